This is an optimization exercise on Yosys and OpenROAD, whose aim is small area, not a production implementation.
RTL that was checked went through simulation tests only; none was proved equivalent to the original.
Runs are listed by start time; runs that overlapped did not see each other's results, and the first one shown may already differ from the original design.
The series may have gaps, and a smaller design here may also do less where the tests do not look.
Function not checked in runs 7 and 8: the RTL went through the layout flow alone.
The flow treats the clock pin as an ideal source, which a real chip does not have.
Power is estimated from default activity; no workload was simulated.

## design/flow/run.sh

```bash
#!/bin/bash
# synth_recipe.tcl (not shown) runs the flow's synth.tcl, then flattens the netlist and writes it again
# the make line also repeats each setting of config.mk as NAME=value (left out here)
make -C /OpenROAD-flow-scripts/flow DESIGN_CONFIG=/design/flow/config.mk WORK_HOME=/design/flow/orfs CLKGATE_MAP_FILE= SYNTH_SCRIPT=/design/flow/synth_recipe.tcl finish
```

## design/flow/config.mk

```make
export PLATFORM = sky130hd
export DESIGN_NAME = pocsag_rx
export DESIGN_NICKNAME = pocsag_rx
export VERILOG_FILES = /design/flow/design.v
export SDC_FILE = /design/flow/constraint.sdc
export NUM_CORES = 4
export LEC_CHECK = 0
export CAP_MARGIN = 20
export CORE_MARGIN = 2
export CORE_UTILIZATION = 40
export SLEW_MARGIN = 20
```

## design/flow/constraint.sdc

```tcl
create_clock -name core_clock -period 14.0 [get_ports {clk}]
set_input_delay 2.8000 -clock core_clock [delete_from_list [all_inputs] [get_ports {clk}]]
set_output_delay 2.8000 -clock core_clock [all_outputs]
set_load 0.01 [all_outputs]
```

## design/flow/design.v

```verilog
module pocsag_slicer #(
    parameter SAMPLE_W = 16,
    parameter K        = 7,
    parameter SPB      = 4
) (
    input  wire                clk,
    input  wire                rst,
    input  wire                in_valid,
    input  wire [SAMPLE_W-1:0] in_sample,
    output wire                bit_valid,
    output wire                bit_val
);
    localparam MAG_W = SAMPLE_W + K;
    localparam SUM_W = SAMPLE_W + $clog2(SPB);
    localparam CNT_W = (SPB > 1) ? $clog2(SPB) : 1;
    localparam CMP_W = MAG_W + $clog2(SPB + 1) + 2;
    reg  [MAG_W-1:0] mag_acc;
    reg  [SUM_W-1:0] bit_sum;
    reg  [CNT_W-1:0] samp_cnt;
    wire [SAMPLE_W-1:0] abs_s = in_sample[SAMPLE_W-1] ? (~in_sample + 1'b1) : in_sample;
    wire [MAG_W-1:0] mag_next = mag_acc - (mag_acc >> K) + {{K{1'b0}}, abs_s};
    wire [SUM_W-1:0] sum_next = bit_sum + {{(SUM_W-SAMPLE_W){in_sample[SAMPLE_W-1]}}, in_sample};
    wire last_samp = (samp_cnt == SPB - 1);
    wire signed [CMP_W-1:0] lhs = $signed({{(CMP_W-SUM_W){sum_next[SUM_W-1]}}, sum_next}) <<< (K + 1);
    wire signed [CMP_W-1:0] rhs = $signed({{(CMP_W-MAG_W){1'b0}}, mag_next}) * SPB;
    assign bit_valid = in_valid & last_samp;
    assign bit_val   = (lhs > rhs);
    always @(posedge clk) begin
        if (rst) begin
            mag_acc  <= {MAG_W{1'b0}};
            bit_sum  <= {SUM_W{1'b0}};
            samp_cnt <= {CNT_W{1'b0}};
        end else if (in_valid) begin
            mag_acc <= mag_next;
            if (last_samp) begin
                bit_sum  <= {SUM_W{1'b0}};
                samp_cnt <= {CNT_W{1'b0}};
            end else begin
                bit_sum  <= sum_next;
                samp_cnt <= samp_cnt + 1'b1;
            end
        end
    end
endmodule
module pocsag_bch (
    input  wire [31:0] cw_in,
    output reg  [31:0] cw_out,
    output reg         fail
);
    localparam [32*11-1:0] SYN_TAB = {
        11'h769, 11'h3B5, 11'h1DB, 11'h785, 11'h3C3, 11'h689, 11'h345, 11'h1A3,
        11'h7B9, 11'h3DD, 11'h1EF, 11'h79F, 11'h4A7, 11'h53B, 11'h5F5, 11'h2FB,
        11'h615, 11'h30B, 11'h6ED, 11'h377, 11'h6D3, 11'h401, 11'h201, 11'h101,
        11'h081, 11'h041, 11'h021, 11'h011, 11'h009, 11'h005, 11'h003, 11'h001
    };
    reg [10:0] syn;
    reg [31:0] flip;
    integer p;
    always @* begin
        syn = 11'd0;
        for (p = 0; p < 32; p = p + 1)
            if (cw_in[p])
                syn = syn ^ SYN_TAB[p*11 +: 11];
        flip = 32'd0;
        for (p = 0; p < 32; p = p + 1)
            if (syn == SYN_TAB[p*11 +: 11])
                flip[p] = 1'b1;
        cw_out = cw_in ^ flip;
        fail   = (syn != 11'd0) && (flip == 32'd0);
    end
endmodule
module pocsag_rx (
    input  wire        clk,
    input  wire        rst,
    input  wire        in_valid,
    input  wire [15:0] in_sample,
    output reg         pre_found,
    output reg         sync_found,
    output wire        out_valid,
    output wire [3:0]  out_index,
    output wire [31:0] out_word,
    output wire        out_fail,
    output wire        out_addr
);
    localparam SPB = 4;
    localparam PRE_LEN   = 576;
    localparam PRE_MIN_T = 519;             
    localparam [31:0] SYNC_WORD = 32'h7CD215D8;
    localparam [1:0] S_PRE   = 2'd0,
                     S_SYNC  = 2'd1,
                     S_BATCH = 2'd2;
    wire bit_valid, bit_val;
    pocsag_slicer #(.SAMPLE_W(16), .K(7), .SPB(SPB)) u_slicer (
        .clk       (clk),
        .rst       (rst),
        .in_valid  (in_valid),
        .in_sample (in_sample),
        .bit_valid (bit_valid),
        .bit_val   (bit_val)
    );
    reg [1:0] state;
    reg [PRE_LEN-1:0] pwin;
    reg [9:0]         pheld;
    reg [9:0]         ptrans;
    wire       pfull     = (pheld == PRE_LEN);
    wire       t_add     = (pheld != 10'd0) & (bit_val ^ pwin[0]);
    wire       t_sub     = pfull & (pwin[PRE_LEN-1] ^ pwin[PRE_LEN-2]);
    wire [9:0] ptrans_n  = ptrans + {9'd0, t_add} - {9'd0, t_sub};
    wire [9:0] pheld_n   = pfull ? pheld : pheld + 10'd1;
    wire       pre_match = (pheld_n == PRE_LEN) && (ptrans_n >= PRE_MIN_T);
    reg  [31:0] sr;
    reg  [4:0]  scnt;         
    reg  [3:0]  widx;         
    reg  [31:0] batch [0:15];
    wire [31:0] sr_n = {sr[30:0], bit_val};
    reg        emit_active;
    reg  [3:0] eidx;
    always @(posedge clk) begin
        if (rst) begin
            state       <= S_PRE;
            pheld       <= 10'd0;
            ptrans      <= 10'd0;
            scnt        <= 5'd0;
            widx        <= 4'd0;
            pre_found   <= 1'b0;
            sync_found  <= 1'b0;
            emit_active <= 1'b0;
            eidx        <= 4'd0;
        end else begin
            pre_found  <= 1'b0;
            sync_found <= 1'b0;
            if (emit_active) begin
                eidx <= eidx + 4'd1;
                if (eidx == 4'd15)
                    emit_active <= 1'b0;
            end
            if (bit_valid) begin
                case (state)
                    S_PRE: begin
                        pwin <= {pwin[PRE_LEN-2:0], bit_val};
                        if (pre_match) begin
                            pheld     <= 10'd0;
                            ptrans    <= 10'd0;
                            scnt      <= 5'd0;
                            state     <= S_SYNC;
                            pre_found <= 1'b1;
                        end else begin
                            pheld  <= pheld_n;
                            ptrans <= ptrans_n;
                        end
                    end
                    S_SYNC: begin
                        sr <= sr_n;
                        if (scnt == 5'd31 && sr_n == SYNC_WORD) begin
                            scnt       <= 5'd0;
                            widx       <= 4'd0;
                            state      <= S_BATCH;
                            sync_found <= 1'b1;
                        end else if (scnt != 5'd31) begin
                            scnt <= scnt + 5'd1;
                        end
                    end
                    S_BATCH: begin
                        sr   <= sr_n;
                        scnt <= scnt + 5'd1;
                        if (scnt == 5'd31) begin
                            batch[widx] <= sr_n;
                            widx        <= widx + 4'd1;
                            if (widx == 4'd15) begin
                                state       <= S_SYNC;
                                emit_active <= 1'b1;
                                eidx        <= 4'd0;
                            end
                        end
                    end
                    default: state <= S_PRE;
                endcase
            end
        end
    end
    wire [31:0] raw = batch[eidx];
    pocsag_bch u_bch (
        .cw_in  (raw),
        .cw_out (out_word),
        .fail   (out_fail)
    );
    assign out_valid = emit_active;
    assign out_index = eidx;
    assign out_addr  = ~raw[31];
endmodule
```

==> results.cfg, run 1 <==
[setup_path]
crit-reg2reg-launch = u_slicer.mag_acc[8]
rr_worst_depth = 42
timing.critical_path.slowest_cell_delay_ns = 0.97
critPathBufInv = 4
crit_path_max_fanout = 22
cp_common_cell = a21oi_1
timing.critical_path.required_ns = 14.62
cp_slowest_cell = clkdlybuf4s50_1
timing.critical_path.to_type = flip-flop
worst-setup-path-type = in -> reg
startpoint_type = primary input
reg2reg_to = pheld[9]
worstPathArrival_ns = 12.84
timing.critical_path.max_delay_family = compound AO/OA/AOI/OAI gates
timing.reg2reg.setup_slack_ns = 4.78

[hold_path]
holdPathEnd = pwin[207]
min-delay-path-class = reg -> reg
whs_path_depth = 0
source_of_the_worst_hold_timing_path = pwin[206]

[final_layout]
filler_instances = 10300
layout.core_utilization = 0.458
final_cell_count_no_fill = 4635
design_area_mm2 = 0.0560
area_growth_pct = 13.3
post_route_cells_drive_above_1_share = 0.146
nets = 3026

[placement]
place_area_mm2 = 0.0520
io_buffers = 59
routabilityCongestion = 0.834
dpl.hpwl_um = 61800
post-place-cells = 4408

[drt]
routed_wirelength_um = 102000
drt_pre_antenna_iters = 5
wl_per_cell_um = 22.1
route.antenna.remaining_nets = 0
detailroute.via_count = 24300
drc = 0
dr_iter_0_viols = 2061
drt_via_density = 5.24

[cts]
postCtsSetupRepairBufs = 0
clk_transition_reported_paths_ns = 0.06
cts-resized-gates = 0
clock_path_buffers = 3
tritoncts_clock_tree = built
cts_buffers = 121
clock-sinks = 1200
worstSkewPairLatency_ns = 0.69
cts_hold_fix_bufs = 0
clock_tree.htree_level_count = 3
clock_tree.root_cell = clkbuf_16

[floorplan]
core.rowCount = 128
die-area_mm2 = 0.126
io_pins = 60
die_width_um = 355
core_region_area_mm2 = 0.122
floorplan.initialDensity = 0.404
floorplan.die.height_um = 355

[global_route]
grt_pass1_vias = 24700
grt_start_max_net_pins = 217
grt_first_pass_wirelength_um = 156000
groute.layer.met1.usage = 0.227
grt_usage = 0.162
globalRouteMet3Util = 0.0219
grt_met2_use = 0.267
grt_antenna_before_repair = 1
gr-max-usage-layer = met2
grt_overflow = 0

[synthesis]
netlist_area_mm2 = 0.0494
synthArstFlopShare = 0
number_of_enable_type_register_cells_in_the_synthesized_netlist = 1119
postSynthNetCount = 2891
synthesis.yosys.warnings = 3
ys_seq_area_frac = 0.713
synth-seq-cells = 1200
post_synth_num_cell_types = 79
synth_cells = 2771
netlist.area_leader.share = 0.680
post-synth-top-area-cell = edfxtp_1
ys_dominant_reg_cell = edfxtp_1
netlist_top_cells_area = edfxtp_1, mux4_2, xnor2_1
syn-mean-instance-area_um2 = 17.8

[sta]
slew_viol_final = 0
period_needed_ns = 12.22
finalSetupViolations = 0
timing.fmax_mhz = 81.8
max_slew.worst_pin.slew_ns = 1.15
hold_viol = 0
share_of_the_clock_period_used_by_the_worst_path_after_layout = 0.873
whs_ns = 0.398
grt_setup_unrepaired = no
timing.slew.headroom = 0.213
worst_clock_skew_ns = 0.0260

[power]
leakagePower_nw = 16.2
power_per_cell_area_mw_per_mm2 = 146
switching_power_w = 0.00193
power.internal_w = 0.00625
p_seq_frac = 0.482
power.share.combinational = 0.125
power_w = 0.00818
worst_case_vdd_ir_drop_uv = 101
clockPowerShare = 0.393
power.share.switching = 0.236

[job]
cap_viol_max_count = 0

[outcome]
run_status = no timing/DRC/antenna violations
==> worst max path at each step <==
stage                       start        end  depth (start not counted)  slack, ns
finish              in_sample[15]   pheld[9]                         43       1.78
global route        in_sample[15]    scnt[3]                         44       0.87
CTS                 in_sample[15]    scnt[3]                         44       1.83
detailed placement  in_sample[15]   pheld[9]                         43       1.15
global placement    in_sample[15]    scnt[2]                         44       1.31
floorplan                in_valid  pre_found                          4      -3.10
==> flip-flops by register name (all words and copies together), names as in the netlist <==
signal             count
pwin                 576
batch                512
sr                    31
u_slicer.mag_acc      23
u_slicer.bit_sum      18
pheld                 10
ptrans                10
scnt                   5
eidx                   4
widx                   4
state                  2
u_slicer.samp_cnt      2
emit_active            1
pre_found              1
sync_found             1
==> power by group through the flow <==
stage / combinational, W / sequential [W] / clock (W)
after floorplan: 0.000776 / 0.00401 / 0
after global placement: 0.00100 / 0.00401 / 0
after detailed placement: 0.00101 / 0.00402 / 0
after CTS: 0.00102 / 0.00394 / 0.00331
after global routing: 0.00117 / 0.00394 / 0.00345
final: 0.00102 / 0.00394 / 0.00322
==> routing by layer <==
| metal | up-vias | routed length [µm] |
|---|---|---|
| met5 | - | 0 |
| met3 | 130 | 4560 |
| met2 | 561 | 49900 |
| met1 | 12600 | 46100 |
| met4 | 0 | 1790 |
| li1 | 11000 | - |
==> area by class of cell <==
type	instances	area, µm²	area share
tap	1625	2030	0.0363
antenna	1	2.50	0.0000447
sequential	1200	35200	0.629
multi-input combinational	1417	13600	0.242
clock buffer	154	3190	0.0571
inverter	71	269	0.00480
timing repair buffer	95	885	0.0158
clock inverter	72	793	0.0142
==> metrics by stage <==
stage / setup WS, ns / setup TNS (ns)
floorplan: -3.10 / -1779.40
global placement: 1.31 / 0
detailed placement: 1.15 / 0
CTS: 1.83 / 0
global route: 0.873 / 0
finish: 1.78 / 0
==> cells in the mapped netlist (11+ instances only) <==
master / count
a21o_1: 16
a21oi_1: 79
a22oi_1: 21
and3_1: 14
buf_1: 11
buf_2: 17
buf_4: 13
clkbuf_1: 29
dfxtp_1: 81
edfxtp_1: 1119
fa_1: 18
ha_1: 83
inv_1: 68
mux2_2: 17
mux2i_1: 112
mux4_2: 159
nand2_1: 92
nand2b_1: 22
nand3_1: 24
nor2_1: 145
nor2b_1: 23
nor3_1: 34
o21ai_0: 38
o21bai_1: 13
or3_1: 19
xnor2_1: 198
xor2_1: 134
==> cells in the final DEF, fill, tap and decap left out, drive strengths merged, types with 17 or more instances in the layout <==
master / Yosys / final
edfxtp: 1119 / 1119
xnor2: 200 / 200
mux4: 166 / 166
clkbuf: 29 / 154
nor2: 145 / 145
xor2: 135 / 135
mux2i: 123 / 123
nand2: 93 / 93
ha: 83 / 83
dfxtp: 81 / 81
a21oi: 79 / 79
inv: 71 / 75
clkdlybuf4s50: 0 / 58
clkinv: 0 / 49
o21ai: 38 / 38
buf: 54 / 37
nor3: 37 / 37
nand3: 24 / 24
nor2b: 23 / 23
nand2b: 22 / 22
a22oi: 21 / 21
or3: 19 / 19
fa: 18 / 18
mux2: 17 / 17
==> logic make-up (layout without fill, tap and decap cells) <==
logic type / after synthesis / in the layout / share of synthesized area
mux: 306 / 306 / 0.107
buf+inv: 154 / 392 / 0.0155
other cells: 0 / 1 / 0
fa+ha+maj: 101 / 101 / 0.0283
simple gates: 435 / 435 / 0.0435
xor+xnor: 341 / 341 / 0.0628
flops: 1200 / 1200 / 0.713
compound gates: 234 / 234 / 0.0303
==> run 2: changes to the inputs <==
==> design/flow/design.v (replaced) <==
module pocsag_slicer (
    input  wire        clk,
    input  wire        rst,
    input  wire        in_valid,
    input  wire [15:0] in_sample,
    output wire        bit_valid,
    output wire        bit_val
);
    reg  [22:0] mag_acc;
    reg  [17:0] bit_sum;
    reg  [1:0]  samp_cnt;
    wire        neg      = in_sample[15];
    wire [15:0] abs_s    = neg ? (~in_sample + 16'd1) : in_sample;
    wire [22:0] mag_next = mag_acc - {7'd0, mag_acc[22:7]} + {7'd0, abs_s};
    wire [17:0] sum_next = bit_sum + {{2{neg}}, in_sample};
    assign bit_valid = in_valid & (&samp_cnt);
    assign bit_val   = ~sum_next[17] & (sum_next[16:0] > mag_next[22:6]);
    always @(posedge clk) begin
        if (rst) begin
            mag_acc  <= 23'd0;
            bit_sum  <= 18'd0;
            samp_cnt <= 2'd0;
        end else if (in_valid) begin
            mag_acc  <= mag_next;
            samp_cnt <= samp_cnt + 2'd1;
            bit_sum  <= (&samp_cnt) ? 18'd0 : sum_next;
        end
    end
endmodule
module pocsag_bch (
    input  wire [31:0] cw_in,
    output reg  [31:0] cw_out,
    output reg         fail
);
    localparam [32*11-1:0] SYN_TAB = {
        11'h769, 11'h3B5, 11'h1DB, 11'h785, 11'h3C3, 11'h689, 11'h345, 11'h1A3,
        11'h7B9, 11'h3DD, 11'h1EF, 11'h79F, 11'h4A7, 11'h53B, 11'h5F5, 11'h2FB,
        11'h615, 11'h30B, 11'h6ED, 11'h377, 11'h6D3, 11'h401, 11'h201, 11'h101,
        11'h081, 11'h041, 11'h021, 11'h011, 11'h009, 11'h005, 11'h003, 11'h001
    };
    reg [10:0] syn;
    reg [31:0] flip;
    integer p;
    always @* begin
        syn = 11'd0;
        for (p = 0; p < 32; p = p + 1)
            if (cw_in[p])
                syn = syn ^ SYN_TAB[p*11 +: 11];
        flip = 32'd0;
        for (p = 0; p < 32; p = p + 1)
            if (syn == SYN_TAB[p*11 +: 11])
                flip[p] = 1'b1;
        cw_out = cw_in ^ flip;
        fail   = (syn != 11'd0) && (flip == 32'd0);
    end
endmodule
module pocsag_rx (
    input  wire        clk,
    input  wire        rst,
    input  wire        in_valid,
    input  wire [15:0] in_sample,
    output reg         pre_found,
    output reg         sync_found,
    output wire        out_valid,
    output wire [3:0]  out_index,
    output wire [31:0] out_word,
    output wire        out_fail,
    output wire        out_addr
);
    localparam PRE_MIN_T = 519;
    localparam [31:0]  KMP_P  = 32'h1BA84B3E;
    localparam [159:0] KMP_FB = {5'd2, 5'd2, 5'd4, 5'd1, 5'd1, 5'd5, 5'd1, 5'd1,
                                 5'd1, 5'd3, 5'd1, 5'd3, 5'd1, 5'd2, 5'd2, 5'd2,
                                 5'd3, 5'd1, 5'd2, 5'd3, 5'd1, 5'd4, 5'd1, 5'd1,
                                 5'd2, 5'd0, 5'd1, 5'd1, 5'd1, 5'd1, 5'd1, 5'd0};
    localparam [1:0] S_PRE   = 2'd0,
                     S_SYNC  = 2'd1,
                     S_BATCH = 2'd2;
    wire bit_valid, bit_val;
    pocsag_slicer u_slicer (
        .clk       (clk),
        .rst       (rst),
        .in_valid  (in_valid),
        .in_sample (in_sample),
        .bit_valid (bit_valid),
        .bit_val   (bit_val)
    );
    reg  [1:0]  state;
    reg  [4:0]  cnt;       
    reg  [4:0]  hi;        
    reg  [9:0]  ptrans;
    reg         prev;      
    reg         emit;
    reg  [17:0] lane [0:31];
    wire in_pre   = (state == S_PRE);
    wire in_sync  = (state == S_SYNC);
    wire in_batch = (state == S_BATCH);
    wire [31:0] tails;
    genvar g;
    generate
        for (g = 0; g < 32; g = g + 1) begin : g_tail
            assign tails[g] = lane[(g + 1) % 32][17];
        end
    endgenerate
    wire       pfull     = hi[4] & hi[1];
    wire       pempty    = (hi == 5'd0) & (cnt == 5'd0);
    wire       t_add     = ~pempty & (bit_val ^ prev);
    wire       t_sub     = pfull & tails[cnt];
    wire [9:0] ptrans_n  = ptrans + {9'd0, t_add} - {9'd0, t_sub};
    wire       full_n    = pfull | (hi[4] & hi[0] & (&cnt));
    wire       pre_match = full_n & (ptrans_n >= PRE_MIN_T);
    wire       kmp_hit   = (bit_val == KMP_P[cnt]);
    wire       sync_hit  = kmp_hit & (&cnt);
    wire        store    = bit_valid & ~in_sync;
    wire        lane_in  = in_pre ? (bit_val ^ prev) : bit_val;
    wire [31:0] lane_sel = 32'd1 << cnt;
    integer i;
    always @(posedge clk) begin
        for (i = 0; i < 32; i = i + 1)
            if (emit | (store & lane_sel[i]))
                lane[i] <= {lane[i][16:0], lane_in};
    end
    always @(posedge clk) begin
        if (rst) begin
            state      <= S_PRE;
            cnt        <= 5'd0;
            hi         <= 5'd0;
            ptrans     <= 10'd0;
            pre_found  <= 1'b0;
            sync_found <= 1'b0;
            emit       <= 1'b0;
        end else begin
            pre_found  <= 1'b0;
            sync_found <= 1'b0;
            if (emit) begin
                hi <= hi + 5'd1;
                if (hi[3:0] == 4'd15) begin
                    emit <= 1'b0;
                    hi   <= 5'd0;
                end
            end
            if (bit_valid) begin
                case (state)
                    S_PRE: begin
                        prev <= bit_val;
                        cnt  <= cnt + 5'd1;
                        if (pre_match) begin
                            state     <= S_SYNC;
                            cnt       <= 5'd0;
                            hi        <= 5'd0;
                            ptrans    <= 10'd0;
                            pre_found <= 1'b1;
                        end else begin
                            ptrans <= ptrans_n;
                            if (!pfull && (&cnt))
                                hi <= hi + 5'd1;
                        end
                    end
                    S_SYNC: begin
                        cnt <= kmp_hit ? cnt + 5'd1 : KMP_FB[cnt*5 +: 5];
                        if (sync_hit) begin
                            state      <= S_BATCH;
                            sync_found <= 1'b1;
                        end
                    end
                    default: begin
                        cnt <= cnt + 5'd1;
                        if (&cnt) begin
                            hi <= hi + 5'd1;
                            if (hi[3:0] == 4'd15) begin
                                state <= S_SYNC;
                                hi    <= 5'd0;
                                emit  <= 1'b1;
                            end
                        end
                    end
                endcase
            end
        end
    end
    wire [31:0] raw;
    generate
        for (g = 0; g < 32; g = g + 1) begin : g_raw
            assign raw[31 - g] = lane[g][15];
        end
    endgenerate
    pocsag_bch u_bch (
        .cw_in  (raw),
        .cw_out (out_word),
        .fail   (out_fail)
    );
    assign out_valid = emit;
    assign out_index = hi[3:0];
    assign out_addr  = ~raw[31];
endmodule
==> run 2 against run 1 <==
  * Largest power group unchanged
  * Combinational power grew 9.8%
  * Sequential power shrank 45%
  * Largest cell class unchanged
  * Clock skew grew 0.030 ns
  * First-iteration DRC count shrank 44%
==> results.cfg, run 2 <==
[final_layout]
mostFrequentLayoutCell = edfxtp_1
post_route_cells_drive_above_1_share = 0.104
filler_instances = 5706
nets = 1933
design_area_mm2 = 0.0304
layout.core_utilization = 0.464
largest_register_ffs = 576
most-common-layout-cells = edfxtp_1, nand2_1, nor2_1, xnor2_1, ha_1
area_growth_pct = 15.1
largest-register = lane
reg_top3 = lane: 576 flops, u_slicer.mag_acc: 23 flops, u_slicer.bit_sum: 18 flops
diodes = 0

[synthesis]
post-synth-top-count-cell = edfxtp_1
synthArstFlopShare = 0
ys_seq_area_frac = 0.707
synth-seq-cells = 645
netlist.area_leader.share = 0.655
post_synth_num_cell_types = 84
leading_cell_types_by_count_after_synthesis = edfxtp_1, nand2_1, nor2_1
netlist_area_mm2 = 0.0264
synthesis.yosys.warnings = 4
netlist_top_cells_area = edfxtp_1, dfxtp_1, ha_1
number_of_enable_type_register_cells_in_the_synthesized_netlist = 577
syn-mean-instance-area_um2 = 15.4
synth_cells = 1712
ys_dominant_reg_cell = edfxtp_1
postSynthNetCount = 1831
post-synth-top-area-cell = edfxtp_1

[cts]
cts-resized-gates = 0
cts_buffers = 69
clock-sinks = 645
clk_transition_reported_paths_ns = 0.06
clock_path_buffers = 3
worstSkewPairLatency_ns = 0.62
clock_tree.htree_level_count = 3
tritoncts_clock_tree = built
postCtsSetupRepairBufs = 0
cts_hold_fix_bufs = 0
clock_tree.root_cell = clkbuf_16

[hold_path]
min-delay-path-class = reg -> reg
holdPathEnd = lane[1][2]
source_of_the_worst_hold_timing_path = lane[1][1]
whs_path_depth = 0

[drt]
wl_per_cell_um = 19.2
routed_wirelength_um = 52300
drt_pre_antenna_iters = 7
route.antenna.remaining_nets = 0
drc = 0
drt_via_density = 5.13
dr_iter_0_viols = 1149
detailroute.via_count = 14000

[global_route]
grt_pass1_vias = 13900
grt_first_pass_wirelength_um = 80500
grt_overflow = 0
grt_start_max_net_pins = 58
grt_antenna_before_repair = 1
grt_usage = 0.153

[sta]
period_needed_ns = 11.79
finalSetupViolations = 0
grt_setup_unrepaired = no
setup_total_neg_slack_ns = 0
slew_viol_final = 0
timing.slew.headroom = 0.309
worst_clock_skew_ns = 0.0558
hold_viol = 0
layout_setup_ws_ns = 2.21
max_slew.worst_pin.slew_ns = 1.04
timing.fmax_mhz = 84.8
share_of_the_clock_period_used_by_the_worst_path_after_layout = 0.842

[setup_path]
crit-reg2reg-launch = u_slicer.mag_acc[8]
cp_common_cell = ha_1
cp_slowest_cell = a2111oi_0
timing.critical_path.required_ns = 14.47
rr_worst_depth = 35
worst-setup-path-type = in -> reg
timing.critical_path.slowest_cell_delay_ns = 0.64
crit_path_max_fanout = 14
timing.critical_path.to_type = flip-flop
reg2reg_to = hi[3]
worstPathArrival_ns = 12.26
timing.reg2reg.setup_slack_ns = 5.02
startpoint_type = primary input

[floorplan]
die_width_um = 261
core_region_area_mm2 = 0.0656
core.rowCount = 94
die-area_mm2 = 0.0682
floorplan.die.height_um = 261
floorplan.initialDensity = 0.403
io_pins = 60

[placement]
place_area_mm2 = 0.0281
place_worst_setup_slack_ns = 1.67
routabilityCongestion = 0.900
dpl.hpwl_um = 35100
io_buffers = 59

[power]
leakagePower_nw = 10.4
power_per_cell_area_mw_per_mm2 = 169
worst_case_vdd_ir_drop_uv = 126

[outcome]
run_status = no timing/DRC/antenna violations

[job]
cap_viol_max_count = 0
[run 2: where the power goes]
group | internal (W) | total (W) | switching [W] | leakage (nW)
registers | 0.00214 | 0.00217 | 0.0000272 | 5.74
clock network | 0.00109 | 0.00185 | 0.000759 | 1.15
logic | 0.000460 | 0.00112 | 0.000662 | 3.47
total | 0.00369 | 0.00514 | 0.00145 | 10.4
[run 2: how the worst max path moves through the flow]
| stage | start | endpoint | slack [ns] | cells after the start |
|---|---|---|---|---|
| after floorplan | in_sample[3] | hi[0] | 3.44 | 37 |
| after global placement | in_sample[1] | hi[3] | 1.86 | 39 |
| after detailed placement | in_sample[1] | hi[3] | 1.67 | 39 |
| after CTS | in_sample[1] | hi[3] | 2.22 | 39 |
| after global routing | in_sample[1] | hi[3] | 1.44 | 38 |
| final | in_sample[1] | hi[3] | 2.21 | 38 |
[run 2: final cells by class]
type,instances,area [µm²],area share
tap,864,1080,0.0355
clock inverter,43,554,0.0182
inverter,56,210,0.00690
timing repair buffer,84,768,0.0252
clock buffer,81,1800,0.0592
multi-input combinational,958,7340,0.241
sequential,645,18700,0.614
[run 2: metal layers]
metal	global-route usage	wire length, µm
met2	0.237	23700
met1	0.216	24400
met4	0.0502	1370
met3	0.0337	2950
met5	0	0
[run 2: critical path, delay by kind of cell]
family,cells,cell delay [ns]
XOR/XNOR,4,0.84
AND/OR/NAND/NOR,6,1.41
adder cells (fa/ha/maj),7,2.20
AO/OA/AOI/OAI,18,4.32
buffers and inverters,3,0.70
[run 2: cell families after synthesis]
| kind of cell | share of synthesized area |
|---|---|
| flops | 0.707 |
| mux | 0.0200 |
| fa+ha+maj | 0.0524 |
| xor+xnor | 0.0671 |
| buf+inv | 0.0166 |
| compound gates | 0.0601 |
| simple gates | 0.0772 |
[run 2: metrics by stage]
step                      power, W  std cells  hold slack (ns)
final                      0.00514       2731            0.398
after global routing       0.00543       2731            0.412
after CTS                  0.00520       2731            0.407
after detailed placement   0.00332       2607            0.405
after global placement     0.00332       2607            0.401
after floorplan            0.00303       1712            0.400
==> run 3: changes to the inputs <==
--- a/design/flow/config.mk
+++ b/design/flow/config.mk
@@ -8,4 +8,5 @@
 export CAP_MARGIN = 20
 export CORE_MARGIN = 2
 export CORE_UTILIZATION = 40
+export CTS_BUF_LIST = sky130_fd_sc_hd__clkbuf_4
 export SLEW_MARGIN = 20
==> run 3 against run 2 <==
  * Synthesized cell count did not move
  * Sequential share of layout area is 0.36 points higher
  * Clock power fell by 13%
  * Critical path depth unchanged
  * Still clean on timing, DRC and antenna
  * Power shrank 4.5%
  * Via count is 4.2% higher
==> results.cfg, run 3 <==
[floorplan]
die_width_um = 261
floorplan.initialDensity = 0.403
core.rowCount = 94
floorplan.die.height_um = 261
io_pins = 60
core_region_area_mm2 = 0.0656
die-area_mm2 = 0.0682

[synthesis]
synth_cells = 1712
post_synth_num_cell_types = 84
synthArstFlopShare = 0
leading_cell_types_by_count_after_synthesis = edfxtp_1, nand2_1, nor2_1
synthesis.yosys.warnings = 4
synth-seq-cells = 645
postSynthNetCount = 1831
netlist_area_mm2 = 0.0264
netlist_top_cells_area = edfxtp_1, dfxtp_1, ha_1
post-synth-top-count-cell = edfxtp_1
netlist.area_leader.share = 0.655
number_of_enable_type_register_cells_in_the_synthesized_netlist = 577
ys_dominant_reg_cell = edfxtp_1
ys_seq_area_frac = 0.707
syn-mean-instance-area_um2 = 15.4
post-synth-top-area-cell = edfxtp_1

[drt]
drt_via_density = 5.02
drt_pre_antenna_iters = 5
routed_wirelength_um = 53500
route.antenna.remaining_nets = 0
drc = 0
dr_iter_0_viols = 1089
wl_per_cell_um = 18.4
detailroute.via_count = 14600

[outcome]
run_status = no timing/DRC/antenna violations

[cts]
cts_buffers = 164
cts_hold_fix_bufs = 0
tritoncts_clock_tree = built
postCtsSetupRepairBufs = 0
clock-sinks = 645
cts-resized-gates = 0
clock_tree.root_cell = clkbuf_4
clk_transition_reported_paths_ns = 0.07
clock_tree.htree_level_count = 4
clock_path_buffers = 3
worstSkewPairLatency_ns = 1.00

[power]
power_w = 0.00491
leakagePower_nw = 10.5
power_per_cell_area_mw_per_mm2 = 162
worst_case_vdd_ir_drop_uv = 116

[final_layout]
largest_register_ffs = 576
post_route_cells_drive_above_1_share = 0.172
largest-register = lane
layout.core_utilization = 0.461
nets = 2028
area_growth_pct = 14.5
reg_top3 = lane: 576 flops, u_slicer.mag_acc: 23 flops, u_slicer.bit_sum: 18 flops
mostFrequentLayoutCell = edfxtp_1
most-common-layout-cells = edfxtp_1, clkbuf_4, nand2_1, nor2_1, xnor2_1

[global_route]
grt_usage = 0.158
grt_pass1_vias = 14800
grt_start_max_net_pins = 58
grt_first_pass_wirelength_um = 82600
grt_overflow = 0
grt_antenna_before_repair = 4

[sta]
max_slew.worst_pin.slew_ns = 1.02
worst_clock_skew_ns = 0.0877
period_needed_ns = 11.38
slew_viol_final = 0
timing.fmax_mhz = 87.9
hold_viol = 0
timing.slew.headroom = 0.320
grt_setup_unrepaired = no
setup_total_neg_slack_ns = 0
whs_ns = 0.382
finalSetupViolations = 0
share_of_the_clock_period_used_by_the_worst_path_after_layout = 0.813

[setup_path]
startpoint_type = primary input
worst-setup-path-type = in -> reg
timing.critical_path.required_ns = 14.86
crit_path_max_fanout = 14
timing.critical_path.slowest_cell_delay_ns = 0.63
worstPathArrival_ns = 12.24
cp_common_cell = ha_1
timing.critical_path.to_type = flip-flop
cp_slowest_cell = a2111oi_0

[job]
cap_viol_max_count = 0

[placement]
routabilityCongestion = 0.900
dpl.hpwl_um = 35100
io_buffers = 59

[hold_path]
min-delay-path-class = reg -> reg
run 3: cell counts after synthesis:
Identical to the previous run, type by type.
run 3: final timing paths:
kind                  startpoint            to  cells past startpoint  slack, ns
max                 in_sample[1]         hi[3]                     38       2.62
max reg2reg  u_slicer.mag_acc[8]         hi[3]                     35       5.08
min                 lane[13][16]  lane[13][17]                      0       0.38
min reg2reg         lane[13][16]  lane[13][17]                      0       0.38
run 3: through the flow:
| step | instance area [µm²] | setup slack (ns) | std cells |
|---|---|---|---|
| 2_1_floorplan | 26400 | 3.44 | 1712 |
| 3_3_place_gp | 28100 | 1.86 | 2607 |
| 3_5_place_dp | 28100 | 1.67 | 2607 |
| 4_1_cts | 30300 | 2.71 | 2900 |
| 5_1_grt | 30300 | 1.89 | 2904 |
| 6_report | 30300 | 2.62 | 2904 |
run 3: layout make-up:
class	count	area, µm²
fill	5802	35400
sequential	645	18700
multi-input combinational	958	7340
clock buffer	240	1800
tap	864	1080
timing repair buffer	84	768
clock inverter	53	369
inverter	56	210
antenna	4	10.0
run 3: report_power, final:
group / total [W] / leakage [nW] / switching, W / internal, W
clock: 0.00161 / 1.28 / 0.000787 / 0.000827
sequential: 0.00217 / 5.74 / 0.0000271 / 0.00214
combinational: 0.00112 / 3.47 / 0.000663 / 0.000460
run 3: critical path: cells and delay by family:
family | cells | cell delay (ns)
AO/OA/AOI/OAI | 18 | 4.33
XOR/XNOR | 4 | 0.85
adder cells (fa/ha/maj) | 7 | 2.20
buffers and inverters | 3 | 0.70
AND/OR/NAND/NOR | 6 | 1.38
run 3: cell families (layout without fill, tap and decap cells):
logic type / Yosys count / after routing / share of synthesized area
flip-flops: 645 / 645 / 0.707
AND/OR/NAND/NOR: 406 / 406 / 0.0772
AO/OA/AOI/OAI: 245 / 245 / 0.0601
XOR/XNOR: 168 / 168 / 0.0671
buffers and inverters: 109 / 433 / 0.0166
adder cells (fa/ha/maj): 100 / 100 / 0.0524
multiplexers: 39 / 39 / 0.0200
other: 0 / 4 / 0
run 3: per-layer routing:
layer	track usage	vias to the layer above	part of all wire
li1	-	6895	-
met1	0.217	7205	0.47
met2	0.238	410	0.45
met3	0.0428	79	0.058
met4	0.0693	0	0.022
met5	0	-	0
==> run 4: changes to the inputs <==
--- a/design/flow/config.mk
+++ b/design/flow/config.mk
@@ -5,8 +5,8 @@
 export SDC_FILE = /design/flow/constraint.sdc
 export NUM_CORES = 4
 export LEC_CHECK = 0
+export ABC_AREA = 1
 export CAP_MARGIN = 20
 export CORE_MARGIN = 2
 export CORE_UTILIZATION = 40
-export CTS_BUF_LIST = sky130_fd_sc_hd__clkbuf_4
 export SLEW_MARGIN = 20
==> run 4 against run 3 <==
  * Critical path depth increased by 11
  * Sequential cell count did not move
  * Clock power rose by 15%
  * Critical path type unchanged
  * Non-clock buffer count grew 8
  * Still clean on timing, DRC and antenna
  * Largest cell class unchanged
  * Via count grew 15%
  * Count of clock-buffer cells in the layout is 161 lower
  * Critical endpoint is now ptrans[7]
==> results.cfg, run 4 <==
[outcome]
run_status = no timing/DRC/antenna violations

[synthesis]
synth-adder-area-share = 0.0499
ys_seq_area_frac = 0.673
synth_cells = 2317
synthArstFlopShare = 0
post-synth-top-count-cell = edfxtp_1
synthesis.yosys.warnings = 4
post-synth-top-area-cell = edfxtp_1
syn-mean-instance-area_um2 = 12.0
ys_dominant_reg_cell = edfxtp_1
synth_compound_area_frac = 0.0584
netlist_area_mm2 = 0.0278
netlist_top_cells_area = edfxtp_1, nand2_1, dfxtp_1
leading_cell_types_by_count_after_synthesis = edfxtp_1, nand2_1, inv_1
post_synth_num_cell_types = 53
synth-seq-cells = 645
postSynthNetCount = 2436
netlist.area_leader.share = 0.624
dominant_combinational_cell_family_by_area_after_synthesis = simple AND/OR/NAND/NOR gates
synth_xor_area_frac = 0.0439
muxShareOfSynthArea = 0
synth_simple_gate_area_share = 0.130
number_of_enable_type_register_cells_in_the_synthesized_netlist = 577

[final_layout]
largest_register_ffs = 576
nets = 2539
most-common-layout-cells = edfxtp_1, nand2_1, inv_1, nor2_1, a21oi_1
mostFrequentLayoutCell = edfxtp_1
reg_top3 = lane: 576 flops, u_slicer.mag_acc: 23 flops, u_slicer.bit_sum: 18 flops
post_route_cells_drive_above_1_share = 0.0877
largest-register = lane
diodes = 0
area_growth_pct = 14.5

[drt]
wl_per_cell_um = 16.9
detailroute.via_count = 16800
route.antenna.remaining_nets = 0
drt_via_density = 4.93
routed_wirelength_um = 57600
drt_pre_antenna_iters = 5
dr_iter_0_viols = 1195
drc = 0

[sta]
setup_total_neg_slack_ns = 0
slew_viol_final = 0
worst_clock_skew_ns = 0.0319
share_of_the_clock_period_used_by_the_worst_path_after_layout = 0.756
hold_viol = 0
timing.slew.headroom = 0.311
period_needed_ns = 10.58
grt_setup_unrepaired = no
max_slew.worst_pin.slew_ns = 1.03
whs_ns = 0.399
timing.fmax_mhz = 94.5
finalSetupViolations = 0

[floorplan]
core.rowCount = 96
floorplan.die.height_um = 267
die-area_mm2 = 0.0715
io_pins = 60
core_region_area_mm2 = 0.0687
die_width_um = 267
floorplan.initialDensity = 0.404

[setup_path]
timing.reg2reg.setup_slack_ns = 6.81
startpoint_type = primary input
worst-setup-path-type = in -> reg
cp_common_cell = nand2_1
critPathBufInv = 5
worstPathArrival_ns = 11.10
cp_slowest_cell = clkdlybuf4s50_1
timing.critical_path.required_ns = 14.52
rr_worst_depth = 39
crit_path_max_fanout = 7
timing.critical_path.to_type = flip-flop
timing.critical_path.slowest_cell_delay_ns = 0.50
crit_cells = 49
timing.critical_path.max_delay_family = simple AND/OR/NAND/NOR gates

[global_route]
grt_first_pass_wirelength_um = 90800
grt_pass1_vias = 16100
groute.layer.met1.usage = 0.238
gr-max-usage-layer = met2
grt_overflow = 0
globalRouteMet3Util = 0.0280
grt_antenna_before_repair = 1
grt_usage = 0.163
grt_start_max_net_pins = 47
grt_met2_use = 0.248

[cts]
cts-resized-gates = 0
postCtsSetupRepairBufs = 0
cts_buffers = 68
worstSkewPairLatency_ns = 0.60
clock_tree.htree_level_count = 3
cts_hold_fix_bufs = 0
tritoncts_clock_tree = built
clock_path_buffers = 3
clock_tree.root_cell = clkbuf_16
clk_transition_reported_paths_ns = 0.06
clock-sinks = 645

[placement]
routabilityCongestion = 0.936
dpl.hpwl_um = 40800
io_buffers = 59

[job]
cap_viol_max_count = 0

[hold_path]
min-delay-path-class = reg -> reg
whs_path_depth = 0

[power]
worst_case_vdd_ir_drop_uv = 109
power_per_cell_area_mw_per_mm2 = 171
leakagePower_nw = 12.0
## run 4: metal layers
layer  part of all wire  vias to the layer above
met5            0.00023                        -
li1                   -                     8206
met2               0.44                      395
met1               0.49                     8103
met4              0.024                        2
met3              0.046                       90
## run 4: metrics by stage
stage / setup WS [ns] / power [W] / instances / utilization / instance area (µm²)
after floorplan: 4.52 / 0.00323 / 2317 / - / 27800
after global placement: 3.04 / 0.00359 / 3281 / 0.429 / 29500
final: 3.42 / 0.00543 / 3405 / 0.463 / 31800
after CTS: 3.44 / 0.00550 / 3405 / 0.462 / 31800
after global routing: 2.41 / 0.00576 / 3405 / 0.463 / 31800
after detailed placement: 2.83 / 0.00362 / 3281 / 0.429 / 29500
## run 4: cell families (layout without fill, tap and decap cells)
| logic type | after synthesis | count (layout) |
|---|---|---|
| xor gates and xnor gates | 135 | 135 |
| adders and majority gates | 100 | 100 |
| AOI/OAI and AO/OA | 291 | 291 |
| DFF | 645 | 645 |
| and+or+nand+nor | 846 | 846 |
| buffers and inverters | 300 | 457 |
## run 4: where the power goes
| group | switching [W] | total (W) | internal [W] |
|---|---|---|---|
| sequential | 0.0000310 | 0.00219 | 0.00216 |
| clock | 0.000732 | 0.00185 | 0.00111 |
| combinational | 0.000897 | 0.00139 | 0.000493 |
## run 4: cell type report
class / count / area [µm²]
well taps: 931 / 1160
clock buffers: 79 / 1760
multi-input cells: 1372 / 7870
fillers: 6226 / 36900
clock inverters: 45 / 546
inverters: 241 / 917
repair buffers: 92 / 833
flip-flops and latches: 645 / 18700
## run 4: final timing paths
kind / to / from
worst min-delay path: lane[11][11] / lane[11][10]
worst min register to register: lane[11][11] / lane[11][10]
worst max register to register: ptrans[7] / u_slicer.mag_acc[10]
worst max-delay path: ptrans[7] / in_sample[3]
==> run 5: changes to the inputs <==
--- a/design/flow/config.mk
+++ b/design/flow/config.mk
@@ -5,8 +5,9 @@
 export SDC_FILE = /design/flow/constraint.sdc
 export NUM_CORES = 4
 export LEC_CHECK = 0
-export ABC_AREA = 1
 export CAP_MARGIN = 20
 export CORE_MARGIN = 2
 export CORE_UTILIZATION = 40
+export CTS_BUF_LIST = sky130_fd_sc_hd__clkbuf_8
+export CTS_CLUSTER_SIZE = 30
 export SLEW_MARGIN = 20
==> run 5 against run 4 <==
  * Count of clock-buffer cells in the layout up 27
  * Sequential power is essentially flat
  * Critical path depth down 11
  * Synthesized area is 4.7% lower
==> results.cfg, run 5 <==
[cts]
clock-sinks = 645
postCtsSetupRepairBufs = 0
clk_transition_reported_paths_ns = 0.07
cts_buffers = 102
tritoncts_clock_tree = built
worstSkewPairLatency_ns = 0.72
clock_tree.htree_level_count = 3
cts_hold_fix_bufs = 0
clock_tree.root_cell = clkbuf_8
clock_path_buffers = 3
cts-resized-gates = 0

[sta]
period_needed_ns = 11.77
hold_viol = 0
setup_total_neg_slack_ns = 0
timing.fmax_mhz = 85.0
slew_viol_final = 0
grt_setup_unrepaired = no
max_slew.worst_pin.slew_ns = 1.03
worst_clock_skew_ns = 0.0839
share_of_the_clock_period_used_by_the_worst_path_after_layout = 0.841
layout_setup_ws_ns = 2.23
finalSetupViolations = 0
timing.slew.headroom = 0.313

[setup_path]
worst-setup-path-type = in -> reg
timing.critical_path.slowest_cell_delay_ns = 0.63
cp_common_cell = ha_1
timing.reg2reg.setup_slack_ns = 4.94
reg2reg_to = hi[3]
rr_worst_depth = 35
cp_slowest_cell = a2111oi_0
crit-reg2reg-launch = u_slicer.mag_acc[8]
timing.critical_path.to_type = flip-flop
startpoint_type = primary input
timing.critical_path.required_ns = 14.55
worstSetupEndpoint = hi[3]
crit_path_max_fanout = 14
worstPathArrival_ns = 12.32
setup.worst_path.start = in_sample[1]

[global_route]
grt_usage = 0.155
grt_overflow = 0
grt_first_pass_wirelength_um = 81500
grt_antenna_before_repair = 1
grt_start_max_net_pins = 58
grt_pass1_vias = 14200

[synthesis]
synthArstFlopShare = 0
number_of_enable_type_register_cells_in_the_synthesized_netlist = 577
ys_dominant_reg_cell = edfxtp_1
postSynthNetCount = 1831
syn-mean-instance-area_um2 = 15.4
netlist.area_leader.share = 0.655
synth_cells = 1712
netlist_area_mm2 = 0.0264
synth-seq-cells = 645
post-synth-top-count-cell = edfxtp_1
leading_cell_types_by_count_after_synthesis = edfxtp_1, nand2_1, nor2_1
post-synth-top-area-cell = edfxtp_1
netlist_top_cells_area = edfxtp_1, dfxtp_1, ha_1
synthesis.yosys.warnings = 4
ys_seq_area_frac = 0.707
post_synth_num_cell_types = 84

[drt]
drc = 0
dr_iter_0_viols = 1214
drt_pre_antenna_iters = 5
routed_wirelength_um = 53100
detailroute.via_count = 14200
wl_per_cell_um = 19.0
route.antenna.remaining_nets = 0
drt_via_density = 5.09

[floorplan]
core_region_area_mm2 = 0.0656
io_pins = 60
core.rowCount = 94
floorplan.die.height_um = 261
die-area_mm2 = 0.0682
die_width_um = 261
floorplan.initialDensity = 0.403

[power]
power.share.switching = 0.300
clockPowerShare = 0.313
switching_power_w = 0.00143
leakagePower_nw = 10.3
power.internal_w = 0.00335
worst_case_vdd_ir_drop_uv = 106
p_seq_frac = 0.453
power_per_cell_area_mw_per_mm2 = 160
power.share.combinational = 0.234

[placement]
place_worst_setup_slack_ns = 1.67
routabilityCongestion = 0.900
io_buffers = 59
dpl.hpwl_um = 35100

[final_layout]
filler_instances = 5780
largest_register_ffs = 576
area_growth_pct = 13.5
nets = 1966
most-common-layout-cells = edfxtp_1, nand2_1, nor2_1, clkbuf_8, xnor2_1
largest-register = lane
post_route_cells_drive_above_1_share = 0.112
diodes = 0
reg_top3 = lane: 576 flops, u_slicer.mag_acc: 23 flops, u_slicer.bit_sum: 18 flops
seq_area_mm2 = 0.0187
multi_input_area_mm2 = 0.00734
mostFrequentLayoutCell = edfxtp_1

[job]
cap_viol_max_count = 0

[outcome]
run_status = no timing/DRC/antenna violations

[hold_path]
min-delay-path-class = reg -> reg
-- run 5: worst max-delay path: cells and delay by family --
family,cells,cell delay (ns)
compound gates,18,4.37
xor+xnor,4,0.84
fa+ha+maj,7,2.20
buf+inv,3,0.70
simple gates,6,1.39
-- run 5: logic make-up (layout without fill, tap and decap cells) --
family                   after synthesis  in the layout  synth area share
flip-flops                           645            645             0.707
AND/OR/NAND/NOR                      406            406            0.0772
AO/OA/AOI/OAI                        245            245            0.0601
XOR/XNOR                             168            168            0.0671
buffers and inverters                109            320            0.0166
adder cells (fa/ha/maj)              100            100            0.0524
multiplexers                          39             39            0.0200
-- run 5: final cells by class --
| cell class | instances | share of cell area |
|---|---|---|
| timing repair buffer | 84 | 0.0256 |
| tap | 864 | 0.0360 |
| clock buffer | 106 | 0.0486 |
| sequential | 645 | 0.623 |
| inverter | 56 | 0.00700 |
| multi-input combinational | 958 | 0.245 |
| clock inverter | 74 | 0.0153 |
-- run 5: per-stage QoR --
step	instance area, µm²	hold slack (ns)	total power (W)	utilization	cells
6_report	30000	0.376	0.00479	0.457	2787
5_1_grt	30000	0.395	0.00508	0.457	2787
4_1_cts	30000	0.379	0.00485	0.457	2787
3_5_place_dp	28100	0.405	0.00332	0.428	2607
3_3_place_gp	28100	0.401	0.00332	0.428	2607
2_1_floorplan	26400	0.400	0.00303	-	1712
-- run 5: how the worst min path moves through the flow --
stage,start,endpoint,cells past startpoint
2_1_floorplan,lane[0][9],lane[0][10],0
3_3_place_gp,lane[30][7],lane[30][8],0
3_5_place_dp,lane[13][11],lane[13][12],0
4_1_cts,lane[2][12],lane[2][13],0
5_1_grt,lane[2][12],lane[2][13],0
6_report,lane[2][12],lane[2][13],0
-- run 5: layer usage --
layer / global-route usage / up-vias / share of wire / wire length, µm
met5: 0 / - / 0 / 0
met4: 0.0551 / 0 / 0.027 / 1450
met3: 0.0349 / 100 / 0.059 / 3140
met2: 0.238 / 402 / 0.45 / 23800
met1: 0.218 / 7019 / 0.47 / 24700
li1: - / 6672 / - / -
-- run 5: power by group through the flow --
stage	Combinational (W)	Clock [W]	Sequential [W]
finish	0.00112	0.00150	0.00217
global route	0.00127	0.00164	0.00217
CTS	0.00112	0.00156	0.00217
detailed placement	0.00111	0	0.00221
global placement	0.00111	0	0.00221
floorplan	0.000829	0	0.00220
==> run 6: changes to the inputs <==
--- a/design/flow/design.v
+++ b/design/flow/design.v
@@ -86,90 +86,152 @@
         .bit_val   (bit_val)
     );
     reg  [1:0]  state;
-    reg  [4:0]  cnt;       
-    reg  [4:0]  hi;        
+    reg  [5:0]  cnt;       
+    reg  [3:0]  rnd;       
+    reg         full;      
     reg  [9:0]  ptrans;
     reg         prev;      
     reg         emit;
-    reg  [17:0] lane [0:31];
+    reg  [3:0]  ph;
+    reg  [3:0]  stg;       
+    reg  [3:0]  stv;
+    reg  [3:0]  pf;        
+    reg  [15:0] ring [0:35];
     wire in_pre   = (state == S_PRE);
     wire in_sync  = (state == S_SYNC);
-    wire in_batch = (state == S_BATCH);
-    wire [31:0] tails;
+    wire [3:0] grp = cnt[5:2];
+    wire [1:0] c4  = cnt[1:0];
+    wire [35:0] taps;
     genvar g;
     generate
-        for (g = 0; g < 32; g = g + 1) begin : g_tail
-            assign tails[g] = lane[(g + 1) % 32][17];
+        for (g = 0; g < 36; g = g + 1) begin : g_tap
+            assign taps[g] = ring[g][0];
         end
     endgenerate
-    wire       pfull     = hi[4] & hi[1];
-    wire       pempty    = (hi == 5'd0) & (cnt == 5'd0);
+    wire [3:0] grp_e  = in_sync ? 4'd0 : grp;
+    wire [1:0] c4_e   = in_sync ? 2'd0 : c4;
+    wire [3:0] rnd_e  = in_sync ? 4'd0 : rnd;
+    wire [3:0] last_g = in_pre ? 4'd8 : 4'd7;
+    wire [3:0] prev_g = (grp_e == 4'd0) ? last_g : grp_e - 4'd1;
+    wire       ok_cur = (ph + 4'd1 == rnd_e);
+    wire       ok_old = (ph + 4'd2 == rnd_e);
+    reg  [3:0] wr;
+    reg  [3:0] wgrp [0:3];
+    integer r;
+    always @* begin
+        for (r = 0; r < 4; r = r + 1) begin
+            if (r < c4_e) begin
+                wgrp[r] = grp_e;
+                wr[r]   = stv[r] & ok_cur;
+            end else begin
+                wgrp[r] = prev_g;
+                wr[r]   = stv[r] & ((grp_e == 4'd0) ? ok_old : ok_cur);
+            end
+        end
+    end
+    wire [3:0] next_g = (grp == 4'd8) ? 4'd0 : grp + 4'd1;
+    wire       at_cur = (ph == rnd);
+    wire       at_nxt = (ph == rnd + 4'd1);
+    reg  [3:0] fhit;
+    reg  [3:0] ftap;
+    always @* begin
+        for (r = 0; r < 4; r = r + 1) begin
+            if (r > c4) begin
+                ftap[r] = taps[4 * grp + r];
+                fhit[r] = at_cur;
+            end else begin
+                ftap[r] = taps[4 * next_g + r];
+                fhit[r] = (grp == 4'd8) ? at_nxt : at_cur;
+            end
+        end
+    end
+    wire [1:0] rs        = c4 + 2'd1;
+    wire       t_sub     = full & (fhit[rs] ? ftap[rs] : pf[rs]);
+    wire       pempty    = ~full & (rnd == 4'd0) & (cnt == 6'd0);
     wire       t_add     = ~pempty & (bit_val ^ prev);
-    wire       t_sub     = pfull & tails[cnt];
     wire [9:0] ptrans_n  = ptrans + {9'd0, t_add} - {9'd0, t_sub};
-    wire       full_n    = pfull | (hi[4] & hi[0] & (&cnt));
+    wire       full_n    = full | ((rnd == 4'd15) & (cnt == 6'd35));
     wire       pre_match = full_n & (ptrans_n >= PRE_MIN_T);
-    wire       kmp_hit   = (bit_val == KMP_P[cnt]);
-    wire       sync_hit  = kmp_hit & (&cnt);
-    wire        store    = bit_valid & ~in_sync;
-    wire        lane_in  = in_pre ? (bit_val ^ prev) : bit_val;
-    wire [31:0] lane_sel = 32'd1 << cnt;
-    integer i;
+    wire       kmp_hit   = (bit_val == KMP_P[cnt[4:0]]);
+    wire       sync_hit  = kmp_hit & (&cnt[4:0]);
+    wire       lane_in   = in_pre ? (bit_val ^ prev) : bit_val;
+    wire       store     = bit_valid & ~in_sync;
+    integer j;
     always @(posedge clk) begin
-        for (i = 0; i < 32; i = i + 1)
-            if (emit | (store & lane_sel[i]))
-                lane[i] <= {lane[i][16:0], lane_in};
+        for (j = 0; j < 36; j = j + 1) begin
+            ring[j][15:1] <= ring[j][14:0];
+            ring[j][0]    <= (wr[j % 4] && wgrp[j % 4] == j / 4) ? stg[j % 4] : ring[j][15];
+        end
+        for (r = 0; r < 4; r = r + 1) begin
+            if (fhit[r])
+                pf[r] <= ftap[r];
+            if (store && c4 == r)
+                stg[r] <= lane_in;
+        end
     end
     always @(posedge clk) begin
         if (rst) begin
             state      <= S_PRE;
-            cnt        <= 5'd0;
-            hi         <= 5'd0;
+            cnt        <= 6'd0;
+            rnd        <= 4'd0;
+            full       <= 1'b0;
             ptrans     <= 10'd0;
             pre_found  <= 1'b0;
             sync_found <= 1'b0;
             emit       <= 1'b0;
+            ph         <= 4'd0;
+            stv        <= 4'd0;
         end else begin
             pre_found  <= 1'b0;
             sync_found <= 1'b0;
-            if (emit) begin
-                hi <= hi + 5'd1;
-                if (hi[3:0] == 4'd15) begin
+            ph         <= ph + 4'd1;
+            for (r = 0; r < 4; r = r + 1)
+                if (wr[r])
+                    stv[r] <= 1'b0;
+            if (store)
+                stv[c4] <= 1'b1;
+            if (out_valid) begin
+                rnd <= rnd + 4'd1;
+                if (rnd == 4'd15)
                     emit <= 1'b0;
-                    hi   <= 5'd0;
-                end
             end
             if (bit_valid) begin
                 case (state)
                     S_PRE: begin
                         prev <= bit_val;
-                        cnt  <= cnt + 5'd1;
                         if (pre_match) begin
                             state     <= S_SYNC;
-                            cnt       <= 5'd0;
-                            hi        <= 5'd0;
+                            cnt       <= 6'd0;
+                            rnd       <= 4'd0;
+                            full      <= 1'b0;
                             ptrans    <= 10'd0;
                             pre_found <= 1'b1;
                         end else begin
                             ptrans <= ptrans_n;
-                            if (!pfull && (&cnt))
-                                hi <= hi + 5'd1;
+                            if (cnt == 6'd35) begin
+                                cnt <= 6'd0;
+                                rnd <= rnd + 4'd1;
+                                if (rnd == 4'd15)
+                                    full <= 1'b1;
+                            end else begin
+                                cnt <= cnt + 6'd1;
+                            end
                         end
                     end
                     S_SYNC: begin
-                        cnt <= kmp_hit ? cnt + 5'd1 : KMP_FB[cnt*5 +: 5];
+                        cnt[4:0] <= kmp_hit ? cnt[4:0] + 5'd1 : KMP_FB[cnt[4:0]*5 +: 5];
                         if (sync_hit) begin
                             state      <= S_BATCH;
+                            rnd        <= 4'd0;
                             sync_found <= 1'b1;
                         end
                     end
                     default: begin
-                        cnt <= cnt + 5'd1;
-                        if (&cnt) begin
-                            hi <= hi + 5'd1;
-                            if (hi[3:0] == 4'd15) begin
+                        cnt[4:0] <= cnt[4:0] + 5'd1;
+                        if (&cnt[4:0]) begin
+                            rnd <= rnd + 4'd1;
+                            if (rnd == 4'd15) begin
                                 state <= S_SYNC;
-                                hi    <= 5'd0;
                                 emit  <= 1'b1;
                             end
                         end
@@ -181,7 +243,7 @@
     wire [31:0] raw;
     generate
         for (g = 0; g < 32; g = g + 1) begin : g_raw
-            assign raw[31 - g] = lane[g][15];
+            assign raw[31 - g] = taps[g];
         end
     endgenerate
     pocsag_bch u_bch (
@@ -189,7 +251,7 @@
         .cw_out (out_word),
         .fail   (out_fail)
     );
-    assign out_valid = emit;
-    assign out_index = hi[3:0];
+    assign out_valid = emit & (ph == rnd);
+    assign out_index = rnd;
     assign out_addr  = ~raw[31];
 endmodule
--- a/design/flow/config.mk
+++ b/design/flow/config.mk
@@ -8,6 +8,4 @@
 export CAP_MARGIN = 20
 export CORE_MARGIN = 2
 export CORE_UTILIZATION = 40
-export CTS_BUF_LIST = sky130_fd_sc_hd__clkbuf_8
-export CTS_CLUSTER_SIZE = 30
 export SLEW_MARGIN = 20
==> run 6 against run 5 <==
  * Still clean on timing, DRC and antenna
  * Global-route usage grew 1.1 points
  * Register-to-register slack got worse by 0.17 ns
  * Hold slack got worse by 0.058 ns
  * Count of clock-buffer cells in the layout decreased by 9
  * Sequential cell count is 17 higher
  * Fmax is 3.2% lower
  * First-iteration DRC count is 22% lower
  * Core utilization rose by 1.4 points
  * Setup slack lost 0.39 ns
  * Clock skew down 0.063 ns
  * Critical endpoint is now cnt[0]
==> results.cfg, run 6 <==
[synthesis]
synth_cells = 1944
netlist_top_cells_area = dfxtp_1, xnor2_1, ha_1
post_synth_num_cell_types = 77
postSynthNetCount = 2064
number_of_enable_type_register_cells_in_the_synthesized_netlist = 9
synthesis.yosys.warnings = 5
post-synth-top-area-cell = dfxtp_1
ys_dominant_reg_cell = dfxtp_1
netlist_area_mm2 = 0.0224
synthArstFlopShare = 0
syn-mean-instance-area_um2 = 11.5
ys_seq_area_frac = 0.595
netlist.area_leader.share = 0.583
post-synth-top-count-cell = dfxtp_1
leading_cell_types_by_count_after_synthesis = dfxtp_1, nor2_1, xnor2_1
synth-seq-cells = 662

[cts]
clock_tree.root_cell = clkbuf_16
tritoncts_clock_tree = built
clock-sinks = 662
clock_path_buffers = 3
postCtsSetupRepairBufs = 0
cts-resized-gates = 0
clk_transition_reported_paths_ns = 0.07
clock_tree.htree_level_count = 3
cts_buffers = 67
worstSkewPairLatency_ns = 0.60
cts_hold_fix_bufs = 0

[sta]
slew_viol_final = 0
finalSetupViolations = 0
share_of_the_clock_period_used_by_the_worst_path_after_layout = 0.869
hold_viol = 0
timing.fmax_mhz = 82.2
timing.slew.headroom = 0.322
setup_total_neg_slack_ns = 0
period_needed_ns = 12.16
grt_setup_unrepaired = no
max_slew.worst_pin.slew_ns = 1.02
worst_clock_skew_ns = 0.0204

[power]
power.internal_w = 0.00343
clockPowerShare = 0.365
leakagePower_nw = 10.3
worst_case_vdd_ir_drop_uv = 112
p_seq_frac = 0.406
power.share.combinational = 0.229
power_per_cell_area_mw_per_mm2 = 185
power.share.switching = 0.289
switching_power_w = 0.00139

[setup_path]
cp_slowest_cell = clkdlybuf4s50_1
critPathBufInv = 3
crit_path_max_fanout = 5
cp_common_cell = ha_1
timing.critical_path.required_ns = 14.50
timing.critical_path.to_type = flip-flop
timing.critical_path.slowest_cell_delay_ns = 0.59
startpoint_type = primary input
timing.critical_path.max_delay_family = compound AO/OA/AOI/OAI gates
worstPathArrival_ns = 12.66
worst-setup-path-type = in -> reg

[drt]
route.antenna.remaining_nets = 0
routed_wirelength_um = 47500
wl_per_cell_um = 16.8
drc = 0
detailroute.via_count = 13800
drt_via_density = 4.89
dr_iter_0_viols = 941
drt_pre_antenna_iters = 5

[placement]
io_buffers = 59
place_area_mm2 = 0.0238
dpl.hpwl_um = 32700
routabilityCongestion = 0.892

[final_layout]
reg_top3 = ring: 576 flops, u_slicer.mag_acc: 23 flops, u_slicer.bit_sum: 18 flops
largest_register_ffs = 576
design_area_mm2 = 0.0260
most-common-layout-cells = dfxtp_1, nor2_1, xnor2_1, nand2_1, a21oi_1
mostFrequentLayoutCell = dfxtp_1
post_route_cells_drive_above_1_share = 0.0938
largest-register = ring
nets = 2146
area_growth_pct = 16.2

[global_route]
grt_pass1_vias = 13600
grt_antenna_before_repair = 4
grt_usage = 0.166
grt_start_max_net_pins = 82
grt_overflow = 0
grt_first_pass_wirelength_um = 74500

[job]
cap_viol_max_count = 0

[floorplan]
floorplan.initialDensity = 0.406
core.rowCount = 86
floorplan.die.height_um = 241
die_width_um = 241
io_pins = 60
core_region_area_mm2 = 0.0552
die-area_mm2 = 0.0579

[outcome]
run_status = no timing/DRC/antenna violations

[hold_path]
min-delay-path-class = reg -> reg
## run 6: cell types whose count changed after synthesis, moves of 11 or more
cell | previous run | this run
a21oi_1 | 73 | 89
dfxtp_1 | 68 | 653
edfxtp_1 | 577 | 9
mux2_2 | 11 | 47
mux2i_1 | 18 | 44
nand2b_1 | 15 | 26
nor2_1 | 107 | 155
nor3_1 | 21 | 35
xnor2_1 | 106 | 123
xor2_1 | 40 | 53
## run 6: cells by family (layout without fill, tap and decap cells)
logic type                 after synthesis  in the layout  share of synthesized area
DFF                                    662            662                      0.595
AOI/OAI and AO/OA                      277            277                     0.0802
xor gates and xnor gates               189            189                     0.0816
and+or+nand+nor                        497            497                      0.108
other                                    0              1                          0
adders and majority gates              101            101                     0.0624
muxes                                  100            100                     0.0523
buffers and inverters                  118            252                     0.0203
## run 6: final timing paths
check / start / end / slack [ns] / cells past startpoint
setup / recovery: in_sample[1] / cnt[0] / 1.84 / 38
hold / removal: ring[7][2] / ring[7][3] / 0.32 / 0
setup reg to reg: u_slicer.mag_acc[9] / cnt[0] / 4.77 / 34
hold reg to reg: ring[7][2] / ring[7][3] / 0.32 / 0
## run 6: per-layer routing
layer,track usage,routed length [µm]
met3,0.0352,2270
met4,0.0576,1370
met1,0.228,22900
met2,0.260,21000
met5,0,0
## run 6: layout make-up
type / count / area [µm²]
fillers: 4894 / 29200
flip-flops and latches: 662 / 13300
multi-input cells: 1164 / 8620
clock buffers: 97 / 1970
well taps: 748 / 936
repair buffers: 68 / 648
clock inverters: 24 / 285
inverters: 63 / 236
diodes: 1 / 2.50
## run 6: metrics by stage
step,utilization,setup WS [ns],power (W),hold WS (ns),cells
after global routing,0.472,1.19,0.00508,0.326,2826
after CTS,0.472,1.96,0.00486,0.321,2826
final,0.472,1.84,0.00482,0.318,2827
after detailed placement,0.431,1.36,0.00309,0.312,2705
after global placement,0.431,1.61,0.00307,0.309,2705
after floorplan,-,2.73,0.00283,0.310,1944
## run 6: power by group through the flow
stage                     Combinational, W  Sequential [W]  Clock [W]
final                              0.00110         0.00196    0.00176
after CTS                          0.00110         0.00196    0.00181
after global placement             0.00107         0.00200          0
after global routing               0.00123         0.00196    0.00189
after floorplan                   0.000835         0.00199          0
after detailed placement           0.00109         0.00200          0
==> run 7: changes to the inputs <==
--- a/design/flow/design.v
+++ b/design/flow/design.v
@@ -9,21 +9,53 @@
     reg  [22:0] mag_acc;
     reg  [17:0] bit_sum;
     reg  [1:0]  samp_cnt;
-    wire        neg      = in_sample[15];
-    wire [15:0] abs_s    = neg ? (~in_sample + 16'd1) : in_sample;
-    wire [22:0] mag_next = mag_acc - {7'd0, mag_acc[22:7]} + {7'd0, abs_s};
-    wire [17:0] sum_next = bit_sum + {{2{neg}}, in_sample};
-    assign bit_valid = in_valid & (&samp_cnt);
-    assign bit_val   = ~sum_next[17] & (sum_next[16:0] > mag_next[22:6]);
+    wire        v   = in_valid;
+    wire        neg = in_sample[15];
+    wire [22:0] op_b = {{7{v}}, ~mag_acc[22:7] & {16{v}}};
+    wire [22:0] op_c = {7'd0, (in_sample ^ {16{neg}}) & {16{v}}};
+    wire [22:0] cs_s = mag_acc ^ op_b ^ op_c;
+    wire [23:0] cs_c = {(mag_acc & op_b) | (mag_acc & op_c) | (op_b & op_c), neg & v};
+    wire [22:0] mag_next;
+    wire [23:0] mc;
+    assign mc[0] = v;
+    genvar k;
+    generate
+        for (k = 0; k < 23; k = k + 1) begin : g_mag
+            assign mag_next[k] = cs_s[k] ^ cs_c[k] ^ mc[k];
+            assign mc[k + 1]   = (cs_s[k] & cs_c[k]) | (cs_s[k] & mc[k]) | (cs_c[k] & mc[k]);
+        end
+    endgenerate
+    wire [17:0] op_s = {{2{neg}}, in_sample} & {18{v}};
+    wire [17:0] sum_next;
+    wire [18:0] sc;
+    assign sc[0] = 1'b0;
+    generate
+        for (k = 0; k < 18; k = k + 1) begin : g_sum
+            assign sum_next[k] = bit_sum[k] ^ op_s[k] ^ sc[k];
+            assign sc[k + 1]   = (bit_sum[k] & op_s[k]) | (bit_sum[k] & sc[k]) | (op_s[k] & sc[k]);
+        end
+    endgenerate
+    wire [16:0] mq = mag_next[22:6];
+    wire [17:0] gc;
+    assign gc[0] = 1'b0;
+    generate
+        for (k = 0; k < 17; k = k + 1) begin : g_cmp
+            assign gc[k + 1] = (sum_next[k] & ~mq[k]) | (sum_next[k] & gc[k]) | (~mq[k] & gc[k]);
+        end
+    endgenerate
+    wire last = &samp_cnt;
+    assign bit_valid = v & last;
+    assign bit_val   = ~sum_next[17] & gc[17];
     always @(posedge clk) begin
         if (rst) begin
             mag_acc  <= 23'd0;
             bit_sum  <= 18'd0;
             samp_cnt <= 2'd0;
-        end else if (in_valid) begin
+        end else begin
             mag_acc  <= mag_next;
-            samp_cnt <= samp_cnt + 2'd1;
-            bit_sum  <= (&samp_cnt) ? 18'd0 : sum_next;
+            bit_sum  <= (v & last) ? 18'd0 : sum_next;
+            if (v)
+                samp_cnt <= samp_cnt + 2'd1;
         end
     end
 endmodule
--- a/design/flow/config.mk
+++ b/design/flow/config.mk
@@ -8,4 +8,7 @@
 export CAP_MARGIN = 20
 export CORE_MARGIN = 2
 export CORE_UTILIZATION = 40
+export CTS_BUF_LIST = sky130_fd_sc_hd__clkbuf_16
+export CTS_CLUSTER_DIAMETER = 120
+export CTS_CLUSTER_SIZE = 30
 export SLEW_MARGIN = 20
==> run 7 against run 6 <==
  * Final cell count down 11%
  * Cell area down 8.5%
  * Sequential power about the same
  * Fmax down 17%
  * Largest cell class unchanged
  * First-iteration DRC count down 3.1%
  * Routed wire length down 14%
  * Largest power group unchanged
  * Register-to-register slack worse by 3.2 ns
  * Now fails the layout checks on setup timing
==> results.cfg, run 7 <==
[floorplan]
core_region_area_mm2 = 0.0527
floorplan.initialDensity = 0.406
floorplan.die.height_um = 235
die_width_um = 235
io_pins = 60
core.rowCount = 84
die-area_mm2 = 0.0553

[job]
cap_viol_max_count = 0

[synthesis]
netlist_top_cells_area = dfxtp_1, fa_1, xor2_1
post-synth-top-count-cell = dfxtp_1
number_of_enable_type_register_cells_in_the_synthesized_netlist = 9
post-synth-top-area-cell = dfxtp_1
synth_cells = 1750
syn-mean-instance-area_um2 = 12.2
post_synth_num_cell_types = 81
postSynthNetCount = 1863
synthArstFlopShare = 0
synth-seq-cells = 662
ys_seq_area_frac = 0.625
netlist.area_leader.share = 0.612
netlist_area_mm2 = 0.0214
leading_cell_types_by_count_after_synthesis = dfxtp_1, nor2_1, nand2_1
ys_dominant_reg_cell = dfxtp_1
synthesis.yosys.warnings = 5

[power]
power_per_cell_area_mw_per_mm2 = 147
power_w = 0.00350
leakagePower_nw = 9.54
worst_case_vdd_ir_drop_uv = 102

[global_route]
grt_start_max_net_pins = 64
grt_first_pass_wirelength_um = 64300
grt_overflow = 0
grt_usage = 0.145
grt_antenna_before_repair = 5
grt_pass1_vias = 11500

[placement]
place_area_mm2 = 0.0230
routabilityCongestion = 0.864
dpl.hpwl_um = 28800
post-place-cells = 2482
io_buffers = 59

[final_layout]
post_route_cells_drive_above_1_share = 0.0961
filler_instances = 4788
largest-register = ring
reg_top3 = ring: 576 flops, u_slicer.mag_acc: 23 flops, u_slicer.bit_sum: 18 flops
design_area_mm2 = 0.0238
nets = 1938
multi_input_area_mm2 = 0.00764
largest_register_ffs = 576
area_growth_pct = 11.5
seq_area_mm2 = 0.0133
most-common-layout-cells = dfxtp_1, nor2_1, nand2_1, inv_1, xor2_1
mostFrequentLayoutCell = dfxtp_1
final_cell_count_no_fill = 2519
diodes = 0

[setup_path]
startpoint_type = primary input
worstPathArrival_ns = 15.11
timing.critical_path.to_type = flip-flop
timing.critical_path.required_ns = 14.46
cp_slowest_cell = fa_1
worst-setup-path-type = in -> reg
timing.critical_path.slowest_cell_delay_ns = 0.53
crit_path_max_fanout = 5
timing.reg2reg.setup_slack_ns = 1.59
cp_common_cell = fa_2

[cts]
clock_tree.htree_level_count = 1
tritoncts_clock_tree = built
clock_tree.root_cell = clkbuf_16
cts_buffers = 26
worstSkewPairLatency_ns = 0.59
clock-sinks = 662
clk_transition_reported_paths_ns = 0.12
cts_hold_fix_bufs = 0
clock_path_buffers = 3

[sta]
hold_viol = 0
period_needed_ns = 14.65
finalSetupViolations = 23
grt_setup_unrepaired = yes
max_slew.worst_pin.slew_ns = 0.924
share_of_the_clock_period_used_by_the_worst_path_after_layout = 1.05
layout_setup_ws_ns = -0.653
timing.fmax_mhz = 68.2
setup_total_neg_slack_ns = -10.23
worst_clock_skew_ns = 0.0336
slew_viol_final = 0
timing.slew.headroom = 0.382

[hold_path]
min-delay-path-class = reg -> reg

[drt]
wl_per_cell_um = 16.3
drc = 0
drt_pre_antenna_iters = 6
dr_iter_0_viols = 912
drt_via_density = 4.80
routed_wirelength_um = 40900
detailroute.via_count = 12100
route.antenna.remaining_nets = 0

[outcome]
layout.failed_checks = setup timing
run_status = finished with violations
==> run 7: cell count changes in the layout (fill, tap and decap cells not counted), sizes merged, moves of 35 or more <==
cell	before	now
clkbuf	97	28
xnor2	124	73
nor2	155	107
ha	83	41
a21oi	89	51
buf	11	46
fa	18	53
==> run 7: final timing paths <==
path,cells past startpoint,from,end
hold reg to reg,0,ring[15][9],ring[15][10]
hold / removal,0,ring[15][9],ring[15][10]
setup reg to reg,49,u_slicer.mag_acc[7],cnt[2]
setup / recovery,51,in_sample[15],cnt[2]
==> run 7: layer usage <==
layer,vias to the layer above,GRT usage,wire (µm)
met5,-,0,0
met4,0,0.0332,853
met3,59,0.0196,1790
met2,252,0.237,18800
met1,5862,0.205,19500
li1,5907,-,-
==> run 7: cells by family (layout without fill, tap and decap cells) <==
group | count (synthesis) | after routing | synth area share
compound gates | 169 | 169 | 0.0512
xor+xnor | 162 | 162 | 0.0789
fa+ha+maj | 95 | 95 | 0.0741
buf+inv | 138 | 219 | 0.0249
flops | 662 | 662 | 0.625
mux | 84 | 84 | 0.0444
simple gates | 440 | 440 | 0.102
==> run 7: power by group <==
part / total [W] / internal [W] / leakage (nW) / switching, W
Combinational: 0.000623 / 0.000308 / 3.80 / 0.000315
Clock: 0.000919 / 0.000383 / 0.388 / 0.000536
Sequential: 0.00196 / 0.00193 / 5.35 / 0.0000223
Total: 0.00350 / 0.00262 / 9.54 / 0.000874
==> run 7: layout make-up <==
type | count | area share
clock buffer | 28 | 0.0294
clock inverter | 6 | 0.00289
inverter | 82 | 0.0129
multi-input combinational | 950 | 0.321
sequential | 662 | 0.560
tap | 688 | 0.0361
timing repair buffer | 103 | 0.0383
==> run 7: critical path, delay by kind of cell <==
family                   cells  cell delay (ns)
buffers and inverters        4             0.51
adder cells (fa/ha/maj)     26             8.05
XOR/XNOR                     3             0.54
AO/OA/AOI/OAI               12             2.14
AND/OR/NAND/NOR              6             1.05
==> run 7: per-stage QoR <==
stage | hold slack, ns | worst slack (ns) | utilization
floorplan | 0.310 | -0.936 | -
global placement | 0.310 | -1.39 | 0.437
detailed placement | 0.312 | -1.63 | 0.437
CTS | 0.320 | -0.666 | 0.452
global route | 0.323 | -1.09 | 0.453
finish | 0.315 | -0.653 | 0.453
==> run 7: timing repair <==
| item | CTS | global route |
|---|---|---|
| gates resized for setup | 6 | 6 |
| pin swaps | 6 | 7 |
| hold endpoints to repair | 0 | 0 |
| endpoints found under the setup margin | 23 | 23 |
| setup buffers | 3 | 1 |
==> run 8: changes to the inputs <==
--- a/design/flow/config.mk
+++ b/design/flow/config.mk
@@ -8,7 +8,7 @@
 export CAP_MARGIN = 20
 export CORE_MARGIN = 2
 export CORE_UTILIZATION = 40
-export CTS_BUF_LIST = sky130_fd_sc_hd__clkbuf_16
-export CTS_CLUSTER_DIAMETER = 120
-export CTS_CLUSTER_SIZE = 30
+export CTS_BUF_LIST = sky130_fd_sc_hd__clkbuf_8
+export CTS_CLUSTER_DIAMETER = 80
+export CTS_CLUSTER_SIZE = 16
 export SLEW_MARGIN = 20
==> run 8 against run 7 <==
  * Still fails the layout checks on setup timing
  * Via count rose by 0.29%
  * Hold slack lost 0.0049 ns
  * Clock power fell by 0.4%
  * Combinational power barely moved
  * Critical path depth is 1 higher
  * Critical endpoint is now rnd[0]
  * Largest cell class unchanged
==> results.cfg, run 8 <==
[outcome]
run_status = finished with violations
layout.failed_checks = setup timing

[synthesis]
post-synth-top-area-cell = dfxtp_1
synthesis.yosys.warnings = 5
muxShareOfSynthArea = 0.0444
synthArstFlopShare = 0
leading_cell_types_by_count_after_synthesis = dfxtp_1, nor2_1, nand2_1
post_synth_num_cell_types = 81
netlist_area_mm2 = 0.0214
ys_dominant_reg_cell = dfxtp_1
netlist.area_leader.share = 0.612
dominant_combinational_cell_family_by_area_after_synthesis = simple AND/OR/NAND/NOR gates
postSynthNetCount = 1863
synth_simple_gate_area_share = 0.102
synth_xor_area_frac = 0.0789
syn-mean-instance-area_um2 = 12.2
synth-adder-area-share = 0.0741
synth-seq-cells = 662
synth_cells = 1750
post-synth-top-count-cell = dfxtp_1
number_of_enable_type_register_cells_in_the_synthesized_netlist = 9
synth_compound_area_frac = 0.0512
netlist_top_cells_area = dfxtp_1, fa_1, xor2_1
ys_seq_area_frac = 0.625

[placement]
dpl.hpwl_um = 28800
routabilityCongestion = 0.864
io_buffers = 59
post-place-cells = 2482

[final_layout]
final_cell_count_no_fill = 2554
area_growth_pct = 12.2
post_route_cells_drive_above_1_share = 0.117
most-common-layout-cells = dfxtp_1, nor2_1, nand2_1, inv_1, xor2_1
reg_top3 = ring: 576 flops, u_slicer.mag_acc: 23 flops, u_slicer.bit_sum: 18 flops
largest_register_ffs = 576
nets = 1964
filler_instances = 4783
mostFrequentLayoutCell = dfxtp_1
largest-register = ring

[sta]
setup_total_neg_slack_ns = -9.35
whs_ns = 0.310
hold_viol = 0
timing.slew.headroom = 0.374
period_needed_ns = 14.64
worst_clock_skew_ns = 0.0389
layout_setup_ws_ns = -0.636
max_slew.worst_pin.slew_ns = 0.935
share_of_the_clock_period_used_by_the_worst_path_after_layout = 1.05
finalSetupViolations = 23
grt_setup_unrepaired = yes
slew_viol_final = 0
timing.fmax_mhz = 68.3

[floorplan]
die-area_mm2 = 0.0553
io_pins = 60
core.rowCount = 84
floorplan.initialDensity = 0.406
floorplan.die.height_um = 235
die_width_um = 235
core_region_area_mm2 = 0.0527

[setup_path]
crit_path_max_fanout = 4
timing.reg2reg.setup_slack_ns = 1.53
worstPathArrival_ns = 15.18
cp_slowest_cell = fa_1
timing.critical_path.to_type = flip-flop
worst-setup-path-type = in -> reg
timing.critical_path.slowest_cell_delay_ns = 0.50
rr_worst_depth = 50
cp_common_cell = fa_2
reg2reg_to = rnd[0]
crit-reg2reg-launch = u_slicer.mag_acc[7]
timing.critical_path.max_delay_family = adder cells
timing.critical_path.required_ns = 14.54
startpoint_type = primary input
critPathBufInv = 5

[cts]
cts_buffers = 49
cts_hold_fix_bufs = 0
clock-sinks = 662
clk_transition_reported_paths_ns = 0.10
clock_tree.root_cell = clkbuf_8
clock_tree.htree_level_count = 2
worstSkewPairLatency_ns = 0.67
tritoncts_clock_tree = built
clock_path_buffers = 3

[power]
power.share.switching = 0.258
worst_case_vdd_ir_drop_uv = 108
leakagePower_nw = 9.63
p_seq_frac = 0.559
power_per_cell_area_mw_per_mm2 = 146
clockPowerShare = 0.262
power.share.combinational = 0.179
power.internal_w = 0.00259
switching_power_w = 0.000901

[job]
cap_viol_max_count = 0

[global_route]
groute.layer.met1.usage = 0.205
globalRouteMet3Util = 0.0244
grt_first_pass_wirelength_um = 65100
grt_antenna_before_repair = 4
grt_pass1_vias = 11800
grt_usage = 0.149
grt_met2_use = 0.237
grt_overflow = 0
grt_start_max_net_pins = 64
gr-max-usage-layer = met2

[drt]
drc = 0
drt_pre_antenna_iters = 5
route.antenna.remaining_nets = 0
wl_per_cell_um = 16.3
drt_via_density = 4.74
detailroute.via_count = 12100
routed_wirelength_um = 41500
dr_iter_0_viols = 855

[hold_path]
source_of_the_worst_hold_timing_path = ring[35][13]
min-delay-path-class = reg -> reg
whs_path_depth = 0
holdPathEnd = ring[35][14]
[run 8: cell types whose count changed in the layout (fill, tap and decap cells not counted), moves of 2 or more]
cell / before / now
clkbuf_16: 28 / 0
clkinv_2: 0 / 2
xor2_2: 0 / 2
inv_6: 0 / 2
buf_4: 43 / 45
clkbuf_8: 0 / 53
xor2_1: 73 / 71
[run 8: logic make-up (layout without fill, tap and decap cells)]
kind of cell | after synthesis | in the layout
AO/OA/AOI/OAI | 169 | 169
XOR/XNOR | 162 | 162
adder cells (fa/ha/maj) | 95 | 95
buffers and inverters | 138 | 253
flip-flops | 662 | 662
multiplexers | 84 | 84
other | 0 | 1
AND/OR/NAND/NOR | 440 | 440
[run 8: how the worst max path moves through the flow]
stage	start	to	slack, ns	depth (start not counted)
2_1_floorplan	in_valid	cnt[0]	-0.94	50
4_1_cts	in_sample[15]	cnt[0]	-0.54	50
5_1_grt	in_sample[15]	rnd[0]	-1.0	52
3_3_place_gp	in_sample[15]	rnd[3]	-1.39	51
3_5_place_dp	in_sample[15]	rnd[3]	-1.63	51
6_report	in_sample[15]	rnd[0]	-0.64	52
[run 8: power groups by stage]
stage | logic, W | clock network (W) | registers, W
floorplan | 0.000432 | 0 | 0.00199
global placement | 0.000594 | 0 | 0.00200
detailed placement | 0.000610 | 0 | 0.00200
CTS | 0.000617 | 0.000964 | 0.00196
global route | 0.000705 | 0.00103 | 0.00196
finish | 0.000625 | 0.000915 | 0.00195
[run 8: per-layer routing]
metal,vias up,wire [µm]
met5,-,0
met4,0,1050
met3,75,1830
met2,263,19000
met1,5823,19700
li1,5954,-
[run 8: what timing repair did]
item	CTS	global route
setup buffers	6	4
setup endpoints to repair	23	23
pin swaps	11	23
gates resized for setup	9	18
[run 8: area by class of cell]
type / count / area [µm²] / share of cell area
timing repair buffer: 106 / 947 / 0.0395
tap: 688 / 861 / 0.0359
inverter: 82 / 308 / 0.0128
sequential: 662 / 13300 / 0.557
clock inverter: 12 / 81.3 / 0.00339
antenna: 1 / 2.50 / 0.000104
clock buffer: 53 / 729 / 0.0304
multi-input combinational: 950 / 7700 / 0.321
[run 8: stage by stage]
stage               power, W  setup WS (ns)   util  area, µm²
floorplan            0.00242         -0.936      -      21500
global placement     0.00259          -1.39  0.437      23000
detailed placement   0.00261          -1.63  0.437      23000
CTS                  0.00354         -0.536  0.453      23900
global route         0.00370         -0.999  0.455      24000
finish               0.00350         -0.636  0.455      24000
==> run 9: changes to the inputs <==
--- a/design/flow/design.v
+++ b/design/flow/design.v
@@ -3,7 +3,7 @@
     input  wire        rst,
     input  wire        in_valid,
     input  wire [15:0] in_sample,
-    output wire        bit_valid,
+    output reg         bit_valid,
     output wire        bit_val
 );
     reg  [22:0] mag_acc;
@@ -25,35 +25,37 @@
             assign mc[k + 1]   = (cs_s[k] & cs_c[k]) | (cs_s[k] & mc[k]) | (cs_c[k] & mc[k]);
         end
     endgenerate
-    wire [17:0] op_s = {{2{neg}}, in_sample} & {18{v}};
+    wire        first = (samp_cnt == 2'd0);
+    wire [17:0] acc   = bit_sum & {18{~first}};
+    wire [17:0] op_s  = {{2{neg}}, in_sample} & {18{v}};
     wire [17:0] sum_next;
     wire [18:0] sc;
     assign sc[0] = 1'b0;
     generate
         for (k = 0; k < 18; k = k + 1) begin : g_sum
-            assign sum_next[k] = bit_sum[k] ^ op_s[k] ^ sc[k];
-            assign sc[k + 1]   = (bit_sum[k] & op_s[k]) | (bit_sum[k] & sc[k]) | (op_s[k] & sc[k]);
-        end
-    endgenerate
-    wire [16:0] mq = mag_next[22:6];
+            assign sum_next[k] = acc[k] ^ op_s[k] ^ sc[k];
+            assign sc[k + 1]   = (acc[k] & op_s[k]) | (acc[k] & sc[k]) | (op_s[k] & sc[k]);
+        end
+    endgenerate
+    wire [16:0] mq = mag_acc[22:6];
     wire [17:0] gc;
     assign gc[0] = 1'b0;
     generate
         for (k = 0; k < 17; k = k + 1) begin : g_cmp
-            assign gc[k + 1] = (sum_next[k] & ~mq[k]) | (sum_next[k] & gc[k]) | (~mq[k] & gc[k]);
-        end
-    endgenerate
-    wire last = &samp_cnt;
-    assign bit_valid = v & last;
-    assign bit_val   = ~sum_next[17] & gc[17];
+            assign gc[k + 1] = (bit_sum[k] & ~mq[k]) | (bit_sum[k] & gc[k]) | (~mq[k] & gc[k]);
+        end
+    endgenerate
+    assign bit_val = ~bit_sum[17] & gc[17];
     always @(posedge clk) begin
         if (rst) begin
             mag_acc  <= 23'd0;
             bit_sum  <= 18'd0;
             samp_cnt <= 2'd0;
+            bit_valid <= 1'b0;
         end else begin
             mag_acc  <= mag_next;
-            bit_sum  <= (v & last) ? 18'd0 : sum_next;
+            bit_sum  <= sum_next;
+            bit_valid <= v & (&samp_cnt);
             if (v)
                 samp_cnt <= samp_cnt + 2'd1;
         end
@@ -91,8 +93,8 @@
     input  wire        rst,
     input  wire        in_valid,
     input  wire [15:0] in_sample,
-    output reg         pre_found,
-    output reg         sync_found,
+    output wire        pre_found,
+    output wire        sync_found,
     output wire        out_valid,
     output wire [3:0]  out_index,
     output wire [31:0] out_word,
@@ -131,7 +133,7 @@
     reg  [15:0] ring [0:35];
     wire in_pre   = (state == S_PRE);
     wire in_sync  = (state == S_SYNC);
-    wire [3:0] grp = cnt[5:2];
+    wire [3:0] grp = cnt[5:2];    
     wire [1:0] c4  = cnt[1:0];
     wire [35:0] taps;
     genvar g;
@@ -140,41 +142,43 @@
             assign taps[g] = ring[g][0];
         end
     endgenerate
-    wire [3:0] grp_e  = in_sync ? 4'd0 : grp;
+    reg  [8:0] dg;         
+    integer r;
+    always @* begin
+        for (r = 0; r < 9; r = r + 1)
+            dg[r] = (grp == r);
+    end
+    wire [8:0] dg_e   = in_sync ? 9'd1 : dg;
+    wire [8:0] dprv   = {in_pre & dg_e[0], dg_e[8] | (~in_pre & dg_e[0]), dg_e[7:1]};
     wire [1:0] c4_e   = in_sync ? 2'd0 : c4;
     wire [3:0] rnd_e  = in_sync ? 4'd0 : rnd;
-    wire [3:0] last_g = in_pre ? 4'd8 : 4'd7;
-    wire [3:0] prev_g = (grp_e == 4'd0) ? last_g : grp_e - 4'd1;
     wire       ok_cur = (ph + 4'd1 == rnd_e);
-    wire       ok_old = (ph + 4'd2 == rnd_e);
-    reg  [3:0] wr;
-    reg  [3:0] wgrp [0:3];
-    integer r;
+    wire       ok_prv = dg_e[0] ? (ph + 4'd2 == rnd_e) : ok_cur;
+    reg  [3:0] wcur, wold;
     always @* begin
         for (r = 0; r < 4; r = r + 1) begin
-            if (r < c4_e) begin
-                wgrp[r] = grp_e;
-                wr[r]   = stv[r] & ok_cur;
-            end else begin
-                wgrp[r] = prev_g;
-                wr[r]   = stv[r] & ((grp_e == 4'd0) ? ok_old : ok_cur);
-            end
-        end
-    end
-    wire [3:0] next_g = (grp == 4'd8) ? 4'd0 : grp + 4'd1;
+            wcur[r] = stv[r] & (r < c4_e) & ok_cur;
+            wold[r] = stv[r] & (r >= c4_e) & ok_prv;
+        end
+    end
+    wire [3:0] wr = wcur | wold;
+    reg  [35:0] we;
+    always @* begin
+        for (r = 0; r < 36; r = r + 1)
+            we[r] = (wcur[r % 4] & dg_e[r / 4]) | (wold[r % 4] & dprv[r / 4]);
+    end
+    wire [8:0] dnx    = {dg[7:0], dg[8]};
     wire       at_cur = (ph == rnd);
-    wire       at_nxt = (ph == rnd + 4'd1);
+    wire       at_nxt = dg[8] ? (ph == rnd + 4'd1) : at_cur;
     reg  [3:0] fhit;
     reg  [3:0] ftap;
+    integer q;
     always @* begin
         for (r = 0; r < 4; r = r + 1) begin
-            if (r > c4) begin
-                ftap[r] = taps[4 * grp + r];
-                fhit[r] = at_cur;
-            end else begin
-                ftap[r] = taps[4 * next_g + r];
-                fhit[r] = (grp == 4'd8) ? at_nxt : at_cur;
-            end
+            ftap[r] = 1'b0;
+            for (q = 0; q < 9; q = q + 1)
+                ftap[r] = ftap[r] | (taps[4 * q + r] & ((r > c4) ? dg[q] : dnx[q]));
+            fhit[r] = (r > c4) ? at_cur : at_nxt;
         end
     end
     wire [1:0] rs        = c4 + 2'd1;
@@ -192,7 +196,7 @@
     always @(posedge clk) begin
         for (j = 0; j < 36; j = j + 1) begin
             ring[j][15:1] <= ring[j][14:0];
-            ring[j][0]    <= (wr[j % 4] && wgrp[j % 4] == j / 4) ? stg[j % 4] : ring[j][15];
+            ring[j][0]    <= we[j] ? stg[j % 4] : ring[j][15];
         end
         for (r = 0; r < 4; r = r + 1) begin
             if (fhit[r])
@@ -208,14 +212,10 @@
             rnd        <= 4'd0;
             full       <= 1'b0;
             ptrans     <= 10'd0;
-            pre_found  <= 1'b0;
-            sync_found <= 1'b0;
             emit       <= 1'b0;
             ph         <= 4'd0;
             stv        <= 4'd0;
         end else begin
-            pre_found  <= 1'b0;
-            sync_found <= 1'b0;
             ph         <= ph + 4'd1;
             for (r = 0; r < 4; r = r + 1)
                 if (wr[r])
@@ -237,7 +237,6 @@
                             rnd       <= 4'd0;
                             full      <= 1'b0;
                             ptrans    <= 10'd0;
-                            pre_found <= 1'b1;
                         end else begin
                             ptrans <= ptrans_n;
                             if (cnt == 6'd35) begin
@@ -255,7 +254,6 @@
                         if (sync_hit) begin
                             state      <= S_BATCH;
                             rnd        <= 4'd0;
-                            sync_found <= 1'b1;
                         end
                     end
                     default: begin
@@ -283,7 +281,9 @@
         .cw_out (out_word),
         .fail   (out_fail)
     );
-    assign out_valid = emit & (ph == rnd);
+    assign pre_found  = bit_valid & in_pre & pre_match;
+    assign sync_found = bit_valid & in_sync & sync_hit;
+    assign out_valid  = emit & (ph == rnd);
     assign out_index = rnd;
     assign out_addr  = ~raw[31];
 endmodule
--- a/design/flow/config.mk
+++ b/design/flow/config.mk
@@ -8,7 +8,4 @@
 export CAP_MARGIN = 20
 export CORE_MARGIN = 2
 export CORE_UTILIZATION = 40
-export CTS_BUF_LIST = sky130_fd_sc_hd__clkbuf_8
-export CTS_CLUSTER_DIAMETER = 80
-export CTS_CLUSTER_SIZE = 16
 export SLEW_MARGIN = 20
==> run 9 against run 8 <==
  * Now clean on timing, DRC and antenna
  * Critical path depth shrank 22
  * Largest cell class unchanged
  * Core utilization is 1.5 points higher
  * Global-route usage up 0.77 points
  * Critical endpoint is now u_slicer.mag_acc[21]
  * Combinational power decreased by 46%
==> results.cfg, run 9 <==
[final_layout]
most-common-layout-cells = dfxtp_1, nor2_1, nand2_1, xnor2_1, xor2_1
largest-register = ring
post_route_cells_drive_above_1_share = 0.0950
area_growth_pct = 16.0
mostFrequentLayoutCell = dfxtp_1
largest_register_ffs = 576
nets = 1945
reg_top3 = ring: 576 flops, u_slicer.mag_acc: 23 flops, u_slicer.bit_sum: 18 flops

[setup_path]
rr_worst_depth = 27
worstSetupEndpoint = u_slicer.mag_acc[21]
cp_common_cell = fa_1
timing.critical_path.slowest_cell_delay_ns = 0.45
timing.critical_path.max_delay_family = adder cells
timing.critical_path.required_ns = 14.54
reg2reg_to = u_slicer.mag_acc[21]
worstPathArrival_ns = 12.05
setup.worst_path.start = in_sample[15]
worst-setup-path-type = in -> reg
critPathBufInv = 3
timing.critical_path.to_type = flip-flop
timing.reg2reg.setup_slack_ns = 5.18
crit-reg2reg-launch = u_slicer.mag_acc[7]
crit_path_max_fanout = 17
startpoint_type = primary input
cp_slowest_cell = clkdlybuf4s50_1
crit_cells = 30

[synthesis]
postSynthNetCount = 1888
ys_seq_area_frac = 0.623
netlist.area_leader.share = 0.610
netlist_area_mm2 = 0.0214
number_of_enable_type_register_cells_in_the_synthesized_netlist = 9
ys_dominant_reg_cell = dfxtp_1
synth_xor_area_frac = 0.0740
synthArstFlopShare = 0
synth-seq-cells = 661
synth_cells = 1777
post_synth_num_cell_types = 75
synth_simple_gate_area_share = 0.104
synth_compound_area_frac = 0.0720
leading_cell_types_by_count_after_synthesis = dfxtp_1, nor2_1, nand2_1
synth-adder-area-share = 0.0747
dominant_combinational_cell_family_by_area_after_synthesis = simple AND/OR/NAND/NOR gates
post-synth-top-area-cell = dfxtp_1
syn-mean-instance-area_um2 = 12.0
synthesis.yosys.warnings = 4
muxShareOfSynthArea = 0.0291
post-synth-top-count-cell = dfxtp_1
netlist_top_cells_area = dfxtp_1, fa_1, xnor2_1

[power]
power.internal_w = 0.00312
power_per_cell_area_mw_per_mm2 = 162
p_seq_frac = 0.487
switching_power_w = 0.000911
power.share.switching = 0.226
worst_case_vdd_ir_drop_uv = 120
leakagePower_nw = 9.74
clockPowerShare = 0.430
power.share.combinational = 0.083

[drt]
drt_via_density = 4.85
dr_iter_0_viols = 710
routed_wirelength_um = 43300
drt_pre_antenna_iters = 5
route.antenna.remaining_nets = 0
wl_per_cell_um = 16.8
drc = 0
detailroute.via_count = 12500

[global_route]
grt_overflow = 0
grt_antenna_before_repair = 1
grt_pass1_vias = 12500
grt_usage = 0.156
grt_start_max_net_pins = 78
grt_first_pass_wirelength_um = 68900

[placement]
routabilityCongestion = 0.857
dpl.hpwl_um = 29200
io_buffers = 59
place_worst_setup_slack_ns = 1.80

[cts]
cts_buffers = 60
cts_hold_fix_bufs = 0
tritoncts_clock_tree = built
clock-sinks = 661
clock_tree.htree_level_count = 2
postCtsSetupRepairBufs = 0
clk_transition_reported_paths_ns = 0.06
clock_path_buffers = 3
clock_tree.root_cell = clkbuf_16
worstSkewPairLatency_ns = 0.62
cts-resized-gates = 0

[sta]
layout_setup_ws_ns = 2.49
whs_ns = 0.314
max_slew.worst_pin.slew_ns = 1.11
timing.fmax_mhz = 86.9
period_needed_ns = 11.51
grt_setup_unrepaired = no
timing.slew.headroom = 0.259
slew_viol_final = 0
share_of_the_clock_period_used_by_the_worst_path_after_layout = 0.822
finalSetupViolations = 0
hold_viol = 0
setup_total_neg_slack_ns = 0
worst_clock_skew_ns = 0.0171

[floorplan]
floorplan.initialDensity = 0.406
floorplan.die.height_um = 235
io_pins = 60
core.rowCount = 84
die-area_mm2 = 0.0554
die_width_um = 235
core_region_area_mm2 = 0.0528

[outcome]
run_status = no timing/DRC/antenna violations

[job]
cap_viol_max_count = 0

[hold_path]
min-delay-path-class = reg -> reg
## run 9: cell types whose count changed after synthesis, sizes merged, moves of 8 or more
cell	delta
nand2b	+8
o22ai	+25
nand2	-15
mux2i	-21
clkbuf	+22
nor3	-19
inv	-20
nor2b	+38
and2	-12
## run 9: area by class of cell
class                      count  area (µm²)
antenna                        1        2.50
tap                          688         861
sequential                   661       13300
timing repair buffer          66         633
clock buffer                  72        1650
fill                        4775       27900
clock inverter                41         526
multi-input combinational    982        7590
inverter                      63         236
## run 9: worst min-delay path by stage
stage	startpoint	to	slack (ns)	depth (start not counted)
floorplan	ring[0][9]	ring[0][10]	0.31	0
global placement	ring[10][2]	ring[10][3]	0.31	0
detailed placement	ring[11][10]	ring[11][11]	0.31	0
CTS	ring[5][12]	ring[5][13]	0.31	0
global route	ring[4][8]	ring[4][9]	0.33	0
finish	ring[5][12]	ring[5][13]	0.31	0
## run 9: stage by stage
| stage | total power (W) | instances | instance area, µm² | utilization |
|---|---|---|---|---|
| 2_1_floorplan | 0.00225 | 1777 | 21400 | - |
| 3_3_place_gp | 0.00233 | 2460 | 22600 | 0.429 |
| 3_5_place_dp | 0.00234 | 2460 | 22600 | 0.429 |
| 4_1_cts | 0.00409 | 2573 | 24800 | 0.470 |
| 5_1_grt | 0.00421 | 2573 | 24800 | 0.470 |
| 6_report | 0.00403 | 2574 | 24800 | 0.470 |
## run 9: logic make-up after synthesis
kind of cell	count (synthesis)
XOR/XNOR	160
flip-flops	661
AND/OR/NAND/NOR	437
multiplexers	56
adder cells (fa/ha/maj)	97
AO/OA/AOI/OAI	232
buffers and inverters	134
## run 9: metal layers
layer  vias to the layer above  global-route usage  routed length [µm]
met4                         0              0.0504                 940
met1                      6010               0.210               19800
met3                        73              0.0295                2440
met5                         -                   0                   0
li1                       6084                   -                   -
met2                       321               0.254               20100
## run 9: power by group through the flow
stage          clock [W]  sequential [W]  combinational (W)
2_1_floorplan          0         0.00199           0.000261
3_3_place_gp           0         0.00200           0.000323
3_5_place_dp           0         0.00200           0.000340
4_1_cts          0.00179         0.00196           0.000343
5_1_grt          0.00186         0.00196           0.000391
6_report         0.00173         0.00196           0.000335
==> run 10: changes to the inputs <==
--- a/design/flow/config.mk
+++ b/design/flow/config.mk
@@ -8,4 +8,7 @@
 export CAP_MARGIN = 20
 export CORE_MARGIN = 2
 export CORE_UTILIZATION = 40
+export CTS_BUF_LIST = sky130_fd_sc_hd__clkbuf_16
+export CTS_CLUSTER_DIAMETER = 120
+export CTS_CLUSTER_SIZE = 30
 export SLEW_MARGIN = 20
==> run 10 against run 9 <==
  * Still clean
  * Register-to-register slack about the same
  * Cell area decreased by 5.8%
  * Critical path depth unchanged
  * Sequential cell count unchanged
  * Clock skew increased by 0.0082 ns
  * Synthesized area unchanged
  * Clock power decreased by 48%
  * Combinational power about the same
  * Setup slack got worse by 0.0071 ns
  * Critical path type unchanged
  * Critical endpoint unchanged
  * Largest cell class unchanged
==> results.cfg, run 10 <==
[synthesis]
synth_cells = 1777
syn-mean-instance-area_um2 = 12.0
synthesis.yosys.warnings = 4
number_of_enable_type_register_cells_in_the_synthesized_netlist = 9
postSynthNetCount = 1888
synth-seq-cells = 661
post-synth-top-count-cell = dfxtp_1
netlist.area_leader.share = 0.610
leading_cell_types_by_count_after_synthesis = dfxtp_1, nor2_1, nand2_1
netlist_area_mm2 = 0.0214
ys_dominant_reg_cell = dfxtp_1
ys_seq_area_frac = 0.623
synthArstFlopShare = 0
post_synth_num_cell_types = 75
post-synth-top-area-cell = dfxtp_1
netlist_top_cells_area = dfxtp_1, fa_1, xnor2_1

[final_layout]
largest_register_ffs = 576
largest-register = ring
diodes = 0
area_growth_pct = 9.21
mostFrequentLayoutCell = dfxtp_1
reg_top3 = ring: 576 flops, u_slicer.mag_acc: 23 flops, u_slicer.bit_sum: 18 flops
most-common-layout-cells = dfxtp_1, nor2_1, nand2_1, xnor2_1, xor2_1
nets = 1911
filler_instances = 4901
post_route_cells_drive_above_1_share = 0.0549

[setup_path]
crit-reg2reg-launch = u_slicer.mag_acc[7]
worstSetupEndpoint = u_slicer.mag_acc[21]
cp_slowest_cell = clkdlybuf4s50_1
reg2reg_to = u_slicer.mag_acc[21]
setup.worst_path.start = in_sample[15]
cp_common_cell = fa_1
timing.reg2reg.setup_slack_ns = 5.17
worst-setup-path-type = in -> reg
worstPathArrival_ns = 12.04
rr_worst_depth = 27
timing.critical_path.to_type = flip-flop
crit_path_max_fanout = 17
timing.critical_path.slowest_cell_delay_ns = 0.45
timing.critical_path.required_ns = 14.53
startpoint_type = primary input

[placement]
routabilityCongestion = 0.857
dpl.hpwl_um = 29200
io_buffers = 59
place_worst_setup_slack_ns = 1.80

[floorplan]
die-area_mm2 = 0.0554
core_region_area_mm2 = 0.0528
floorplan.die.height_um = 235
io_pins = 60
core.rowCount = 84
die_width_um = 235
floorplan.initialDensity = 0.406

[cts]
clk_transition_reported_paths_ns = 0.12
clock_path_buffers = 3
clock_tree.root_cell = clkbuf_16
cts-resized-gates = 0
postCtsSetupRepairBufs = 0
worstSkewPairLatency_ns = 0.60
clock-sinks = 661
clock_tree.htree_level_count = 1
cts_hold_fix_bufs = 0
tritoncts_clock_tree = built
cts_buffers = 26

[global_route]
grt_overflow = 0
grt_usage = 0.150
grt_antenna_before_repair = 0
grt_first_pass_wirelength_um = 66600
grt_pass1_vias = 12000
grt_start_max_net_pins = 78

[power]
power.internal_w = 0.00245
p_seq_frac = 0.614
switching_power_w = 0.000746
power_per_cell_area_mw_per_mm2 = 137
worst_case_vdd_ir_drop_uv = 111
clockPowerShare = 0.281
power.share.switching = 0.234
leakagePower_nw = 9.03
power.share.combinational = 0.105

[drt]
drc = 0
dr_iter_0_viols = 789
route.antenna.remaining_nets = 0
detailroute.via_count = 12100
drt_pre_antenna_iters = 6
drt_via_density = 4.86
routed_wirelength_um = 42000
wl_per_cell_um = 16.9

[sta]
grt_setup_unrepaired = no
setup_total_neg_slack_ns = 0
layout_setup_ws_ns = 2.48
timing.slew.headroom = 0.259
max_slew.worst_pin.slew_ns = 1.10
timing.fmax_mhz = 86.8
finalSetupViolations = 0
slew_viol_final = 0
worst_clock_skew_ns = 0.0253
hold_viol = 0
period_needed_ns = 11.52
share_of_the_clock_period_used_by_the_worst_path_after_layout = 0.823

[hold_path]
min-delay-path-class = reg -> reg
whs_path_depth = 0

[job]
cap_viol_max_count = 0

[outcome]
run_status = no timing/DRC/antenna violations
-- run 10: changes by cell type in the layout (fill, tap and decap cells not counted), moves of 2 or more --
cell / change
clkbuf_1: -3
clkinv_2: -16
inv_6: -3
clkinv_8: +2
clkbuf_16: -35
clkinvlp_4: -4
clkbuf_8: -8
clkinv_4: -5
bufinv_16: -9
-- run 10: final cells by class --
class,count,area (µm²),share of cell area
inverter,63,236,0.0101
tap,688,861,0.0368
clock buffer,26,651,0.0278
multi-input combinational,982,7590,0.325
clock inverter,6,81.3,0.00348
sequential,661,13300,0.570
timing repair buffer,66,633,0.0271
-- run 10: worst min path at each step --
stage | startpoint | endpoint | slack, ns
global placement | ring[10][2] | ring[10][3] | 0.31
finish | ring[25][7] | ring[25][8] | 0.32
detailed placement | ring[11][10] | ring[11][11] | 0.31
global route | ring[31][5] | ring[31][6] | 0.33
floorplan | ring[0][9] | ring[0][10] | 0.31
CTS | ring[25][7] | ring[25][8] | 0.32
-- run 10: per-layer routing --
metal	wire (µm)	part of all wire	up-vias	GRT usage
met5	0	0	-	0
met4	1020	0.024	0	0.0428
met3	1900	0.045	65	0.0199
met2	19200	0.46	281	0.246
met1	19900	0.47	5812	0.208
li1	-	-	5948	-
-- run 10: cell families after synthesis --
logic type      count (synthesis)  share of synthesized area
flops                         661                      0.623
simple gates                  437                      0.104
xor+xnor                      160                     0.0740
mux                            56                     0.0291
fa+ha+maj                      97                     0.0747
buf+inv                       134                     0.0240
compound gates                232                     0.0720
-- run 10: power groups by stage --
stage                     clock network (W)  registers, W  logic (W)
after floorplan                           0       0.00199   0.000261
after global placement                    0       0.00200   0.000323
after detailed placement                  0       0.00200   0.000340
after CTS                          0.000930       0.00196   0.000344
after global routing               0.000995       0.00197   0.000392
final                              0.000898       0.00196   0.000335
-- run 10: metrics by stage --
step	area, µm²	hold WS, ns	power [W]	util	cells
2_1_floorplan	21400	0.310	0.00225	-	1777
3_3_place_gp	22600	0.309	0.00233	0.429	2460
3_5_place_dp	22600	0.312	0.00234	0.429	2460
4_1_cts	23400	0.324	0.00323	0.443	2492
5_1_grt	23400	0.327	0.00335	0.443	2492
6_report	23400	0.316	0.00319	0.443	2492
-- run 10: worst max-delay path: cells and delay by family --
kind,cells,cell delay [ns]
xor+xnor,1,0.17
fa+ha+maj,23,7.85
simple gates,3,0.41
buf+inv,3,0.79
==> run 11: changes to the inputs <==
--- a/design/flow/config.mk
+++ b/design/flow/config.mk
@@ -9,6 +9,6 @@
 export CORE_MARGIN = 2
 export CORE_UTILIZATION = 40
 export CTS_BUF_LIST = sky130_fd_sc_hd__clkbuf_16
-export CTS_CLUSTER_DIAMETER = 120
-export CTS_CLUSTER_SIZE = 30
+export CTS_CLUSTER_DIAMETER = 100
+export CTS_CLUSTER_SIZE = 24
 export SLEW_MARGIN = 20
==> run 11 against run 10 <==
  * Still clean
  * Critical path depth unchanged
  * Power is 5.6% higher
  * Synthesized area stayed put
  * Critical path type unchanged
  * Largest power group unchanged
==> results.cfg, run 11 <==
[synthesis]
synthesis.yosys.warnings = 4
synth_cells = 1777
postSynthNetCount = 1888
post-synth-top-area-cell = dfxtp_1
ys_seq_area_frac = 0.623
post_synth_num_cell_types = 75
netlist.area_leader.share = 0.610
syn-mean-instance-area_um2 = 12.0
netlist_top_cells_area = dfxtp_1, fa_1, xnor2_1
netlist_area_mm2 = 0.0214
post-synth-top-count-cell = dfxtp_1
synth-seq-cells = 661
synthArstFlopShare = 0
number_of_enable_type_register_cells_in_the_synthesized_netlist = 9
ys_dominant_reg_cell = dfxtp_1
leading_cell_types_by_count_after_synthesis = dfxtp_1, nor2_1, nand2_1

[hold_path]
source_of_the_worst_hold_timing_path = ring[15][14]
min-delay-path-class = reg -> reg

[drt]
drt_pre_antenna_iters = 7
route.antenna.remaining_nets = 0
dr_iter_0_viols = 793
routed_wirelength_um = 42200
drc = 0
detailroute.via_count = 12200
drt_via_density = 4.89
wl_per_cell_um = 16.8

[cts]
clk_transition_reported_paths_ns = 0.09
cts_buffers = 34
clock_tree.htree_level_count = 2
clock-sinks = 661
cts-resized-gates = 0
clock_path_buffers = 3
tritoncts_clock_tree = built
clock_tree.root_cell = clkbuf_16
worstSkewPairLatency_ns = 0.58
cts_hold_fix_bufs = 0
postCtsSetupRepairBufs = 0

[global_route]
grt_pass1_vias = 12100
gr-max-usage-layer = met2
grt_first_pass_wirelength_um = 66700
groute.layer.met1.usage = 0.210
grt_antenna_before_repair = 0
globalRouteMet3Util = 0.0216
grt_met2_use = 0.244
grt_usage = 0.152
grt_overflow = 0
grt_start_max_net_pins = 78

[setup_path]
worst-setup-path-type = in -> reg
timing.critical_path.to_type = flip-flop
cp_common_cell = fa_1
worstPathArrival_ns = 12.04
crit_path_max_fanout = 17
setup.worst_path.start = in_sample[15]
cp_slowest_cell = clkdlybuf4s50_1
startpoint_type = primary input
timing.critical_path.slowest_cell_delay_ns = 0.45
crit-reg2reg-launch = u_slicer.mag_acc[7]
timing.critical_path.required_ns = 14.49

[job]
cap_viol_max_count = 0

[final_layout]
diodes = 0
most-common-layout-cells = dfxtp_1, nor2_1, nand2_1, xnor2_1, xor2_1
area_growth_pct = 10.6
reg_top3 = ring: 576 flops, u_slicer.mag_acc: 23 flops, u_slicer.bit_sum: 18 flops
mostFrequentLayoutCell = dfxtp_1
post_route_cells_drive_above_1_share = 0.0606
nets = 1919
layout.core_utilization = 0.449
largest-register = ring
largest_register_ffs = 576
final_cell_count_no_fill = 2504

[floorplan]
core_region_area_mm2 = 0.0528
die-area_mm2 = 0.0554
core.rowCount = 84
io_pins = 60
floorplan.die.height_um = 235
floorplan.initialDensity = 0.406
die_width_um = 235

[placement]
place_worst_setup_slack_ns = 1.80
io_buffers = 59
post-place-cells = 2460
routabilityCongestion = 0.857
dpl.hpwl_um = 29200

[power]
power.share.switching = 0.231
clockPowerShare = 0.319
power.share.combinational = 0.099
worst_case_vdd_ir_drop_uv = 83.4
power_per_cell_area_mw_per_mm2 = 142
leakagePower_nw = 9.18
power.internal_w = 0.00259
p_seq_frac = 0.581
power_w = 0.00337
switching_power_w = 0.000777

[sta]
finalSetupViolations = 0
worst_clock_skew_ns = 0.0305
period_needed_ns = 11.55
grt_setup_unrepaired = no
timing.fmax_mhz = 86.6
layout_setup_ws_ns = 2.45
max_slew.worst_pin.slew_ns = 1.13
setup_total_neg_slack_ns = 0
hold_viol = 0
share_of_the_clock_period_used_by_the_worst_path_after_layout = 0.825
slew_viol_final = 0
timing.slew.headroom = 0.243

[outcome]
run_status = no timing/DRC/antenna violations
==> run 11: cell counts after synthesis <==
No cell type changed its count.
==> run 11: cell type report <==
type / count / area, µm²
Clock buffer: 36 / 901
Clock inverter: 8 / 125
Fill cell: 4876 / 29100
Inverter: 63 / 236
Multi-Input combinational cell: 982 / 7590
Sequential cell: 661 / 13300
Tap cell: 688 / 861
Timing Repair Buffer: 66 / 633
==> run 11: final timing paths <==
check | end | cells after the start | slack [ns]
setup reg to reg | u_slicer.mag_acc[21] | 27 | 5.19
setup / recovery | u_slicer.mag_acc[21] | 30 | 2.45
hold reg to reg | ring[15][15] | 0 | 0.32
hold / removal | ring[15][15] | 0 | 0.32
==> run 11: worst max-delay path, delay by kind of cell <==
family                     cells  cell delay (ns)
adders and majority gates     23             7.85
xor gates and xnor gates       1             0.17
buffers and inverters          3             0.79
and+or+nand+nor                3             0.41
==> run 11: power groups by stage <==
| stage | Combinational (W) | Clock, W | Sequential [W] |
|---|---|---|---|
| finish | 0.000335 | 0.00108 | 0.00196 |
| global placement | 0.000323 | 0 | 0.00200 |
| detailed placement | 0.000340 | 0 | 0.00200 |
| global route | 0.000390 | 0.00118 | 0.00196 |
| floorplan | 0.000261 | 0 | 0.00199 |
| CTS | 0.000342 | 0.00112 | 0.00196 |
==> run 11: routing by layer <==
layer	wire length, µm	up-vias
met5	0	-
met1	20100	5890
li1	-	5971
met4	1030	0
met3	1920	64
met2	19100	312
==> run 11: kinds of logic after synthesis <==
family	Yosys count	share of synthesized area
xor+xnor	160	0.0740
flops	661	0.623
fa+ha+maj	97	0.0747
compound gates	232	0.0720
simple gates	437	0.104
mux	56	0.0291
buf+inv	134	0.0240
==> run 11: stage by stage <==
stage | instance area, µm² | hold WS, ns
6_report | 23700 | 0.317
5_1_grt | 23700 | 0.325
4_1_cts | 23700 | 0.323
3_5_place_dp | 22600 | 0.312
3_3_place_gp | 22600 | 0.309
2_1_floorplan | 21400 | 0.310
==> run 12: changes to the inputs <==
--- a/design/flow/design.v
+++ b/design/flow/design.v
@@ -46,15 +46,15 @@
         end
     endgenerate
     assign bit_val = ~bit_sum[17] & gc[17];
+    always @(posedge clk)
+        bit_sum <= sum_next;
     always @(posedge clk) begin
         if (rst) begin
             mag_acc  <= 23'd0;
-            bit_sum  <= 18'd0;
             samp_cnt <= 2'd0;
             bit_valid <= 1'b0;
         end else begin
             mag_acc  <= mag_next;
-            bit_sum  <= sum_next;
             bit_valid <= v & (&samp_cnt);
             if (v)
                 samp_cnt <= samp_cnt + 2'd1;
--- a/design/flow/config.mk
+++ b/design/flow/config.mk
@@ -7,8 +7,9 @@
 export LEC_CHECK = 0
 export CAP_MARGIN = 20
 export CORE_MARGIN = 2
-export CORE_UTILIZATION = 40
+export CORE_UTILIZATION = 65
 export CTS_BUF_LIST = sky130_fd_sc_hd__clkbuf_16
-export CTS_CLUSTER_DIAMETER = 100
-export CTS_CLUSTER_SIZE = 24
+export CTS_CLUSTER_DIAMETER = 120
+export CTS_CLUSTER_SIZE = 30
+export PLACE_DENSITY = 0.75
 export SLEW_MARGIN = 20
==> run 12 against run 11 <==
  * Still clean
  * Routed wire length decreased by 1.2%
  * Clock skew increased by 0.0020 ns
  * Cell area decreased by 4.3%
  * Final cell count decreased by 16%
  * Critical path type unchanged
  * Largest cell class unchanged
  * Largest power group unchanged
==> results.cfg, run 12 <==
[outcome]
run_status = no timing/DRC/antenna violations

[sta]
slew_viol_final = 0
finalSetupViolations = 0
layout_setup_ws_ns = 2.45
timing.slew.headroom = 0.180
hold_viol = 0
period_needed_ns = 11.55
worst_clock_skew_ns = 0.0326
max_slew.worst_pin.slew_ns = 1.22
setup_total_neg_slack_ns = 0
grt_setup_unrepaired = no
share_of_the_clock_period_used_by_the_worst_path_after_layout = 0.825
timing.fmax_mhz = 86.6

[drt]
drc = 0
drt_via_density = 5.56
route.antenna.remaining_nets = 0
routed_wirelength_um = 41700
wl_per_cell_um = 19.8
detailroute.via_count = 11700
dr_iter_0_viols = 1082
drt_pre_antenna_iters = 6

[synthesis]
syn-mean-instance-area_um2 = 12.7
post_synth_num_cell_types = 91
post-synth-top-count-cell = dfxtp_1
post-synth-top-area-cell = dfxtp_1
leading_cell_types_by_count_after_synthesis = dfxtp_1, nor2_1, xnor2_1
synth_xor_area_frac = 0.0784
netlist.area_leader.share = 0.621
muxShareOfSynthArea = 0.0291
synthesis.yosys.warnings = 4
ys_dominant_reg_cell = dfxtp_1
synth-seq-cells = 661
synth-adder-area-share = 0.0773
dominant_combinational_cell_family_by_area_after_synthesis = simple AND/OR/NAND/NOR gates
postSynthNetCount = 1774
netlist_top_cells_area = dfxtp_1, fa_1, xnor2_1
ys_seq_area_frac = 0.634
synth_compound_area_frac = 0.0652
synth_cells = 1662
synth_simple_gate_area_share = 0.0929
synthArstFlopShare = 0
number_of_enable_type_register_cells_in_the_synthesized_netlist = 9
netlist_area_mm2 = 0.0210

[setup_path]
timing.critical_path.to_type = flip-flop
worstPathArrival_ns = 12.05
timing.critical_path.slowest_cell_delay_ns = 0.47
timing.reg2reg.setup_slack_ns = 5.18
cp_slowest_cell = clkdlybuf4s50_1
crit_path_max_fanout = 17
rr_worst_depth = 27
startpoint_type = primary input
timing.critical_path.required_ns = 14.50
timing.critical_path.max_delay_family = adder cells
crit-reg2reg-launch = u_slicer.mag_acc[7]
cp_common_cell = fa_1
worst-setup-path-type = in -> reg
critPathBufInv = 3
reg2reg_to = u_slicer.mag_acc[21]

[floorplan]
core_region_area_mm2 = 0.0317
die-area_mm2 = 0.0338
die_width_um = 184
floorplan.die.height_um = 184
core.rowCount = 65
io_pins = 60
floorplan.initialDensity = 0.663

[final_layout]
design_area_mm2 = 0.0226
largest_register_ffs = 576
layout.core_utilization = 0.714
most-common-layout-cells = dfxtp_1, nor2_1, xnor2_1, nand2_1, inv_1
diodes = 0
seq_area_mm2 = 0.0133
post_route_cells_drive_above_1_share = 0.0705
nets = 1810
area_growth_pct = 7.67
mostFrequentLayoutCell = dfxtp_1
filler_instances = 2124
multi_input_area_mm2 = 0.00722
reg_top3 = ring: 576 flops, u_slicer.mag_acc: 23 flops, u_slicer.bit_sum: 18 flops
largest-register = ring

[global_route]
grt_pass1_vias = 11700
grt_first_pass_wirelength_um = 65700
grt_antenna_before_repair = 4
grt_overflow = 0
grt_start_max_net_pins = 56
grt_usage = 0.252

[power]
clockPowerShare = 0.273
power.share.switching = 0.235
power.share.combinational = 0.111
worst_case_vdd_ir_drop_uv = 131
switching_power_w = 0.000751
p_seq_frac = 0.616
power.internal_w = 0.00245
leakagePower_nw = 8.91
power_per_cell_area_mw_per_mm2 = 141

[placement]
place_area_mm2 = 0.0219
place_worst_setup_slack_ns = 1.88
dpl.hpwl_um = 29000
routabilityCongestion = 0.931
io_buffers = 59

[cts]
postCtsSetupRepairBufs = 0
cts_hold_fix_bufs = 0
clock_tree.htree_level_count = 1
tritoncts_clock_tree = built
clk_transition_reported_paths_ns = 0.12
worstSkewPairLatency_ns = 0.58
cts-resized-gates = 0
clock_tree.root_cell = clkbuf_16
clock_path_buffers = 3
clock-sinks = 661
cts_buffers = 26

[hold_path]
holdPathEnd = ring[2][8]
whs_path_depth = 0
source_of_the_worst_hold_timing_path = ring[2][7]
min-delay-path-class = reg -> reg

[job]
cap_viol_max_count = 0
run 12: layer usage:
layer / vias up / GRT usage / routed length [µm]
met5: - / 0 / 0
met4: 0 / 0.0624 / 1120
met3: 83 / 0.0345 / 2360
met2: 377 / 0.414 / 19500
met1: 5644 / 0.354 / 18700
li1: 5597 / - / -
run 12: kinds of logic (layout without fill, tap and decap cells):
kind of cell | count (synthesis) | after routing
muxes | 55 | 55
AOI/OAI and AO/OA | 196 | 196
and+or+nand+nor | 369 | 369
adders and majority gates | 99 | 99
buffers and inverters | 121 | 160
DFF | 661 | 661
xor gates and xnor gates | 161 | 161
run 12: final cells by class:
type	count	area share
Sequential cell	661	0.588
Multi-Input combinational cell	880	0.319
Timing Repair Buffer	69	0.0291
Clock buffer	26	0.0287
Tap cell	402	0.0222
Inverter	60	0.00995
Clock inverter	5	0.00249
run 12: power by group through the flow:
stage / clock network, W / registers (W) / logic, W
final: 0.000874 / 0.00197 / 0.000355
after global routing: 0.000961 / 0.00198 / 0.000413
after CTS: 0.000898 / 0.00197 / 0.000359
after detailed placement: 0 / 0.00201 / 0.000357
after global placement: 0 / 0.00201 / 0.000334
after floorplan: 0 / 0.00200 / 0.000276
run 12: through the flow:
step | total power [W] | instances | hold WS [ns]
global placement | 0.00235 | 2071 | 0.310
global route | 0.00335 | 2103 | 0.331
CTS | 0.00323 | 2103 | 0.316
floorplan | 0.00227 | 1662 | 0.310
finish | 0.00320 | 2103 | 0.317
detailed placement | 0.00237 | 2072 | 0.312
run 12: how the worst max path moves through the flow:
stage	start	endpoint	slack [ns]	depth (start not counted)
2_1_floorplan	in_sample[15]	u_slicer.mag_acc[21]	2.24	30
3_3_place_gp	in_sample[15]	u_slicer.mag_acc[21]	2.00	30
3_5_place_dp	in_sample[15]	u_slicer.mag_acc[21]	1.88	30
4_1_cts	in_sample[15]	u_slicer.mag_acc[21]	2.46	30
5_1_grt	in_sample[15]	u_slicer.mag_acc[21]	2.09	30
6_report	in_sample[15]	u_slicer.mag_acc[21]	2.45	30
==> run 13: changes to the inputs <==
==> design/flow/flow/run.sh (new file) <==
#!/bin/bash
set -euo pipefail
export BUFFER_PORTS_ARGS="-buffer_cell sky130_fd_sc_hd__buf_1"
bash standard.sh finish > standard.log 2>&1
==> design/flow/standard.sh (new file) <==
#!/bin/bash
# synth_recipe.tcl (not shown) runs the flow's synth.tcl, then flattens the netlist and writes it again
# the make line also repeats each setting of config.mk as NAME=value (left out here)
make -C /OpenROAD-flow-scripts/flow DESIGN_CONFIG=/design/flow/config.mk WORK_HOME=/design/flow/orfs CLKGATE_MAP_FILE= SYNTH_SCRIPT=/design/flow/synth_recipe.tcl "${@:-finish}"
removed: design/flow/run.sh
==> run 13 against run 12 <==
  * Critical path depth is 2 lower
  * First-iteration DRC count is 6.1% lower
  * Final cell count is 0.14% lower
  * Synthesized area stayed put
  * Still clean on timing, DRC and antenna
  * Critical path type unchanged
  * Core utilization is 1.2 points lower
  * Largest cell class unchanged
  * Combinational power is 2% higher
  * Sequential cell count stayed put
  * Routed wire length is 1.2% lower
==> results.cfg, run 13 <==
[cts]
clock_path_buffers = 3
cts_hold_fix_bufs = 0
postCtsSetupRepairBufs = 0
cts_buffers = 26
clock_tree.htree_level_count = 1
clock-sinks = 661
clk_transition_reported_paths_ns = 0.11
worstSkewPairLatency_ns = 0.59
clock_tree.root_cell = clkbuf_16
cts-resized-gates = 0
tritoncts_clock_tree = built

[synthesis]
ys_seq_area_frac = 0.634
synthArstFlopShare = 0
netlist_area_mm2 = 0.0210
synthesis.yosys.warnings = 4
leading_cell_types_by_count_after_synthesis = dfxtp_1, nor2_1, xnor2_1
netlist_top_cells_area = dfxtp_1, fa_1, xnor2_1
synth-seq-cells = 661
post-synth-top-area-cell = dfxtp_1
syn-mean-instance-area_um2 = 12.7
ys_dominant_reg_cell = dfxtp_1
post-synth-top-count-cell = dfxtp_1
synth_cells = 1662
post_synth_num_cell_types = 91
netlist.area_leader.share = 0.621
number_of_enable_type_register_cells_in_the_synthesized_netlist = 9
postSynthNetCount = 1774

[final_layout]
reg_top3 = ring: 576 flops, u_slicer.mag_acc: 23 flops, u_slicer.bit_sum: 18 flops
seq_area_mm2 = 0.0133
most-common-layout-cells = dfxtp_1, nor2_1, xnor2_1, nand2_1, inv_1
diodes = 0
largest_register_ffs = 576
filler_instances = 2189
largest-register = ring
area_growth_pct = 5.93
post_route_cells_drive_above_1_share = 0.0701
nets = 1807
mostFrequentLayoutCell = dfxtp_1
multi_input_area_mm2 = 0.00723

[sta]
layout_setup_ws_ns = 2.57
timing.slew.headroom = 0.216
timing.fmax_mhz = 87.5
max_slew.worst_pin.slew_ns = 1.16
hold_viol = 0
setup_total_neg_slack_ns = 0
worst_clock_skew_ns = 0.0434
grt_setup_unrepaired = no
share_of_the_clock_period_used_by_the_worst_path_after_layout = 0.816
slew_viol_final = 0
period_needed_ns = 11.43
finalSetupViolations = 0

[outcome]
run_status = no timing/DRC/antenna violations

[power]
power.share.switching = 0.238
leakagePower_nw = 8.76
power_per_cell_area_mw_per_mm2 = 144
worst_case_vdd_ir_drop_uv = 115
clockPowerShare = 0.273
power.internal_w = 0.00245
p_seq_frac = 0.614
switching_power_w = 0.000763
power.share.combinational = 0.112

[floorplan]
floorplan.die.height_um = 184
die-area_mm2 = 0.0338
die_width_um = 184
floorplan.initialDensity = 0.663
core.rowCount = 65
io_pins = 60
core_region_area_mm2 = 0.0317

[drt]
drt_pre_antenna_iters = 6
detailroute.via_count = 11600
drc = 0
dr_iter_0_viols = 1016
drt_via_density = 5.52
route.antenna.remaining_nets = 0
wl_per_cell_um = 19.6
met3_wirelength_um = 2390
m1WireLength_um = 18500
route.top_layer_used = met4
met2_length_um = 19300
routed_wirelength_um = 41200

[placement]
routabilityCongestion = 0.928
place_worst_setup_slack_ns = 2.02
dpl.hpwl_um = 28500
io_buffers = 59

[global_route]
grt_overflow = 0
grt_start_max_net_pins = 56
grt_first_pass_wirelength_um = 64100
grt_pass1_vias = 11500
grt_antenna_before_repair = 4
grt_usage = 0.246

[setup_path]
timing.reg2reg.setup_slack_ns = 5.07
worst-setup-path-type = in -> reg
startpoint_type = primary input
timing.critical_path.to_type = flip-flop
timing.critical_path.required_ns = 14.50
crit_path_max_fanout = 37
worstPathArrival_ns = 11.93

[job]
cap_viol_max_count = 0

[hold_path]
min-delay-path-class = reg -> reg
run 13: cell counts after synthesis:
Identical to the previous run, type by type.
run 13: cell type report:
cell class                 instances  share of cell area
clock buffer                      26              0.0292
inverter                          60              0.0101
clock inverter                     5             0.00270
sequential                       661               0.598
multi-input combinational        880               0.325
timing repair buffer              66              0.0124
tap                              402              0.0226
run 13: path summary, 6_finish.rpt:
check / endpoint / cells after the start / start
worst min-delay path: ring[2][9] / 0 / ring[2][8]
worst min register to register: ring[2][9] / 0 / ring[2][8]
worst max-delay path: u_slicer.mag_acc[21] / 28 / in_valid
worst max register to register: u_slicer.mag_acc[21] / 27 / u_slicer.mag_acc[7]
run 13: logic make-up (layout without fill, tap and decap cells):
family,after synthesis,count (layout),synth area share
buf+inv,121,157,0.0234
xor+xnor,161,161,0.0784
simple gates,369,369,0.0929
fa+ha+maj,99,99,0.0773
flops,661,661,0.634
compound gates,196,196,0.0652
mux,55,55,0.0291
run 13: layer usage:
layer,vias up,GRT usage
met1,5599,0.338
met5,-,0
met3,79,0.0406
met4,0,0.0582
met2,347,0.411
li1,5570,-
run 13: per-stage QoR:
step	util	power, W	std cells	hold WS, ns	instance area [µm²]
6_report	0.702	0.00321	2100	0.307	22300
5_1_grt	0.702	0.00336	2100	0.331	22300
4_1_cts	0.702	0.00324	2100	0.305	22300
3_5_place_dp	0.679	0.00237	2069	0.312	21500
3_3_place_gp	0.679	0.00235	2069	0.309	21500
2_1_floorplan	-	0.00227	1662	0.310	21000
run 13: worst max-delay path: stages:
cell	delay (ns)
clkbuf_2	0.53
nor2b_1	0.28
fa_1	0.46
ha_1	0.21
nand2b_1	0.15
fa_1	0.39
fa_1	0.39
fa_1	0.40
fa_1	0.39
fa_1	0.38
fa_1	0.41
fa_1	0.40
fa_1	0.39
fa_1	0.39
fa_1	0.39
fa_1	0.39
fa_1	0.39
fa_1	0.39
fa_1	0.39
fa_1	0.39
inv_1	0.08
fa_1	0.17
fa_1	0.20
fa_1	0.21
fa_1	0.22
fa_1	0.20
fa_1	0.42
nor2_1	0.10
run 13: power groups by stage:
stage               registers [W]  logic [W]  clock network (W)
CTS                       0.00197   0.000364           0.000900
global route              0.00198   0.000418           0.000966
floorplan                 0.00200   0.000276                  0
global placement          0.00201   0.000337                  0
detailed placement        0.00201   0.000360                  0
finish                    0.00197   0.000361           0.000878
==> run 14: changes to the inputs <==
==> design/flow/flow/run.sh (replaced) <==
#!/bin/bash
set -euo pipefail
export BUFFER_PORTS_ARGS="-buffer_cell sky130_fd_sc_hd__buf_1"
bash standard.sh cts > standard_cts.log 2>&1
R=orfs/results/$FLOW_PLATFORM/pocsag_rx/base
P=$FLOW_HOME/platforms/$FLOW_PLATFORM
DONT_USE=$(make -s -C "$FLOW_HOME" DESIGN_CONFIG="$PWD/config.mk" WORK_HOME="$PWD/orfs" print-DONT_USE_CELLS 2>/dev/null | sed -n 's/^DONT_USE_CELLS: //p')
RESULTS_DIR=$R PLATFORM_DIR=$P LIB_FILES=$P/lib/sky130_fd_sc_hd__tt_025C_1v80.lib DONT_USE_CELLS="$DONT_USE" \
  openroad -no_init -exit flow/recover.tcl > recover.log 2>&1
bash standard.sh finish > standard.log 2>&1
==> design/flow/flow/recover.tcl (new file) <==
# Between clock tree synthesis and global routing: size cells down where the
# timing allows (OpenROAD's power recovery), then legalize the placement.
set res $::env(RESULTS_DIR)
read_liberty $::env(LIB_FILES)
read_db $res/4_cts.odb
read_sdc $res/4_cts.sdc
source $::env(PLATFORM_DIR)/setRC.tcl
set_dont_use $::env(DONT_USE_CELLS)
estimate_parasitics -placement
report_worst_slack -max
report_design_area
repair_timing -recover_power 100 -setup_margin 0.5 -verbose
detailed_placement
check_placement -verbose
estimate_parasitics -placement
report_worst_slack -max
report_check_types -max_slew -max_capacitance -violators
report_design_area
write_db $res/4_cts.odb
==> run 14 against run 13 <==
  * Power shrank 0.16%
  * Routed wire length decreased by 0.26%
  * Die area unchanged
  * Critical path depth stayed put
  * Largest power group unchanged
==> results.cfg, run 14 <==
[outcome]
run_status = no timing/DRC/antenna violations

[drt]
detailroute.via_count = 11600
routed_wirelength_um = 41100
drt_via_density = 5.52
drc = 0
wl_per_cell_um = 19.5
dr_iter_0_viols = 992
drt_pre_antenna_iters = 7
route.antenna.remaining_nets = 0

[synthesis]
synth-adder-area-share = 0.0773
synth_simple_gate_area_share = 0.0929
synthesis.yosys.warnings = 4
postSynthNetCount = 1774
synth_cells = 1662
number_of_enable_type_register_cells_in_the_synthesized_netlist = 9
synthArstFlopShare = 0
netlist_top_cells_area = dfxtp_1, fa_1, xnor2_1
leading_cell_types_by_count_after_synthesis = dfxtp_1, nor2_1, xnor2_1
muxShareOfSynthArea = 0.0291
ys_seq_area_frac = 0.634
netlist.area_leader.share = 0.621
post-synth-top-count-cell = dfxtp_1
synth-seq-cells = 661
dominant_combinational_cell_family_by_area_after_synthesis = simple AND/OR/NAND/NOR gates
post-synth-top-area-cell = dfxtp_1
synth_compound_area_frac = 0.0652
synth_xor_area_frac = 0.0784
post_synth_num_cell_types = 91
syn-mean-instance-area_um2 = 12.7
netlist_area_mm2 = 0.0210
ys_dominant_reg_cell = dfxtp_1

[cts]
cts-resized-gates = 0
cts_hold_fix_bufs = 0
clock_tree.htree_level_count = 1
clk_transition_reported_paths_ns = 0.12
clock_tree.root_cell = clkbuf_16
postCtsSetupRepairBufs = 0
clock-sinks = 661
worstSkewPairLatency_ns = 0.59
clock_path_buffers = 3
tritoncts_clock_tree = built
cts_buffers = 26

[sta]
worst_clock_skew_ns = 0.0397
period_needed_ns = 11.44
setup_total_neg_slack_ns = 0
timing.fmax_mhz = 87.4
max_slew.worst_pin.slew_ns = 1.22
timing.slew.headroom = 0.179
layout_setup_ws_ns = 2.56
hold_viol = 0
grt_setup_unrepaired = no
slew_viol_final = 0
share_of_the_clock_period_used_by_the_worst_path_after_layout = 0.817
finalSetupViolations = 0

[final_layout]
reg_top3 = ring: 576 flops, u_slicer.mag_acc: 23 flops, u_slicer.bit_sum: 18 flops
largest_register_ffs = 576
post_route_cells_drive_above_1_share = 0.0612
mostFrequentLayoutCell = dfxtp_1
diodes = 0
area_growth_pct = 5.74
largest-register = ring
nets = 1808
most-common-layout-cells = dfxtp_1, nor2_1, xnor2_1, nand2_1, inv_1

[placement]
dpl.hpwl_um = 28500
routabilityCongestion = 0.928
io_buffers = 59
place_worst_setup_slack_ns = 2.02

[floorplan]
floorplan.die.height_um = 184
io_pins = 60
core.rowCount = 65
floorplan.initialDensity = 0.663
core_region_area_mm2 = 0.0317
die-area_mm2 = 0.0338
die_width_um = 184

[global_route]
grt_pass1_vias = 11500
grt_first_pass_wirelength_um = 64100
grt_overflow = 0
grt_usage = 0.246
grt_antenna_before_repair = 4
grt_start_max_net_pins = 56

[power]
power_per_cell_area_mw_per_mm2 = 144
leakagePower_nw = 8.74
worst_case_vdd_ir_drop_uv = 115

[setup_path]
worst-setup-path-type = in -> reg
timing.critical_path.required_ns = 14.50
startpoint_type = primary input
crit_path_max_fanout = 37
timing.critical_path.to_type = flip-flop
crit-reg2reg-launch = u_slicer.mag_acc[7]
rr_worst_depth = 27
reg2reg_to = u_slicer.mag_acc[21]
worstPathArrival_ns = 11.94
timing.reg2reg.setup_slack_ns = 5.07

[job]
cap_viol_max_count = 0

[hold_path]
source_of_the_worst_hold_timing_path = ring[2][8]
holdPathEnd = ring[2][9]
min-delay-path-class = reg -> reg
whs_path_depth = 0
[run 14: cell counts after synthesis]
Identical to the previous run, type by type.
[run 14: final cells by class]
| cell class | instances | area [µm²] |
|---|---|---|
| Fill cell | 2197 | 9490 |
| Clock buffer | 26 | 651 |
| Tap cell | 402 | 503 |
| Inverter | 60 | 225 |
| Sequential cell | 661 | 13300 |
| Timing Repair Buffer | 67 | 298 |
| Clock inverter | 5 | 60.1 |
| Multi-Input combinational cell | 880 | 7170 |
[run 14: where the power goes]
| group | internal [W] | leakage [nW] | switching [W] |
|---|---|---|---|
| Clock | 0.000344 | 0.355 | 0.000532 |
| Sequential | 0.00193 | 5.35 | 0.0000389 |
| Combinational | 0.000169 | 3.03 | 0.000189 |
| Total | 0.00245 | 8.74 | 0.000760 |
[run 14: layer usage]
| layer | GRT usage | up-vias | wire length [µm] |
|---|---|---|---|
| met3 | 0.0402 | 79 | 2490 |
| met2 | 0.412 | 359 | 19200 |
| li1 | - | 5571 | - |
| met5 | 0 | - | 0 |
| met4 | 0.0573 | 0 | 964 |
| met1 | 0.337 | 5594 | 18400 |
[run 14: stage by stage]
stage / total power, W / hold slack (ns) / utilization / cells / area (µm²)
after floorplan: 0.00227 / 0.310 / - / 1662 / 21000
final: 0.00321 / 0.306 / 0.701 / 2101 / 22200
after CTS: 0.00324 / 0.305 / 0.702 / 2100 / 22300
after detailed placement: 0.00237 / 0.312 / 0.679 / 2069 / 21500
after global placement: 0.00235 / 0.309 / 0.679 / 2069 / 21500
after global routing: 0.00336 / 0.331 / 0.701 / 2101 / 22200
[run 14: critical path, cell delays in order]
cell	delay (ns)
clkbuf_2	0.41
clkbuf_1	0.47
and2_0	0.39
ha_1	0.23
nand2b_1	0.15
fa_1	0.39
fa_1	0.39
fa_1	0.40
fa_1	0.39
fa_1	0.38
fa_1	0.41
fa_1	0.40
fa_1	0.39
fa_1	0.39
fa_1	0.39
fa_1	0.39
fa_1	0.39
fa_1	0.39
fa_1	0.39
fa_1	0.39
inv_1	0.08
fa_1	0.17
fa_1	0.20
fa_1	0.21
fa_1	0.22
fa_1	0.20
fa_1	0.42
nor2_1	0.10
[run 14: worst max path at each step]
stage             startpoint              endpoint  slack (ns)
2_1_floorplan  in_sample[15]  u_slicer.mag_acc[21]        2.24
3_3_place_gp        in_valid  u_slicer.mag_acc[21]        2.26
3_5_place_dp        in_valid  u_slicer.mag_acc[21]        2.02
4_1_cts             in_valid  u_slicer.mag_acc[21]        2.59
5_1_grt             in_valid  u_slicer.mag_acc[21]        2.12
6_report            in_valid  u_slicer.mag_acc[21]        2.56
[run 14: cells by family (layout without fill, tap and decap cells)]
group,Yosys count,in the layout
buf+inv,121,158
flops,661,661
mux,55,55
compound gates,196,196
simple gates,369,369
xor+xnor,161,161
fa+ha+maj,99,99
==> run 15: changes to the inputs <==
--- a/design/flow/design.v
+++ b/design/flow/design.v
@@ -128,7 +128,6 @@
     reg         emit;
     reg  [3:0]  ph;
     reg  [3:0]  stg;       
-    reg  [3:0]  stv;
     reg  [3:0]  pf;        
     reg  [15:0] ring [0:35];
     wire in_pre   = (state == S_PRE);
@@ -157,11 +156,10 @@
     reg  [3:0] wcur, wold;
     always @* begin
         for (r = 0; r < 4; r = r + 1) begin
-            wcur[r] = stv[r] & (r < c4_e) & ok_cur;
-            wold[r] = stv[r] & (r >= c4_e) & ok_prv;
-        end
-    end
-    wire [3:0] wr = wcur | wold;
+            wcur[r] = (r < c4_e) & ok_cur;
+            wold[r] = (r >= c4_e) & ok_prv;
+        end
+    end
     reg  [35:0] we;
     always @* begin
         for (r = 0; r < 36; r = r + 1)
@@ -214,14 +212,8 @@
             ptrans     <= 10'd0;
             emit       <= 1'b0;
             ph         <= 4'd0;
-            stv        <= 4'd0;
         end else begin
             ph         <= ph + 4'd1;
-            for (r = 0; r < 4; r = r + 1)
-                if (wr[r])
-                    stv[r] <= 1'b0;
-            if (store)
-                stv[c4] <= 1'b1;
             if (out_valid) begin
                 rnd <= rnd + 4'd1;
                 if (rnd == 4'd15)
==> run 15 against run 14 <==
  * Hold slack better by 0.0040 ns
  * Sequential cell count is 4 lower
  * First-iteration DRC count is 7.1% lower
  * Synthesized cell count is 0.54% lower
  * Core utilization is 0.45 points lower
==> results.cfg, run 15 <==
[placement]
io_buffers = 59
post-place-cells = 2057
dpl.hpwl_um = 27800
routabilityCongestion = 0.909

[drt]
met2_length_um = 18300
met3_wirelength_um = 2570
drc = 0
routed_wirelength_um = 39900
m1WireLength_um = 18300
wl_per_cell_um = 19.1
route.antenna.remaining_nets = 0
dr_iter_0_viols = 922
drt_pre_antenna_iters = 5
detailroute.via_count = 11500
drt_via_density = 5.48
route.top_layer_used = met4

[floorplan]
io_pins = 60
floorplan.die.height_um = 183
die-area_mm2 = 0.0336
core_region_area_mm2 = 0.0316
core.rowCount = 65
die_width_um = 183
floorplan.initialDensity = 0.661

[sta]
worst_clock_skew_ns = 0.0291
finalSetupViolations = 0
setup_total_neg_slack_ns = 0
slew_viol_final = 0
grt_setup_unrepaired = no
period_needed_ns = 11.49
share_of_the_clock_period_used_by_the_worst_path_after_layout = 0.820
hold_viol = 0
timing.fmax_mhz = 87.1
max_slew.worst_pin.slew_ns = 1.17
timing.slew.headroom = 0.216

[synthesis]
synth-seq-cells = 657
netlist_top_cells_area = dfxtp_1, fa_1, xnor2_1
synth_cells = 1653
netlist.area_leader.share = 0.620
leading_cell_types_by_count_after_synthesis = dfxtp_1, nand2_1, xnor2_1
post-synth-top-area-cell = dfxtp_1
post-synth-top-count-cell = dfxtp_1
ys_dominant_reg_cell = dfxtp_1
postSynthNetCount = 1764
syn-mean-instance-area_um2 = 12.7
synthesis.yosys.warnings = 4
ys_seq_area_frac = 0.633
post_synth_num_cell_types = 85
number_of_enable_type_register_cells_in_the_synthesized_netlist = 9
netlist_area_mm2 = 0.0209
synthArstFlopShare = 0

[final_layout]
area_growth_pct = 5.32
diodes = 0
mostFrequentLayoutCell = dfxtp_1
largest-register = ring
post_route_cells_drive_above_1_share = 0.0539
final_cell_count_no_fill = 2089
largest_register_ffs = 576
nets = 1794
most-common-layout-cells = dfxtp_1, nand2_1, xnor2_1, nor2_1, inv_1
reg_top3 = ring: 576 flops, u_slicer.mag_acc: 23 flops, u_slicer.bit_sum: 18 flops

[cts]
cts_hold_fix_bufs = 0
postCtsSetupRepairBufs = 0
clock_tree.root_cell = clkbuf_16
clock_tree.htree_level_count = 1
clk_transition_reported_paths_ns = 0.11
tritoncts_clock_tree = built
worstSkewPairLatency_ns = 0.59
cts_buffers = 25
cts-resized-gates = 0
clock_path_buffers = 3
clock-sinks = 657

[power]
switching_power_w = 0.000731
leakagePower_nw = 8.89
power.share.switching = 0.231
power.share.combinational = 0.104
worst_case_vdd_ir_drop_uv = 109
clockPowerShare = 0.266
power_per_cell_area_mw_per_mm2 = 144
power.internal_w = 0.00243
p_seq_frac = 0.630

[global_route]
grt_overflow = 0
grt_pass1_vias = 11400
grt_usage = 0.240
grt_first_pass_wirelength_um = 62500
grt_antenna_before_repair = 0
grt_start_max_net_pins = 60

[setup_path]
timing.critical_path.slowest_cell_delay_ns = 0.48
reg2reg_to = u_slicer.mag_acc[21]
cp_slowest_cell = fa_1
timing.reg2reg.setup_slack_ns = 5.08
worstPathArrival_ns = 12.00
startpoint_type = primary input
cp_common_cell = fa_1
crit_path_max_fanout = 17
crit-reg2reg-launch = u_slicer.mag_acc[7]
worst-setup-path-type = in -> reg
rr_worst_depth = 27
timing.critical_path.required_ns = 14.51
timing.critical_path.to_type = flip-flop

[outcome]
run_status = no timing/DRC/antenna violations

[job]
cap_viol_max_count = 0

[hold_path]
min-delay-path-class = reg -> reg
whs_path_depth = 0
source_of_the_worst_hold_timing_path = ring[20][12]
holdPathEnd = ring[20][13]
-- run 15: worst max-delay path: cells and delay by family --
kind | cells | cell delay, ns
buffers and inverters | 3 | 0.47
adders and majority gates | 23 | 8.01
and+or+nand+nor | 3 | 0.43
xor gates and xnor gates | 1 | 0.26
-- run 15: power groups by stage --
| stage | Clock (W) | Combinational, W | Sequential, W |
|---|---|---|---|
| CTS | 0.000866 | 0.000336 | 0.00199 |
| detailed placement | 0 | 0.000336 | 0.00203 |
| floorplan | 0 | 0.000262 | 0.00201 |
| finish | 0.000841 | 0.000329 | 0.00199 |
| global route | 0.000931 | 0.000391 | 0.00200 |
| global placement | 0 | 0.000313 | 0.00203 |
-- run 15: final cells by class --
cell class,count,area (µm²)
clock buffers,25,626
clock inverters,6,40.0
fillers,2260,9600
inverters,68,255
multi-input cells,866,7090
flip-flops and latches,657,13200
well taps,402,503
repair buffers,65,280
-- run 15: how the worst max path moves through the flow --
stage / startpoint / to / depth (start not counted)
after floorplan: in_sample[15] / u_slicer.mag_acc[21] / 30
after global placement: in_sample[15] / u_slicer.mag_acc[21] / 30
after detailed placement: in_sample[15] / u_slicer.mag_acc[21] / 30
after CTS: in_sample[15] / u_slicer.mag_acc[21] / 30
after global routing: in_sample[15] / u_slicer.mag_acc[21] / 30
final: in_sample[15] / u_slicer.mag_acc[21] / 30
-- run 15: kinds of logic (layout without fill, tap and decap cells) --
| logic type | after synthesis | in the layout | synth area share |
|---|---|---|---|
| fa+ha+maj | 97 | 97 | 0.0764 |
| xor+xnor | 159 | 159 | 0.0860 |
| simple gates | 372 | 372 | 0.0899 |
| buf+inv | 130 | 164 | 0.0264 |
| mux | 50 | 50 | 0.0268 |
| flops | 657 | 657 | 0.633 |
| compound gates | 188 | 188 | 0.0614 |
-- run 15: per-stage QoR --
step | worst slack (ns) | total power (W) | area (µm²) | hold WS [ns] | util
after floorplan | 2.24 | 0.00228 | 20900 | 0.310 | -
after global placement | 2.35 | 0.00235 | 21400 | 0.310 | 0.676
after detailed placement | 2.13 | 0.00237 | 21400 | 0.312 | 0.676
after CTS | 2.74 | 0.00320 | 22100 | 0.309 | 0.697
after global routing | 2.08 | 0.00332 | 22000 | 0.326 | 0.696
final | 2.51 | 0.00316 | 22000 | 0.310 | 0.696
-- run 15: layer usage --
| metal | GRT usage | up-vias |
|---|---|---|
| li1 | - | 5513 |
| met1 | 0.346 | 5505 |
| met2 | 0.386 | 382 |
| met3 | 0.0363 | 53 |
| met4 | 0.0550 | 0 |
| met5 | 0 | - |
==> run 16: changes to the inputs <==
--- a/design/flow/design.v
+++ b/design/flow/design.v
@@ -125,7 +125,8 @@
     reg         full;      
     reg  [9:0]  ptrans;
     reg         prev;      
-    reg         emit;
+    reg         arm;       
+    reg         act;       
     reg  [3:0]  ph;
     reg  [3:0]  stg;       
     reg  [3:0]  pf;        
@@ -150,9 +151,8 @@
     wire [8:0] dg_e   = in_sync ? 9'd1 : dg;
     wire [8:0] dprv   = {in_pre & dg_e[0], dg_e[8] | (~in_pre & dg_e[0]), dg_e[7:1]};
     wire [1:0] c4_e   = in_sync ? 2'd0 : c4;
-    wire [3:0] rnd_e  = in_sync ? 4'd0 : rnd;
-    wire       ok_cur = (ph + 4'd1 == rnd_e);
-    wire       ok_prv = dg_e[0] ? (ph + 4'd2 == rnd_e) : ok_cur;
+    wire       ok_cur = (ph + 4'd1 == rnd);
+    wire       ok_prv = dg_e[0] ? (ph + 4'd2 == rnd) : ok_cur;
     reg  [3:0] wcur, wold;
     always @* begin
         for (r = 0; r < 4; r = r + 1) begin
@@ -180,11 +180,10 @@
         end
     end
     wire [1:0] rs        = c4 + 2'd1;
-    wire       t_sub     = full & (fhit[rs] ? ftap[rs] : pf[rs]);
-    wire       pempty    = ~full & (rnd == 4'd0) & (cnt == 6'd0);
-    wire       t_add     = ~pempty & (bit_val ^ prev);
+    wire       full_n    = full | ((rnd == 4'd15) & (cnt == 6'd35));
+    wire       t_sub     = full_n & (fhit[rs] ? ftap[rs] : pf[rs]);
+    wire       t_add     = bit_val ^ prev;
     wire [9:0] ptrans_n  = ptrans + {9'd0, t_add} - {9'd0, t_sub};
-    wire       full_n    = full | ((rnd == 4'd15) & (cnt == 6'd35));
     wire       pre_match = full_n & (ptrans_n >= PRE_MIN_T);
     wire       kmp_hit   = (bit_val == KMP_P[cnt[4:0]]);
     wire       sync_hit  = kmp_hit & (&cnt[4:0]);
@@ -210,42 +209,39 @@
             rnd        <= 4'd0;
             full       <= 1'b0;
             ptrans     <= 10'd0;
-            emit       <= 1'b0;
+            prev       <= 1'b0;
+            arm        <= 1'b0;
+            act        <= 1'b0;
             ph         <= 4'd0;
         end else begin
             ph         <= ph + 4'd1;
-            if (out_valid) begin
-                rnd <= rnd + 4'd1;
-                if (rnd == 4'd15)
-                    emit <= 1'b0;
+            if (arm && ph == 4'd0) begin
+                arm <= 1'b0;
+                act <= 1'b1;
             end
+            if (act && ph == 4'd15)
+                act <= 1'b0;
             if (bit_valid) begin
                 case (state)
                     S_PRE: begin
-                        prev <= bit_val;
+                        prev   <= bit_val;
+                        ptrans <= ptrans_n;
+                        full   <= full_n;
                         if (pre_match) begin
-                            state     <= S_SYNC;
-                            cnt       <= 6'd0;
-                            rnd       <= 4'd0;
-                            full      <= 1'b0;
-                            ptrans    <= 10'd0;
+                            state <= S_SYNC;
+                            cnt   <= 6'd0;
+                            rnd   <= 4'd0;
+                        end else if (cnt == 6'd35) begin
+                            cnt <= 6'd0;
+                            rnd <= rnd + 4'd1;
                         end else begin
-                            ptrans <= ptrans_n;
-                            if (cnt == 6'd35) begin
-                                cnt <= 6'd0;
-                                rnd <= rnd + 4'd1;
-                                if (rnd == 4'd15)
-                                    full <= 1'b1;
-                            end else begin
-                                cnt <= cnt + 6'd1;
-                            end
+                            cnt <= cnt + 6'd1;
                         end
                     end
                     S_SYNC: begin
                         cnt[4:0] <= kmp_hit ? cnt[4:0] + 5'd1 : KMP_FB[cnt[4:0]*5 +: 5];
                         if (sync_hit) begin
                             state      <= S_BATCH;
-                            rnd        <= 4'd0;
                         end
                     end
                     default: begin
@@ -254,7 +250,7 @@
                             rnd <= rnd + 4'd1;
                             if (rnd == 4'd15) begin
                                 state <= S_SYNC;
-                                emit  <= 1'b1;
+                                arm   <= 1'b1;
                             end
                         end
                     end
@@ -275,7 +271,7 @@
     );
     assign pre_found  = bit_valid & in_pre & pre_match;
     assign sync_found = bit_valid & in_sync & sync_hit;
-    assign out_valid  = emit & (ph == rnd);
-    assign out_index = rnd;
+    assign out_valid  = act | (arm & (ph == 4'd0));
+    assign out_index  = ph;
     assign out_addr  = ~raw[31];
 endmodule
==> design/flow/flow/run.sh (replaced) <==
#!/bin/bash
set -euo pipefail
W=$PWD
sed 's|^\( *\)log_cmd abc {\*}$abc_args$|\1log_cmd abc {*}[lreplace $abc_args 1 1 $::env(AREA_ABC_SCRIPT)]|' \
  "$FLOW_HOME/scripts/synth.tcl" > "$W/synth_area_orfs.tcl"
grep -q 'AREA_ABC_SCRIPT' "$W/synth_area_orfs.tcl"
sed "s|source \$::env(SCRIPTS_DIR)/synth.tcl|source $W/synth_area_orfs.tcl|" synth_recipe.tcl > "$W/synth_area.tcl"
grep -q "source $W/synth_area_orfs.tcl" "$W/synth_area.tcl"
export AREA_ABC_SCRIPT=$W/flow/abc_area.script
export BUFFER_PORTS_ARGS="-buffer_cell sky130_fd_sc_hd__buf_1"
bash standard.sh SYNTH_SCRIPT="$W/synth_area.tcl" cts > standard_cts.log 2>&1
R=orfs/results/$FLOW_PLATFORM/pocsag_rx/base
P=$FLOW_HOME/platforms/$FLOW_PLATFORM
DONT_USE=$(make -s -C "$FLOW_HOME" DESIGN_CONFIG="$W/config.mk" WORK_HOME="$W/orfs" print-DONT_USE_CELLS 2>/dev/null | sed -n 's/^DONT_USE_CELLS: //p')
RESULTS_DIR=$R PLATFORM_DIR=$P LIB_FILES=$P/lib/sky130_fd_sc_hd__tt_025C_1v80.lib DONT_USE_CELLS="$DONT_USE" \
  openroad -no_init -exit flow/recover.tcl > recover.log 2>&1
bash standard.sh SYNTH_SCRIPT="$W/synth_area.tcl" finish > standard.log 2>&1
==> design/flow/flow/abc_area.script (new file) <==
&get -n
&st
&dch -f
&nf -a -R 1000
&st
&syn2
&dch -f
&nf -a -R 1000
&st
&syn2
&dch -f
&nf -a -R 1000
&st
&syn2
&dch -f
&nf -a -R 1000
&put
--- a/design/flow/config.mk
+++ b/design/flow/config.mk
@@ -9,7 +9,7 @@
 export CORE_MARGIN = 2
 export CORE_UTILIZATION = 65
 export CTS_BUF_LIST = sky130_fd_sc_hd__clkbuf_16
-export CTS_CLUSTER_DIAMETER = 120
+export CTS_CLUSTER_DIAMETER = 80
 export CTS_CLUSTER_SIZE = 30
 export PLACE_DENSITY = 0.75
 export SLEW_MARGIN = 20
==> run 16 against run 15 <==
  * Still clean
  * Cell area is 3.6% lower
  * Die area is 5.7% lower
  * Synthesized area is 5.8% lower
  * Clock power is 9.0% higher
  * Combinational power is 12% higher
  * Count of clock-buffer cells in the layout is 2 higher
  * Sequential power hardly changed
  * Synthesized cell count is 7.3% lower
  * Final cell count is 3.2% lower
  * Register-to-register slack worse by 0.16 ns
  * Sequential cell count is 1 higher
  * Critical path type unchanged
  * Critical endpoint is now u_slicer.mag_acc[22]
==> results.cfg, run 16 <==
[setup_path]
worstPathArrival_ns = 12.25
crit_path_max_fanout = 16
worst-setup-path-type = in -> reg
timing.critical_path.to_type = flip-flop
cp_common_cell = fa_1
cp_slowest_cell = clkbuf_1
critPathBufInv = 3
startpoint_type = primary input
timing.critical_path.max_delay_family = adder cells
timing.critical_path.required_ns = 14.47
timing.critical_path.slowest_cell_delay_ns = 0.76

[final_layout]
final_cell_count_no_fill = 2022
nets = 1736
post_route_cells_drive_above_1_share = 0.0245
seq_area_mm2 = 0.0133
filler_instances = 2021
area_growth_pct = 7.80
multi_input_area_mm2 = 0.00619
largest-register = ring
largest_register_ffs = 576
most-common-layout-cells = dfxtp_1, xnor2_1, nor2_1, nand2_1, clkinv_1
reg_top3 = ring: 576 flops, u_slicer.mag_acc: 23 flops, u_slicer.bit_sum: 18 flops
diodes = 0
mostFrequentLayoutCell = dfxtp_1
design_area_mm2 = 0.0212

[synthesis]
synth_cells = 1533
postSynthNetCount = 1644
number_of_enable_type_register_cells_in_the_synthesized_netlist = 8
ys_dominant_reg_cell = dfxtp_1
ys_seq_area_frac = 0.673
synthesis.yosys.warnings = 4
netlist.area_leader.share = 0.660
synthArstFlopShare = 0
post-synth-top-count-cell = dfxtp_1
post-synth-top-area-cell = dfxtp_1
post_synth_num_cell_types = 48
netlist_area_mm2 = 0.0197
leading_cell_types_by_count_after_synthesis = dfxtp_1, xnor2_1, nor2_1
netlist_top_cells_area = dfxtp_1, fa_1, xnor2_1
syn-mean-instance-area_um2 = 12.9
synth-seq-cells = 658

[cts]
clock_tree.root_cell = clkbuf_16
worstSkewPairLatency_ns = 0.59
clock-sinks = 658
cts-resized-gates = 0
tritoncts_clock_tree = built
postCtsSetupRepairBufs = 0
clock_path_buffers = 3
clock_tree.htree_level_count = 1
cts_buffers = 27
cts_hold_fix_bufs = 0
clk_transition_reported_paths_ns = 0.11

[power]
power.share.switching = 0.242
power.internal_w = 0.00249
power_w = 0.00329
clockPowerShare = 0.279
leakagePower_nw = 8.39
p_seq_frac = 0.609
switching_power_w = 0.000795
power_per_cell_area_mw_per_mm2 = 155
power.share.combinational = 0.112
worst_case_vdd_ir_drop_uv = 127

[drt]
route.antenna.remaining_nets = 0
drc = 0
routed_wirelength_um = 36700
dr_iter_0_viols = 901
detailroute.via_count = 10800
drt_pre_antenna_iters = 6
wl_per_cell_um = 18.1
drt_via_density = 5.33

[placement]
place_worst_setup_slack_ns = 1.59
post-place-cells = 1985
place_area_mm2 = 0.0204
dpl.hpwl_um = 25200
io_buffers = 59
routabilityCongestion = 0.890

[floorplan]
die_width_um = 178
core_region_area_mm2 = 0.0297
floorplan.initialDensity = 0.663
die-area_mm2 = 0.0317
core.rowCount = 63
io_pins = 60
floorplan.die.height_um = 178

[global_route]
grt_pass1_vias = 10600
grt_usage = 0.234
grt_overflow = 0
grt_antenna_before_repair = 0
grt_start_max_net_pins = 57
grt_first_pass_wirelength_um = 57200

[sta]
timing.slew.headroom = 0.301
setup_total_neg_slack_ns = 0
max_slew.worst_pin.slew_ns = 1.05
share_of_the_clock_period_used_by_the_worst_path_after_layout = 0.841
timing.fmax_mhz = 84.9
layout_setup_ws_ns = 2.22
slew_viol_final = 0
grt_setup_unrepaired = no
finalSetupViolations = 0
period_needed_ns = 11.78
worst_clock_skew_ns = 0.0262
hold_viol = 0

[job]
cap_viol_max_count = 0

[hold_path]
min-delay-path-class = reg -> reg

[outcome]
run_status = no timing/DRC/antenna violations
run 16: power by group through the flow:
stage | sequential (W) | combinational [W] | clock [W]
2_1_floorplan | 0.00203 | 0.000286 | 0
3_3_place_gp | 0.00205 | 0.000347 | 0
3_5_place_dp | 0.00205 | 0.000364 | 0
4_1_cts | 0.00201 | 0.000372 | 0.000937
5_1_grt | 0.00201 | 0.000432 | 0.000996
6_report | 0.00200 | 0.000368 | 0.000917
run 16: worst paths after layout:
path | startpoint | to | slack (ns) | depth (start not counted)
worst max register to register | u_slicer.mag_acc[7] | u_slicer.mag_acc[22] | 4.92 | 31
worst max-delay path | in_sample[15] | u_slicer.mag_acc[22] | 2.22 | 33
worst min-delay path | ring[16][1] | ring[16][2] | 0.32 | 0
worst min register to register | ring[16][1] | ring[16][2] | 0.32 | 0
run 16: final cells by class:
class | count | share of cell area
clock buffer | 27 | 0.0318
clock inverter | 9 | 0.00489
inverter | 72 | 0.0127
multi-input combinational | 803 | 0.291
sequential | 658 | 0.624
tap | 390 | 0.0230
timing repair buffer | 63 | 0.0124
run 16: logic make-up (layout without fill, tap and decap cells):
kind of cell | count (synthesis) | in the layout | share of synthesized area
fa+ha+maj | 93 | 93 | 0.0791
flops | 658 | 658 | 0.673
buf+inv | 72 | 171 | 0.0137
simple gates | 342 | 342 | 0.0823
mux | 41 | 41 | 0.0232
compound gates | 154 | 154 | 0.0523
xor+xnor | 173 | 173 | 0.0769
run 16: layer usage:
layer,vias up,track usage,part of all wire
li1,5236,-,-
met1,5169,0.337,0.47
met2,309,0.379,0.46
met3,68,0.0234,0.046
met4,0,0.0649,0.026
met5,-,0,0
run 16: through the flow:
stage          hold WS, ns   util
4_1_cts              0.323  0.714
5_1_grt              0.326  0.715
2_1_floorplan        0.310      -
3_5_place_dp         0.312  0.688
6_report             0.321  0.715
3_3_place_gp         0.310  0.688
==> run 17: changes to the inputs <==
--- a/design/flow/config.mk
+++ b/design/flow/config.mk
@@ -9,7 +9,7 @@
 export CORE_MARGIN = 2
 export CORE_UTILIZATION = 65
 export CTS_BUF_LIST = sky130_fd_sc_hd__clkbuf_16
-export CTS_CLUSTER_DIAMETER = 80
+export CTS_CLUSTER_DIAMETER = 120
 export CTS_CLUSTER_SIZE = 30
 export PLACE_DENSITY = 0.75
 export SLEW_MARGIN = 20
==> run 17 against run 16 <==
  * Sequential share of layout area is 0.35 points higher
  * Clock power is 8.1% lower
  * Synthesized area stayed put
  * Non-clock buffer count stayed put
  * Highest routed layer unchanged
==> results.cfg, run 17 <==
[drt]
detailroute.via_count = 10700
dr_iter_0_viols = 885
routed_wirelength_um = 36200
route.antenna.remaining_nets = 0
drc = 0
drt_via_density = 5.32
wl_per_cell_um = 18.0
drt_pre_antenna_iters = 7

[cts]
clock_tree.htree_level_count = 1
cts_buffers = 25
clock-sinks = 658
worstSkewPairLatency_ns = 0.59
cts-resized-gates = 0
cts_hold_fix_bufs = 0
postCtsSetupRepairBufs = 0
clock_tree.root_cell = clkbuf_16
tritoncts_clock_tree = built
clk_transition_reported_paths_ns = 0.11
clock_path_buffers = 3

[power]
power_w = 0.00321
leakagePower_nw = 8.33
power.share.combinational = 0.113
power.share.switching = 0.235
switching_power_w = 0.000756
clockPowerShare = 0.262
power_per_cell_area_mw_per_mm2 = 152
worst_case_vdd_ir_drop_uv = 150
power.internal_w = 0.00246
p_seq_frac = 0.624

[hold_path]
holdPathEnd = ring[3][8]
whs_path_depth = 0
source_of_the_worst_hold_timing_path = ring[3][7]
min-delay-path-class = reg -> reg

[setup_path]
rr_worst_depth = 31
timing.reg2reg.setup_slack_ns = 4.92
timing.critical_path.required_ns = 14.46
timing.critical_path.slowest_cell_delay_ns = 0.74
critPathBufInv = 3
worst-setup-path-type = in -> reg
reg2reg_to = u_slicer.mag_acc[22]
crit-reg2reg-launch = u_slicer.mag_acc[7]
cp_slowest_cell = clkbuf_1
crit_cells = 33
cp_common_cell = fa_1
worstPathArrival_ns = 12.21
timing.critical_path.max_delay_family = adder cells
timing.critical_path.to_type = flip-flop
crit_path_max_fanout = 16
startpoint_type = primary input

[synthesis]
ys_dominant_reg_cell = dfxtp_1
netlist.area_leader.share = 0.660
netlist_area_mm2 = 0.0197
netlist_top_cells_area = dfxtp_1, fa_1, xnor2_1
synthArstFlopShare = 0
syn-mean-instance-area_um2 = 12.9
number_of_enable_type_register_cells_in_the_synthesized_netlist = 8
ys_seq_area_frac = 0.673
post-synth-top-area-cell = dfxtp_1
synth-seq-cells = 658
leading_cell_types_by_count_after_synthesis = dfxtp_1, xnor2_1, nor2_1
synthesis.yosys.warnings = 4
synth_cells = 1533
post_synth_num_cell_types = 48
postSynthNetCount = 1644
post-synth-top-count-cell = dfxtp_1

[final_layout]
largest_register_ffs = 576
mostFrequentLayoutCell = dfxtp_1
diodes = 0
post_route_cells_drive_above_1_share = 0.0197
layout.core_utilization = 0.711
area_growth_pct = 7.20
largest-register = ring
design_area_mm2 = 0.0211
most-common-layout-cells = dfxtp_1, xnor2_1, nor2_1, nand2_1, clkinv_1
filler_instances = 2030
nets = 1734
reg_top3 = ring: 576 flops, u_slicer.mag_acc: 23 flops, u_slicer.bit_sum: 18 flops

[global_route]
grt_usage = 0.232
grt_overflow = 0
grt_antenna_before_repair = 0
grt_start_max_net_pins = 57
grt_first_pass_wirelength_um = 56900
grt_pass1_vias = 10600

[sta]
timing.slew.headroom = 0.315
max_slew.worst_pin.slew_ns = 1.03
timing.fmax_mhz = 85.1
worst_clock_skew_ns = 0.0322
setup_total_neg_slack_ns = 0
grt_setup_unrepaired = no
period_needed_ns = 11.75
finalSetupViolations = 0
slew_viol_final = 0
share_of_the_clock_period_used_by_the_worst_path_after_layout = 0.839
hold_viol = 0

[floorplan]
die_width_um = 178
io_pins = 60
floorplan.initialDensity = 0.663
core.rowCount = 63
floorplan.die.height_um = 178
core_region_area_mm2 = 0.0297
die-area_mm2 = 0.0317

[placement]
routabilityCongestion = 0.890
place_area_mm2 = 0.0204
dpl.hpwl_um = 25200
io_buffers = 59

[job]
cap_viol_max_count = 0

[outcome]
run_status = no timing/DRC/antenna violations
run 17: cell count changes in the layout (fill, tap and decap cells not counted):
cell       before  now
clkbuf_16      27   25
clkinv_1       72   73
clkinv_2        1    0
clkinv_8        1    0
inv_1           2    3
inv_12          2    0
inv_8           2    0
run 17: kinds of logic after synthesis:
kind of cell             after synthesis  share of synthesized area
AO/OA/AOI/OAI                        154                     0.0523
XOR/XNOR                             173                     0.0769
adder cells (fa/ha/maj)               93                     0.0791
buffers and inverters                 72                     0.0137
flip-flops                           658                      0.673
multiplexers                          41                     0.0232
AND/OR/NAND/NOR                      342                     0.0823
run 17: area by class of cell:
| type | count | area (µm²) | share of cell area |
|---|---|---|---|
| Inverter | 72 | 270 | 0.0128 |
| Multi-Input combinational cell | 803 | 6190 | 0.293 |
| Timing Repair Buffer | 63 | 263 | 0.0124 |
| Sequential cell | 658 | 13300 | 0.627 |
| Clock inverter | 5 | 35.0 | 0.00166 |
| Tap cell | 390 | 488 | 0.0231 |
| Clock buffer | 25 | 626 | 0.0296 |
run 17: metal layers:
metal / up-vias / global-route usage / wire (µm)
li1: 5228 / - / -
met1: 5140 / 0.335 / 16900
met2: 301 / 0.376 / 16700
met3: 62 / 0.0247 / 1740
met4: 0 / 0.0591 / 862
met5: - / 0 / 0
run 17: power by group through the flow:
stage	Sequential, W	Combinational (W)	Clock [W]
6_report	0.00201	0.000363	0.000843
5_1_grt	0.00201	0.000427	0.000925
4_1_cts	0.00201	0.000367	0.000864
3_5_place_dp	0.00205	0.000364	0
3_3_place_gp	0.00205	0.000347	0
2_1_floorplan	0.00203	0.000286	0
run 17: stage by stage:
stage | setup WS [ns] | hold slack [ns] | std cells
floorplan | 2.86 | 0.310 | 1533
global placement | 1.82 | 0.310 | 1985
detailed placement | 1.59 | 0.312 | 1985
CTS | 2.20 | 0.328 | 2015
global route | 1.85 | 0.335 | 2016
finish | 2.25 | 0.325 | 2016
run 17: how the worst max path moves through the flow:
| stage | endpoint | from | slack [ns] |
|---|---|---|---|
| global placement | u_slicer.mag_acc[22] | in_sample[15] | 1.82 |
| floorplan | u_slicer.mag_acc[22] | in_sample[0] | 2.86 |
| global route | u_slicer.mag_acc[22] | in_sample[15] | 1.85 |
| detailed placement | u_slicer.mag_acc[22] | in_sample[15] | 1.59 |
| finish | u_slicer.mag_acc[22] | in_sample[15] | 2.25 |
| CTS | u_slicer.mag_acc[22] | in_sample[15] | 2.20 |
==> run 18: changes to the inputs <==
--- a/design/flow/design.v
+++ b/design/flow/design.v
@@ -63,8 +63,8 @@
 endmodule
 module pocsag_bch (
     input  wire [31:0] cw_in,
-    output reg  [31:0] cw_out,
-    output reg         fail
+    output wire [31:0] cw_out,
+    output wire        fail
 );
     localparam [32*11-1:0] SYN_TAB = {
         11'h769, 11'h3B5, 11'h1DB, 11'h785, 11'h3C3, 11'h689, 11'h345, 11'h1A3,
@@ -72,21 +72,121 @@
         11'h615, 11'h30B, 11'h6ED, 11'h377, 11'h6D3, 11'h401, 11'h201, 11'h101,
         11'h081, 11'h041, 11'h021, 11'h011, 11'h009, 11'h005, 11'h003, 11'h001
     };
-    reg [10:0] syn;
-    reg [31:0] flip;
-    integer p;
-    always @* begin
-        syn = 11'd0;
-        for (p = 0; p < 32; p = p + 1)
-            if (cw_in[p])
-                syn = syn ^ SYN_TAB[p*11 +: 11];
-        flip = 32'd0;
-        for (p = 0; p < 32; p = p + 1)
-            if (syn == SYN_TAB[p*11 +: 11])
-                flip[p] = 1'b1;
-        cw_out = cw_in ^ flip;
-        fail   = (syn != 11'd0) && (flip == 32'd0);
-    end
+    wire [10:0] syn;
+    wire x0 = cw_in[20] ^ cw_in[22];
+    wire x1 = cw_in[13] ^ cw_in[17];
+    wire x2 = cw_in[21] ^ cw_in[29];
+    wire x3 = cw_in[12] ^ cw_in[16];
+    wire x4 = cw_in[23] ^ cw_in[31];
+    wire x5 = cw_in[30] ^ x0;
+    wire x6 = cw_in[28] ^ x5;
+    wire x7 = cw_in[27] ^ x2;
+    wire x8 = cw_in[19] ^ x1;
+    wire x9 = cw_in[18] ^ x4;
+    wire x10 = cw_in[11] ^ x3;
+    wire x11 = cw_in[25] ^ x6;
+    wire x12 = cw_in[24] ^ x7;
+    wire x13 = cw_in[14] ^ x12;
+    wire x14 = cw_in[15] ^ x11;
+    wire x15 = cw_in[26] ^ x8;
+    wire x16 = x9 ^ x15;
+    wire x17 = cw_in[2] ^ x14;
+    wire x18 = cw_in[14] ^ cw_in[26];
+    wire x19 = cw_in[13] ^ x18;
+    wire x20 = cw_in[6] ^ x10;
+    wire x21 = cw_in[10] ^ x16;
+    wire x22 = cw_in[8] ^ x13;
+    wire x23 = cw_in[18] ^ x10;
+    wire x24 = cw_in[21] ^ x8;
+    wire x25 = cw_in[0] ^ cw_in[1];
+    wire x26 = cw_in[3] ^ cw_in[4];
+    wire x27 = cw_in[5] ^ cw_in[7];
+    wire x28 = cw_in[9] ^ x17;
+    wire x29 = x20 ^ x21;
+    wire x30 = x22 ^ x25;
+    wire x31 = x26 ^ x27;
+    wire x32 = x28 ^ x29;
+    wire x33 = x30 ^ x31;
+    wire x34 = x32 ^ x33;
+    wire x35 = cw_in[1] ^ cw_in[19];
+    wire x36 = cw_in[20] ^ x13;
+    wire x37 = x23 ^ x35;
+    wire x38 = x36 ^ x37;
+    wire x39 = cw_in[12] ^ x17;
+    wire x40 = x24 ^ x39;
+    wire x41 = cw_in[3] ^ cw_in[16];
+    wire x42 = x0 ^ x2;
+    wire x43 = x9 ^ x19;
+    wire x44 = x41 ^ x42;
+    wire x45 = x43 ^ x44;
+    wire x46 = cw_in[4] ^ cw_in[15];
+    wire x47 = cw_in[17] ^ cw_in[23];
+    wire x48 = cw_in[29] ^ x5;
+    wire x49 = x23 ^ x46;
+    wire x50 = x47 ^ x48;
+    wire x51 = x49 ^ x50;
+    wire x52 = cw_in[5] ^ cw_in[24];
+    wire x53 = cw_in[30] ^ x3;
+    wire x54 = x9 ^ x24;
+    wire x55 = x52 ^ x53;
+    wire x56 = x54 ^ x55;
+    wire x57 = cw_in[22] ^ cw_in[25];
+    wire x58 = cw_in[31] ^ x1;
+    wire x59 = x7 ^ x20;
+    wire x60 = x57 ^ x58;
+    wire x61 = x59 ^ x60;
+    wire x62 = cw_in[7] ^ cw_in[11];
+    wire x63 = cw_in[16] ^ cw_in[23];
+    wire x64 = x6 ^ x12;
+    wire x65 = x15 ^ x62;
+    wire x66 = x63 ^ x64;
+    wire x67 = x65 ^ x66;
+    wire x68 = cw_in[12] ^ cw_in[17];
+    wire x69 = x9 ^ x11;
+    wire x70 = x22 ^ x68;
+    wire x71 = x69 ^ x70;
+    wire x72 = cw_in[9] ^ cw_in[27];
+    wire x73 = x4 ^ x10;
+    wire x74 = x14 ^ x19;
+    wire x75 = x72 ^ x73;
+    wire x76 = x74 ^ x75;
+    wire x77 = cw_in[11] ^ cw_in[15];
+    wire x78 = cw_in[20] ^ cw_in[28];
+    wire x79 = x21 ^ x77;
+    wire x80 = x78 ^ x79;
+    assign syn[0] = x34;
+    assign syn[1] = x38;
+    assign syn[2] = x40;
+    assign syn[3] = x45;
+    assign syn[4] = x51;
+    assign syn[5] = x56;
+    assign syn[6] = x61;
+    assign syn[7] = x67;
+    assign syn[8] = x71;
+    assign syn[9] = x76;
+    assign syn[10] = x80;
+    wire [7:0]  da;
+    wire [7:0]  db;
+    wire [15:0] dc;
+    genvar i;
+    generate
+        for (i = 0; i < 8; i = i + 1) begin : g_dab
+            assign da[i] = (syn[10:8] == i);
+            assign db[i] = (syn[7:5] == i);
+        end
+        for (i = 0; i < 16; i = i + 1) begin : g_dc
+            assign dc[i] = syn[0] & (syn[4:1] == i);
+        end
+    endgenerate
+    wire [31:0] flip;
+    generate
+        for (i = 0; i < 32; i = i + 1) begin : g_flip
+            localparam [10:0] S = SYN_TAB[i*11 +: 11];
+            assign flip[i] = da[S[10:8]] & db[S[7:5]] & dc[S[4:1]];
+        end
+    endgenerate
+    assign cw_out = cw_in ^ flip;
+    assign fail   = (syn != 11'd0) & ~(|flip);
 endmodule
 module pocsag_rx (
     input  wire        clk,
==> run 18 against run 17 <==
  * Critical path depth is 4 lower
  * Highest routed layer is now met5
  * Global-route usage is 0.74 points higher
  * Cell area is 0.49% lower
  * Synthesized cell count is 1.7% lower
  * Setup slack worse by 0.25 ns
  * Synthesized area is 0.40% lower
  * Sequential cell count stayed put
  * First-iteration DRC count is 17% lower
  * Count of clock-buffer cells in the layout stayed put
==> results.cfg, run 18 <==
[floorplan]
io_pins = 60
die-area_mm2 = 0.0316
floorplan.initialDensity = 0.660
core_region_area_mm2 = 0.0297
floorplan.die.height_um = 178
core.rowCount = 63
die_width_um = 178

[setup_path]
worst-setup-path-type = in -> reg
timing.critical_path.slowest_cell_delay_ns = 0.78
cp_slowest_cell = clkinv_1
timing.reg2reg.setup_slack_ns = 4.82
worstPathArrival_ns = 12.47
crit_path_max_fanout = 24
timing.critical_path.max_delay_family = adder cells
timing.critical_path.to_type = flip-flop
startpoint_type = primary input
timing.critical_path.required_ns = 14.47
critPathBufInv = 3
cp_common_cell = fa_1

[cts]
cts_hold_fix_bufs = 0
postCtsSetupRepairBufs = 0
worstSkewPairLatency_ns = 0.58
clock_path_buffers = 3
cts_buffers = 25
tritoncts_clock_tree = built
clk_transition_reported_paths_ns = 0.12
clock-sinks = 658
clock_tree.root_cell = clkbuf_16
cts-resized-gates = 0
clock_tree.htree_level_count = 1

[job]
cap_viol_max_count = 0

[drt]
drt_via_density = 5.28
drc = 0
dr_iter_0_viols = 738
wl_per_cell_um = 18.8
route.antenna.remaining_nets = 0
detailroute.via_count = 10500
routed_wirelength_um = 37400
drt_pre_antenna_iters = 6

[final_layout]
mostFrequentLayoutCell = dfxtp_1
seq_area_mm2 = 0.0133
nets = 1708
reg_top3 = ring: 576 flops, u_slicer.mag_acc: 23 flops, u_slicer.bit_sum: 18 flops
filler_instances = 2084
final_cell_count_no_fill = 1990
area_growth_pct = 7.11
multi_input_area_mm2 = 0.00612
most-common-layout-cells = dfxtp_1, xnor2_1, nor2_1, nand2_1, clkinv_1
largest-register = ring
largest_register_ffs = 576
post_route_cells_drive_above_1_share = 0.0194

[synthesis]
ys_seq_area_frac = 0.675
netlist.area_leader.share = 0.663
number_of_enable_type_register_cells_in_the_synthesized_netlist = 8
netlist_top_cells_area = dfxtp_1, xnor2_1, fa_1
synthArstFlopShare = 0
netlist_area_mm2 = 0.0196
ys_dominant_reg_cell = dfxtp_1
syn-mean-instance-area_um2 = 13.0
leading_cell_types_by_count_after_synthesis = dfxtp_1, xnor2_1, nor2_1
post_synth_num_cell_types = 49
synth_cells = 1507
synthesis.yosys.warnings = 3
post-synth-top-count-cell = dfxtp_1
postSynthNetCount = 1618
post-synth-top-area-cell = dfxtp_1
synth-seq-cells = 658

[global_route]
grt_overflow = 0
grt_start_max_net_pins = 57
grt_antenna_before_repair = 1
grt_pass1_vias = 10700
grt_usage = 0.239
grt_first_pass_wirelength_um = 57800

[power]
p_seq_frac = 0.622
power.share.combinational = 0.116
power.share.switching = 0.238
power.internal_w = 0.00246
worst_case_vdd_ir_drop_uv = 143
clockPowerShare = 0.263
switching_power_w = 0.000765
power_per_cell_area_mw_per_mm2 = 153
leakagePower_nw = 8.22

[sta]
timing.slew.headroom = 0.209
max_slew.worst_pin.slew_ns = 1.18
period_needed_ns = 12.00
setup_total_neg_slack_ns = 0
finalSetupViolations = 0
share_of_the_clock_period_used_by_the_worst_path_after_layout = 0.857
timing.fmax_mhz = 83.4
worst_clock_skew_ns = 0.0193
grt_setup_unrepaired = no
slew_viol_final = 0
whs_ns = 0.325
hold_viol = 0

[placement]
io_buffers = 59
dpl.hpwl_um = 25600
routabilityCongestion = 0.933
post-place-cells = 1959

[outcome]
run_status = no timing/DRC/antenna violations

[hold_path]
min-delay-path-class = reg -> reg
[run 18: cell families after synthesis]
group | Yosys count | share of synthesized area
flops | 658 | 0.675
simple gates | 335 | 0.0812
xor+xnor | 167 | 0.0752
compound gates | 144 | 0.0515
fa+ha+maj | 92 | 0.0789
buf+inv | 68 | 0.0130
mux | 43 | 0.0249
[run 18: per-stage QoR]
step                 util  worst slack [ns]  total power, W  area [µm²]
detailed placement  0.685              1.38         0.00242       20400
CTS                 0.707              2.01         0.00324       21000
global route        0.707              1.41         0.00337       21000
floorplan               -              2.86         0.00231       19600
finish              0.707              2.00         0.00322       21000
global placement    0.685              1.66         0.00240       20400
[run 18: area by class of cell]
class | count | area share
Clock buffer | 25 | 0.0298
Inverter | 68 | 0.0121
Tap cell | 390 | 0.0232
Antenna cell | 1 | 0.000119
Sequential cell | 658 | 0.630
Multi-Input combinational cell | 781 | 0.291
Timing Repair Buffer | 63 | 0.0123
Clock inverter | 4 | 0.000952
[run 18: worst paths after layout]
kind	start	endpoint	cells after the start
worst max-delay path	in_valid	u_slicer.mag_acc[22]	29
worst min-delay path	ring[1][13]	ring[1][14]	0
worst max register to register	u_slicer.mag_acc[7]	u_slicer.mag_acc[22]	31
worst min register to register	ring[1][13]	ring[1][14]	0
[run 18: routing by layer]
metal	global-route usage	up-vias	part of all wire
li1	-	5153	-
met1	0.330	4962	0.46
met2	0.387	300	0.45
met3	0.0420	93	0.054
met4	0.0704	2	0.033
met5	0	-	0.00019
[run 18: power groups by stage]
| stage | logic, W | registers [W] | clock network (W) |
|---|---|---|---|
| after floorplan | 0.000288 | 0.00202 | 0 |
| after global placement | 0.000356 | 0.00204 | 0 |
| after detailed placement | 0.000374 | 0.00204 | 0 |
| after CTS | 0.000377 | 0.00200 | 0.000860 |
| after global routing | 0.000434 | 0.00201 | 0.000922 |
| final | 0.000373 | 0.00200 | 0.000846 |
==> run 19: changes to the inputs <==
--- a/design/flow/flow/run.sh
+++ b/design/flow/flow/run.sh
@@ -8,6 +8,7 @@
 grep -q "source $W/synth_area_orfs.tcl" "$W/synth_area.tcl"
 export AREA_ABC_SCRIPT=$W/flow/abc_area.script
 export BUFFER_PORTS_ARGS="-buffer_cell sky130_fd_sc_hd__buf_1"
+export CTS_ARGS="-sink_clustering_enable -repair_clock_nets -sink_clustering_size 30 -sink_clustering_max_diameter 120 -buf_list sky130_fd_sc_hd__clkbuf_16 -dont_use_dummy_load"
 bash standard.sh SYNTH_SCRIPT="$W/synth_area.tcl" cts > standard_cts.log 2>&1
 R=orfs/results/$FLOW_PLATFORM/pocsag_rx/base
 P=$FLOW_HOME/platforms/$FLOW_PLATFORM
--- a/design/flow/config.mk
+++ b/design/flow/config.mk
@@ -7,9 +7,9 @@
 export LEC_CHECK = 0
 export CAP_MARGIN = 20
 export CORE_MARGIN = 2
-export CORE_UTILIZATION = 65
+export CORE_UTILIZATION = 80
 export CTS_BUF_LIST = sky130_fd_sc_hd__clkbuf_16
 export CTS_CLUSTER_DIAMETER = 120
 export CTS_CLUSTER_SIZE = 30
-export PLACE_DENSITY = 0.75
+export PLACE_DENSITY = 0.85
 export SLEW_MARGIN = 20
==> run 19 against run 18 <==
  * Core utilization is 16 points higher
  * Non-clock buffer count is 2 higher
  * Setup slack worse by 0.37 ns
  * Clock power hardly changed
  * Clock skew is 0.010 ns higher
  * Largest cell class unchanged
==> results.cfg, run 19 <==
[floorplan]
floorplan.die.height_um = 161
core.rowCount = 57
die-area_mm2 = 0.0258
floorplan.initialDensity = 0.812
die_width_um = 161
io_pins = 60
core_region_area_mm2 = 0.0242

[final_layout]
post_route_cells_drive_above_1_share = 0.0200
most-common-layout-cells = dfxtp_1, xnor2_1, nor2_1, nand2_1, clkinv_1
mostFrequentLayoutCell = dfxtp_1
nets = 1710
area_growth_pct = 6.65
design_area_mm2 = 0.0209
largest_register_ffs = 576
largest-register = ring
reg_top3 = ring: 576 flops, u_slicer.mag_acc: 23 flops, u_slicer.bit_sum: 18 flops

[sta]
setup_total_neg_slack_ns = 0
finalSetupViolations = 0
grt_setup_unrepaired = no
hold_viol = 0
slew_viol_final = 0
worst_clock_skew_ns = 0.0295
period_needed_ns = 12.37
share_of_the_clock_period_used_by_the_worst_path_after_layout = 0.883
timing.fmax_mhz = 80.9
timing.slew.headroom = 0.167
max_slew.worst_pin.slew_ns = 1.24

[drt]
wl_per_cell_um = 25.4
route.antenna.remaining_nets = 0
drc = 0
drt_pre_antenna_iters = 10
detailroute.via_count = 12200
drt_via_density = 6.33
routed_wirelength_um = 48800
dr_iter_0_viols = 1933

[cts]
clock_tree.htree_level_count = 1
cts-resized-gates = 0
clock-sinks = 658
cts_hold_fix_bufs = 0
clock_tree.root_cell = clkbuf_16
postCtsSetupRepairBufs = 0
clk_transition_reported_paths_ns = 0.11
clock_path_buffers = 3
tritoncts_clock_tree = built
worstSkewPairLatency_ns = 0.57
cts_buffers = 25

[hold_path]
min-delay-path-class = reg -> reg

[setup_path]
cp_slowest_cell = clkinv_1
worstPathArrival_ns = 12.83
timing.critical_path.slowest_cell_delay_ns = 0.82
timing.critical_path.required_ns = 14.47
timing.critical_path.to_type = flip-flop
worst-setup-path-type = in -> reg
crit_path_max_fanout = 24
cp_common_cell = fa_1
startpoint_type = primary input

[power]
leakagePower_nw = 8.21
worst_case_vdd_ir_drop_uv = 156
power_per_cell_area_mw_per_mm2 = 159

[global_route]
grt_first_pass_wirelength_um = 73500
grt_usage = 0.379
grt_start_max_net_pins = 57
grt_pass1_vias = 12600
grt_overflow = 0
grt_antenna_before_repair = 1

[synthesis]
leading_cell_types_by_count_after_synthesis = dfxtp_1, xnor2_1, nor2_1
synth-seq-cells = 658
syn-mean-instance-area_um2 = 13.0
synth_cells = 1507
ys_dominant_reg_cell = dfxtp_1
synthesis.yosys.warnings = 3
synthArstFlopShare = 0
postSynthNetCount = 1618
netlist_area_mm2 = 0.0196
netlist_top_cells_area = dfxtp_1, xnor2_1, fa_1
post-synth-top-area-cell = dfxtp_1
ys_seq_area_frac = 0.675
netlist.area_leader.share = 0.663
post-synth-top-count-cell = dfxtp_1
number_of_enable_type_register_cells_in_the_synthesized_netlist = 8
post_synth_num_cell_types = 49

[job]
cap_viol_max_count = 0

[placement]
place_area_mm2 = 0.0203
routabilityCongestion = 0.971
dpl.hpwl_um = 31900
io_buffers = 59

[outcome]
run_status = no timing/DRC/antenna violations
==> run 19: power breakdown <==
| part | total (W) | switching (W) | internal, W |
|---|---|---|---|
| registers | 0.00201 | 0.0000599 | 0.00195 |
| logic | 0.000467 | 0.000267 | 0.000199 |
| clock network | 0.000846 | 0.000523 | 0.000323 |
==> run 19: stage by stage <==
stage	setup WS, ns	cells	hold WS, ns	power [W]	util
floorplan	2.86	1507	0.310	0.00231	-
global placement	1.98	1894	0.310	0.00239	0.839
detailed placement	1.30	1894	0.312	0.00247	0.839
CTS	1.72	1919	0.329	0.00330	0.865
global route	1.46	1921	0.337	0.00341	0.866
finish	1.63	1922	0.325	0.00333	0.866
==> run 19: area by class of cell <==
type	instances	area, µm²
flip-flops and latches	658	13300
inverters	68	255
clock buffers	25	626
multi-input cells	781	6120
fillers	974	3250
well taps	324	405
repair buffers	65	272
diodes	1	2.50
==> run 19: metal layers <==
layer | track usage | part of all wire | up-vias
li1 | - | - | 5154
met1 | 0.476 | 0.37 | 5806
met2 | 0.632 | 0.47 | 910
met3 | 0.0705 | 0.090 | 297
met4 | 0.195 | 0.067 | 0
met5 | 0 | 0 | -
==> run 19: path summary, 6_finish.rpt <==
kind | startpoint | end | slack [ns] | cells past startpoint
max reg2reg | u_slicer.mag_acc[7] | u_slicer.mag_acc[22] | 4.30 | 31
min | ring[25][7] | ring[25][8] | 0.33 | 0
min reg2reg | ring[25][7] | ring[25][8] | 0.33 | 0
max | in_valid | u_slicer.mag_acc[22] | 1.63 | 29
==> run 19: worst max-delay path, delay by kind of cell <==
family,cells,cell delay (ns)
adder cells (fa/ha/maj),22,7.85
XOR/XNOR,2,0.36
AND/OR/NAND/NOR,2,0.48
buffers and inverters,3,1.37
==> run 19: logic make-up after synthesis <==
| group | after synthesis | synth area share |
|---|---|---|
| buffers and inverters | 68 | 0.0130 |
| AO/OA/AOI/OAI | 144 | 0.0515 |
| adder cells (fa/ha/maj) | 92 | 0.0789 |
| XOR/XNOR | 167 | 0.0752 |
| AND/OR/NAND/NOR | 335 | 0.0812 |
| multiplexers | 43 | 0.0249 |
| flip-flops | 658 | 0.675 |
==> run 20: changes to the inputs <==
--- a/design/flow/config.mk
+++ b/design/flow/config.mk
@@ -7,9 +7,11 @@
 export LEC_CHECK = 0
 export CAP_MARGIN = 20
 export CORE_MARGIN = 2
-export CORE_UTILIZATION = 80
+export CORE_UTILIZATION = 65
 export CTS_BUF_LIST = sky130_fd_sc_hd__clkbuf_16
 export CTS_CLUSTER_DIAMETER = 120
 export CTS_CLUSTER_SIZE = 30
-export PLACE_DENSITY = 0.85
+export GPL_ROUTABILITY_DRIVEN = 0
+export GPL_TIMING_DRIVEN = 0
+export PLACE_DENSITY = 0.75
 export SLEW_MARGIN = 20
==> run 20 against run 19 <==
  * Critical path depth stayed put
  * Synthesized cell count unchanged
  * Die area rose by 22%
  * Register-to-register slack better by 0.50 ns
  * Sequential cell count did not move
  * Fmax up 3.4%
  * Sequential share of layout area down 0.15 points
  * Power decreased by 4.6%
  * Core utilization down 16 points
==> results.cfg, run 20 <==
[global_route]
globalRouteMet3Util = 0.0375
groute.layer.met1.usage = 0.308
grt_met2_use = 0.353
grt_first_pass_wirelength_um = 54200
grt_overflow = 0
grt_pass1_vias = 10300
grt_antenna_before_repair = 3
gr-max-usage-layer = met2
grt_usage = 0.221
grt_start_max_net_pins = 37

[setup_path]
startpoint_type = primary input
critPathBufInv = 3
worstPathArrival_ns = 12.39
cp_common_cell = fa_1
worst-setup-path-type = in -> reg
timing.critical_path.slowest_cell_delay_ns = 0.73
timing.critical_path.required_ns = 14.44
timing.critical_path.to_type = flip-flop
crit_path_max_fanout = 36
cp_slowest_cell = clkinv_1
timing.critical_path.max_delay_family = adder cells

[final_layout]
seq_area_mm2 = 0.0133
reg_top3 = ring: 576 flops, u_slicer.mag_acc: 23 flops, u_slicer.bit_sum: 18 flops
nets = 1706
mostFrequentLayoutCell = dfxtp_1
post_route_cells_drive_above_1_share = 0.0195
most-common-layout-cells = dfxtp_1, xnor2_1, nor2_1, nand2_1, clkinv_1
filler_instances = 2044
design_area_mm2 = 0.0210
layout.core_utilization = 0.706
multi_input_area_mm2 = 0.00612
largest_register_ffs = 576
area_growth_pct = 6.90
largest-register = ring

[cts]
postCtsSetupRepairBufs = 0
clock_tree.htree_level_count = 1
worstSkewPairLatency_ns = 0.58
clock_path_buffers = 3
cts-resized-gates = 0
cts_buffers = 25
clock-sinks = 658
clock_tree.root_cell = clkbuf_16
cts_hold_fix_bufs = 0
tritoncts_clock_tree = built
clk_transition_reported_paths_ns = 0.10

[sta]
hold_viol = 0
worst_clock_skew_ns = 0.0418
share_of_the_clock_period_used_by_the_worst_path_after_layout = 0.854
timing.fmax_mhz = 83.6
whs_ns = 0.325
slew_viol_final = 0
layout_setup_ws_ns = 2.04
period_needed_ns = 11.96
finalSetupViolations = 0
setup_total_neg_slack_ns = 0
max_slew.worst_pin.slew_ns = 1.01
grt_setup_unrepaired = no
timing.slew.headroom = 0.320

[synthesis]
synth_compound_area_frac = 0.0515
ys_dominant_reg_cell = dfxtp_1
netlist.area_leader.share = 0.663
synth-seq-cells = 658
syn-mean-instance-area_um2 = 13.0
synthesis.yosys.warnings = 3
post_synth_num_cell_types = 49
synth_simple_gate_area_share = 0.0812
synth-adder-area-share = 0.0789
synth_cells = 1507
synth_xor_area_frac = 0.0752
leading_cell_types_by_count_after_synthesis = dfxtp_1, xnor2_1, nor2_1
post-synth-top-area-cell = dfxtp_1
post-synth-top-count-cell = dfxtp_1
postSynthNetCount = 1618
synthArstFlopShare = 0
dominant_combinational_cell_family_by_area_after_synthesis = simple AND/OR/NAND/NOR gates
ys_seq_area_frac = 0.675
muxShareOfSynthArea = 0.0249
netlist_area_mm2 = 0.0196
number_of_enable_type_register_cells_in_the_synthesized_netlist = 8
netlist_top_cells_area = dfxtp_1, xnor2_1, fa_1

[placement]
io_buffers = 59
place_worst_setup_slack_ns = 1.42
place_area_mm2 = 0.0204
dpl.hpwl_um = 24000

[power]
power_per_cell_area_mw_per_mm2 = 151
leakagePower_nw = 8.20
worst_case_vdd_ir_drop_uv = 158

[drt]
detailroute.via_count = 10700
wl_per_cell_um = 17.4
drt_via_density = 5.37
routed_wirelength_um = 34500
drt_pre_antenna_iters = 9
dr_iter_0_viols = 1028
drc = 0
route.antenna.remaining_nets = 0

[floorplan]
floorplan.initialDensity = 0.660
floorplan.die.height_um = 178
die-area_mm2 = 0.0316
core.rowCount = 63
core_region_area_mm2 = 0.0297
die_width_um = 178
io_pins = 60

[outcome]
run_status = no timing/DRC/antenna violations

[job]
cap_viol_max_count = 0

[hold_path]
min-delay-path-class = reg -> reg
run 20: changes by cell type in the layout (fill, tap and decap cells not counted), sizes merged:
cell,delta
clkbuf,-1
buf,-3
run 20: path summary, 6_finish.rpt:
path | start | endpoint | slack (ns) | cells after the start
worst max register to register | u_slicer.mag_acc[7] | u_slicer.mag_acc[22] | 4.80 | 31
worst max-delay path | in_valid | u_slicer.mag_acc[22] | 2.04 | 29
worst min-delay path | ring[21][6] | ring[21][7] | 0.33 | 0
worst min register to register | ring[21][6] | ring[21][7] | 0.33 | 0
run 20: worst reg2reg max path, delay by kind of cell (launching register included):
kind                       cells  cell delay, ns
adders and majority gates     23            7.80
AOI/OAI and AO/OA              1            0.11
buffers and inverters          2            0.14
DFF                            1            0.38
and+or+nand+nor                3            0.32
xor gates and xnor gates       2            0.30
run 20: cell type report:
| cell class | count | area share |
|---|---|---|
| Sequential cell | 658 | 0.632 |
| Tap cell | 390 | 0.0233 |
| Clock buffer | 25 | 0.0298 |
| Timing Repair Buffer | 61 | 0.0113 |
| Multi-Input combinational cell | 781 | 0.292 |
| Inverter | 68 | 0.0122 |
| Antenna cell | 1 | 0.000119 |
run 20: per-stage QoR:
stage | total power [W] | instances
after floorplan | 0.00231 | 1507
after global placement | 0.00238 | 1956
after detailed placement | 0.00240 | 1958
after CTS | 0.00321 | 1983
after global routing | 0.00334 | 1983
final | 0.00317 | 1984
run 20: cell families (layout without fill, tap and decap cells):
| kind of cell | count (synthesis) | count (layout) |
|---|---|---|
| DFF | 658 | 658 |
| and+or+nand+nor | 335 | 335 |
| xor gates and xnor gates | 167 | 167 |
| AOI/OAI and AO/OA | 144 | 144 |
| adders and majority gates | 92 | 92 |
| buffers and inverters | 68 | 154 |
| muxes | 43 | 43 |
| other | 0 | 1 |
run 20: per-layer routing:
metal | wire length [µm] | vias to the layer above
li1 | - | 5143
met1 | 15700 | 5018
met2 | 15400 | 372
met3 | 2060 | 125
met4 | 1320 | 0
met5 | 0 | -
run 20: power by group:
part	total [W]	internal [W]	switching (W)
Combinational	0.000358	0.000173	0.000185
Clock	0.000816	0.000322	0.000493
Sequential	0.00200	0.00195	0.0000458
Total	0.00317	0.00245	0.000724
==> run 21: changes to the inputs <==
--- a/design/flow/config.mk
+++ b/design/flow/config.mk
@@ -11,7 +11,5 @@
 export CTS_BUF_LIST = sky130_fd_sc_hd__clkbuf_16
 export CTS_CLUSTER_DIAMETER = 120
 export CTS_CLUSTER_SIZE = 30
-export GPL_ROUTABILITY_DRIVEN = 0
-export GPL_TIMING_DRIVEN = 0
 export PLACE_DENSITY = 0.75
 export SLEW_MARGIN = 20
==> run 21 against run 20 <==
  * Still clean on timing, DRC and antenna
  * Register-to-register slack gained 0.02 ns
  * Clock skew is 0.014 ns lower
  * Routed wire length up 8.4%
  * Clock power grew 2.5%
  * Setup slack worse by 0.042 ns
  * Critical path type unchanged
  * Largest cell class unchanged
==> results.cfg, run 21 <==
[outcome]
run_status = no timing/DRC/antenna violations

[drt]
dr_iter_0_viols = 727
wl_per_cell_um = 18.8
route.antenna.remaining_nets = 0
drt_via_density = 5.30
drt_pre_antenna_iters = 8
detailroute.via_count = 10500
drc = 0
routed_wirelength_um = 37400

[final_layout]
multi_input_area_mm2 = 0.00612
filler_instances = 2082
area_growth_pct = 7.01
nets = 1708
mostFrequentLayoutCell = dfxtp_1
post_route_cells_drive_above_1_share = 0.0188
largest-register = ring
largest_register_ffs = 576
reg_top3 = ring: 576 flops, u_slicer.mag_acc: 23 flops, u_slicer.bit_sum: 18 flops
seq_area_mm2 = 0.0133
final_cell_count_no_fill = 1986
most-common-layout-cells = dfxtp_1, xnor2_1, nor2_1, nand2_1, clkinv_1

[synthesis]
synth-seq-cells = 658
number_of_enable_type_register_cells_in_the_synthesized_netlist = 8
post_synth_num_cell_types = 49
synthArstFlopShare = 0
netlist_top_cells_area = dfxtp_1, xnor2_1, fa_1
postSynthNetCount = 1618
netlist_area_mm2 = 0.0196
syn-mean-instance-area_um2 = 13.0
ys_seq_area_frac = 0.675
synthesis.yosys.warnings = 3
post-synth-top-area-cell = dfxtp_1
ys_dominant_reg_cell = dfxtp_1
post-synth-top-count-cell = dfxtp_1
netlist.area_leader.share = 0.663
synth_cells = 1507
leading_cell_types_by_count_after_synthesis = dfxtp_1, xnor2_1, nor2_1

[cts]
clk_transition_reported_paths_ns = 0.12
cts_buffers = 25
clock_tree.root_cell = clkbuf_16
tritoncts_clock_tree = built
cts-resized-gates = 0
worstSkewPairLatency_ns = 0.57
postCtsSetupRepairBufs = 0
cts_hold_fix_bufs = 0
clock_tree.htree_level_count = 1
clock-sinks = 658
clock_path_buffers = 3

[setup_path]
timing.critical_path.slowest_cell_delay_ns = 0.78
setup.worst_path.start = in_valid
cp_slowest_cell = clkinv_1
crit_path_max_fanout = 24
timing.critical_path.required_ns = 14.47
worstPathArrival_ns = 12.47
cp_common_cell = fa_1
critPathBufInv = 3
rr_worst_depth = 31
worst-setup-path-type = in -> reg
crit-reg2reg-launch = u_slicer.mag_acc[7]
crit_cells = 29
timing.critical_path.to_type = flip-flop
timing.critical_path.max_delay_family = adder cells
startpoint_type = primary input

[power]
worst_case_vdd_ir_drop_uv = 139
switching_power_w = 0.000758
power.internal_w = 0.00245
clockPowerShare = 0.260
p_seq_frac = 0.624
power.share.combinational = 0.116
leakagePower_nw = 8.20
power_per_cell_area_mw_per_mm2 = 153
power.share.switching = 0.236

[sta]
layout_setup_ws_ns = 2.00
period_needed_ns = 12.00
setup_total_neg_slack_ns = 0
finalSetupViolations = 0
worst_clock_skew_ns = 0.0280
timing.slew.headroom = 0.274
hold_viol = 0
timing.fmax_mhz = 83.3
grt_setup_unrepaired = no
max_slew.worst_pin.slew_ns = 1.08
slew_viol_final = 0
share_of_the_clock_period_used_by_the_worst_path_after_layout = 0.857

[hold_path]
min-delay-path-class = reg -> reg
whs_path_depth = 0
source_of_the_worst_hold_timing_path = ring[1][13]

[floorplan]
floorplan.initialDensity = 0.660
die_width_um = 178
core.rowCount = 63
floorplan.die.height_um = 178
die-area_mm2 = 0.0316
core_region_area_mm2 = 0.0297
io_pins = 60

[global_route]
grt_antenna_before_repair = 1
grt_overflow = 0
groute.layer.met1.usage = 0.331
grt_start_max_net_pins = 57
globalRouteMet3Util = 0.0403
grt_met2_use = 0.387
grt_usage = 0.239
gr-max-usage-layer = met2
grt_first_pass_wirelength_um = 57700
grt_pass1_vias = 10600

[placement]
post-place-cells = 1959
routabilityCongestion = 0.933
place_worst_setup_slack_ns = 1.38
io_buffers = 59
dpl.hpwl_um = 25600

[job]
cap_viol_max_count = 0
==> run 21: cell counts after synthesis <==
Identical to the previous run, type by type.
==> run 21: worst paths after layout <==
path	to	slack, ns
max	u_slicer.mag_acc[22]	2.00
min reg2reg	ring[1][14]	0.32
min	ring[1][14]	0.32
max reg2reg	u_slicer.mag_acc[22]	4.82
==> run 21: logic make-up (layout without fill, tap and decap cells) <==
kind of cell | Yosys count | after routing | share of synthesized area
AO/OA/AOI/OAI | 144 | 144 | 0.0515
multiplexers | 43 | 43 | 0.0249
AND/OR/NAND/NOR | 335 | 335 | 0.0812
XOR/XNOR | 167 | 167 | 0.0752
adder cells (fa/ha/maj) | 92 | 92 | 0.0789
buffers and inverters | 68 | 156 | 0.0130
other | 0 | 1 | 0
flip-flops | 658 | 658 | 0.675
==> run 21: per-layer routing <==
| layer | share of wire | wire, µm |
|---|---|---|
| met5 | 0.00019 | 7 |
| met1 | 0.46 | 17200 |
| met4 | 0.031 | 1150 |
| met2 | 0.46 | 17100 |
| met3 | 0.051 | 1910 |
==> run 21: final cells by class <==
cell class,instances,area share
sequential,658,0.631
antenna,1,0.000119
tap,390,0.0232
multi-input combinational,781,0.291
timing repair buffer,63,0.0123
clock buffer,25,0.0298
inverter,68,0.0122
==> run 21: metrics by stage <==
| step | hold WS (ns) | total power [W] | utilization | area [µm²] |
|---|---|---|---|---|
| 2_1_floorplan | 0.310 | 0.00231 | - | 19600 |
| 3_3_place_gp | 0.310 | 0.00240 | 0.685 | 20400 |
| 3_5_place_dp | 0.312 | 0.00242 | 0.685 | 20400 |
| 4_1_cts | 0.326 | 0.00323 | 0.706 | 21000 |
| 5_1_grt | 0.335 | 0.00336 | 0.707 | 21000 |
| 6_report | 0.322 | 0.00321 | 0.707 | 21000 |
==> run 21: worst reg2reg max path: cells and delay by family (launching register included) <==
| kind | cells | cell delay [ns] |
|---|---|---|
| adder cells (fa/ha/maj) | 23 | 7.73 |
| flip-flops | 1 | 0.38 |
| AND/OR/NAND/NOR | 3 | 0.34 |
| XOR/XNOR | 2 | 0.33 |
| buffers and inverters | 2 | 0.14 |
| AO/OA/AOI/OAI | 1 | 0.13 |
==> run 21: power groups by stage <==
| stage | clock [W] | combinational (W) | sequential (W) |
|---|---|---|---|
| after global routing | 0.000914 | 0.000434 | 0.00201 |
| final | 0.000836 | 0.000373 | 0.00200 |
| after CTS | 0.000852 | 0.000377 | 0.00200 |
| after global placement | 0 | 0.000356 | 0.00204 |
| after floorplan | 0 | 0.000288 | 0.00202 |
| after detailed placement | 0 | 0.000374 | 0.00204 |
==> run 22: changes to the inputs <==
--- a/design/flow/flow/run.sh
+++ b/design/flow/flow/run.sh
@@ -8,7 +8,7 @@
 grep -q "source $W/synth_area_orfs.tcl" "$W/synth_area.tcl"
 export AREA_ABC_SCRIPT=$W/flow/abc_area.script
 export BUFFER_PORTS_ARGS="-buffer_cell sky130_fd_sc_hd__buf_1"
-export CTS_ARGS="-sink_clustering_enable -repair_clock_nets -sink_clustering_size 30 -sink_clustering_max_diameter 120 -buf_list sky130_fd_sc_hd__clkbuf_16 -dont_use_dummy_load"
+export CTS_ARGS="-sink_clustering_enable -repair_clock_nets -sink_clustering_size 33 -sink_clustering_max_diameter 80 -buf_list sky130_fd_sc_hd__clkbuf_16 -dont_use_dummy_load"
 bash standard.sh SYNTH_SCRIPT="$W/synth_area.tcl" cts > standard_cts.log 2>&1
 R=orfs/results/$FLOW_PLATFORM/pocsag_rx/base
 P=$FLOW_HOME/platforms/$FLOW_PLATFORM
--- a/design/flow/config.mk
+++ b/design/flow/config.mk
@@ -9,7 +9,7 @@
 export CORE_MARGIN = 2
 export CORE_UTILIZATION = 65
 export CTS_BUF_LIST = sky130_fd_sc_hd__clkbuf_16
-export CTS_CLUSTER_DIAMETER = 120
-export CTS_CLUSTER_SIZE = 30
+export CTS_CLUSTER_DIAMETER = 80
+export CTS_CLUSTER_SIZE = 33
 export PLACE_DENSITY = 0.75
 export SLEW_MARGIN = 20
==> run 22 against run 21 <==
  * Global-route usage shrank 0.62 points
  * Sequential share of layout area is essentially flat
  * Synthesized area is the same
  * Setup slack lost 0.0062 ns
  * Largest power group unchanged
  * Highest routed layer unchanged
==> results.cfg, run 22 <==
[outcome]
run_status = no timing/DRC/antenna violations

[synthesis]
postSynthNetCount = 1618
dominant_combinational_cell_family_by_area_after_synthesis = simple AND/OR/NAND/NOR gates
synthArstFlopShare = 0
muxShareOfSynthArea = 0.0249
post-synth-top-count-cell = dfxtp_1
synth_xor_area_frac = 0.0752
synth-seq-cells = 658
post_synth_num_cell_types = 49
ys_dominant_reg_cell = dfxtp_1
synthesis.yosys.warnings = 3
synth_cells = 1507
ys_seq_area_frac = 0.675
netlist_area_mm2 = 0.0196
syn-mean-instance-area_um2 = 13.0
synth_simple_gate_area_share = 0.0812
netlist_top_cells_area = dfxtp_1, xnor2_1, fa_1
number_of_enable_type_register_cells_in_the_synthesized_netlist = 8
leading_cell_types_by_count_after_synthesis = dfxtp_1, xnor2_1, nor2_1
synth-adder-area-share = 0.0789
synth_compound_area_frac = 0.0515
post-synth-top-area-cell = dfxtp_1
netlist.area_leader.share = 0.663

[floorplan]
floorplan.die.height_um = 178
core.rowCount = 63
io_pins = 60
die_width_um = 178
floorplan.initialDensity = 0.660
core_region_area_mm2 = 0.0297
die-area_mm2 = 0.0316

[drt]
detailroute.via_count = 10600
drt_via_density = 5.31
drc = 0
drt_pre_antenna_iters = 6
routed_wirelength_um = 36400
route.antenna.remaining_nets = 0
dr_iter_0_viols = 680
wl_per_cell_um = 18.3

[cts]
clock_tree.root_cell = clkbuf_16
cts_hold_fix_bufs = 0
postCtsSetupRepairBufs = 0
clock_path_buffers = 3
clock_tree.htree_level_count = 1
cts-resized-gates = 0
cts_buffers = 25
tritoncts_clock_tree = built
worstSkewPairLatency_ns = 0.56
clock-sinks = 658
clk_transition_reported_paths_ns = 0.11

[placement]
dpl.hpwl_um = 25600
io_buffers = 59
routabilityCongestion = 0.933

[final_layout]
filler_instances = 2073
post_route_cells_drive_above_1_share = 0.0188
seq_area_mm2 = 0.0133
mostFrequentLayoutCell = dfxtp_1
reg_top3 = ring: 576 flops, u_slicer.mag_acc: 23 flops, u_slicer.bit_sum: 18 flops
multi_input_area_mm2 = 0.00612
largest-register = ring
largest_register_ffs = 576
area_growth_pct = 7.02
most-common-layout-cells = dfxtp_1, xnor2_1, nor2_1, nand2_1, clkinv_1
nets = 1708

[global_route]
grt_overflow = 0
groute.layer.met1.usage = 0.327
grt_usage = 0.233
grt_start_max_net_pins = 57
gr-max-usage-layer = met2
grt_first_pass_wirelength_um = 56500
grt_met2_use = 0.372
grt_antenna_before_repair = 3
globalRouteMet3Util = 0.0422
grt_pass1_vias = 10500

[setup_path]
worstPathArrival_ns = 12.46
cp_common_cell = fa_1
startpoint_type = primary input
crit_path_max_fanout = 24
worst-setup-path-type = in -> reg
cp_slowest_cell = clkinv_1
timing.critical_path.required_ns = 14.45
timing.critical_path.to_type = flip-flop
timing.critical_path.slowest_cell_delay_ns = 0.77

[power]
power.internal_w = 0.00245
leakagePower_nw = 8.20
switching_power_w = 0.000748
power_w = 0.00320
p_seq_frac = 0.626
power.share.switching = 0.234
power.share.combinational = 0.116
power_per_cell_area_mw_per_mm2 = 152
worst_case_vdd_ir_drop_uv = 130
clockPowerShare = 0.258

[sta]
slew_viol_final = 0
max_slew.worst_pin.slew_ns = 1.06
share_of_the_clock_period_used_by_the_worst_path_after_layout = 0.858
finalSetupViolations = 0
hold_viol = 0
setup_total_neg_slack_ns = 0
worst_clock_skew_ns = 0.0522
timing.slew.headroom = 0.288
timing.fmax_mhz = 83.3
period_needed_ns = 12.01
grt_setup_unrepaired = no

[job]
cap_viol_max_count = 0

[hold_path]
min-delay-path-class = reg -> reg
-- run 22: cell counts after synthesis --
No cell type changed its count.
-- run 22: final timing paths --
kind | cells after the start | from | slack (ns) | endpoint
max | 29 | in_valid | 1.99 | u_slicer.mag_acc[22]
min reg2reg | 0 | ring[19][7] | 0.27 | ring[19][8]
max reg2reg | 31 | u_slicer.mag_acc[7] | 4.87 | u_slicer.mag_acc[22]
min | 0 | ring[19][7] | 0.27 | ring[19][8]
-- run 22: per-layer routing --
metal  routed length [µm]  vias up
li1                     -     5155
met1                16600     5002
met2                16500      327
met3                 2200       74
met4                 1100        2
met5                    7        -
-- run 22: critical path, delay by kind of cell --
kind          cells  cell delay [ns]
fa+ha+maj        22             7.49
buf+inv           3             1.41
simple gates      2             0.38
xor+xnor          2             0.33
-- run 22: stage by stage --
step	utilization	cells	worst slack, ns	hold WS [ns]	instance area (µm²)
3_3_place_gp	0.685	1959	1.66	0.310	20400
4_1_cts	0.706	1984	1.99	0.272	21000
2_1_floorplan	-	1507	2.86	0.310	19600
3_5_place_dp	0.685	1959	1.38	0.312	20400
6_report	0.707	1987	1.99	0.266	21000
5_1_grt	0.707	1985	1.38	0.272	21000
-- run 22: logic make-up after synthesis --
kind of cell / after synthesis
AO/OA/AOI/OAI: 144
AND/OR/NAND/NOR: 335
flip-flops: 658
multiplexers: 43
XOR/XNOR: 167
buffers and inverters: 68
adder cells (fa/ha/maj): 92
-- run 22: power groups by stage --
stage / sequential (W) / combinational (W) / clock [W]
2_1_floorplan: 0.00202 / 0.000288 / 0
3_3_place_gp: 0.00204 / 0.000356 / 0
3_5_place_dp: 0.00204 / 0.000374 / 0
4_1_cts: 0.00200 / 0.000378 / 0.000846
5_1_grt: 0.00201 / 0.000436 / 0.000904
6_report: 0.00200 / 0.000373 / 0.000825
-- run 22: layout make-up --
type                            count  area share
Sequential cell                   658       0.631
Multi-Input combinational cell    781       0.291
Clock buffer                       25      0.0298
Tap cell                          390      0.0232
Timing Repair Buffer               63      0.0123
Inverter                           68      0.0122
Antenna cell                        2    0.000238
==> run 23: changes to the inputs <==
--- a/design/flow/config.mk
+++ b/design/flow/config.mk
@@ -11,5 +11,7 @@
 export CTS_BUF_LIST = sky130_fd_sc_hd__clkbuf_16
 export CTS_CLUSTER_DIAMETER = 80
 export CTS_CLUSTER_SIZE = 33
+export GPL_ROUTABILITY_DRIVEN = 0
+export GPL_TIMING_DRIVEN = 0
 export PLACE_DENSITY = 0.75
 export SLEW_MARGIN = 20
==> run 23 against run 22 <==
  * Still clean on timing, DRC and antenna
  * Final cell count decreased by 0.15%
  * Via count increased by 1.3%
  * Count of clock-buffer cells in the layout unchanged
  * Core utilization decreased by 0.080 points
  * Sequential cell count unchanged
  * Cell area decreased by 0.11%
  * Sequential share of layout area increased by 0.072 points
  * Hold slack improved by 0.014 ns
  * Fmax increased by 0.41%
  * Largest power group unchanged
==> results.cfg, run 23 <==
[placement]
post-place-cells = 1958
io_buffers = 59
dpl.hpwl_um = 24000
place_worst_setup_slack_ns = 1.42

[final_layout]
post_route_cells_drive_above_1_share = 0.0195
mostFrequentLayoutCell = dfxtp_1
most-common-layout-cells = dfxtp_1, xnor2_1, nor2_1, nand2_1, clkinv_1
largest-register = ring
largest_register_ffs = 576
final_cell_count_no_fill = 1984
reg_top3 = ring: 576 flops, u_slicer.mag_acc: 23 flops, u_slicer.bit_sum: 18 flops
layout.core_utilization = 0.706
area_growth_pct = 6.90
nets = 1706
filler_instances = 2049

[sta]
share_of_the_clock_period_used_by_the_worst_path_after_layout = 0.854
timing.slew.headroom = 0.309
slew_viol_final = 0
max_slew.worst_pin.slew_ns = 1.04
period_needed_ns = 11.96
setup_total_neg_slack_ns = 0
worst_clock_skew_ns = 0.0428
finalSetupViolations = 0
hold_viol = 0
whs_ns = 0.280
layout_setup_ws_ns = 2.04
grt_setup_unrepaired = no
timing.fmax_mhz = 83.6

[synthesis]
post_synth_num_cell_types = 49
post-synth-top-count-cell = dfxtp_1
syn-mean-instance-area_um2 = 13.0
postSynthNetCount = 1618
ys_dominant_reg_cell = dfxtp_1
synthesis.yosys.warnings = 3
netlist_top_cells_area = dfxtp_1, xnor2_1, fa_1
number_of_enable_type_register_cells_in_the_synthesized_netlist = 8
post-synth-top-area-cell = dfxtp_1
synth-seq-cells = 658
synth_cells = 1507
netlist_area_mm2 = 0.0196
ys_seq_area_frac = 0.675
synthArstFlopShare = 0
leading_cell_types_by_count_after_synthesis = dfxtp_1, xnor2_1, nor2_1
netlist.area_leader.share = 0.663

[cts]
cts-resized-gates = 0
clock-sinks = 658
worstSkewPairLatency_ns = 0.56
cts_buffers = 25
cts_hold_fix_bufs = 0
clock_path_buffers = 3
clock_tree.htree_level_count = 1
tritoncts_clock_tree = built
clk_transition_reported_paths_ns = 0.11
clock_tree.root_cell = clkbuf_16
postCtsSetupRepairBufs = 0

[setup_path]
timing.critical_path.to_type = flip-flop
worst-setup-path-type = in -> reg
crit_path_max_fanout = 36
cp_slowest_cell = clkinv_1
cp_common_cell = fa_1
startpoint_type = primary input
timing.reg2reg.setup_slack_ns = 4.84
timing.critical_path.required_ns = 14.43
rr_worst_depth = 31
worstSetupEndpoint = u_slicer.mag_acc[22]
timing.critical_path.slowest_cell_delay_ns = 0.74
setup.worst_path.start = in_valid
worstPathArrival_ns = 12.39
critPathBufInv = 3
timing.critical_path.max_delay_family = adder cells
crit_cells = 29
crit-reg2reg-launch = u_slicer.mag_acc[7]
reg2reg_to = u_slicer.mag_acc[22]

[global_route]
grt_met2_use = 0.359
grt_usage = 0.224
globalRouteMet3Util = 0.0360
grt_start_max_net_pins = 37
grt_first_pass_wirelength_um = 54900
grt_antenna_before_repair = 1
grt_pass1_vias = 10400
gr-max-usage-layer = met2
groute.layer.met1.usage = 0.313
grt_overflow = 0

[drt]
drc = 0
drt_pre_antenna_iters = 11
routed_wirelength_um = 35000
detailroute.via_count = 10700
dr_iter_0_viols = 1136
wl_per_cell_um = 17.6
drt_via_density = 5.39
route.antenna.remaining_nets = 0

[floorplan]
core_region_area_mm2 = 0.0297
io_pins = 60
die-area_mm2 = 0.0316
die_width_um = 178
core.rowCount = 63
floorplan.initialDensity = 0.660
floorplan.die.height_um = 178

[power]
worst_case_vdd_ir_drop_uv = 142
leakagePower_nw = 8.20
power_per_cell_area_mw_per_mm2 = 152

[job]
cap_viol_max_count = 0

[hold_path]
min-delay-path-class = reg -> reg
source_of_the_worst_hold_timing_path = ring[17][1]

[outcome]
run_status = no timing/DRC/antenna violations
-- run 23: cell types whose count changed in the layout (fill, tap and decap cells not counted) --
cell      previous run  this run
clkbuf_1             3         0
diode_2              2         1
buf_12               1         0
clkbuf_2             1         3
-- run 23: cells by family after synthesis --
| kind of cell | synth area share |
|---|---|
| xor gates and xnor gates | 0.0752 |
| muxes | 0.0249 |
| buffers and inverters | 0.0130 |
| DFF | 0.675 |
| and+or+nand+nor | 0.0812 |
| AOI/OAI and AO/OA | 0.0515 |
| adders and majority gates | 0.0789 |
-- run 23: worst min path at each step --
stage                        end  slack [ns]  depth (start not counted)
floorplan            ring[0][10]        0.31                          0
global placement    ring[22][14]        0.31                          0
detailed placement   ring[16][8]        0.31                          0
CTS                  ring[17][2]        0.28                          0
global route         ring[17][2]        0.29                          0
finish               ring[17][2]        0.28                          0
-- run 23: stage by stage --
stage                     power (W)  cell area [µm²]
after detailed placement    0.00240            20400
final                       0.00318            21000
after floorplan             0.00231            19600
after global routing        0.00334            21000
after CTS                   0.00321            21000
after global placement      0.00238            20300
-- run 23: power breakdown --
group | switching (W) | total [W] | internal, W
Clock | 0.000499 | 0.000821 | 0.000322
Combinational | 0.000186 | 0.000359 | 0.000173
Sequential | 0.0000463 | 0.00200 | 0.00195
-- run 23: area by class of cell --
type / count / area, µm² / share of cell area
Antenna cell: 1 / 2.50 / 0.000119
Clock buffer: 25 / 626 / 0.0298
Inverter: 68 / 255 / 0.0122
Multi-Input combinational cell: 781 / 6120 / 0.292
Sequential cell: 658 / 13300 / 0.632
Tap cell: 390 / 488 / 0.0233
Timing Repair Buffer: 61 / 238 / 0.0113
-- run 23: routing by layer --
layer  share of wire  vias up
li1                -     5146
met1            0.45     5039
met2            0.45      385
met3           0.061      128
met4           0.036        0
met5               0        -
==> run 24: changes to the inputs <==
==> design/flow/flow/abc_area.script (replaced) <==
&get -n
&st
&dch -f
&nf -a -R 1000
&st
&syn2
&dch -f
&nf -a -R 1000
&st
&syn2
&dch -f
&nf -a -R 1000
&st
&syn2
&dch -f
&nf -a -R 1000
&st
&deepsyn -T 60
&dch -f
&nf -a -R 1000
&st
&deepsyn -T 60
&dch -f
&nf -a -R 1000
&put
==> run 24 against run 23 <==
  * Register-to-register slack got worse by 0.13 ns
  * Synthesized area fell by 1.1%
  * Fmax fell by 5.3%
  * Still clean
  * Sequential share of layout area rose by 0.77 points
  * Core utilization fell by 0.47 points
  * Critical path type unchanged
  * Cell area fell by 1.2%
==> results.cfg, run 24 <==
[power]
switching_power_w = 0.000694
leakagePower_nw = 8.21
power.internal_w = 0.00240
clockPowerShare = 0.260
p_seq_frac = 0.641
power.share.combinational = 0.099
worst_case_vdd_ir_drop_uv = 139
power.share.switching = 0.224
power_per_cell_area_mw_per_mm2 = 149
power_w = 0.00309

[synthesis]
leading_cell_types_by_count_after_synthesis = dfxtp_1, xnor2_1, nor2_1
netlist_area_mm2 = 0.0194
postSynthNetCount = 1599
number_of_enable_type_register_cells_in_the_synthesized_netlist = 8
synthesis.yosys.warnings = 3
synthArstFlopShare = 0
netlist_top_cells_area = dfxtp_1, fa_1, xnor2_1
synth_cells = 1488
syn-mean-instance-area_um2 = 13.0
ys_dominant_reg_cell = dfxtp_1
post-synth-top-area-cell = dfxtp_1
post-synth-top-count-cell = dfxtp_1
synth-seq-cells = 658
ys_seq_area_frac = 0.683
post_synth_num_cell_types = 49
netlist.area_leader.share = 0.670

[setup_path]
timing.critical_path.max_delay_family = adder cells
startpoint_type = primary input
timing.reg2reg.setup_slack_ns = 4.71
crit_path_max_fanout = 42
timing.critical_path.slowest_cell_delay_ns = 0.73
worstPathArrival_ns = 13.12
critPathBufInv = 3
timing.critical_path.to_type = flip-flop
worst-setup-path-type = in -> reg
cp_slowest_cell = nand2_1
timing.critical_path.required_ns = 14.50
cp_common_cell = fa_1

[final_layout]
diodes = 0
seq_area_mm2 = 0.0133
filler_instances = 2096
largest-register = ring
mostFrequentLayoutCell = dfxtp_1
area_growth_pct = 6.78
reg_top3 = ring: 576 flops, u_slicer.mag_acc: 23 flops, u_slicer.bit_sum: 18 flops
nets = 1685
design_area_mm2 = 0.0207
most-common-layout-cells = dfxtp_1, xnor2_1, nor2_1, clkinv_1, nand2_1
largest_register_ffs = 576
multi_input_area_mm2 = 0.00587
post_route_cells_drive_above_1_share = 0.0178

[sta]
finalSetupViolations = 0
share_of_the_clock_period_used_by_the_worst_path_after_layout = 0.902
worst_clock_skew_ns = 0.0432
timing.slew.headroom = 0.411
grt_setup_unrepaired = no
timing.fmax_mhz = 79.2
hold_viol = 0
period_needed_ns = 12.62
setup_total_neg_slack_ns = 0
max_slew.worst_pin.slew_ns = 0.881
slew_viol_final = 0

[outcome]
run_status = no timing/DRC/antenna violations

[cts]
clk_transition_reported_paths_ns = 0.11
clock-sinks = 658
worstSkewPairLatency_ns = 0.57
clock_path_buffers = 3
tritoncts_clock_tree = built
cts_buffers = 24
postCtsSetupRepairBufs = 0
clock_tree.htree_level_count = 1
clock_tree.root_cell = clkbuf_16
cts-resized-gates = 0
cts_hold_fix_bufs = 0

[placement]
io_buffers = 59
place_area_mm2 = 0.0201
dpl.hpwl_um = 23100

[floorplan]
io_pins = 60
core.rowCount = 63
core_region_area_mm2 = 0.0296
floorplan.die.height_um = 177
die-area_mm2 = 0.0313
floorplan.initialDensity = 0.657
die_width_um = 177

[job]
cap_viol_max_count = 0

[global_route]
grt_antenna_before_repair = 3
grt_pass1_vias = 10100
grt_usage = 0.218
grt_start_max_net_pins = 43
grt_first_pass_wirelength_um = 52900
grt_overflow = 0

[drt]
dr_iter_0_viols = 920
drt_via_density = 5.36
routed_wirelength_um = 33600
drt_pre_antenna_iters = 7
route.antenna.remaining_nets = 0
detailroute.via_count = 10500
wl_per_cell_um = 17.1
drc = 0

[hold_path]
min-delay-path-class = reg -> reg
## run 24: metal layers
| layer | up-vias | part of all wire | wire length, µm | GRT usage |
|---|---|---|---|---|
| met1 | 4965 | 0.45 | 15300 | 0.317 |
| li1 | 5063 | - | - | - |
| met3 | 75 | 0.081 | 2740 | 0.0402 |
| met2 | 420 | 0.44 | 14700 | 0.340 |
| met5 | - | 0 | 0 | 0 |
| met4 | 0 | 0.027 | 905 | 0.0585 |
## run 24: worst paths after layout
kind,start,end,depth (start not counted)
setup / recovery,in_valid,u_slicer.mag_acc[22],34
hold / removal,ring[34][7],ring[34][8],0
setup reg to reg,u_slicer.mag_acc[7],u_slicer.mag_acc[22],31
hold reg to reg,ring[34][7],ring[34][8],0
## run 24: power groups by stage
stage / Sequential (W) / Clock (W) / Combinational [W]
after global routing: 0.00199 / 0.000894 / 0.000359
after detailed placement: 0.00203 / 0 / 0.000306
final: 0.00198 / 0.000806 / 0.000305
after floorplan: 0.00201 / 0 / 0.000241
after CTS: 0.00198 / 0.000830 / 0.000311
after global placement: 0.00202 / 0 / 0.000294
## run 24: per-stage QoR
step                      hold WS [ns]  cells  setup WS [ns]   util
after floorplan                  0.310   1488           2.51      -
after global placement           0.309   1937         -0.111  0.681
after detailed placement         0.312   1938          0.815  0.681
after CTS                        0.301   1962           1.35  0.701
after global routing             0.303   1962          0.800  0.701
final                            0.303   1962           1.38  0.701
## run 24: kinds of logic after synthesis
group | count (synthesis) | share of synthesized area
xor gates and xnor gates | 140 | 0.0632
buffers and inverters | 76 | 0.0147
and+or+nand+nor | 303 | 0.0748
muxes | 43 | 0.0255
adders and majority gates | 92 | 0.0798
AOI/OAI and AO/OA | 176 | 0.0594
DFF | 658 | 0.683
## run 24: area by class of cell
type / instances / area share
flip-flops and latches: 658 / 0.639
multi-input cells: 754 / 0.283
well taps: 390 / 0.0235
repair buffers: 60 / 0.0110
inverters: 76 / 0.0138
clock buffers: 24 / 0.0290
## run 24: worst register-to-register path, delay by kind of cell, from the launching register on
family                   cells  cell delay, ns
buffers and inverters        2            0.15
XOR/XNOR                     1            0.20
AO/OA/AOI/OAI                3            0.35
adder cells (fa/ha/maj)     23            7.93
flip-flops                   1            0.36
AND/OR/NAND/NOR              2            0.26
==> run 25: changes to the inputs <==
--- a/design/flow/design.v
+++ b/design/flow/design.v
@@ -251,8 +251,9 @@
     wire [8:0] dg_e   = in_sync ? 9'd1 : dg;
     wire [8:0] dprv   = {in_pre & dg_e[0], dg_e[8] | (~in_pre & dg_e[0]), dg_e[7:1]};
     wire [1:0] c4_e   = in_sync ? 2'd0 : c4;
-    wire       ok_cur = (ph + 4'd1 == rnd);
-    wire       ok_prv = dg_e[0] ? (ph + 4'd2 == rnd) : ok_cur;
+    wire [3:0] dph    = rnd - ph;      
+    wire       ok_cur = (dph == 4'd1);
+    wire       ok_prv = dg_e[0] ? (dph == 4'd2) : ok_cur;
     reg  [3:0] wcur, wold;
     always @* begin
         for (r = 0; r < 4; r = r + 1) begin
@@ -266,8 +267,8 @@
             we[r] = (wcur[r % 4] & dg_e[r / 4]) | (wold[r % 4] & dprv[r / 4]);
     end
     wire [8:0] dnx    = {dg[7:0], dg[8]};
-    wire       at_cur = (ph == rnd);
-    wire       at_nxt = dg[8] ? (ph == rnd + 4'd1) : at_cur;
+    wire       at_cur = (dph == 4'd0);
+    wire       at_nxt = dg[8] ? (dph == 4'd15) : at_cur;
     reg  [3:0] fhit;
     reg  [3:0] ftap;
     integer q;
@@ -283,7 +284,18 @@
     wire       full_n    = full | ((rnd == 4'd15) & (cnt == 6'd35));
     wire       t_sub     = full_n & (fhit[rs] ? ftap[rs] : pf[rs]);
     wire       t_add     = bit_val ^ prev;
-    wire [9:0] ptrans_n  = ptrans + {9'd0, t_add} - {9'd0, t_sub};
+    wire       p_step    = t_add ^ t_sub;
+    wire       p_down    = t_sub;
+    wire [10:0] p_c;
+    wire [9:0] ptrans_n;
+    assign p_c[0] = p_step;
+    genvar pk;
+    generate
+        for (pk = 0; pk < 10; pk = pk + 1) begin : g_pt
+            assign ptrans_n[pk] = ptrans[pk] ^ p_c[pk];
+            assign p_c[pk + 1]  = p_c[pk] & (ptrans[pk] ^ p_down);
+        end
+    endgenerate
     wire       pre_match = full_n & (ptrans_n >= PRE_MIN_T);
     wire       kmp_hit   = (bit_val == KMP_P[cnt[4:0]]);
     wire       sync_hit  = kmp_hit & (&cnt[4:0]);
==> run 25 against run 24 <==
  * Routed wire length is 2.4% higher
  * Global-route usage up 0.97 points
  * Largest cell class unchanged
  * First-iteration DRC count is 0.76% higher
  * Highest routed layer unchanged
==> results.cfg, run 25 <==
[outcome]
run_status = no timing/DRC/antenna violations

[floorplan]
die_width_um = 176
core_region_area_mm2 = 0.0289
floorplan.initialDensity = 0.664
io_pins = 60
floorplan.die.height_um = 176
die-area_mm2 = 0.0309
core.rowCount = 62

[drt]
route.antenna.remaining_nets = 0
met3_wirelength_um = 1790
m1WireLength_um = 15200
drt_via_density = 5.40
met2_length_um = 16100
route.top_layer_used = met4
drt_pre_antenna_iters = 8
detailroute.via_count = 10500
drc = 0
wl_per_cell_um = 17.6
dr_iter_0_viols = 927
routed_wirelength_um = 34500

[setup_path]
timing.critical_path.slowest_cell_delay_ns = 0.65
worst-setup-path-type = in -> reg
crit_path_max_fanout = 41
timing.critical_path.to_type = flip-flop
startpoint_type = primary input
timing.critical_path.required_ns = 14.50
worstPathArrival_ns = 13.00
critPathBufInv = 3
cp_slowest_cell = nand2_1
cp_common_cell = fa_1
timing.critical_path.max_delay_family = adder cells
timing.reg2reg.setup_slack_ns = 4.73

[synthesis]
netlist.area_leader.share = 0.679
netlist_top_cells_area = dfxtp_1, fa_1, xnor2_1
muxShareOfSynthArea = 0.0117
synth-seq-cells = 658
netlist_area_mm2 = 0.0192
leading_cell_types_by_count_after_synthesis = dfxtp_1, xnor2_1, nor2_1
ys_dominant_reg_cell = dfxtp_1
synth_simple_gate_area_share = 0.0842
post-synth-top-count-cell = dfxtp_1
syn-mean-instance-area_um2 = 12.9
post_synth_num_cell_types = 50
dominant_combinational_cell_family_by_area_after_synthesis = simple AND/OR/NAND/NOR gates
synth-adder-area-share = 0.0756
synth_compound_area_frac = 0.0605
synthArstFlopShare = 0
synth_xor_area_frac = 0.0649
ys_seq_area_frac = 0.691
synth_cells = 1484
synthesis.yosys.warnings = 3
postSynthNetCount = 1587
post-synth-top-area-cell = dfxtp_1
number_of_enable_type_register_cells_in_the_synthesized_netlist = 8

[cts]
clock_path_buffers = 3
clock_tree.htree_level_count = 1
clock-sinks = 658
cts-resized-gates = 0
worstSkewPairLatency_ns = 0.57
clock_tree.root_cell = clkbuf_16
tritoncts_clock_tree = built
clk_transition_reported_paths_ns = 0.11
postCtsSetupRepairBufs = 0
cts_hold_fix_bufs = 0
cts_buffers = 24

[placement]
dpl.hpwl_um = 24000
io_buffers = 59
place_area_mm2 = 0.0199

[final_layout]
nets = 1673
post_route_cells_drive_above_1_share = 0.0185
reg_top3 = ring: 576 flops, u_slicer.mag_acc: 23 flops, u_slicer.bit_sum: 18 flops
design_area_mm2 = 0.0205
most-common-layout-cells = dfxtp_1, xnor2_1, nor2_1, nand2_1, clkinv_1
mostFrequentLayoutCell = dfxtp_1
largest-register = ring
area_growth_pct = 6.88
largest_register_ffs = 576

[sta]
slew_viol_final = 0
grt_setup_unrepaired = no
whs_ns = 0.295
timing.slew.headroom = 0.391
timing.fmax_mhz = 80.0
max_slew.worst_pin.slew_ns = 0.908
period_needed_ns = 12.50
share_of_the_clock_period_used_by_the_worst_path_after_layout = 0.893
worst_clock_skew_ns = 0.0535
finalSetupViolations = 0
setup_total_neg_slack_ns = 0
hold_viol = 0

[power]
power_per_cell_area_mw_per_mm2 = 152
worst_case_vdd_ir_drop_uv = 137
leakagePower_nw = 8.01

[global_route]
grt_first_pass_wirelength_um = 55300
grt_usage = 0.228
grt_pass1_vias = 10300
grt_antenna_before_repair = 2
grt_overflow = 0
grt_start_max_net_pins = 42

[hold_path]
min-delay-path-class = reg -> reg

[job]
cap_viol_max_count = 0
-- run 25: routing by layer --
layer / vias up / GRT usage
li1: 5064 / -
met1: 4997 / 0.315
met5: - / 0
met3: 121 / 0.0266
met4: 0 / 0.0771
met2: 360 / 0.377
-- run 25: report_power, final --
part           switching [W]  internal [W]
Clock               0.000498      0.000311
Combinational       0.000169      0.000152
Sequential         0.0000437       0.00194
-- run 25: cell families after synthesis --
kind of cell | Yosys count
and+or+nand+nor | 334
AOI/OAI and AO/OA | 185
buffers and inverters | 61
muxes | 20
adders and majority gates | 84
xor gates and xnor gates | 142
DFF | 658
-- run 25: worst register-to-register path: cells and delay by family (launching register included) --
kind	cells	cell delay, ns
buffers and inverters	2	0.15
and+or+nand+nor	2	0.26
xor gates and xnor gates	1	0.20
AOI/OAI and AO/OA	3	0.32
DFF	1	0.36
adders and majority gates	23	7.92
-- run 25: final cells by class --
type                            count  area, µm²
Tap cell                          384        480
Timing Repair Buffer               60        228
Fill cell                        2020       8370
Clock buffer                       24        601
Multi-Input combinational cell    765       5700
Sequential cell                   658      13300
Inverter                           61        229
Antenna cell                        1       2.50
-- run 25: metrics by stage --
stage	total power, W	setup WS, ns	util	cells
2_1_floorplan	0.00227	2.65	-	1484
3_3_place_gp	0.00233	0.199	0.689	1927
3_5_place_dp	0.00236	0.944	0.690	1928
4_1_cts	0.00315	1.52	0.710	1952
5_1_grt	0.00327	1.01	0.710	1952
6_report	0.00312	1.50	0.710	1953
-- run 25: final timing paths --
path                                           from                    to  cells past startpoint
worst max-delay path                       in_valid  u_slicer.mag_acc[22]                     34
worst min-delay path                    ring[35][1]           ring[35][2]                      0
worst max register to register  u_slicer.mag_acc[7]  u_slicer.mag_acc[22]                     31
worst min register to register          ring[35][1]           ring[35][2]                      0

==> re-timing with driven ports <==
How much do the figures lean on ideal ports? The routed layouts below were timed once more, with nothing changed but the port constraints.
Step 1: set_driving_cell puts a clkbuf_16 on clk and a buf_2 on each other input, an assumption about the parent block.
Step 2 adds t to the input delays and takes it off the output delays; t is the mean of the earliest and latest rising clock arrival at the registers after step 1. Input paths then give back, and output paths get back, about the clock's delay inside the block.
Slacks: no drivers / after step 1 / after step 2; pairs: no drivers / after step 1.
run | t (ns) | setup slack, ns | hold WS [ns] | latest minus earliest clock arrival (ns)
run 1 | 0.745 | 1.775 / 1.815 / 1.070 | 0.398 / 0.398 / 0.398 | 0.034 / 0.034
run 2 | 0.651 | 2.213 / 2.246 / 1.595 | 0.398 / 0.398 / 0.398 | 0.056 / 0.056
run 3 | 1.016 | 2.617 / 2.653 / 1.637 | 0.382 / 0.382 / 0.382 | 0.087 / 0.088
run 4 | 0.645 | 3.423 / 3.461 / 2.815 | 0.399 / 0.399 / 0.399 | 0.033 / 0.033
run 5 | 0.738 | 2.232 / 2.264 / 1.526 | 0.376 / 0.376 / 0.376 | 0.084 / 0.084
run 6 | 0.646 | 1.841 / 1.865 / 1.219 | 0.318 / 0.318 / 0.318 | 0.021 / 0.020
run 7 | 0.631 | -0.653 / -0.625 / -1.256 | 0.315 / 0.315 / 0.315 | 0.040 / 0.040
run 8 | 0.694 | -0.636 / -0.611 / -1.305 | 0.310 / 0.310 / 0.310 | 0.046 / 0.046
run 9 | 0.664 | 2.488 / 2.518 / 1.854 | 0.314 / 0.314 / 0.314 | 0.020 / 0.020
run 10 | 0.637 | 2.481 / 2.507 / 1.870 | 0.316 / 0.316 / 0.316 | 0.032 / 0.033
run 11 | 0.610 | 2.451 / 2.479 / 1.869 | 0.317 / 0.317 / 0.317 | 0.037 / 0.036
run 12 | 0.621 | 2.454 / 2.484 / 1.864 | 0.317 / 0.317 / 0.317 | 0.033 / 0.033
run 13 | 0.621 | 2.571 / 2.598 / 1.978 | 0.307 / 0.307 / 0.307 | 0.046 / 0.045
run 14 | 0.617 | 2.558 / 2.587 / 1.970 | 0.306 / 0.306 / 0.306 | 0.042 / 0.042
run 15 | 0.621 | 2.513 / 2.545 / 1.923 | 0.310 / 0.310 / 0.310 | 0.039 / 0.039
run 16 | 0.631 | 2.223 / 2.246 / 1.615 | 0.321 / 0.321 / 0.321 | 0.027 / 0.028
run 17 | 0.625 | 2.250 / 2.272 / 1.647 | 0.325 / 0.325 / 0.325 | 0.033 / 0.032
run 18 | 0.616 | 2.005 / 2.030 / 1.414 | 0.325 / 0.325 / 0.325 | 0.025 / 0.024
run 19 | 0.609 | 1.635 / 1.660 / 1.051 | 0.325 / 0.325 / 0.325 | 0.037 / 0.037
run 20 | 0.607 | 2.042 / 2.075 / 1.468 | 0.325 / 0.325 / 0.325 | 0.050 / 0.050
run 21 | 0.605 | 2.000 / 2.025 / 1.420 | 0.322 / 0.322 / 0.322 | 0.031 / 0.031
run 22 | 0.586 | 1.993 / 2.017 / 1.431 | 0.266 / 0.266 / 0.266 | 0.061 / 0.061
run 23 | 0.595 | 2.042 / 2.074 / 1.479 | 0.280 / 0.280 / 0.280 | 0.044 / 0.044
run 24 | 0.595 | 1.377 / 1.401 / 0.806 | 0.303 / 0.303 / 0.303 | 0.043 / 0.043
run 25 | 0.591 | 1.504 / 1.530 / 0.940 | 0.295 / 0.295 / 0.295 | 0.054 / 0.053
For run 3, which loses most, drivers alone change the setup slack by +0.036 ns; drivers and shift together by -0.980 ns.
